Source: an optimization exercise on an open RTL-to-GDS flow (aim: small area). Production flows keep margins and buffers that such runs may drop.
Where RTL was checked, it was by simulation tests only, not by an equivalence proof against the original.
Runs are listed by start time; runs that overlapped did not see each other's results, and the first one shown may already differ from the original design.
Not every run is shown, and edits may drop behaviour that the tests do not exercise.
No functional check of the RTL was part of runs 2, 8 and 9.
No driver is modelled on the clock port, so clocking that relies on it looks cheaper here than on a real chip.
Power is estimated from default activity; no workload was simulated.

--- config.mk ---
export PLATFORM = sky130hd
export DESIGN_NAME = fdc_mapper
export DESIGN_NICKNAME = fdc_mapper
export VERILOG_FILES = /design/flow/design.v
export SDC_FILE = /design/flow/constraint.sdc
export NUM_CORES = 4
export LEC_CHECK = 0
export CAP_MARGIN = 20
export CORE_MARGIN = 2
export CORE_UTILIZATION = 40
export SLEW_MARGIN = 20
--- constraint.sdc ---
create_clock -name core_clock -period 25.0 [get_ports {clk}]
set_input_delay 5.0000 -clock core_clock [delete_from_list [all_inputs] [get_ports {clk}]]
set_output_delay 5.0000 -clock core_clock [all_outputs]
set_load 0.01 [all_outputs]
--- design.v ---
module fdc_mapper (
    input             clk,
    input             rst,           
    input             req_valid,
    output            req_ready,
    input      [7:0]  heads,
    input      [15:0] tracks,
    input      [15:0] spt,           
    input      [15:0] first_sector,
    input      [15:0] sector_size,
    input             interleaved,
    input             sides_swapped,
    input             reverse_side0,
    input             reverse_side1,
    input      [7:0]  track,
    input             side,
    input      [7:0]  sector,
    output reg        rsp_valid,
    output     [63:0] offset,
    output     [1:0]  err,           
    output            past_end       
);
    reg        busy;
    reg [2:0]  op;
    reg [5:0]  j;
    assign req_ready = ~busy;
    wire take = req_valid & ~busy;
    wire long_op = op[2] & op[1];                  
    wire op_end  = long_op ? (j == 6'd41) : (j == 6'd25);
    wire first   = (j == 6'd0);
    wire sgn     = (j == 6'd25);                   
    always @(posedge clk) begin
        if (rst) begin
            busy      <= 1'b0;
            rsp_valid <= 1'b0;
        end else begin
            rsp_valid <= busy & op_end & (op == 3'd7);
            if (take)
                busy <= 1'b1;
            else if (busy & op_end & (op == 3'd7))
                busy <= 1'b0;
        end
        if (~busy) begin
            op <= 3'd0;
            j  <= 6'd0;
        end else if (op_end) begin
            op <= op + 3'd1;
            j  <= 6'd0;
        end else begin
            j  <= j + 6'd1;
        end
    end
    reg [7:0]  H, TRK, D;
    reg [15:0] T, S, SS;
    reg        sp, rev, inter, below;
    wire [8:0] dsub = {1'b0, sector} - {1'b0, first_sector[7:0]};
    wire       sp_in = side ^ sides_swapped;
    always @(posedge clk) begin
        if (~busy) begin
            H     <= heads;
            T     <= tracks;
            S     <= spt;
            SS    <= sector_size;
            TRK   <= track;
            D     <= dsub[7:0];
            below <= dsub[8] | (|first_sector[15:8]);
            sp    <= sp_in;
            rev   <= sp_in ? reverse_side1 : reverse_side0;
            inter <= interleaved;
        end
    end
    wire e1   = sp & ~(|H);
    wire ssnz = |SS;
    reg  qneg, nneg;
    reg [58:0] R;
    wire tap = R[16];
    reg        b, sub, cin;
    reg [15:0] M;
    reg [16:0] C;
    always @(*) begin
        b = 1'b0; sub = 1'b0; cin = 1'b0; M = 16'd0; C = 17'd0;
        case (op)
        3'd0, 3'd4: begin                          
            b = first; sub = rev; M = {8'd0, TRK};
            C = rev ? {1'b0, T} : 17'd0;
        end
        3'd1, 3'd5: begin                          
            b = tap; sub = sgn;
            M = inter ? {8'd0, H} : 16'd1;
            C = inter ? {16'd0, sp} : (sp ? {1'b0, T} : 17'd0);
        end
        3'd2: begin                                
            b = (j[5:3] == 3'd0) ? H[j[2:0]] : 1'b0;
            M = T; cin = ~tap;
        end
        3'd3: begin                                
            b = ~tap; sub = sgn; M = S; C = {9'd0, D};
        end
        3'd6: begin                                
            b = tap & (j < 6'd26); sub = sgn; M = S; C = {9'd0, D};
        end
        default: begin                             
            b = R[0] & ~e1 & ~below & ~nneg; M = SS;
        end
        endcase
    end
    wire [16:0] A    = first ? C : R[58:42];
    wire [17:0] addv = b ? (sub ? ~{2'b00, M} : {2'b00, M}) : 18'd0;
    wire [17:0] sum  = {A[16], A} + addv + {17'd0, (b & sub) | cin};
    always @(posedge clk) begin
        if (busy) begin
            R <= {sum, R[41:1]};
            if (op == 3'd3 && sgn) qneg <= sum[17];
            if (op == 3'd6 && op_end) nneg <= sum[17];
        end
    end
    assign offset   = {7'd0, R[56:0]};
    assign err      = e1 ? 2'd1 : below ? 2'd2 : (nneg & ssnz) ? 2'd3 : 2'd0;
    assign past_end = ~e1 & ~below & ~qneg & ssnz;
endmodule
--- run.sh ---
#!/bin/bash
# synth_recipe.tcl (not shown) runs the flow's synth.tcl, then flattens the netlist and writes it again
# the make line also repeats each setting of config.mk as NAME=value (left out here)
make -C /OpenROAD-flow-scripts/flow DESIGN_CONFIG=/design/flow/config.mk WORK_HOME=/design/flow/orfs CLKGATE_MAP_FILE= SYNTH_SCRIPT=/design/flow/synth_recipe.tcl finish
==> results.txt, run 1 <==
CTS max path bufs = 2
Die area = 19700 um2
Critical path arrival = 2.30 ns
Hold WC Path Type = reg -> reg
Worst EP required = 20.00 ns
PortBufs = 157
Worst-margin pin slew = 0.894 ns
Vias in the first global route = 4683
Layout Skew = 0.0110 ns
Syn avg cell area = 12.8 um2
GR Layer Usage met3 = 4.92%
Vias/cell = 5.13
Post-synth top flop = edfxtp_1
CTS root buf = clkbuf_16
Period utilization = 29.2%
Layer with the highest usage = met2
GR Layer Usage met2 = 25.5%
Synthesized netlist cell count = 583
Worst Setup Path Type = reg -> out
Minimum clock period = 7.30 ns
Grt met1 use = 22.5%
First-pass GRT wire length = 24900 um
Startpoint Class = register
Starting density of the core = 41.2%
Yosys Warn Count = 1
Setup Fix Bufs, Post-CTS = 0
Max-slew headroom = 40.4%
Total gr overflow = 0
First-pass detailed-route iteration total = 7
Most frequent cells in the layout = clkdlybuf4s50_1, edfxtp_1, nor2_1
Fmax = 137 MHz
Final ANT Viol Nets = 0
Largest net degree at the start of global routing = 67
CP max FO = 66
Area delta synth->final = 25.5%
Antenna diode count = 0
Clock sink total = 148
Outcome = timing/DRC/antenna clean
TritonCTS buffer count = 17
Post-synth EDFFs = 137
RSZ-0062 raised after global routing = no
Pwr dens = 74.2 nW/um2
Final net count = 823
CTS tree = built
Setup_tns = 0 ns
Vias = 4786
HPWL Detailed = 12400 um
DRT Wirelength = 16300 um
Peak VDD IR = 0.0364 mV
Worst skew pair latency = 0.42 ns
Post-CTS resize count = 0
Max-Cap Viols = 0
Distinct cells, synth = 57
Leak Pwr = 3.44 nW
Die Ht = 140 um
Max-slew violations = 0
#FFs+latches synth = 148
DR WL/cell = 17.4 um
Final setup viols = 0
CP endpoint kind = output port
Hold Worst Slack = 0.446 ns
Die X-Extent = 140 um
Register area share after synthesis = 58.2%
Share of post-route cells with drive strength above 1 = 6.68%
Core area = 18100 um2
H-tree levels = 4
Synthesized area = 7450 um2
Commonest non-fill, non-tap cell in the layout = clkdlybuf4s50_1
Async S/R FF share, synth = 0%
Reg clk slew, reported paths = 0.06 ns
Hold buffers post-CTS = 0
I/O pin count = 165
Final Wtd Congestion = 0.821
DRT iter0 DRCs = 396
GRT Util Overall = 16.6%
Fin. Hold Viols = 0
Drt drc = 0
Initial antenna violation count = 1
Row Count = 49
-- synthesized netlist by cell type, types with 2 or more instances --
| master | n | area, um2 |
|---|---|---|
| ha_1 | 33 | 413 |
| inv_1 | 24 | 90.1 |
| nor2_1 | 44 | 165 |
| nand2b_1 | 6 | 37.5 |
| a22o_1 | 8 | 70.1 |
| a311oi_1 | 2 | 17.5 |
| a21oi_1 | 31 | 155 |
| nand2_1 | 28 | 105 |
| o211ai_1 | 4 | 30.0 |
| edfxtp_1 | 137 | 4110 |
| o2111ai_1 | 2 | 17.5 |
| dfxtp_1 | 11 | 220 |
| and4b_1 | 2 | 20.0 |
| nand4_1 | 3 | 18.8 |
| a211oi_1 | 3 | 22.5 |
| nor3_1 | 4 | 20.0 |
| and4_1 | 3 | 26.3 |
| nor2b_1 | 9 | 56.3 |
| mux4_2 | 2 | 45.0 |
| mux2i_1 | 4 | 40.0 |
| xor2_1 | 21 | 184 |
| a21o_1 | 8 | 60.1 |
| clkbuf_1 | 6 | 22.5 |
| buf_6 | 4 | 45.0 |
| nand3_1 | 7 | 35.0 |
| a31oi_1 | 2 | 12.5 |
| nor2_2 | 5 | 31.3 |
| a222oi_1 | 16 | 160 |
| o21ai_1 | 3 | 15.0 |
| fa_1 | 3 | 60.1 |
| nor4_1 | 7 | 43.8 |
| xnor2_1 | 23 | 201 |
| buf_4 | 65 | 488 |
| o21a_1 | 4 | 30.0 |
| a22oi_1 | 7 | 52.6 |
| buf_2 | 5 | 25.0 |
| o21ai_0 | 15 | 75.1 |
| and2_1 | 3 | 18.8 |
-- power by group --
group | internal (mW) | total [mW] | switching [mW]
combinational | 0.0702 | 0.140 | 0.0701
clock | 0.145 | 0.237 | 0.0924
sequential | 0.303 | 0.315 | 0.0126
total | 0.518 | 0.693 | 0.175
-- through the flow --
stage	setup slack (ns)	cell area [um2]	total power [mW]	util, %	instances
after CTS	17.63	9340	0.699	51.7	933
after global routing	17.53	9340	0.724	51.7	933
after floorplan	16.58	7470	0.415	-	589
final	17.70	9340	0.693	51.7	933
after global placement	17.84	8790	0.457	48.6	901
after detailed placement	17.78	8790	0.461	48.6	901
-- kinds of logic after synthesis --
kind of cell / count (synthesis) / synth area share [%]
adder cells (fa/ha/maj): 36 / 6.35
AO/OA/AOI/OAI: 114 / 11.1
flip-flops: 148 / 58.2
other: 1 / 0.0504
XOR/XNOR: 44 / 5.17
AND/OR/NAND/NOR: 128 / 8.74
multiplexers: 7 / 1.29
buffers and inverters: 105 / 9.06
-- area by class of cell --
cell class              count  area (um2)
repair buffers            163        1620
flip-flops and latches    148        4340
clock inverters            12         113
well taps                 229         287
multi-input cells         336        2460
inverters                  25        93.8
clock buffers              20         437
fillers                  1530        8740
-- registers in the layout (all words and copies together), names as in the netlist, 3 cells and up --
name	count
R	59
SS	16
S	16
T	16
D	8
H	8
TRK	8
j	6
op	3
-- layer usage --
| layer | routed length (um) | share of wire [%] | up-vias |
|---|---|---|---|
| li1 | - | - | 2307 |
| met1 | 7690 | 47 | 2273 |
| met2 | 7210 | 44 | 189 |
| met3 | 1100 | 6.7 | 17 |
| met4 | 275 | 1.7 | 0 |
| met5 | 0 | 0 | - |
-- path summary, 6_finish.rpt --
path	start	end	slack, ns	depth (start not counted)
setup / recovery	busy$_SDFFE_PP0P_	req_ready	17.70	4
hold / removal	R[5]$_DFFE_PP_	R[4]$_DFFE_PP_	0.45	0
hold reg to reg	R[5]$_DFFE_PP_	R[4]$_DFFE_PP_	0.45	0
setup reg to reg	j[0]$_SDFF_PP0_	R[55]$_DFFE_PP_	20.21	16
-- worst max-delay path, cell delays in order, from the launching register on --
cell	delay [ns]
dfxtp_2	0.31
buf_4	0.34
inv_2	0.11
buf_4	0.44
clkdlybuf4s50_1	0.64
==> inputs of run 2 (changes only) <==
--- a/design.v
+++ b/design.v
@@ -109,9 +109,7 @@
     wire [17:0] sum  = {A[16], A} + addv + {17'd0, (b & sub) | cin};
     always @(posedge clk) begin
-        if (busy) begin
-            R <= {sum, R[41:1]};
-            if (op == 3'd3 && sgn) qneg <= sum[17];
-            if (op == 3'd6 && op_end) nneg <= sum[17];
-        end
+        R <= {sum, R[41:1]};
+        if (op == 3'd3 && sgn) qneg <= sum[17];
+        if (op == 3'd6 && op_end) nneg <= sum[17];
     end
     assign offset   = {7'd0, R[56:0]};
==> flow/run.sh (new file) <==
#!/bin/bash
# The standard layout, with the smallest plain buffer on the ports and no
# dummy loads in the clock tree.
set -euo pipefail
export BUFFER_PORTS_ARGS="-buffer_cell sky130_fd_sc_hd__buf_1"
export CTS_ARGS="-sink_clustering_enable -repair_clock_nets -dont_use_dummy_load -buf_list sky130_fd_sc_hd__clkbuf_4"
bash standard.sh > standard.log 2>&1
==> standard.sh (new file) <==
#!/bin/bash
# synth_recipe.tcl (not shown) runs the flow's synth.tcl, then flattens the netlist and writes it again
# the make line also repeats each setting of config.mk as NAME=value (left out here)
make -C /OpenROAD-flow-scripts/flow DESIGN_CONFIG=/design/flow/config.mk WORK_HOME=/design/flow/orfs CLKGATE_MAP_FILE= SYNTH_SCRIPT=/design/flow/synth_recipe.tcl "${@:-finish}"
--- a/config.mk
+++ b/config.mk
@@ -9,3 +9,4 @@
 export CORE_MARGIN = 2
 export CORE_UTILIZATION = 40
+export CTS_BUF_LIST = sky130_fd_sc_hd__clkbuf_4
 export SLEW_MARGIN = 20
removed: run.sh
==> results.txt, run 2 <==
Cell family contributing the most delay on the critical path = simple AND/OR/NAND/NOR gates
GRT Util Overall = 17.6%
Die area = 18500 um2
CP Buf/Inv Count = 1
Placed cell count = 915
Worst Setup Path Type = reg -> out
Total gr overflow = 0
DRT Wirelength = 15900 um
Reg2Reg Capture Point = R[57]$_DFF_P_
Hold WC Path Type = reg -> reg
First-pass GRT wire length = 24400 um
Top-count cell post-synth = edfxtp_1
Period utilization = 29.1%
Critical path arrival = 2.28 ns
Max reg flops = 59
Largest net degree at the start of global routing = 81
Vias/cell = 5.17
Pre-CTS setup slack = 18.22 ns
First-pass detailed-route iteration total = 6
Most frequent cells in the layout = buf_1, edfxtp_1, dfxtp_1
Core area = 17200 um2
Post-synth EDFFs = 78
Die Ht = 136 um
Pwr dens = 88.9 nW/um2
Final ANT Viol Nets = 0
RSZ-0062 raised after global routing = no
CP endpoint kind = output port
Hold buffers post-CTS = 0
Row Count = 48
Max-slew headroom = 31.8%
Distinct cells, synth = 63
Syn avg cell area = 11.5 um2
Fmax = 137 MHz
Leak Pwr = 2.72 nW
Minimum clock period = 7.28 ns
Synthesized area = 6980 um2
Setup_tns = 0 ns
Clock sink total = 148
Hold path start = R[5]$_DFF_P_
Async S/R FF share, synth = 0%
Reg clk slew, reported paths = 0.11 ns
DRT iter0 DRCs = 317
Setup Fix Bufs, Post-CTS = 0
CP max FO = 2
Fin. Hold Viols = 0
Outcome = timing/DRC/antenna clean
Clock share of power = 15.5%
Share of post-route cells with drive strength above 1 = 5.37%
Vias in the first global route = 4675
Reg2reg start = op[0]$_SDFFE_PN0P_
Final setup viols = 0
PortBufs = 157
Final Wtd Congestion = 0.865
Post-Route Utilization = 43.2%
Critical-path cell list = nor4_1 -> nand4_1 -> nor2b_1 -> nor3b_1 -> buf_1
Max-slew violations = 0
Initial antenna violation count = 1
Area delta synth->final = 6.37%
Worst path depth = 5
Internal Pwr Total = 0.432 mW
Switching Fraction = 34.5%
CTS tree = built
Post-synth top flop = edfxtp_1
Starting density of the core = 40.6%
Most flops, register = R
Commonest non-fill, non-tap cell in the layout = buf_1
Worst skew pair latency = 0.56 ns
Post-CTS resize count = 0
DR WL/cell = 17.0 um
Sequential share of power = 53.6%
Top post-synthesis cells by area = edfxtp_1, dfxtp_1, buf_4
Yosys top cell by area = edfxtp_1
Drt drc = 0
Yosys Warn Count = 1
Register area share after synthesis = 53.7%
Fin worst setup slack = 17.72 ns
Synthesized netlist cell count = 609
Final instance area = 7420 um2
Sw power = 0.227 mW
Worst-margin pin slew = 1.02 ns
Min-Delay Endpoint = R[4]$_DFF_P_
Peak VDD IR = 0.0490 mV
Vias = 4834
Worst R2R Setup Slack = 20.00 ns
Layout Skew = 0.0385 ns
#FFs+latches synth = 148
Max-Cap Viols = 0
Post-Place Cell Area = 7280 um2
Top post-synthesis cells by count = edfxtp_1, dfxtp_1, buf_4
I/O pin count = 165
Hold Crit Depth = 0
Startpoint Class = register
Crit-path max cell delay = 0.58 ns
H-tree levels = 4
CTS max path bufs = 2
CTS root buf = clkbuf_4
Critical-path top delay cell = nor4_1
Reg2Reg Depth = 16
HPWL Detailed = 12100 um
Final net count = 842
Worst EP required = 20.00 ns
Combinational Power Share = 30.9%
Non-Filler Instances = 935
Share of the synthesized area in the top cell type = 33.6%
Die X-Extent = 136 um
TritonCTS buffer count = 17
-- run 2: cell types whose count changed in the layout (fill, tap and decap cells not counted), sizes merged, moves of 4 or more --
cell	previous run	this run
clkdlybuf4s50	157	0
buf	6	160
dfxtp	11	70
edfxtp	137	78
clkinv	7	0
o21ai	18	24
xor2	21	15
nor3	4	9
a211oi	3	7
a21o	9	5
nand3	7	11
-- run 2: worst max path at each step --
stage                                  to         startpoint  slack [ns]
after floorplan                 req_ready  busy$_SDFFE_PP0P_       18.08
after global placement    below$_DFFE_PN_          sector[0]       18.23
after detailed placement  below$_DFFE_PN_          sector[0]       18.22
after CTS                        past_end    SS[3]$_DFFE_PN_       17.81
after global routing             past_end    SS[4]$_DFFE_PN_       17.66
final                            past_end    SS[3]$_DFFE_PN_       17.72
-- run 2: routing by layer --
metal	up-vias	track usage, %	share of wire [%]
li1	2328	-	-
met1	2294	23.3	45
met2	191	28.0	46
met3	21	4.77	7.5
met4	0	5.84	1.6
met5	-	0	0
-- run 2: worst register-to-register path: stages, from the launching register on --
cell	delay, ns
dfxtp_1	0.42
inv_1	0.10
ha_1	0.30
a21o_1	0.55
o21ai_1	0.25
and2_1	0.78
nor2_1	0.18
a21oi_1	0.23
fa_1	0.23
inv_1	0.06
fa_1	0.42
a211oi_1	0.26
o31a_1	0.24
a21oi_1	0.11
a211o_1	0.38
a211oi_2	0.28
xnor2_1	0.14
-- run 2: area by class of cell --
| cell class | count | area [um2] |
|---|---|---|
| Inverter | 27 | 101 |
| Tap cell | 225 | 282 |
| Multi-Input combinational cell | 356 | 2550 |
| Antenna cell | 2 | 5.00 |
| Fill cell | 1702 | 9760 |
| Clock buffer | 17 | 128 |
| Timing Repair Buffer | 160 | 616 |
| Sequential cell | 148 | 3740 |
-- run 2: through the flow --
| stage | hold WS, ns | total power [mW] |
|---|---|---|
| 2_1_floorplan | 0.332 | 0.553 |
| 6_report | 0.340 | 0.660 |
| 3_3_place_gp | 0.331 | 0.562 |
| 5_1_grt | 0.347 | 0.707 |
| 4_1_cts | 0.337 | 0.669 |
| 3_5_place_dp | 0.335 | 0.566 |
-- run 2: cell families (layout without fill, tap and decap cells) --
family / count (synthesis) / in the layout / share of synthesized area, %
xor+xnor: 37 / 37 / 4.64
mux: 5 / 5 / 1.09
simple gates: 146 / 146 / 10.5
buf+inv: 111 / 204 / 10.2
flops: 148 / 148 / 53.7
fa+ha+maj: 36 / 36 / 6.78
compound gates: 125 / 125 / 13.1
other cells: 1 / 9 / 0.0538
-- run 2: power by group through the flow --
stage	registers [mW]	logic (mW)	clock network, mW
after floorplan	0.348	0.205	0
after global placement	0.358	0.204	0
after detailed placement	0.361	0.205	0
after CTS	0.355	0.206	0.107
after global routing	0.362	0.228	0.117
final	0.353	0.204	0.102
==> inputs of run 3 (changes only) <==
==> design.v (replaced) <==
module fdc_mapper (
    input             clk,
    input             rst,           
    input             req_valid,
    output            req_ready,
    input      [7:0]  heads,
    input      [15:0] tracks,
    input      [15:0] spt,           
    input      [15:0] first_sector,
    input      [15:0] sector_size,
    input             interleaved,
    input             sides_swapped,
    input             reverse_side0,
    input             reverse_side1,
    input      [7:0]  track,
    input             side,
    input      [7:0]  sector,
    output reg        rsp_valid,
    output     [63:0] offset,
    output     [1:0]  err,           
    output            past_end       
);
    reg        busy;
    reg [2:0]  op;
    reg [5:0]  j;
    assign req_ready = ~busy;
    wire take = req_valid & ~busy;
    wire long_op = (op[1] & op[0]) | (op[2] & op[1]);    
    wire op_end  = long_op ? (j == 6'd40) : (j == 6'd24);
    wire first   = (j == 6'd0);
    wire ext     = (j > 6'd24);                           
    wire done    = busy & op_end & (op == 3'd7);
    always @(posedge clk) begin
        if (rst) begin
            busy      <= 1'b0;
            rsp_valid <= 1'b0;
        end else begin
            rsp_valid <= done;
            if (take)
                busy <= 1'b1;
            else if (done)
                busy <= 1'b0;
        end
        if (~busy | op_end)
            j <= 6'd0;
        else
            j <= j + 6'd1;
        if (~busy)
            op <= 3'd0;
        else if (op_end)
            op <= op + 3'd1;
    end
    reg [7:0]  H, TRK, D;
    reg [15:0] T, S, SS;
    reg        sp, rev, inter, below;
    wire [8:0] dsub  = {1'b0, sector} - {1'b0, first_sector[7:0]};
    wire       sp_in = side ^ sides_swapped;
    always @(posedge clk) begin
        if (~busy) begin
            H     <= heads;
            T     <= tracks;
            S     <= spt;
            SS    <= sector_size;
            TRK   <= track;
            D     <= dsub[7:0];
            below <= dsub[8] | (|first_sector[15:8]);
            sp    <= sp_in;
            rev   <= sp_in ? reverse_side1 : reverse_side0;
            inter <= interleaved;
        end
    end
    wire e1   = sp & ~(|H);
    wire ssnz = |SS;
    reg  qneg, nneg, sx;
    reg [56:0] R;
    wire tap = R[16];
    wire sp0 = first & sp;
    reg        b, cin;
    reg [15:0] M;
    reg [15:0] C;
    always @(*) begin
        b = 1'b0; cin = 1'b0; M = 16'd0; C = 16'd0;
        case (op)
        3'd0, 3'd4: begin                          
            b = rev | first; M = {8'd0, TRK};
            C = rev ? T : 16'd0;
        end
        3'd1, 3'd5: begin                          
            b   = inter ? tap : sp0;
            cin = inter ? sp0 : tap;
            M   = inter ? {8'd0, H} : T;
        end
        3'd2: begin                                
            b = (j[5:3] == 3'd0) ? H[j[2:0]] : 1'b0;
            M = T; cin = ~tap;
        end
        3'd3: begin                                
            b = ext ? sx : ~tap; M = S; C = {8'd0, D};
        end
        3'd6: begin                                
            b = ext ? sx : tap; M = S; C = {8'd0, D};
        end
        default: begin                             
            b = R[0] & ~e1 & ~below & ~nneg; M = SS;
        end
        endcase
    end
    wire [15:0] A   = first ? C : R[56:41];
    wire [16:0] sum = {1'b0, A} + {1'b0, b ? M : 16'd0} + {16'd0, cin};
    always @(posedge clk) begin
        R <= {sum, R[40:1]};
        if (j == 6'd24) sx <= b;
        if (op == 3'd3 && op_end) qneg <= sum[0];
        if (op == 3'd6 && op_end) nneg <= sum[0];
    end
    assign offset   = {7'd0, R[56:0]};
    assign err      = e1 ? 2'd1 : below ? 2'd2 : (nneg & ssnz) ? 2'd3 : 2'd0;
    assign past_end = ~e1 & ~below & ~qneg & ssnz;
endmodule
==> flow/run.sh (replaced) <==
#!/bin/bash
# The standard layout, with the smallest plain buffer on the ports and a
# clock tree of small buffers without dummy loads.
set -euo pipefail
export BUFFER_PORTS_ARGS="-buffer_cell sky130_fd_sc_hd__buf_1"
export CTS_ARGS="-sink_clustering_enable -repair_clock_nets -dont_use_dummy_load -buf_list sky130_fd_sc_hd__clkbuf_8"
bash standard.sh > standard.log 2>&1
--- a/config.mk
+++ b/config.mk
@@ -9,4 +9,3 @@
 export CORE_MARGIN = 2
 export CORE_UTILIZATION = 40
-export CTS_BUF_LIST = sky130_fd_sc_hd__clkbuf_4
 export SLEW_MARGIN = 20
==> results.txt, run 3 <==
Critical path arrival = 2.03 ns
Final Wtd Congestion = 0.892
CTS root buf = clkbuf_8
First-pass GRT wire length = 22500 um
Most flops, register = R
Total gr overflow = 0
Final setup viols = 0
Row Count = 45
Yosys Warn Count = 1
CP endpoint kind = output port
Worst Setup Path Type = reg -> out
Max-slew violations = 0
DRT iter0 DRCs = 460
Max-Cap Viols = 0
Fmax = 142 MHz
GRT Util Overall = 18.0%
PortBufs = 157
Setup_tns = 0 ns
HPWL Detailed = 11000 um
Synthesized netlist cell count = 509
CTS tree = built
Setup Fix Bufs, Post-CTS = 0
DR WL/cell = 16.9 um
TritonCTS buffer count = 17
Pre-CTS setup slack = 18.40 ns
Worst skew pair latency = 0.44 ns
Period utilization = 28.1%
Worst-margin pin slew = 0.897 ns
Post-CTS resize count = 0
Final instance area = 7130 um2
Max reg flops = 57
Reg clk slew, reported paths = 0.09 ns
Post-synth EDFFs = 79
DRT Wirelength = 14500 um
Share of post-route cells with drive strength above 1 = 4.64%
I/O pin count = 165
Layout Skew = 0.0343 ns
Register area share after synthesis = 60.6%
Die area = 16400 um2
Hold buffers post-CTS = 0
Initial antenna violation count = 0
Synthesized area = 6160 um2
Post-synth top flop = edfxtp_1
Top post-synthesis cells by area = edfxtp_1, dfxtp_1, ha_1
Most frequent cells in the layout = buf_1, edfxtp_1, dfxtp_1
Sw power = 0.169 mW
Fin. Hold Viols = 0
CTS max path bufs = 2
Final ANT Viol Nets = 0
CP max FO = 2
Distinct cells, synth = 58
Clock sink total = 147
First-pass detailed-route iteration total = 6
Combinational Power Share = 20.0%
Final net count = 800
Sequential share of power = 57.1%
Die X-Extent = 128 um
Syn avg cell area = 12.1 um2
Core area = 15100 um2
Yosys top cell by area = edfxtp_1
Starting density of the core = 40.7%
Share of the synthesized area in the top cell type = 38.5%
Top post-synthesis cells by count = edfxtp_1, dfxtp_1, nand2_1
Top-count cell post-synth = edfxtp_1
Async S/R FF share, synth = 0%
Area delta synth->final = 15.8%
Post-Place Cell Area = 6900 um2
Drt drc = 0
Vias in the first global route = 4376
Startpoint Class = register
Clock share of power = 22.9%
H-tree levels = 4
Minimum clock period = 7.03 ns
RSZ-0062 raised after global routing = no
Hold WC Path Type = reg -> reg
Commonest non-fill, non-tap cell in the layout = buf_1
Max-slew headroom = 40.0%
Internal Pwr Total = 0.406 mW
Largest net degree at the start of global routing = 50
Filler cells = 1395
Fin worst setup slack = 17.97 ns
Worst EP required = 20.00 ns
Antenna diode count = 0
Peak VDD IR = 0.0754 mV
Switching Fraction = 29.4%
Vias/cell = 5.22
Pwr dens = 80.6 nW/um2
Die Ht = 128 um
Vias = 4468
Leak Pwr = 2.64 nW
#FFs+latches synth = 147
Outcome = timing/DRC/antenna clean
-- run 3: cell count changes in the layout (fill, tap and decap cells not counted), moves of 5 or more --
cell      previous run  this run
nor2_2               5         0
xnor2_1             22        13
nor3_1               9        15
nand2_1             30        59
a21oi_1             30        20
a311oi_1             1        10
clkbuf_8             0        17
nand2b_1             7         2
a22o_1               8         2
nor2_1              47        24
clkbuf_4            17         0
-- run 3: path summary, 6_finish.rpt --
path	start	end	slack (ns)	cells past startpoint
worst max-delay path	SS[12]$_DFFE_PN_	past_end	17.97	5
worst min-delay path	R[4]$_DFF_P_	R[3]$_DFF_P_	0.34	0
worst max register to register	op[1]$_SDFFE_PN0P_	R[56]$_DFF_P_	20.16	14
worst min register to register	R[4]$_DFF_P_	R[3]$_DFF_P_	0.34	0
-- run 3: area by class of cell --
class                           count  area [um2]  share of cell area (%)
Clock buffer                       17         234                    3.28
Inverter                           24        90.1                    1.26
Multi-Input combinational cell    320        2230                    31.3
Sequential cell                   147        3730                    52.3
Tap cell                          188         235                    3.30
Timing Repair Buffer              160         612                    8.58
-- run 3: power groups by stage --
stage / clock, mW / combinational [mW] / sequential (mW)
after detailed placement: 0 / 0.115 / 0.334
after floorplan: 0 / 0.0548 / 0.344
after global placement: 0 / 0.114 / 0.332
after global routing: 0.145 / 0.128 / 0.333
after CTS: 0.136 / 0.116 / 0.329
final: 0.132 / 0.115 / 0.328
-- run 3: per-stage QoR --
step                util (%)  power [mW]  hold slack, ns  cells
finish                  47.1       0.575           0.345    856
global route            47.1       0.607           0.353    856
CTS                     47.1       0.581           0.347    856
detailed placement      45.6       0.449           0.336    839
global placement        45.6       0.446           0.330    839
floorplan                  -       0.399           0.377    515
-- run 3: cell families after synthesis --
kind of cell	after synthesis	share of synthesized area, %
DFF	147	60.6
xor gates and xnor gates	24	3.41
buffers and inverters	48	3.57
AOI/OAI and AO/OA	111	13.2
and+or+nand+nor	138	10.5
adders and majority gates	34	7.27
muxes	6	1.40
other	1	0.0609
-- run 3: metal layers --
metal	global-route usage (%)	part of all wire, %
met1	24.6	46
met2	27.5	45
met3	4.88	6.7
met4	6.66	2.0
met5	0	0
-- run 3: worst max-delay path: stages (launching register included) --
cell and delay [ns]:
edfxtp_1 0.42, nor4_1 0.42, and4_1 0.37, nor2_1 0.08
and3b_1 0.19, buf_1 0.12
==> inputs of run 4 (changes only) <==
==> flow/run.sh (replaced) <==
#!/bin/bash
# The standard layout, with the smallest plain buffer on the ports and a
# clock tree of small buffers without dummy loads.
set -euo pipefail
export BUFFER_PORTS_ARGS="-buffer_cell sky130_fd_sc_hd__buf_1"
export CTS_ARGS="-sink_clustering_enable -repair_clock_nets -dont_use_dummy_load -buf_list {sky130_fd_sc_hd__clkbuf_4 sky130_fd_sc_hd__clkbuf_8}"
bash standard.sh > standard.log 2>&1
==> results.txt, run 4 <==
Vias = 4468
Vias in the first global route = 4376
Min-Delay Endpoint = R[3]$_DFF_P_
Outcome = timing/DRC/antenna clean
Setup Fix Bufs, Post-CTS = 0
Async S/R FF share, synth = 0%
Setup_tns = 0 ns
Design Power = 0.575 mW
CP max FO = 2
RSZ-0062 raised after global routing = no
Cell family contributing the most delay on the critical path = simple AND/OR/NAND/NOR gates
Starting density of the core = 40.7%
Die Ht = 128 um
Most frequent cells in the layout = buf_1, edfxtp_1, dfxtp_1
PortBufs = 157
Fmax = 142 MHz
DRT Wirelength = 14500 um
Peak VDD IR = 0.0754 mV
CTS tree = built
Clock sink total = 147
Worst R2R Setup Slack = 20.16 ns
Row Count = 45
Layout Skew = 0.0343 ns
Final ANT Viol Nets = 0
Total gr overflow = 0
Hold Worst Slack = 0.345 ns
DRT iter0 DRCs = 460
Register area share after synthesis = 60.6%
CTS root buf = clkbuf_8
Die X-Extent = 128 um
Hold WC Path Type = reg -> reg
CP endpoint kind = output port
Antenna diode count = 0
Top-count cell post-synth = edfxtp_1
First-pass detailed-route iteration total = 6
Initial antenna violation count = 0
Fin. Hold Viols = 0
Filler cells = 1395
Max reg flops = 57
I/O pin count = 165
Critical path arrival = 2.03 ns
Worst skew pair latency = 0.44 ns
Leak Pwr = 2.64 nW
Hold path start = R[4]$_DFF_P_
Yosys top cell by area = edfxtp_1
Reg clk slew, reported paths = 0.09 ns
Pwr dens = 80.6 nW/um2
Non-Filler Instances = 856
TritonCTS buffer count = 17
HPWL Detailed = 11000 um
CP Buf/Inv Count = 1
Fin worst setup slack = 17.97 ns
Reg2Reg Capture Point = R[56]$_DFF_P_
Post-synth top flop = edfxtp_1
Final Wtd Congestion = 0.892
Largest net degree at the start of global routing = 50
Synthesized area = 6160 um2
Startpoint Class = register
Worst Setup Path Type = reg -> out
Top post-synthesis cells by area = edfxtp_1, dfxtp_1, ha_1
Drt drc = 0
Placed cell count = 839
Post-synth EDFFs = 79
Reg2Reg Depth = 14
Synthesized netlist cell count = 509
Worst-margin pin slew = 0.897 ns
Yosys Warn Count = 1
First-pass GRT wire length = 22500 um
Share of post-route cells with drive strength above 1 = 4.64%
CTS max path bufs = 2
Area delta synth->final = 15.8%
Crit-path max cell delay = 0.42 ns
Max-Cap Viols = 0
Critical-path cell list = nor4_1 -> and4_1 -> nor2_1 -> and3b_1 -> buf_1
Period utilization = 28.1%
Most flops, register = R
#FFs+latches synth = 147
Final setup viols = 0
H-tree levels = 4
Max-slew headroom = 40.0%
Worst EP required = 20.00 ns
Post-CTS resize count = 0
Minimum clock period = 7.03 ns
Critical-path top delay cell = edfxtp_1
Reg2reg start = op[1]$_SDFFE_PN0P_
Hold buffers post-CTS = 0
Hold Crit Depth = 0
Final net count = 800
Max-slew violations = 0
Vias/cell = 5.22
Distinct cells, synth = 58
GRT Util Overall = 18.0%
Core area = 15100 um2
DR WL/cell = 16.9 um
Commonest non-fill, non-tap cell in the layout = buf_1
Pre-CTS setup slack = 18.40 ns
Top post-synthesis cells by count = edfxtp_1, dfxtp_1, nand2_1
Die area = 16400 um2
Share of the synthesized area in the top cell type = 38.5%
Syn avg cell area = 12.1 um2
run 4: cell counts after synthesis:
No cell type changed its count.
run 4: per-stage QoR:
stage	util, %	area, um2
2_1_floorplan	-	6180
3_3_place_gp	45.6	6900
3_5_place_dp	45.6	6900
4_1_cts	47.1	7130
5_1_grt	47.1	7130
6_report	47.1	7130
run 4: power breakdown:
group | switching, mW | internal, mW
logic | 0.0724 | 0.0427
clock network | 0.0719 | 0.0599
registers | 0.0248 | 0.303
run 4: cells by family (layout without fill, tap and decap cells):
kind of cell | Yosys count | in the layout | share of synthesized area [%]
and+or+nand+nor | 138 | 138 | 10.5
xor gates and xnor gates | 24 | 24 | 3.41
other | 1 | 7 | 0.0609
AOI/OAI and AO/OA | 111 | 111 | 13.2
buffers and inverters | 48 | 201 | 3.57
muxes | 6 | 6 | 1.40
DFF | 147 | 147 | 60.6
adders and majority gates | 34 | 34 | 7.27
run 4: metal layers:
| layer | track usage (%) | up-vias | share of wire [%] |
|---|---|---|---|
| met5 | 0 | - | 0 |
| met4 | 6.66 | 0 | 2.0 |
| met3 | 4.88 | 16 | 6.7 |
| met2 | 27.5 | 171 | 45 |
| met1 | 24.6 | 2105 | 46 |
| li1 | - | 2176 | - |
run 4: final cells by class:
type	count	area (um2)	area share (%)
Inverter	24	90.1	1.26
Tap cell	188	235	3.30
Timing Repair Buffer	160	612	8.58
Clock buffer	17	234	3.28
Sequential cell	147	3730	52.3
Multi-Input combinational cell	320	2230	31.3
run 4: how the worst max path moves through the flow:
| stage | slack, ns | cells past startpoint | endpoint | start |
|---|---|---|---|---|
| 2_1_floorplan | 18.08 | 1 | req_ready | busy$_SDFFE_PP0P_ |
| 3_3_place_gp | 18.42 | 9 | below$_DFFE_PN_ | sector[0] |
| 3_5_place_dp | 18.40 | 9 | below$_DFFE_PN_ | sector[0] |
| 4_1_cts | 17.96 | 5 | past_end | SS[12]$_DFFE_PN_ |
| 5_1_grt | 17.90 | 5 | past_end | SS[12]$_DFFE_PN_ |
| 6_report | 17.97 | 5 | past_end | SS[12]$_DFFE_PN_ |
==> inputs of run 5 (changes only) <==
--- a/design.v
+++ b/design.v
@@ -54,5 +54,15 @@
     reg [15:0] T, S, SS;
     reg        sp, rev, inter, below;
-    wire [8:0] dsub  = {1'b0, sector} - {1'b0, first_sector[7:0]};
+    wire [8:0] dcy;
+    wire [8:0] dsub;
+    assign dcy[0] = 1'b1;
+    genvar k;
+    generate
+        for (k = 0; k < 8; k = k + 1) begin : g_dsub
+            assign dsub[k]  = sector[k] ^ ~first_sector[k] ^ dcy[k];
+            assign dcy[k+1] = (sector[k] & ~first_sector[k]) | (sector[k] & dcy[k]) | (~first_sector[k] & dcy[k]);
+        end
+    endgenerate
+    assign dsub[8] = ~dcy[8];                      
     wire       sp_in = side ^ sides_swapped;
     always @(posedge clk) begin
@@ -76,36 +86,44 @@
     wire tap = R[16];
     wire sp0 = first & sp;
-    reg        b, cin;
-    reg [15:0] M;
-    reg [15:0] C;
-    always @(*) begin
-        b = 1'b0; cin = 1'b0; M = 16'd0; C = 16'd0;
-        case (op)
-        3'd0, 3'd4: begin                          
-            b = rev | first; M = {8'd0, TRK};
-            C = rev ? T : 16'd0;
+    wire op_tp = ~op[1] & ~op[0];                  
+    wire op_xn = ~op[1] &  op[0];                  
+    wire op_nq = (op == 3'd2);
+    wire op_q  = (op == 3'd3);
+    wire op_n  = (op == 3'd6);
+    wire op_p  = (op == 3'd7);
+    wire b = (op_tp & (rev | first))
+           | (op_xn & (inter ? tap : sp0))
+           | (op_nq & ~j[5] & ~j[4] & ~j[3] & H[j[2:0]])
+           | (op_q  & (ext ? sx : ~tap))
+           | (op_n  & (ext ? sx : tap))
+           | (op_p  & R[0] & ~e1 & ~below & ~nneg);
+    wire cin = (op_xn & (inter ? sp0 : tap))
+             | (op_nq & ~tap);
+    wire        g_trk = b & op_tp;
+    wire        g_h   = b & op_xn & inter;
+    wire        g_t   = b & ((op_xn & ~inter) | op_nq);
+    wire        g_s   = b & (op_q | op_n);
+    wire        g_ss  = b & op_p;
+    wire [15:0] bm = ({16{g_trk}} & {8'd0, TRK})
+                   | ({16{g_h}}   & {8'd0, H})
+                   | ({16{g_t}}   & T)
+                   | ({16{g_s}}   & S)
+                   | ({16{g_ss}}  & SS);
+    wire        c_t = first & op_tp & rev;
+    wire        c_d = first & (op_q | op_n);
+    wire [15:0] A = ({16{~first}} & R[56:41])
+                  | ({16{c_t}} & T)
+                  | ({16{c_d}} & {8'd0, D});
+    wire [16:0] cy;
+    wire [15:0] sm;
+    assign cy[0] = cin;
+    genvar i;
+    generate
+        for (i = 0; i < 16; i = i + 1) begin : g_add
+            assign sm[i]   = A[i] ^ bm[i] ^ cy[i];
+            assign cy[i+1] = (A[i] & bm[i]) | (A[i] & cy[i]) | (bm[i] & cy[i]);
         end
-        3'd1, 3'd5: begin                          
-            b   = inter ? tap : sp0;
-            cin = inter ? sp0 : tap;
-            M   = inter ? {8'd0, H} : T;
-        end
-        3'd2: begin                                
-            b = (j[5:3] == 3'd0) ? H[j[2:0]] : 1'b0;
-            M = T; cin = ~tap;
-        end
-        3'd3: begin                                
-            b = ext ? sx : ~tap; M = S; C = {8'd0, D};
-        end
-        3'd6: begin                                
-            b = ext ? sx : tap; M = S; C = {8'd0, D};
-        end
-        default: begin                             
-            b = R[0] & ~e1 & ~below & ~nneg; M = SS;
-        end
-        endcase
-    end
-    wire [15:0] A   = first ? C : R[56:41];
-    wire [16:0] sum = {1'b0, A} + {1'b0, b ? M : 16'd0} + {16'd0, cin};
+    endgenerate
+    wire [16:0] sum = {cy[16], sm};
     always @(posedge clk) begin
         R <= {sum, R[40:1]};
==> flow/run.sh (replaced) <==
#!/bin/bash
# The standard layout, with the smallest plain buffer on the ports and a
# clock tree of small buffers without dummy loads.
set -euo pipefail
export BUFFER_PORTS_ARGS="-buffer_cell sky130_fd_sc_hd__buf_1"
export CTS_ARGS="-sink_clustering_enable -repair_clock_nets -dont_use_dummy_load -buf_list sky130_fd_sc_hd__clkbuf_8"
bash standard.sh > standard.log 2>&1
==> results.txt, run 5 <==
Pwr dens = 82.5 nW/um2
Reg2Reg Capture Point = R[55]$_DFF_P_
Distinct cells, synth = 53
Post-synth top flop = edfxtp_1
Starting density of the core = 41.2%
TritonCTS buffer count = 17
Vias = 3753
First-pass detailed-route iteration total = 5
Antenna diode count = 0
CTS max path bufs = 2
Worst R2R Setup Slack = 17.73 ns
Reg clk slew, reported paths = 0.07 ns
Hold Crit Depth = 0
Max reg flops = 57
Leak Pwr = 2.48 nW
Commonest non-fill, non-tap cell in the layout = buf_1
Share of post-route cells with drive strength above 1 = 5.06%
Clock sink total = 147
Syn avg cell area = 14.0 um2
Max-slew headroom = 33.4%
Register area share after synthesis = 65.0%
Final net count = 703
First-pass GRT wire length = 19300 um
DRT Wirelength = 13000 um
Yosys top cell by area = edfxtp_1
Post-Route Utilization = 48.1%
Yosys Warn Count = 1
Worst Setup Path Type = in -> reg
Row Count = 43
Minimum clock period = 8.08 ns
RSZ-0062 raised after global routing = no
CP endpoint kind = register
Largest net degree at the start of global routing = 81
PortBufs = 157
Critical path arrival = 8.25 ns
Final Wtd Congestion = 0.796
Setup Fix Bufs, Post-CTS = 0
Area delta synth->final = 16.8%
Hold WC Path Type = reg -> reg
CTS root buf = clkbuf_8
Period utilization = 32.3%
H-tree levels = 4
Die Ht = 124 um
Reg2reg start = op[0]$_SDFFE_PN0P_
Fin. Hold Viols = 0
Placed cell count = 736
Share of the synthesized area in the top cell type = 41.3%
Post-CTS resize count = 0
I/O pin count = 165
Total gr overflow = 0
Post-synth EDFFs = 79
Synthesized area = 5740 um2
Most frequent cells in the layout = buf_1, edfxtp_1, dfxtp_1
Min-Delay Endpoint = R[39]$_DFF_P_
Fmax = 124 MHz
Max-Cap Viols = 0
Core area = 13900 um2
Worst skew pair latency = 0.45 ns
Vias in the first global route = 3706
Final setup viols = 0
Worst EP required = 25.17 ns
Outcome = timing/DRC/antenna clean
Hold buffers post-CTS = 0
Top post-synthesis cells by area = edfxtp_1, dfxtp_1, fa_1
Async S/R FF share, synth = 0%
Synthesized netlist cell count = 410
Worst-margin pin slew = 0.999 ns
Top-count cell post-synth = edfxtp_1
Setup_tns = 0 ns
Reg2Reg Depth = 24
Startpoint Class = input port
Hold path start = R[40]$_DFF_P_
#FFs+latches synth = 147
HPWL Detailed = 9390 um
DR WL/cell = 17.2 um
CTS tree = built
Design Power = 0.554 mW
Drt drc = 0
Initial antenna violation count = 0
Top post-synthesis cells by count = edfxtp_1, dfxtp_1, inv_1
CP max FO = 1
Layout Skew = 0.0257 ns
Most flops, register = R
Non-Filler Instances = 753
Vias/cell = 4.98
Max-slew violations = 0
GRT Util Overall = 17.4%
Die X-Extent = 124 um
Final ANT Viol Nets = 0
Die area = 15300 um2
DRT iter0 DRCs = 269
Peak VDD IR = 0.0312 mV
## run 5: changes by cell type after synthesis, sizes merged, moves of 9 or more
| cell | before | now |
|---|---|---|
| inv | 24 | 35 |
| nor3 | 15 | 5 |
| fa | 3 | 23 |
| a311oi | 10 | 1 |
| a21boi | 0 | 9 |
| a21oi | 21 | 3 |
| ha | 31 | 9 |
| nand2 | 59 | 29 |
| o21ai | 24 | 3 |
| xnor2 | 13 | 3 |
## run 5: worst max path at each step
stage / from / to / slack (ns) / depth (start not counted)
2_1_floorplan: sector[0] / below$_DFFE_PN_ / 16.78 / 11
6_report: sector[0] / below$_DFFE_PN_ / 16.92 / 12
3_3_place_gp: sector[0] / below$_DFFE_PN_ / 16.57 / 12
3_5_place_dp: sector[0] / below$_DFFE_PN_ / 16.46 / 12
4_1_cts: sector[0] / below$_DFFE_PN_ / 16.94 / 12
5_1_grt: sector[0] / below$_DFFE_PN_ / 16.77 / 12
## run 5: report_power, final
group	leakage, nW	switching (mW)	internal [mW]	total, mW
combinational	0.999	0.0584	0.0333	0.0917
sequential	1.36	0.0249	0.303	0.328
clock	0.122	0.0738	0.0598	0.134
## run 5: through the flow
step                hold slack, ns  instance area [um2]  setup slack, ns
finish                       0.331                 6710            16.92
global route                 0.335                 6710            16.77
CTS                          0.336                 6710            16.94
detailed placement           0.339                 6470            16.46
global placement             0.334                 6470            16.57
floorplan                    0.382                 5760            16.78
## run 5: area by class of cell
type	instances	area (um2)
fillers	1247	7230
flip-flops and latches	147	3730
multi-input cells	213	1760
repair buffers	161	619
clock buffers	17	234
well taps	180	225
inverters	35	131
## run 5: cells by family (layout without fill, tap and decap cells)
group | Yosys count | count (layout) | synth area share (%)
buffers and inverters | 56 | 213 | 4.62
other | 1 | 7 | 0.0653
XOR/XNOR | 6 | 6 | 0.916
multiplexers | 6 | 6 | 1.07
AO/OA/AOI/OAI | 68 | 68 | 9.94
flip-flops | 147 | 147 | 65.0
AND/OR/NAND/NOR | 94 | 94 | 8.37
adder cells (fa/ha/maj) | 32 | 32 | 9.98
## run 5: per-layer routing
layer	vias up	routed length, um	track usage, %
met5	-	0	0
met4	0	189	7.10
met3	15	660	4.90
met2	115	6650	27.8
met1	1834	5480	22.5
li1	1789	-	-
## run 5: worst max-delay path, cell delays in order
cell	delay (ns)
buf_1	0.06
inv_1	0.04
ha_1	0.18
fa_1	0.38
fa_1	0.39
fa_1	0.43
fa_1	0.40
fa_1	0.40
fa_1	0.42
fa_1	0.38
nor2_1	0.10
nand3_1	0.07
==> inputs of run 6 (changes only) <==
==> flow/run.sh (replaced) <==
#!/bin/bash
# The standard layout, with the smallest plain buffer on the ports and a
# clock tree of small buffers without dummy loads.
set -euo pipefail
export BUFFER_PORTS_ARGS="-buffer_cell sky130_fd_sc_hd__buf_1"
export CTS_ARGS="-sink_clustering_enable -repair_clock_nets -dont_use_dummy_load -buf_list sky130_fd_sc_hd__clkbuf_4 -sink_buffer_max_cap_derate 0.5"
bash standard.sh > standard.log 2>&1
==> results.txt, run 6 <==
Yosys top cell by area = edfxtp_1
Cell family contributing the most delay on the critical path = adder cells
Max-slew headroom = 33.6%
CP Buf/Inv Count = 2
First-pass detailed-route iteration total = 6
CTS max path bufs = 2
Placed cell count = 736
Synthesized area = 5740 um2
Post-Place Cell Area = 6470 um2
Setup_tns = 0 ns
Hold Worst Slack = 0.318 ns
Max reg flops = 57
Hold buffers post-CTS = 0
Die Ht = 124 um
H-tree levels = 4
TritonCTS buffer count = 17
Area of the multi-input gates = 1760 um2
Total gr overflow = 0
Period utilization = 31.9%
Fmax = 125 MHz
Drt drc = 0
Max-Cap Viols = 0
Critical path arrival = 8.25 ns
Die X-Extent = 124 um
Initial antenna violation count = 1
DR WL/cell = 17.0 um
Die area = 15300 um2
Peak VDD IR = 0.0360 mV
Register area share after synthesis = 65.0%
Post-CTS resize count = 0
Leak Pwr = 2.43 nW
Vias = 3745
Hold WC Path Type = reg -> reg
Reg2Reg Depth = 24
DRT Wirelength = 12800 um
CP endpoint kind = register
Vias/cell = 4.97
Layout Skew = 0.0349 ns
Worst-margin pin slew = 0.996 ns
Reg clk slew, reported paths = 0.12 ns
CP max FO = 1
Critical-path top delay cell = fa_1
Vias in the first global route = 3701
Worst Setup Path Type = in -> reg
Worst EP required = 25.26 ns
Top post-synthesis cells by area = edfxtp_1, dfxtp_1, fa_1
CTS tree = built
Startpoint Class = input port
Most frequent cells in the layout = buf_1, edfxtp_1, dfxtp_1
Top post-synthesis cells by count = edfxtp_1, dfxtp_1, inv_1
Commonest non-fill, non-tap cell in the layout = buf_1
Max-slew violations = 0
Final net count = 703
First-pass GRT wire length = 19300 um
Final Wtd Congestion = 0.796
Critical-path cell list = buf_1 -> inv_1 -> ha_1 -> fa_1 -> fa_1 -> fa_1 -> fa_1 -> fa_1 -> fa_1 -> fa_1 -> nor2_1 -> nand3_1
Largest net degree at the start of global routing = 81
Area delta synth->final = 15.0%
Final instance area = 6600 um2
RSZ-0062 raised after global routing = no
Post-synthesis compound-gate area fraction = 9.94%
Outcome = timing/DRC/antenna clean
Reg2reg start = op[0]$_SDFFE_PN0P_
Row Count = 43
Share of the synthesized area in the top cell type = 41.3%
Min-Delay Endpoint = R[39]$_DFF_P_
Hold path start = R[40]$_DFF_P_
DRT iter0 DRCs = 278
Hold Crit Depth = 0
Post-synthesis adder-cell area fraction = 9.98%
Clock sink total = 147
Fin. Hold Viols = 0
Top-count cell post-synth = edfxtp_1
PortBufs = 157
Mux contribution to synthesized area = 1.07%
Worst R2R Setup Slack = 17.76 ns
Non-Filler Instances = 754
Setup Fix Bufs, Post-CTS = 0
Worst skew pair latency = 0.55 ns
I/O pin count = 165
Share of post-route cells with drive strength above 1 = 5.06%
Final setup viols = 0
Filler cells = 1263
Starting density of the core = 41.2%
Reg2Reg Capture Point = R[55]$_DFF_P_
Most frequent CP cell = fa_1
Pwr dens = 78.8 nW/um2
Crit-path max cell delay = 0.43 ns
GRT Util Overall = 17.4%
Syn avg cell area = 14.0 um2
Async S/R FF share, synth = 0%
Distinct cells, synth = 53
Post-synth EDFFs = 79
Core area = 13900 um2
Register area = 3730 um2
HPWL Detailed = 9390 um
Largest family of logic cells by synthesized area = adder cells
Post-Route Utilization = 47.4%
Final ANT Viol Nets = 0
Post-synth top flop = edfxtp_1
Synthesized netlist cell count = 410
Yosys Warn Count = 1
CTS root buf = clkbuf_4
Minimum clock period = 7.99 ns
Post-synthesis xor/xnor area fraction = 0.915%
#FFs+latches synth = 147
Most flops, register = R
Simple-gate portion of the synthesized area = 8.37%
[run 6: how the worst max path moves through the flow]
stage          startpoint  cells after the start         endpoint  slack, ns
3_3_place_gp    sector[0]                     12  below$_DFFE_PN_      16.57
5_1_grt         sector[0]                     12  below$_DFFE_PN_      16.88
6_report        sector[0]                     12  below$_DFFE_PN_      17.01
3_5_place_dp    sector[0]                     12  below$_DFFE_PN_      16.46
4_1_cts         sector[0]                     12  below$_DFFE_PN_      17.06
2_1_floorplan   sector[0]                     11  below$_DFFE_PN_      16.78
[run 6: report_power, final]
part	internal (mW)	leakage, nW	total (mW)	switching, mW
Clock	0.0310	0.0782	0.101	0.0697
Sequential	0.303	1.36	0.328	0.0249
Combinational	0.0333	0.999	0.0915	0.0582
[run 6: cells by family (layout without fill, tap and decap cells)]
group / count (synthesis) / after routing
AO/OA/AOI/OAI: 68 / 68
XOR/XNOR: 6 / 6
adder cells (fa/ha/maj): 32 / 32
buffers and inverters: 56 / 213
flip-flops: 147 / 147
multiplexers: 6 / 6
other: 1 / 8
AND/OR/NAND/NOR: 94 / 94
[run 6: cell type report]
cell class / count / area share (%)
Sequential cell: 147 / 56.5
Inverter: 35 / 1.99
Timing Repair Buffer: 161 / 9.38
Antenna cell: 1 / 0.0379
Multi-Input combinational cell: 213 / 26.7
Clock buffer: 17 / 1.93
Tap cell: 180 / 3.41
[run 6: metrics by stage]
stage          setup WS (ns)  power, mW
2_1_floorplan          16.78      0.379
3_5_place_dp           16.46      0.426
3_3_place_gp           16.57      0.423
6_report               17.01      0.520
4_1_cts                17.06      0.527
5_1_grt                16.88      0.551
[run 6: worst register-to-register path, cell delays in order, from the launching register on]
cell and delay [ns]:
dfxtp_1 0.42, inv_1 0.08, ha_1 0.39, a32o_1 0.30, a31oi_1 0.17, o21ai_0 0.11
nand3b_1 0.36, a32oi_1 0.35, fa_1 0.22, fa_1 0.18, fa_1 0.19, fa_1 0.20
fa_1 0.19, fa_1 0.19, fa_1 0.20, fa_1 0.17, inv_1 0.06, fa_1 0.40
fa_1 0.41, fa_1 0.39, fa_1 0.40, fa_1 0.40, fa_1 0.43, fa_1 0.46
fa_1 0.53
[run 6: layer usage]
| metal | share of wire, % | wire (um) | global-route usage (%) |
|---|---|---|---|
| met2 | 51 | 6540 | 27.7 |
| met3 | 5.7 | 731 | 5.17 |
| met4 | 1.6 | 210 | 6.68 |
| met5 | 0 | 0 | 0 |
| met1 | 42 | 5360 | 22.5 |
==> inputs of run 7 (changes only) <==
==> flow/run.sh (replaced) <==
#!/bin/bash
# The standard layout, with the smallest plain buffer on the ports and a
# clock tree of small buffers without dummy loads.
set -euo pipefail
export BUFFER_PORTS_ARGS="-buffer_cell sky130_fd_sc_hd__buf_1"
export CTS_ARGS="-sink_clustering_enable -repair_clock_nets -dont_use_dummy_load -root_buf sky130_fd_sc_hd__clkbuf_8 -buf_list sky130_fd_sc_hd__clkbuf_4"
bash standard.sh > standard.log 2>&1
==> results.txt, run 7 <==
Pre-CTS setup slack = 16.46 ns
Post-Place Cell Area = 6470 um2
Row Count = 43
Share of the synthesized area in the top cell type = 41.3%
CTS root buf = clkbuf_8
Top-count cell post-synth = edfxtp_1
Most frequent cells in the layout = buf_1, edfxtp_1, dfxtp_1
Max reg flops = 57
Top post-synthesis cells by area = edfxtp_1, dfxtp_1, fa_1
Most flops, register = R
Share of post-route cells with drive strength above 1 = 5.06%
DR WL/cell = 17.1 um
First-pass GRT wire length = 19300 um
Critical path arrival = 8.25 ns
Worst-margin pin slew = 1.00 ns
Max-slew violations = 0
Total gr overflow = 0
CP Buf/Inv Count = 2
Final instance area = 6610 um2
Post-CTS resize count = 0
GR Layer Usage met3 = 5.17%
Die area = 15300 um2
DRT Wirelength = 12900 um
Outcome = timing/DRC/antenna clean
GR Layer Usage met2 = 27.7%
HPWL Detailed = 9390 um
Die Ht = 124 um
H-tree levels = 4
DRT iter0 DRCs = 255
TritonCTS buffer count = 17
Setup Fix Bufs, Post-CTS = 0
Peak VDD IR = 0.0362 mV
Register area = 3730 um2
Critical-path top delay cell = fa_1
Layer with the highest usage = met2
Initial antenna violation count = 0
Grt met1 use = 22.5%
CP max FO = 1
Hold WC Path Type = reg -> reg
Vias/cell = 4.99
Post-Route Utilization = 47.4%
I/O pin count = 165
Filler cells = 1264
Final Wtd Congestion = 0.796
Fin worst setup slack = 16.90 ns
Fmax = 123 MHz
First-pass detailed-route iteration total = 7
Die X-Extent = 124 um
Area delta synth->final = 15.1%
Pwr dens = 79.1 nW/um2
Period utilization = 32.4%
CTS max path bufs = 2
CTS tree = built
GRT Util Overall = 17.4%
Crit-path max cell delay = 0.43 ns
Yosys top cell by area = edfxtp_1
Vias in the first global route = 3687
Fin. Hold Viols = 0
Commonest non-fill, non-tap cell in the layout = buf_1
Largest net degree at the start of global routing = 81
Core area = 13900 um2
Synthesized area = 5740 um2
Leak Pwr = 2.44 nW
Max-Cap Viols = 0
Cell family contributing the most delay on the critical path = adder cells
Hold buffers post-CTS = 0
Most frequent CP cell = fa_1
Critical-path cell list = buf_1 -> inv_1 -> ha_1 -> fa_1 -> fa_1 -> fa_1 -> fa_1 -> fa_1 -> fa_1 -> fa_1 -> nor2_1 -> nand3_1
Reg clk slew, reported paths = 0.12 ns
Startpoint Class = input port
Minimum clock period = 8.10 ns
Design Power = 0.523 mW
Post-synth top flop = edfxtp_1
Async S/R FF share, synth = 0%
Final ANT Viol Nets = 0
Synthesized netlist cell count = 410
Vias = 3761
#FFs+latches synth = 147
RSZ-0062 raised after global routing = no
Final net count = 703
Max-slew headroom = 33.2%
Area of the multi-input gates = 1760 um2
Setup_tns = 0 ns
Syn avg cell area = 14.0 um2
Worst Setup Path Type = in -> reg
Final setup viols = 0
Layout Skew = 0.0340 ns
Register area share after synthesis = 65.0%
Distinct cells, synth = 53
Yosys Warn Count = 1
Top post-synthesis cells by count = edfxtp_1, dfxtp_1, inv_1
Post-synth EDFFs = 79
Drt drc = 0
CP endpoint kind = register
Clock sink total = 147
Worst EP required = 25.15 ns
PortBufs = 157
Antenna diode count = 0
Worst skew pair latency = 0.43 ns
Starting density of the core = 41.2%
[run 7: changes by cell type in the layout (fill, tap and decap cells not counted), sizes merged]
cell	delta
diode	-1
[run 7: worst paths after layout]
path	endpoint	cells after the start	slack (ns)	startpoint
max reg2reg	R[55]$_DFF_P_	24	17.75	op[0]$_SDFFE_PN0P_
max	below$_DFFE_PN_	12	16.90	sector[0]
min	R[39]$_DFF_P_	0	0.32	R[40]$_DFF_P_
min reg2reg	R[39]$_DFF_P_	0	0.32	R[40]$_DFF_P_
[run 7: cell type report]
| class | count | share of cell area (%) |
|---|---|---|
| Sequential cell | 147 | 56.5 |
| Multi-Input combinational cell | 213 | 26.7 |
| Timing Repair Buffer | 161 | 9.37 |
| Tap cell | 180 | 3.41 |
| Clock buffer | 17 | 2.03 |
| Inverter | 35 | 1.99 |
[run 7: routing by layer]
metal	wire, um	vias to the layer above
met5	0	-
met4	232	0
met3	780	18
met2	6540	129
met1	5350	1819
li1	-	1795
[run 7: cell families after synthesis]
logic type / after synthesis / synth area share [%]
AOI/OAI and AO/OA: 68 / 9.94
other: 1 / 0.0653
muxes: 6 / 1.07
xor gates and xnor gates: 6 / 0.916
buffers and inverters: 56 / 4.62
adders and majority gates: 32 / 9.98
DFF: 147 / 65.0
and+or+nand+nor: 94 / 8.37
[run 7: metrics by stage]
stage,cells,hold WS (ns)
CTS,753,0.322
finish,753,0.318
global route,753,0.314
floorplan,416,0.382
detailed placement,736,0.339
global placement,736,0.334
[run 7: report_power, final]
group          internal, mW  switching, mW  leakage, nW
logic                0.0334         0.0582        0.999
registers             0.303         0.0249         1.36
clock network        0.0334         0.0698       0.0808
total                 0.370          0.153         2.44
==> inputs of run 8 (changes only) <==
--- a/design.v
+++ b/design.v
@@ -82,5 +82,6 @@
     wire e1   = sp & ~(|H);
     wire ssnz = |SS;
-    reg  qneg, nneg, sx;
+    reg  qneg, sx;
+    wire nneg = sx;
     reg [56:0] R;
     wire tap = R[16];
@@ -128,7 +129,7 @@
     always @(posedge clk) begin
         R <= {sum, R[40:1]};
-        if (j == 6'd24) sx <= b;
-        if (op == 3'd3 && op_end) qneg <= sum[0];
-        if (op == 3'd6 && op_end) nneg <= sum[0];
+        if ((op_q | op_n) & (j == 6'd24)) sx <= b;
+        if (op_n & op_end) sx <= sum[0];
+        if (op_q & op_end) qneg <= sum[0];
     end
     assign offset   = {7'd0, R[56:0]};
==> flow/run.sh (replaced) <==
#!/bin/bash
# The standard layout, with the smallest plain buffer on the ports and a
# clock tree of small buffers without dummy loads.
set -euo pipefail
export BUFFER_PORTS_ARGS="-buffer_cell sky130_fd_sc_hd__buf_1"
export CTS_ARGS="-sink_clustering_enable -repair_clock_nets -dont_use_dummy_load -buf_list sky130_fd_sc_hd__clkbuf_16 -sink_clustering_size 40 -sink_clustering_max_diameter 300"
bash standard.sh > standard.log 2>&1
==> results.txt, run 8 <==
Leak Pwr = 2.56 nW
Worst R2R Setup Slack = 17.36 ns
Final instance area = 6810 um2
HPWL Detailed = 8820 um
Top post-synthesis cells by count = edfxtp_1, dfxtp_1, inv_1
Total gr overflow = 0
Post-synth EDFFs = 78
Initial antenna violation count = 0
#FFs+latches synth = 146
H-tree levels = 4
Non-Filler Instances = 741
Commonest non-fill, non-tap cell in the layout = buf_1
Simple-gate portion of the synthesized area = 7.55%
Largest net degree at the start of global routing = 80
Most frequent CP cell = fa_1
Post-Place Cell Area = 6390 um2
Worst EP required = 25.15 ns
Synthesized area = 5650 um2
Fin. Hold Viols = 0
Top post-synthesis cells by area = edfxtp_1, dfxtp_1, fa_1
Worst Setup Path Type = in -> reg
Die X-Extent = 123 um
Row Count = 43
Hold Crit Depth = 0
Reg2reg start = op[1]$_SDFFE_PN0P_
Post-CTS resize count = 0
Min-Delay Endpoint = R[19]$_DFF_P_
Fin worst setup slack = 16.96 ns
First-pass GRT wire length = 18600 um
Clock sink total = 146
Share of the synthesized area in the top cell type = 41.4%
Core area = 13800 um2
Starting density of the core = 40.9%
Antenna diode count = 0
DRT Wirelength = 12200 um
Synthesized netlist cell count = 399
Post-synthesis xor/xnor area fraction = 0.930%
CTS max path bufs = 2
DR WL/cell = 16.5 um
Async S/R FF share, synth = 0%
Crit-path max cell delay = 0.41 ns
Area delta synth->final = 20.6%
Most flops, register = R
Syn avg cell area = 14.2 um2
Final net count = 691
CTS tree = built
Hold WC Path Type = reg -> reg
Final Wtd Congestion = 0.792
Outcome = timing/DRC/antenna clean
Setup_tns = 0 ns
First-pass detailed-route iteration total = 5
Critical-path top delay cell = fa_1
Critical-path cell list = buf_1 -> inv_1 -> ha_1 -> fa_1 -> fa_1 -> fa_1 -> fa_1 -> fa_1 -> fa_1 -> fa_1 -> nor2_1 -> nand3_1
Pre-CTS setup slack = 16.52 ns
Post-synth top flop = edfxtp_1
CTS root buf = clkbuf_16
CP endpoint kind = register
Fmax = 124 MHz
Pwr dens = 89.9 nW/um2
RSZ-0062 raised after global routing = no
Share of post-route cells with drive strength above 1 = 6.06%
Register area share after synthesis = 65.5%
Setup Fix Bufs, Post-CTS = 0
Vias = 3684
Hold path start = R[20]$_DFF_P_
Most frequent cells in the layout = buf_1, edfxtp_1, dfxtp_1
Top-count cell post-synth = edfxtp_1
PortBufs = 157
Drt drc = 0
Largest family of logic cells by synthesized area = adder cells
Max-slew headroom = 35.0%
Worst skew pair latency = 0.41 ns
Worst-margin pin slew = 0.975 ns
Vias/cell = 4.97
Post-synthesis compound-gate area fraction = 9.92%
Max-Cap Viols = 0
Critical path arrival = 8.19 ns
Die Ht = 123 um
Hold buffers post-CTS = 0
Vias in the first global route = 3687
Startpoint Class = input port
CP max FO = 1
Distinct cells, synth = 52
Final setup viols = 0
Die area = 15100 um2
Peak VDD IR = 0.0634 mV
Register area = 3700 um2
Max reg flops = 57
Area of the multi-input gates = 1710 um2
Max-slew violations = 0
Yosys Warn Count = 1
Mux contribution to synthesized area = 1.31%
Reg2Reg Depth = 24
Period utilization = 32.2%
Placed cell count = 724
Yosys top cell by area = edfxtp_1
Post-Route Utilization = 49.3%
Post-synthesis adder-cell area fraction = 10.1%
GRT Util Overall = 16.8%
I/O pin count = 165
DRT iter0 DRCs = 228
Minimum clock period = 8.04 ns
Filler cells = 1234
TritonCTS buffer count = 17
Layout Skew = 0.0227 ns
Reg2Reg Capture Point = R[55]$_DFF_P_
Final ANT Viol Nets = 0
Reg clk slew, reported paths = 0.05 ns
-- run 8: cell count changes in the layout (fill, tap and decap cells not counted), moves of 8 or more --
cell	previous run	this run
clkbuf_16	0	17
clkbuf_4	16	0
a222oi_1	8	16
a22oi_1	9	1
nor2_1	16	24
-- run 8: cells by family (layout without fill, tap and decap cells) --
logic type                 Yosys count  after routing
other                                1              7
DFF                                146            146
and+or+nand+nor                     87             87
adders and majority gates           32             32
xor gates and xnor gates             6              6
AOI/OAI and AO/OA                   64             64
muxes                                6              6
buffers and inverters               57            213
-- run 8: worst max-delay path by stage --
stage,endpoint,slack (ns),startpoint
6_report,below$_DFFE_PN_,16.96,sector[0]
5_1_grt,below$_DFFE_PN_,16.77,sector[0]
4_1_cts,below$_DFFE_PN_,16.96,sector[0]
3_5_place_dp,below$_DFFE_PN_,16.52,sector[0]
3_3_place_gp,below$_DFFE_PN_,16.59,sector[0]
2_1_floorplan,below$_DFFE_PN_,16.78,sector[0]
-- run 8: worst max-delay path, delay by kind of cell --
kind          cells  cell delay, ns
fa+ha+maj         8            2.91
buf+inv           2            0.11
simple gates      2            0.17
-- run 8: stage by stage --
stage	hold slack (ns)	power [mW]
after floorplan	0.382	0.376
after global placement	0.335	0.419
after detailed placement	0.335	0.422
after CTS	0.342	0.621
after global routing	0.350	0.645
final	0.342	0.613
-- run 8: per-layer routing --
metal / track usage, % / wire length, um / part of all wire [%]
met5: 0 / 0 / 0
met2: 27.6 / 6060 / 50
met3: 5.39 / 743 / 6.1
met4: 6.68 / 206 / 1.7
met1: 20.7 / 5190 / 43
-- run 8: layout make-up --
cell class                 count  share of cell area, %
tap                          180                   3.31
inverter                      36                   1.98
sequential                   146                   54.4
multi-input combinational    202                   25.1
timing repair buffer         160                   8.98
clock buffer                  17                   6.24
-- run 8: power by group --
| group | internal [mW] | leakage (nW) | total [mW] | switching, mW |
|---|---|---|---|---|
| clock network | 0.117 | 0.209 | 0.197 | 0.0797 |
| registers | 0.302 | 1.35 | 0.326 | 0.0246 |
| logic | 0.0332 | 0.999 | 0.0894 | 0.0562 |
| total | 0.452 | 2.56 | 0.613 | 0.160 |
==> inputs of run 9 (changes only) <==
==> flow/run.sh (replaced) <==
#!/bin/bash
# The standard layout, with the smallest plain buffer on the ports and a
# clock tree of small buffers without dummy loads.
set -euo pipefail
export BUFFER_PORTS_ARGS="-buffer_cell sky130_fd_sc_hd__buf_1"
export CTS_ARGS="-sink_clustering_enable -repair_clock_nets -dont_use_dummy_load -buf_list sky130_fd_sc_hd__clkbuf_8 -sink_clustering_size 30 -sink_clustering_max_diameter 200"
bash standard.sh > standard.log 2>&1
==> results.txt, run 9 <==
Outcome = timing/DRC/antenna clean
Final instance area = 6620 um2
Most flops, register = R
Startpoint Class = input port
Drt drc = 0
Yosys Warn Count = 1
Max-slew headroom = 34.7%
Synthesized netlist cell count = 399
Distinct cells, synth = 52
Worst EP required = 25.17 ns
CTS max path bufs = 2
Layout Skew = 0.0204 ns
HPWL Detailed = 8820 um
Top post-synthesis cells by count = edfxtp_1, dfxtp_1, inv_1
First-pass detailed-route iteration total = 5
Antenna diode count = 0
Die area = 15100 um2
Setup Fix Bufs, Post-CTS = 0
Worst Setup Path Type = in -> reg
RSZ-0062 raised after global routing = no
Leak Pwr = 2.47 nW
Minimum clock period = 8.02 ns
Max reg flops = 57
DR WL/cell = 16.4 um
Area of the multi-input gates = 1710 um2
Commonest non-fill, non-tap cell in the layout = buf_1
Cell family contributing the most delay on the critical path = adder cells
#FFs+latches synth = 146
Vias in the first global route = 3680
Starting density of the core = 40.9%
Most frequent CP cell = fa_1
Post-CTS resize count = 0
CP Buf/Inv Count = 2
Max-Cap Viols = 0
CP max FO = 1
Final setup viols = 0
Peak VDD IR = 0.0496 mV
Core area = 13800 um2
Critical path arrival = 8.19 ns
Pwr dens = 82.7 nW/um2
Period utilization = 32.1%
Post-synth EDFFs = 78
PortBufs = 157
Critical-path cell list = buf_1 -> inv_1 -> ha_1 -> fa_1 -> fa_1 -> fa_1 -> fa_1 -> fa_1 -> fa_1 -> fa_1 -> nor2_1 -> nand3_1
Post-Place Cell Area = 6390 um2
First-pass GRT wire length = 18500 um
Async S/R FF share, synth = 0%
I/O pin count = 165
CP endpoint kind = register
Final ANT Viol Nets = 0
Initial antenna violation count = 0
Total gr overflow = 0
Hold WC Path Type = reg -> reg
Final net count = 691
Final Wtd Congestion = 0.792
TritonCTS buffer count = 17
Fin. Hold Viols = 0
Top post-synthesis cells by area = edfxtp_1, dfxtp_1, fa_1
Area delta synth->final = 17.2%
Die X-Extent = 123 um
Reg clk slew, reported paths = 0.08 ns
Syn avg cell area = 14.2 um2
CTS root buf = clkbuf_8
Register area share after synthesis = 65.5%
Worst skew pair latency = 0.43 ns
Share of the synthesized area in the top cell type = 41.4%
Vias/cell = 4.99
Row Count = 43
CTS tree = built
Yosys top cell by area = edfxtp_1
H-tree levels = 4
Filler cells = 1249
Setup_tns = 0 ns
Max-slew violations = 0
Post-synth top flop = edfxtp_1
Top-count cell post-synth = edfxtp_1
DRT iter0 DRCs = 204
Crit-path max cell delay = 0.41 ns
DRT Wirelength = 12200 um
GRT Util Overall = 16.8%
Register area = 3700 um2
Critical-path top delay cell = fa_1
Share of post-route cells with drive strength above 1 = 6.06%
Die Ht = 123 um
Most frequent cells in the layout = buf_1, edfxtp_1, dfxtp_1
Hold buffers post-CTS = 0
Synthesized area = 5650 um2
Largest net degree at the start of global routing = 80
Worst-margin pin slew = 0.979 ns
Clock sink total = 146
Fmax = 125 MHz
Vias = 3697
run 9: changes by cell type in the layout (fill, tap and decap cells not counted):
cell,delta
clkbuf_16,-17
clkbuf_8,+17
run 9: cell type report:
class                      instances  area share, %
sequential                       146           55.9
multi-input combinational        202           25.9
timing repair buffer             160           9.24
clock buffer                      17           3.53
tap                              180           3.40
inverter                          36           2.04
run 9: final timing paths:
kind                                          from              end  slack [ns]  cells past startpoint
worst max-delay path                     sector[0]  below$_DFFE_PN_       16.98                     12
worst min-delay path                 R[34]$_DFF_P_    R[33]$_DFF_P_        0.34                      0
worst max register to register  op[1]$_SDFFE_PN0P_    R[55]$_DFF_P_       17.37                     24
worst min register to register       R[34]$_DFF_P_    R[33]$_DFF_P_        0.34                      0
run 9: logic make-up after synthesis:
family / after synthesis / share of synthesized area [%]
buffers and inverters: 57 / 4.56
AO/OA/AOI/OAI: 64 / 9.92
AND/OR/NAND/NOR: 87 / 7.55
multiplexers: 6 / 1.31
adder cells (fa/ha/maj): 32 / 10.1
XOR/XNOR: 6 / 0.930
flip-flops: 146 / 65.5
other: 1 / 0.0664
run 9: worst register-to-register path, cell delays in order (launching register included):
cell	delay, ns
dfxtp_1	0.41
ha_1	0.29
ha_1	0.74
nand4bb_1	0.19
o211ai_1	0.30
a311oi_4	0.07
buf_4	0.23
a31o_2	0.25
fa_1	0.42
fa_1	0.40
fa_1	0.40
fa_1	0.40
fa_1	0.40
fa_1	0.41
fa_1	0.42
fa_1	0.37
inv_1	0.08
fa_1	0.20
fa_1	0.19
fa_1	0.19
fa_1	0.18
fa_1	0.18
fa_1	0.19
fa_1	0.22
fa_1	0.42
run 9: through the flow:
stage / util [%] / cells / total power, mW / setup WS, ns / hold slack (ns)
finish: 47.9 / 741 / 0.548 / 16.98 / 0.337
global route: 47.9 / 741 / 0.578 / 16.80 / 0.343
CTS: 47.9 / 741 / 0.555 / 16.99 / 0.338
detailed placement: 46.2 / 724 / 0.422 / 16.52 / 0.335
global placement: 46.2 / 724 / 0.419 / 16.59 / 0.335
floorplan: - / 405 / 0.376 / 16.78 / 0.382
run 9: metal layers:
layer,routed length (um),global-route usage (%),up-vias,share of wire [%]
met5,0,0,-,0
met4,205,5.60,0,1.7
met3,861,5.67,19,7.1
met2,6030,27.5,163,50
met1,5080,20.8,1757,42
li1,-,-,1758,-
run 9: power breakdown:
| part | internal (mW) | switching (mW) | leakage [nW] |
|---|---|---|---|
| Combinational | 0.0332 | 0.0563 | 0.999 |
| Clock | 0.0599 | 0.0726 | 0.122 |
| Sequential | 0.301 | 0.0243 | 1.35 |
==> inputs of run 10 (changes only) <==
--- a/design.v
+++ b/design.v
@@ -52,5 +52,5 @@
     end
     reg [7:0]  H, TRK, D;
-    reg [15:0] T, S, SS;
+    reg [15:0] S, SS;
     reg        sp, rev, inter, below;
     wire [8:0] dcy;
@@ -69,5 +69,4 @@
         if (~busy) begin
             H     <= heads;
-            T     <= tracks;
             S     <= spt;
             SS    <= sector_size;
@@ -85,4 +84,5 @@
     wire nneg = sx;
     reg [56:0] R;
+    wire [15:0] T = R[15:0];
     wire tap = R[16];
     wire sp0 = first & sp;
@@ -128,5 +128,9 @@
     wire [16:0] sum = {cy[16], sm};
     always @(posedge clk) begin
-        R <= {sum, R[40:1]};
+        R[56:16] <= {sum, R[40:17]};
+        if (~busy)
+            R[15:0] <= tracks;
+        else if (op[2] & op[1])
+            R[15:0] <= R[16:1];
         if ((op_q | op_n) & (j == 6'd24)) sx <= b;
         if (op_n & op_end) sx <= sum[0];
==> flow/run.sh (replaced) <==
#!/bin/bash
# The standard layout, with the smallest plain buffer on the ports and a
# clock tree of small buffers without dummy loads.
set -euo pipefail
export BUFFER_PORTS_ARGS="-buffer_cell sky130_fd_sc_hd__buf_1"
export CTS_ARGS="-sink_clustering_enable -repair_clock_nets -dont_use_dummy_load -buf_list sky130_fd_sc_hd__clkbuf_8"
bash standard.sh > standard.log 2>&1
==> results.txt, run 10 <==
Outcome = timing/DRC/antenna clean
RSZ-0062 raised after global routing = no
Synthesized netlist cell count = 399
Core area = 13300 um2
WL met3 = 894 um
Layout Skew = 0.0190 ns
GRT Util Overall = 18.5%
Total gr overflow = 0
Internal Pwr Total = 0.361 mW
Worst EP required = 25.16 ns
CTS tree = built
Drt drc = 0
I/O pin count = 165
Area of the multi-input gates = 1890 um2
Max-slew headroom = 38.7%
CP endpoint kind = register
Routed wl met2 = 6650 um
Critical path arrival = 8.20 ns
First-pass GRT wire length = 19800 um
Filler cells = 1252
Post-CTS resize count = 0
Most frequent cells in the layout = buf_1, edfxtp_1, dfxtp_1
CP max FO = 1
Yosys top cell by area = edfxtp_1
Antenna diode count = 0
Hold WC Path Type = reg -> reg
PortBufs = 157
Setup Fix Bufs, Post-CTS = 0
Largest net degree at the start of global routing = 66
HPWL Detailed = 9640 um
DRT Wirelength = 13100 um
Share of post-route cells with drive strength above 1 = 9.27%
Clock share of power = 24.9%
Initial antenna violation count = 0
Final ANT Viol Nets = 0
Sw power = 0.143 mW
TritonCTS buffer count = 17
Placed cell count = 720
Minimum clock period = 8.04 ns
Register area share after synthesis = 61.5%
Pwr dens = 77.7 nW/um2
Post-Route Utilization = 48.6%
Startpoint Class = input port
Peak VDD IR = 0.0341 mV
Vias = 3771
Biggest regs = R x57, SS x16, S x16
Starting density of the core = 41.2%
Sequential share of power = 57.5%
Distinct cells, synth = 46
Row Count = 42
Die X-Extent = 121 um
Commonest non-fill, non-tap cell in the layout = buf_1
Worst-margin pin slew = 0.916 ns
Max-Cap Viols = 0
Clock sink total = 130
Combinational Power Share = 17.6%
Max-slew violations = 0
Wl on met1 = 5290 um
DR WL/cell = 17.7 um
CTS max path bufs = 2
#FFs+latches synth = 130
Vias/cell = 5.12
Share of the synthesized area in the top cell type = 42.6%
Die area = 14700 um2
Final net count = 691
Fmax = 124 MHz
Period utilization = 32.1%
First-pass detailed-route iteration total = 6
Hold Crit Depth = 0
Vias in the first global route = 3779
Area delta synth->final = 17.8%
Die Ht = 121 um
Async S/R FF share, synth = 0%
Top post-synthesis cells by count = edfxtp_1, dfxtp_1, inv_1
Hold buffers post-CTS = 0
Register area = 3380 um2
Reg clk slew, reported paths = 0.07 ns
DR top layer = met4
Top post-synthesis cells by area = edfxtp_1, dfxtp_1, fa_1
Final setup viols = 0
Top-count cell post-synth = edfxtp_1
Setup_tns = 0 ns
Non-Filler Instances = 737
H-tree levels = 4
Synthesized area = 5500 um2
Post-synth top flop = edfxtp_1
Worst Setup Path Type = in -> reg
Final Wtd Congestion = 0.801
Reg2Reg Depth = 22
Worst skew pair latency = 0.44 ns
Leak Pwr = 2.41 nW
Max reg flops = 57
Syn avg cell area = 13.8 um2
Yosys Warn Count = 1
DRT iter0 DRCs = 311
CTS root buf = clkbuf_8
Most flops, register = R
Switching Fraction = 28.4%
Post-synth EDFFs = 78
Fin. Hold Viols = 0
[run 10: cell families after synthesis]
logic type	Yosys count	share of synthesized area, %
simple gates	86	7.52
buf+inv	58	4.66
other cells	1	0.0681
compound gates	63	9.71
mux	23	5.21
flops	130	61.5
xor+xnor	6	0.955
fa+ha+maj	32	10.4
[run 10: worst paths after layout]
check        slack [ns]              end            start
max reg2reg       17.21    R[55]$_DFF_P_  j[0]$_SDFF_PP0_
min reg2reg        0.35    R[32]$_DFF_P_    R[33]$_DFF_P_
max               16.96  below$_DFFE_PN_        sector[0]
min                0.35    R[32]$_DFF_P_    R[33]$_DFF_P_
[run 10: power by group through the flow]
stage	clock network (mW)	logic, mW	registers (mW)
after detailed placement	0	0.0896	0.294
after CTS	0.129	0.0899	0.290
after global placement	0	0.0878	0.293
final	0.126	0.0885	0.290
after floorplan	0	0.0386	0.301
after global routing	0.137	0.0997	0.294
[run 10: final cells by class]
class,count,area share (%)
sequential,130,52.2
multi-input combinational,217,29.1
timing repair buffer,162,9.67
clock buffer,17,3.61
tap,176,3.40
inverter,35,2.03
[run 10: stage by stage]
step	worst slack, ns	power, mW	hold slack [ns]	area, um2
after detailed placement	16.52	0.384	0.335	6250
after floorplan	16.78	0.340	0.382	5530
after global placement	16.58	0.380	0.334	6250
final	16.96	0.504	0.348	6480
after global routing	16.79	0.531	0.356	6480
after CTS	17.00	0.510	0.352	6480
[run 10: layer usage]
layer,GRT usage (%),up-vias
met5,0,-
met3,5.50,18
met2,30.7,160
li1,-,1765
met1,22.1,1828
met4,8.26,0
[run 10: critical path: stages]
cell     delay [ns]
buf_1          0.07
inv_1          0.04
ha_1           0.18
fa_1           0.38
fa_1           0.40
fa_1           0.40
fa_1           0.40
fa_1           0.40
fa_1           0.39
fa_1           0.36
nor2_1         0.09
nand3_1        0.08
==> inputs of run 11 (changes only) <==
--- a/design.v
+++ b/design.v
@@ -51,18 +51,17 @@
             op <= op + 3'd1;
     end
-    reg [7:0]  H, TRK, D;
+    reg [7:0]  H, TRK, ND;                 
     reg [15:0] S, SS;
     reg        sp, rev, inter, below;
     wire [8:0] dcy;
-    wire [8:0] dsub;
-    assign dcy[0] = 1'b1;
+    wire [7:0] nd;
+    assign dcy[0] = 1'b0;
     genvar k;
     generate
         for (k = 0; k < 8; k = k + 1) begin : g_dsub
-            assign dsub[k]  = sector[k] ^ ~first_sector[k] ^ dcy[k];
-            assign dcy[k+1] = (sector[k] & ~first_sector[k]) | (sector[k] & dcy[k]) | (~first_sector[k] & dcy[k]);
+            assign nd[k]    = first_sector[k] ^ ~sector[k] ^ dcy[k];
+            assign dcy[k+1] = (first_sector[k] & ~sector[k]) | (first_sector[k] & dcy[k]) | (~sector[k] & dcy[k]);
         end
     endgenerate
-    assign dsub[8] = ~dcy[8];                      
     wire       sp_in = side ^ sides_swapped;
     always @(posedge clk) begin
@@ -72,6 +71,6 @@
             SS    <= sector_size;
             TRK   <= track;
-            D     <= dsub[7:0];
-            below <= dsub[8] | (|first_sector[15:8]);
+            ND    <= nd;
+            below <= dcy[8] | (|first_sector[15:8]);
             sp    <= sp_in;
             rev   <= sp_in ? reverse_side1 : reverse_side0;
@@ -115,5 +114,5 @@
     wire [15:0] A = ({16{~first}} & R[56:41])
                   | ({16{c_t}} & T)
-                  | ({16{c_d}} & {8'd0, D});
+                  | ({16{c_d}} & {8'd0, ~ND});
     wire [16:0] cy;
     wire [15:0] sm;
==> results.txt, run 11 <==
Yosys Warn Count = 1
Vias/cell = 5.13
Most flops, register = R
Hold buffers post-CTS = 0
Register area share after synthesis = 61.5%
Setup_tns = 0 ns
First-pass GRT wire length = 19900 um
Worst EP required = 25.15 ns
Post-synthesis compound-gate area fraction = 9.46%
Share of post-route cells with drive strength above 1 = 9.24%
Max-slew headroom = 28.0%
CP Buf/Inv Count = 4
Initial antenna violation count = 0
Most frequent CP cell = fa_1
Biggest regs = R x57, SS x16, S x16
CP endpoint kind = register
Most frequent cells in the layout = buf_1, edfxtp_1, dfxtp_1
Post-synth top flop = edfxtp_1
Die X-Extent = 121 um
Outcome = timing/DRC/antenna clean
Filler cells = 1280
Post-Route Utilization = 48.5%
Post-synthesis adder-cell area fraction = 10.4%
PortBufs = 157
Mux contribution to synthesized area = 4.98%
Max reg flops = 57
DRT Wirelength = 13000 um
Final Wtd Congestion = 0.819
Vias = 3791
Die area = 14700 um2
Peak VDD IR = 0.0493 mV
First-pass detailed-route iteration total = 5
I/O pin count = 165
Top-count cell post-synth = edfxtp_1
Startpoint Class = input port
Top post-synthesis cells by count = edfxtp_1, dfxtp_1, inv_1
TritonCTS buffer count = 17
Clock sink total = 130
Starting density of the core = 41.2%
DR WL/cell = 17.5 um
Antenna diode count = 0
Final setup viols = 0
CP max FO = 1
Core area = 13300 um2
Die Ht = 121 um
Yosys top cell by area = edfxtp_1
Post-synth EDFFs = 78
Worst-margin pin slew = 1.08 ns
HPWL Detailed = 9620 um
Pwr dens = 78.0 nW/um2
Fin. Hold Viols = 0
Hold WC Path Type = reg -> reg
Largest net degree at the start of global routing = 66
Drt drc = 0
Layout Skew = 0.0204 ns
Critical path arrival = 8.10 ns
Async S/R FF share, synth = 0%
DRT iter0 DRCs = 327
Worst Setup Path Type = in -> reg
Row Count = 42
Post-CTS resize count = 0
CTS root buf = clkbuf_8
Simple-gate portion of the synthesized area = 7.94%
Period utilization = 31.8%
Final ANT Viol Nets = 0
Synthesized netlist cell count = 402
Minimum clock period = 7.95 ns
RSZ-0062 raised after global routing = no
Critical-path cell list = buf_1 -> inv_1 -> ha_1 -> inv_1 -> fa_1 -> fa_1 -> fa_1 -> fa_1 -> fa_1 -> fa_1 -> inv_1 -> fa_1
Critical-path top delay cell = fa_1
Reg clk slew, reported paths = 0.06 ns
Fmax = 126 MHz
Distinct cells, synth = 51
H-tree levels = 4
Crit-path max cell delay = 0.43 ns
Worst skew pair latency = 0.44 ns
Commonest non-fill, non-tap cell in the layout = buf_1
Area delta synth->final = 17.7%
Leak Pwr = 2.36 nW
Post-synthesis xor/xnor area fraction = 0.955%
Setup Fix Bufs, Post-CTS = 0
Share of the synthesized area in the top cell type = 42.6%
Vias in the first global route = 3789
Max-slew violations = 0
Top post-synthesis cells by area = edfxtp_1, dfxtp_1, fa_1
CTS tree = built
Total gr overflow = 0
Cell family contributing the most delay on the critical path = adder cells
#FFs+latches synth = 130
Max-Cap Viols = 0
Syn avg cell area = 13.7 um2
Largest family of logic cells by synthesized area = adder cells
Synthesized area = 5500 um2
CTS max path bufs = 2
GRT Util Overall = 18.4%
Final net count = 693
-- run 11: cell types whose count changed in the layout (fill, tap and decap cells not counted), sizes merged, moves of 2 or more --
cell,change
a21oi,-3
and3,-9
buf,-2
mux2,-2
nand2b,+3
nor2,+5
nor3,+8
-- run 11: worst reg2reg max path, stage by stage, from the launching register on --
cell and delay [ns]:
dfxtp_1 0.37, inv_1 0.08, ha_1 0.14, nor2b_2 0.23
nand2_1 0.56, nor2_2 0.81, a221oi_1 0.22, fa_1 0.48
fa_1 0.40, fa_1 0.40, fa_1 0.41, fa_1 0.41
fa_1 0.40, fa_1 0.42, fa_1 0.38, inv_1 0.08
fa_1 0.20, fa_1 0.21, fa_1 0.23, fa_1 0.22
fa_1 0.21, fa_1 0.21, fa_1 0.21, fa_1 0.40
-- run 11: routing by layer --
| metal | vias to the layer above | wire [um] | part of all wire, % | track usage (%) |
|---|---|---|---|---|
| li1 | 1767 | - | - | - |
| met1 | 1828 | 5720 | 44 | 24.3 |
| met2 | 186 | 6010 | 46 | 28.4 |
| met3 | 10 | 1110 | 8.6 | 7.00 |
| met4 | 0 | 120 | 0.93 | 5.39 |
| met5 | - | 0 | 0 | 0 |
-- run 11: metrics by stage --
stage	hold WS (ns)	power, mW	area (um2)	setup WS, ns	instances
global route	0.346	0.533	6470	16.76	739
finish	0.334	0.505	6470	17.05	739
floorplan	0.382	0.341	5520	16.84	408
detailed placement	0.339	0.385	6240	16.60	722
global placement	0.333	0.381	6240	16.71	722
CTS	0.339	0.511	6470	16.91	739
-- run 11: cell type report --
cell class | instances | area [um2] | share of cell area, %
Tap cell | 176 | 220 | 3.40
Clock buffer | 17 | 234 | 3.61
Multi-Input combinational cell | 220 | 1890 | 29.2
Sequential cell | 130 | 3380 | 52.3
Timing Repair Buffer | 160 | 612 | 9.45
Inverter | 36 | 135 | 2.09
-- run 11: logic make-up after synthesis --
family	Yosys count
mux	22
buf+inv	58
fa+ha+maj	32
other cells	1
xor+xnor	6
compound gates	59
flops	130
simple gates	94
-- run 11: report_power, final --
group / switching [mW] / internal, mW
registers: 0.0222 / 0.268
logic: 0.0554 / 0.0343
clock network: 0.0654 / 0.0596
-- run 11: worst paths after layout --
path,start,endpoint,slack [ns],depth (start not counted)
setup / recovery,sector[0],ND[7]$_DFFE_PN_,17.05,12
hold / removal,R[31]$_DFF_P_,R[30]$_DFF_P_,0.33,0
setup reg to reg,j[1]$_SDFF_PP0_,R[55]$_DFF_P_,17.20,23
hold reg to reg,R[31]$_DFF_P_,R[30]$_DFF_P_,0.33,0
==> inputs of run 12 (changes only) <==
==> flow/run.sh (replaced) <==
#!/bin/bash
# The standard layout, with the smallest plain buffer on the ports and a
# clock tree of small buffers without dummy loads.
set -euo pipefail
export BUFFER_PORTS_ARGS="-buffer_cell sky130_fd_sc_hd__buf_1"
export CTS_ARGS="-sink_clustering_enable -repair_clock_nets -dont_use_dummy_load -root_buf sky130_fd_sc_hd__clkbuf_16 -buf_list sky130_fd_sc_hd__clkbuf_4"
bash standard.sh > standard.log 2>&1
==> results.txt, run 12 <==
Outcome = timing/DRC/antenna clean
H-tree levels = 4
Distinct cells, synth = 51
Die Ht = 121 um
Final ANT Viol Nets = 0
Sequential share of power = 60.7%
Critical path arrival = 8.10 ns
Starting density of the core = 41.2%
Max-Cap Viols = 0
Top-count cell post-synth = edfxtp_1
Vias = 3785
Top post-synthesis cells by area = edfxtp_1, dfxtp_1, fa_1
Worst skew pair latency = 0.37 ns
Hold buffers post-CTS = 0
Worst EP required = 25.08 ns
Vias in the first global route = 3783
Pwr dens = 74.8 nW/um2
Synthesized netlist cell count = 402
TritonCTS buffer count = 17
Startpoint Class = input port
Final Wtd Congestion = 0.819
Fmax = 125 MHz
DR WL/cell = 17.5 um
Max reg flops = 57
RSZ-0062 raised after global routing = no
Total gr overflow = 0
Largest net degree at the start of global routing = 66
First-pass detailed-route iteration total = 5
Row Count = 42
Drt drc = 0
Register area = 3380 um2
Post-CTS resize count = 0
Layout Skew = 0.0333 ns
Synthesized area = 5500 um2
Setup Fix Bufs, Post-CTS = 0
Syn avg cell area = 13.7 um2
Register area share after synthesis = 61.5%
Cell family contributing the most delay on the critical path = adder cells
Core area = 13300 um2
Antenna diode count = 0
Hold Crit Depth = 0
Worst Setup Path Type = in -> reg
Reg2Reg Depth = 23
Fin. Hold Viols = 0
Final setup viols = 0
CP Buf/Inv Count = 4
Reg2reg start = j[1]$_SDFF_PP0_
Hold path start = R[31]$_DFF_P_
DRT iter0 DRCs = 268
Min-Delay Endpoint = R[30]$_DFF_P_
Share of post-route cells with drive strength above 1 = 9.24%
Reg2Reg Capture Point = R[55]$_DFF_P_
Reg clk slew, reported paths = 0.09 ns
Area of the multi-input gates = 1890 um2
Design Power = 0.478 mW
Max-slew headroom = 31.5%
Sw power = 0.139 mW
Commonest non-fill, non-tap cell in the layout = buf_1
Async S/R FF share, synth = 0%
Leak Pwr = 2.32 nW
Critical-path cell list = buf_1 -> inv_1 -> ha_1 -> inv_1 -> fa_1 -> fa_1 -> fa_1 -> fa_1 -> fa_1 -> fa_1 -> inv_1 -> fa_1
CTS max path bufs = 2
Most frequent CP cell = fa_1
Hold WC Path Type = reg -> reg
PortBufs = 157
Most flops, register = R
Combinational Power Share = 18.6%
DRT Wirelength = 12900 um
Share of the synthesized area in the top cell type = 42.6%
Yosys top cell by area = edfxtp_1
Switching Fraction = 29.1%
#FFs+latches synth = 130
Critical-path top delay cell = fa_1
Max-slew violations = 0
Vias/cell = 5.12
CTS tree = built
Area delta synth->final = 16.1%
HPWL Detailed = 9620 um
Most frequent cells in the layout = buf_1, edfxtp_1, dfxtp_1
Post-synth top flop = edfxtp_1
CTS root buf = clkbuf_16
Final net count = 693
Clock sink total = 130
Biggest regs = R x57, SS x16, S x16
CP max FO = 1
Period utilization = 32.1%
Die X-Extent = 121 um
Crit-path max cell delay = 0.42 ns
Worst R2R Setup Slack = 17.19 ns
Die area = 14700 um2
Clock share of power = 20.7%
CP endpoint kind = register
GRT Util Overall = 18.3%
Top post-synthesis cells by count = edfxtp_1, dfxtp_1, inv_1
Worst-margin pin slew = 1.03 ns
I/O pin count = 165
First-pass GRT wire length = 19800 um
Filler cells = 1293
Yosys Warn Count = 1
Internal Pwr Total = 0.339 mW
Post-synth EDFFs = 78
Initial antenna violation count = 0
Minimum clock period = 8.02 ns
Setup_tns = 0 ns
Peak VDD IR = 0.0423 mV
run 12: cell counts after synthesis:
No cell type changed its count.
run 12: worst max-delay path by stage:
stage	from	end	slack, ns	cells past startpoint
finish	sector[0]	ND[7]$_DFFE_PN_	16.98	12
global route	j[1]$_SDFF_PP0_	R[55]$_DFF_P_	16.74	23
CTS	j[1]$_SDFF_PP0_	R[55]$_DFF_P_	16.90	23
detailed placement	sector[0]	ND[7]$_DFFE_PN_	16.60	12
global placement	sector[0]	ND[7]$_DFFE_PN_	16.71	12
floorplan	sector[0]	ND[7]$_DFFE_PN_	16.84	11
run 12: metal layers:
layer / GRT usage (%) / vias up / share of wire [%] / routed length (um)
li1: - / 1769 / - / -
met1: 24.4 / 1805 / 44 / 5630
met2: 28.0 / 200 / 46 / 5900
met3: 6.53 / 11 / 9.6 / 1240
met4: 5.53 / 0 / 1.1 / 136
met5: 0 / - / 0 / 0
run 12: power by group through the flow:
| stage | sequential [mW] | clock, mW | combinational, mW |
|---|---|---|---|
| after global placement | 0.294 | 0 | 0.0878 |
| after CTS | 0.290 | 0.103 | 0.0908 |
| after global routing | 0.294 | 0.112 | 0.0998 |
| after detailed placement | 0.295 | 0 | 0.0904 |
| final | 0.290 | 0.0987 | 0.0891 |
| after floorplan | 0.302 | 0 | 0.0388 |
run 12: logic make-up (layout without fill, tap and decap cells):
logic type,Yosys count,after routing,share of synthesized area [%]
AND/OR/NAND/NOR,94,94,7.94
other,1,7,0.0682
AO/OA/AOI/OAI,59,59,9.46
flip-flops,130,130,61.5
buffers and inverters,58,213,4.69
XOR/XNOR,6,6,0.955
multiplexers,22,22,4.98
adder cells (fa/ha/maj),32,32,10.4
run 12: per-stage QoR:
step | util (%) | hold WS (ns) | std cells | setup WS, ns | area, um2
CTS | 47.8 | 0.335 | 739 | 16.90 | 6380
finish | 47.8 | 0.330 | 739 | 16.98 | 6380
detailed placement | 46.7 | 0.339 | 722 | 16.60 | 6240
floorplan | - | 0.382 | 408 | 16.84 | 5520
global placement | 46.7 | 0.333 | 722 | 16.71 | 6240
global route | 47.8 | 0.340 | 739 | 16.74 | 6380
run 12: layout make-up:
class | instances | share of cell area (%)
well taps | 176 | 3.45
multi-input cells | 220 | 29.6
repair buffers | 160 | 9.58
clock buffers | 17 | 2.27
inverters | 36 | 2.12
flip-flops and latches | 130 | 53.0
==> inputs of run 13 (changes only) <==
--- a/design.v
+++ b/design.v
@@ -86,4 +86,5 @@
     wire tap = R[16];
     wire sp0 = first & sp;
+    wire rot = ~j[5] & ~j[4];                      
     wire op_tp = ~op[1] & ~op[0];                  
     wire op_xn = ~op[1] &  op[0];                  
@@ -93,22 +94,22 @@
     wire op_p  = (op == 3'd7);
     wire b = (op_tp & (rev | first))
-           | (op_xn & (inter ? tap : sp0))
-           | (op_nq & ~j[5] & ~j[4] & ~j[3] & H[j[2:0]])
+           | (op_xn & tap)
+           | (op_nq & rot & R[0])
            | (op_q  & (ext ? sx : ~tap))
            | (op_n  & (ext ? sx : tap))
            | (op_p  & R[0] & ~e1 & ~below & ~nneg);
-    wire cin = (op_xn & (inter ? sp0 : tap))
+    wire cin = (op_xn & inter & sp0)
              | (op_nq & ~tap);
     wire        g_trk = b & op_tp;
-    wire        g_h   = b & op_xn & inter;
-    wire        g_t   = b & ((op_xn & ~inter) | op_nq);
+    wire        g_h   = b & ((op_xn & inter) | op_nq);
+    wire        g_one = b & op_xn & ~inter;
     wire        g_s   = b & (op_q | op_n);
     wire        g_ss  = b & op_p;
     wire [15:0] bm = ({16{g_trk}} & {8'd0, TRK})
                    | ({16{g_h}}   & {8'd0, H})
-                   | ({16{g_t}}   & T)
+                   | {15'd0, g_one}
                    | ({16{g_s}}   & S)
                    | ({16{g_ss}}  & SS);
-    wire        c_t = first & op_tp & rev;
+    wire        c_t = first & ((op_tp & rev) | (op_xn & ~inter & sp));
     wire        c_d = first & (op_q | op_n);
     wire [15:0] A = ({16{~first}} & R[56:41])
@@ -130,6 +131,6 @@
         if (~busy)
             R[15:0] <= tracks;
-        else if (op[2] & op[1])
-            R[15:0] <= R[16:1];
+        else if (op[2] & op[1] | op_nq & rot)
+            R[15:0] <= {op_nq ? R[0] : R[16], R[15:1]};
         if ((op_q | op_n) & (j == 6'd24)) sx <= b;
         if (op_n & op_end) sx <= sum[0];
==> results.txt, run 13 <==
Synthesized area = 5480 um2
Antenna diode count = 0
Outcome = timing/DRC/antenna clean
#FFs+latches synth = 130
Syn avg cell area = 14.0 um2
CTS max path bufs = 2
Area delta synth->final = 15.5%
Hold WC Path Type = reg -> reg
Async S/R FF share, synth = 0%
Setup_tns = 0 ns
Critical path arrival = 8.93 ns
Post-synth EDFFs = 78
Share of the synthesized area in the top cell type = 42.8%
Setup Fix Bufs, Post-CTS = 0
Critical-path top delay cell = fa_1
Die area = 14600 um2
Most frequent cells in the layout = buf_1, edfxtp_1, dfxtp_1
Critical-path cell list = ha_1 -> ha_1 -> nor4b_1 -> a221oi_2 -> buf_4 -> a32o_1 -> fa_1 -> inv_1 -> fa_1 -> fa_1 -> fa_1 -> fa_1 -> fa_1 -> fa_1 -> fa_1 -> fa_1 -> fa_1 -> fa_1 -> fa_1 -> fa_1 -> fa_1 -> fa_1 -> fa_1
CP endpoint kind = register
Peak VDD IR = 0.0382 mV
Starting density of the core = 41.2%
Initial antenna violation count = 0
Vias in the first global route = 3737
Max-slew headroom = 45.9%
CP Buf/Inv Count = 2
Worst Setup Path Type = reg -> reg
Synthesized netlist cell count = 391
Register area share after synthesis = 61.8%
RSZ-0062 raised after global routing = no
DR WL/cell = 17.5 um
Final net count = 680
Leak Pwr = 2.31 nW
Top-count cell post-synth = edfxtp_1
Yosys top cell by area = edfxtp_1
Clock sink total = 130
Commonest non-fill, non-tap cell in the layout = buf_1
Crit-path max cell delay = 0.48 ns
Post-synth top flop = edfxtp_1
Drt drc = 0
Area of the multi-input gates = 1840 um2
CP max FO = 19
GRT Util Overall = 17.8%
Die X-Extent = 121 um
Filler cells = 1223
Core area = 13300 um2
Most frequent CP cell = fa_1
PortBufs = 157
Row Count = 42
Layout Skew = 0.0419 ns
Most flops, register = R
HPWL Detailed = 9580 um
Post-CTS resize count = 0
Max-slew violations = 0
Final ANT Viol Nets = 0
Top post-synthesis cells by count = edfxtp_1, dfxtp_1, inv_1
TritonCTS buffer count = 17
DRT iter0 DRCs = 332
Die Ht = 121 um
Register area = 3380 um2
Final setup viols = 0
Hold buffers post-CTS = 0
CTS tree = built
Share of post-route cells with drive strength above 1 = 8.36%
Vias/cell = 5.15
Biggest regs = R x57, SS x16, S x16
Pwr dens = 75.1 nW/um2
First-pass GRT wire length = 19400 um
Startpoint Class = register
Fmax = 115 MHz
Vias = 3739
Fin. Hold Viols = 0
Total gr overflow = 0
I/O pin count = 165
Post-Place Cell Area = 6180 um2
First-pass detailed-route iteration total = 5
Final Wtd Congestion = 0.819
Distinct cells, synth = 51
Max-Cap Viols = 0
H-tree levels = 4
Max reg flops = 57
Minimum clock period = 8.71 ns
Cell family contributing the most delay on the critical path = adder cells
DRT Wirelength = 12700 um
Reg clk slew, reported paths = 0.09 ns
Worst skew pair latency = 0.36 ns
Worst EP required = 25.22 ns
Period utilization = 34.8%
Yosys Warn Count = 1
Largest net degree at the start of global routing = 66
Worst-margin pin slew = 0.812 ns
Top post-synthesis cells by area = edfxtp_1, dfxtp_1, fa_1
Final instance area = 6330 um2
CTS root buf = clkbuf_16
-- run 13: report_power, final --
group          internal [mW]  leakage, nW  switching, mW
registers              0.267         1.21         0.0221
logic                 0.0332         1.02         0.0525
clock network         0.0371       0.0859         0.0633
-- run 13: metrics by stage --
| step | hold slack [ns] | power (mW) | cells | utilization [%] | worst slack [ns] |
|---|---|---|---|---|---|
| 2_1_floorplan | 0.382 | 0.338 | 397 | - | 16.84 |
| 3_3_place_gp | 0.333 | 0.378 | 709 | 46.5 | 16.56 |
| 6_report | 0.313 | 0.475 | 726 | 47.6 | 16.29 |
| 4_1_cts | 0.328 | 0.480 | 726 | 47.6 | 16.33 |
| 3_5_place_dp | 0.336 | 0.380 | 709 | 46.5 | 16.35 |
| 5_1_grt | 0.329 | 0.501 | 726 | 47.6 | 16.00 |
-- run 13: worst paths after layout --
kind	cells after the start	to	slack, ns	startpoint
max	23	R[55]$_DFF_P_	16.29	op[0]$_SDFFE_PN0P_
min	0	R[16]$_DFF_P_	0.31	R[17]$_DFF_P_
max reg2reg	23	R[55]$_DFF_P_	16.29	op[0]$_SDFFE_PN0P_
min reg2reg	0	R[16]$_DFF_P_	0.31	R[17]$_DFF_P_
-- run 13: logic make-up (layout without fill, tap and decap cells) --
logic type / count (synthesis) / count (layout) / share of synthesized area (%)
AO/OA/AOI/OAI: 73 / 73 / 10.6
buffers and inverters: 55 / 208 / 5.16
flip-flops: 130 / 130 / 61.8
adder cells (fa/ha/maj): 32 / 32 / 10.5
other: 1 / 7 / 0.0685
AND/OR/NAND/NOR: 76 / 76 / 7.26
multiplexers: 19 / 19 / 3.86
XOR/XNOR: 5 / 5 / 0.800
-- run 13: final cells by class --
| type | count | share of cell area (%) |
|---|---|---|
| Sequential cell | 130 | 53.5 |
| Multi-Input combinational cell | 212 | 29.1 |
| Timing Repair Buffer | 162 | 9.91 |
| Tap cell | 176 | 3.48 |
| Clock buffer | 17 | 2.29 |
| Inverter | 29 | 1.72 |
-- run 13: per-layer routing --
metal  GRT usage [%]  vias to the layer above  share of wire, %
met3            5.36                       12               6.8
met5               0                        -                 0
li1                -                     1748                 -
met4            5.74                        0               1.3
met2            29.2                      165                50
met1            22.7                     1814                42
-- run 13: worst register-to-register path, delay by kind of cell (launching register included) --
family | cells | cell delay [ns]
fa+ha+maj | 18 | 7.21
compound gates | 2 | 0.41
flops | 1 | 0.36
buf+inv | 2 | 0.30
simple gates | 1 | 0.29
==> inputs of run 14 (changes only) <==
--- a/design.v
+++ b/design.v
@@ -42,26 +42,16 @@
                 busy <= 1'b0;
         end
-        if (~busy | op_end)
+        if (rst | ~busy | op_end)
             j <= 6'd0;
         else
             j <= j + 6'd1;
-        if (~busy)
+        if (rst | ~busy)
             op <= 3'd0;
         else if (op_end)
             op <= op + 3'd1;
     end
-    reg [7:0]  H, TRK, ND;                 
+    reg [7:0]  H, TRK, D;
     reg [15:0] S, SS;
     reg        sp, rev, inter, below;
-    wire [8:0] dcy;
-    wire [7:0] nd;
-    assign dcy[0] = 1'b0;
-    genvar k;
-    generate
-        for (k = 0; k < 8; k = k + 1) begin : g_dsub
-            assign nd[k]    = first_sector[k] ^ ~sector[k] ^ dcy[k];
-            assign dcy[k+1] = (first_sector[k] & ~sector[k]) | (first_sector[k] & dcy[k]) | (~sector[k] & dcy[k]);
-        end
-    endgenerate
     wire       sp_in = side ^ sides_swapped;
     always @(posedge clk) begin
@@ -71,6 +61,6 @@
             SS    <= sector_size;
             TRK   <= track;
-            ND    <= nd;
-            below <= dcy[8] | (|first_sector[15:8]);
+            D     <= sm[7:0];
+            below <= ~cy[8] | (|first_sector[15:8]);
             sp    <= sp_in;
             rev   <= sp_in ? reverse_side1 : reverse_side0;
@@ -93,5 +83,5 @@
     wire op_n  = (op == 3'd6);
     wire op_p  = (op == 3'd7);
-    wire b = (op_tp & (rev | first))
+    wire b = busy & (op_tp & (rev | first))
            | (op_xn & tap)
            | (op_nq & rot & R[0])
@@ -99,5 +89,6 @@
            | (op_n  & (ext ? sx : tap))
            | (op_p  & R[0] & ~e1 & ~below & ~nneg);
-    wire cin = (op_xn & inter & sp0)
+    wire cin = ~busy
+             | (op_xn & inter & sp0)
              | (op_nq & ~tap);
     wire        g_trk = b & op_tp;
@@ -110,10 +101,12 @@
                    | {15'd0, g_one}
                    | ({16{g_s}}   & S)
-                   | ({16{g_ss}}  & SS);
-    wire        c_t = first & ((op_tp & rev) | (op_xn & ~inter & sp));
+                   | ({16{g_ss}}  & SS)
+                   | ({16{~busy}} & {8'd0, ~first_sector[7:0]});
+    wire        c_t = busy & first & ((op_tp & rev) | (op_xn & ~inter & sp));
     wire        c_d = first & (op_q | op_n);
     wire [15:0] A = ({16{~first}} & R[56:41])
                   | ({16{c_t}} & T)
-                  | ({16{c_d}} & {8'd0, ~ND});
+                  | ({16{c_d}} & {8'd0, D})
+                  | ({16{~busy}} & {8'd0, sector});
     wire [16:0] cy;
     wire [15:0] sm;
==> results.txt, run 14 <==
#FFs+latches synth = 130
Final ANT Viol Nets = 0
Core area = 13200 um2
Yosys Warn Count = 1
Share of post-route cells with drive strength above 1 = 10.2%
First-pass GRT wire length = 19600 um
Setup Fix Bufs, Post-CTS = 0
Final setup viols = 0
CP endpoint kind = register
Die area = 14400 um2
Vias/cell = 5.01
Antenna diode count = 0
CP max FO = 2
Leak Pwr = 2.24 nW
GRT Util Overall = 18.3%
I/O pin count = 165
Fin. Hold Viols = 0
Max-slew headroom = 39.8%
CTS root buf = clkbuf_16
First-pass detailed-route iteration total = 4
Synthesized area = 5400 um2
DR top layer = met4
Routed wl met2 = 6020 um
PortBufs = 157
Die Ht = 120 um
Distinct cells, synth = 57
Layout Skew = 0.0293 ns
Initial antenna violation count = 0
Min-Delay Endpoint = R[16]$_DFF_P_
RSZ-0062 raised after global routing = no
Hold WC Path Type = reg -> reg
Max-Cap Viols = 0
Worst EP required = 25.23 ns
Post-synth top flop = edfxtp_1
Startpoint Class = input port
Placed cell count = 716
Max-slew violations = 0
Minimum clock period = 12.19 ns
Most flops, register = R
Starting density of the core = 40.9%
Share of the synthesized area in the top cell type = 43.4%
Vias in the first global route = 3706
Critical path arrival = 12.42 ns
DRT iter0 DRCs = 238
H-tree levels = 4
Final Wtd Congestion = 0.824
DR WL/cell = 17.3 um
Max reg flops = 57
Setup_tns = 0 ns
Clock sink total = 130
Hold Crit Depth = 0
Top post-synthesis cells by count = edfxtp_1, dfxtp_1, nor2_1
Yosys top cell by area = edfxtp_1
Vias = 3669
Commonest non-fill, non-tap cell in the layout = buf_1
Drt drc = 0
Fmax = 82.0 MHz
Reg2Reg Depth = 23
Top-count cell post-synth = edfxtp_1
TritonCTS buffer count = 17
Top post-synthesis cells by area = edfxtp_1, dfxtp_1, fa_1
Non-Filler Instances = 733
WL met3 = 908 um
Worst-margin pin slew = 0.903 ns
Total gr overflow = 0
Biggest regs = R x57, SS x16, S x16
Register area share after synthesis = 62.7%
Hold buffers post-CTS = 0
Syn avg cell area = 13.6 um2
DRT Wirelength = 12700 um
Area delta synth->final = 15.4%
Async S/R FF share, synth = 0%
Most frequent cells in the layout = buf_1, edfxtp_1, dfxtp_1
HPWL Detailed = 9460 um
Worst skew pair latency = 0.36 ns
Die X-Extent = 120 um
Wl on met1 = 5460 um
Hold path start = R[17]$_DFF_P_
CTS tree = built
Row Count = 42
Period utilization = 48.8%
Worst R2R Setup Slack = 15.74 ns
CTS max path bufs = 2
Outcome = timing/DRC/antenna clean
Largest net degree at the start of global routing = 71
Design Power = 0.456 mW
Worst Setup Path Type = in -> reg
Final net count = 679
Synthesized netlist cell count = 398
Post-synth EDFFs = 78
Reg2reg start = op[0]$_SDFFE_PP0P_
Filler cells = 1206
Reg clk slew, reported paths = 0.09 ns
Peak VDD IR = 0.0462 mV
Post-CTS resize count = 0
Reg2Reg Capture Point = R[55]$_DFF_P_
Pwr dens = 73.1 nW/um2
==> run 14: area by class of cell <==
type	count	area [um2]	area share [%]
flip-flops and latches	130	3380	54.3
multi-input cells	238	1820	29.3
repair buffers	161	619	9.94
well taps	176	220	3.53
clock buffers	17	145	2.33
inverters	11	41.3	0.663
==> run 14: worst max-delay path by stage <==
stage                     cells after the start       endpoint       startpoint  slack [ns]
final                                        21  R[55]$_DFF_P_  first_sector[0]       12.81
after global routing                         21  R[55]$_DFF_P_  first_sector[0]       12.55
after CTS                                    21  R[55]$_DFF_P_  first_sector[0]       12.80
after detailed placement                     21  R[55]$_DFF_P_  first_sector[0]       12.43
after global placement                       21  R[55]$_DFF_P_  first_sector[0]       12.54
after floorplan                              20  R[55]$_DFF_P_  first_sector[0]       12.91
==> run 14: stage by stage <==
step	hold slack [ns]	instance area (um2)	utilization (%)	worst slack (ns)
after floorplan	0.382	5420	-	12.91
after global placement	0.334	6090	46.1	12.54
after detailed placement	0.333	6090	46.1	12.43
after CTS	0.348	6230	47.2	12.80
after global routing	0.350	6230	47.2	12.55
final	0.350	6230	47.2	12.81
==> run 14: kinds of logic (layout without fill, tap and decap cells) <==
| logic type | Yosys count | after routing | synth area share, % |
|---|---|---|---|
| flops | 130 | 130 | 62.7 |
| simple gates | 111 | 111 | 10.6 |
| compound gates | 70 | 70 | 9.78 |
| buf+inv | 36 | 189 | 4.06 |
| fa+ha+maj | 24 | 24 | 7.79 |
| mux | 20 | 20 | 4.08 |
| xor+xnor | 6 | 6 | 0.974 |
| other cells | 1 | 7 | 0.0695 |
==> run 14: routing by layer <==
layer	track usage (%)	up-vias
li1	-	1751
met1	23.9	1726
met2	28.9	168
met3	5.24	24
met4	7.13	0
met5	0	-
==> run 14: where the power goes <==
part	internal [mW]	switching, mW	leakage, nW
registers	0.266	0.0185	1.21
clock network	0.0372	0.0624	0.0859
logic	0.0274	0.0447	0.946
==> run 14: worst max-delay path: stages <==
cell and delay [ns]:
buf_1 0.06, or2_2 0.11, a21boi_0 0.17, a32o_1 0.22
fa_1 0.21, inv_1 0.06, fa_1 0.38, fa_1 0.41
fa_1 0.40, fa_1 0.40, fa_1 0.42, fa_1 0.40
fa_1 0.45, fa_1 0.47, fa_1 0.46, fa_1 0.46
fa_1 0.46, fa_1 0.47, fa_1 0.47, fa_1 0.47
fa_1 0.48
==> inputs of run 15 (changes only) <==
--- a/design.v
+++ b/design.v
@@ -73,5 +73,4 @@
     wire nneg = sx;
     reg [56:0] R;
-    wire [15:0] T = R[15:0];
     wire tap = R[16];
     wire sp0 = first & sp;
@@ -85,10 +84,12 @@
     wire b = busy & (op_tp & (rev | first))
            | (op_xn & tap)
-           | (op_nq & rot & R[0])
+           | (op_nq & tt)
            | (op_q  & (ext ? sx : ~tap))
            | (op_n  & (ext ? sx : tap))
            | (op_p  & R[0] & ~e1 & ~below & ~nneg);
+    wire tt  = rot & R[0];                         
     wire cin = ~busy
-             | (op_xn & inter & sp0)
+             | (op_tp & rev & tt)
+             | (op_xn & (inter ? sp0 : sp & tt))
              | (op_nq & ~tap);
     wire        g_trk = b & op_tp;
@@ -103,8 +104,6 @@
                    | ({16{g_ss}}  & SS)
                    | ({16{~busy}} & {8'd0, ~first_sector[7:0]});
-    wire        c_t = busy & first & ((op_tp & rev) | (op_xn & ~inter & sp));
     wire        c_d = first & (op_q | op_n);
     wire [15:0] A = ({16{~first}} & R[56:41])
-                  | ({16{c_t}} & T)
                   | ({16{c_d}} & {8'd0, D})
                   | ({16{~busy}} & {8'd0, sector});
@@ -124,6 +123,6 @@
         if (~busy)
             R[15:0] <= tracks;
-        else if (op[2] & op[1] | op_nq & rot)
-            R[15:0] <= {op_nq ? R[0] : R[16], R[15:1]};
+        else if (op[2] & op[1] | rot)
+            R[15:0] <= {(op[2] & op[1]) ? R[16] : R[0], R[15:1]};
         if ((op_q | op_n) & (j == 6'd24)) sx <= b;
         if (op_n & op_end) sx <= sum[0];
==> flow/run.sh (replaced) <==
#!/bin/bash
# The standard layout, with the smallest plain buffer on the ports, a
# clock tree of small buffers without dummy loads, and combinational cells
# at their smallest drive strength before repair_design.
set -euo pipefail
export BUFFER_PORTS_ARGS="-buffer_cell sky130_fd_sc_hd__buf_1"
export CTS_ARGS="-sink_clustering_enable -repair_clock_nets -dont_use_dummy_load -root_buf sky130_fd_sc_hd__clkbuf_16 -buf_list sky130_fd_sc_hd__clkbuf_4"
export PRE_RESIZE_TCL="$PWD/flow/downsize.tcl"
bash standard.sh > standard.log 2>&1
==> flow/downsize.tcl (new file) <==
# Before repair_design: put every combinational cell that synthesis sized
# up at the smallest drive strength of its function; repair_design then
# fixes whatever slew or capacitance that leaves out of limits.
set skip {dfxtp edfxtp dfrtp dfstp dfxbp sdfxtp clkbuf clkinv clkdlybuf4s50 conb tapvpwrvgnd}
set n 0
foreach inst [[ord::get_db_block] getInsts] {
  set mname [[$inst getMaster] getName]
  if {![regexp {^sky130_fd_sc_hd__(.+)_([0-9]+)$} $mname -> base drv]} { continue }
  if {[lsearch -exact $skip $base] >= 0} { continue }
  if {$drv <= 1} { continue }
  foreach d {0 1} {
    if {$d >= $drv} { break }
    set cells [get_lib_cells -quiet */sky130_fd_sc_hd__${base}_$d]
    if {[llength $cells] > 0 && ![sta::is_dont_use [lindex $cells 0]]} {
      replace_cell [get_cells [$inst getName]] [lindex $cells 0]
      incr n
      break
    }
  }
}
puts "downsize: $n cells"
==> results.txt, run 15 <==
Outcome = aborted with a tool error
Tool error = Error: resize.tcl, 5 invalid command name "sta::is_dont_use"
Row Count = 42
Yosys top cell by area = edfxtp_1
Async S/R FF share, synth = 0%
Post-synthesis adder-cell area fraction = 7.92%
Register area share after synthesis = 63.7%
Top post-synthesis cells by area = edfxtp_1, dfxtp_1, fa_1
Yosys Warn Count = 1
Post-synthesis xor/xnor area fraction = 0.989%
Mux contribution to synthesized area = 4.36%
Distinct cells, synth = 58
Die X-Extent = 119 um
PortBufs = 157
Last stage = 3_4_place_resized
Synthesized netlist cell count = 387
Syn avg cell area = 13.7 um2
Top post-synthesis cells by count = edfxtp_1, dfxtp_1, nand2_1
Die Ht = 119 um
Top-count cell post-synth = edfxtp_1
Synthesized area = 5310 um2
Simple-gate portion of the synthesized area = 9.35%
Post-synth top flop = edfxtp_1
Starting density of the core = 40.6%
#FFs+latches synth = 130
I/O pin count = 165
Final Wtd Congestion = 0.807
Largest family of logic cells by synthesized area = compound AO/OA/AOI/OAI gates
Post-synth EDFFs = 78
Share of the synthesized area in the top cell type = 44.1%
Post-synthesis compound-gate area fraction = 9.42%
[run 15: kinds of logic after synthesis]
group	Yosys count
flip-flops	130
AO/OA/AOI/OAI	55
buffers and inverters	44
adder cells (fa/ha/maj)	24
AND/OR/NAND/NOR	106
other	1
XOR/XNOR	6
multiplexers	21
[run 15: how the worst max path moves through the flow]
stage / start / endpoint / slack, ns / cells past startpoint
2_1_floorplan: sector[0] / R[55]$_DFF_P_ / 14.95 / 20
3_3_place_gp: first_sector[0] / R[55]$_DFF_P_ / 14.53 / 22
[run 15: power by group through the flow]
stage,logic (mW),registers (mW),clock network (mW)
after global placement,0.0657,0.284,0
after floorplan,0.0280,0.293,0
[run 15: per-stage QoR]
| stage | setup WS (ns) | total power, mW |
|---|---|---|
| after floorplan | 14.95 | 0.321 |
| after global placement | 14.53 | 0.350 |
==> inputs of run 16 (changes only) <==
--- a/flow/downsize.tcl
+++ b/flow/downsize.tcl
@@ -12,5 +12,9 @@
     if {$d >= $drv} { break }
     set cells [get_lib_cells -quiet */sky130_fd_sc_hd__${base}_$d]
-    if {[llength $cells] > 0 && ![sta::is_dont_use [lindex $cells 0]]} {
+    set ok [expr {[llength $cells] > 0}]
+    foreach pat $::env(DONT_USE_CELLS) {
+      if {[string match $pat sky130_fd_sc_hd__${base}_$d]} { set ok 0 }
+    }
+    if {$ok} {
       replace_cell [get_cells [$inst getName]] [lindex $cells 0]
       incr n
==> results.txt, run 16 <==
Die area = 14200 um2
Final instance area = 6150 um2
TritonCTS buffer count = 17
HPWL Detailed = 8720 um
Vias/cell = 4.82
Final net count = 670
Max-slew violations = 0
CTS max path bufs = 2
First-pass detailed-route iteration total = 4
Final ANT Viol Nets = 0
Biggest regs = R x57, SS x16, S x16
Share of the synthesized area in the top cell type = 44.1%
Setup_tns = 0 ns
Worst Setup Path Type = in -> reg
Most flops, register = R
Worst-margin pin slew = 0.929 ns
Drt drc = 0
Hold path start = R[19]$_DFF_P_
Commonest non-fill, non-tap cell in the layout = buf_1
CTS root buf = clkbuf_16
DRT iter0 DRCs = 231
Synthesized area = 5310 um2
Yosys top cell by area = edfxtp_1
DRT Wirelength = 11600 um
Share of post-route cells with drive strength above 1 = 4.20%
Reg clk slew, reported paths = 0.11 ns
Fmax = 98.2 MHz
Syn avg cell area = 13.7 um2
Outcome = timing/DRC/antenna clean
Top-count cell post-synth = edfxtp_1
PortBufs = 157
Reg2reg start = busy$_SDFFE_PP0P_
Max-Cap Viols = 0
Core area = 13100 um2
Async S/R FF share, synth = 0%
Critical Path Source = sector[0]
CP endpoint kind = register
I/O pin count = 165
Die X-Extent = 119 um
Setup Fix Bufs, Post-CTS = 0
Worst EP required = 25.21 ns
Post-Place Cell Area = 6000 um2
Post-CTS resize count = 0
Post-synth EDFFs = 78
Worst skew pair latency = 0.37 ns
First-pass GRT wire length = 18200 um
Area delta synth->final = 15.8%
Minimum clock period = 10.19 ns
Max reg flops = 57
Vias = 3490
Die Ht = 119 um
Layout Skew = 0.0464 ns
Crit-path max cell delay = 0.46 ns
RSZ-0062 raised after global routing = no
H-tree levels = 4
Peak VDD IR = 0.0634 mV
Critical-path cell list = buf_1 -> a221oi_1 -> fa_1 -> inv_1 -> fa_1 -> fa_1 -> fa_1 -> fa_1 -> fa_1 -> fa_1 -> fa_1 -> inv_1 -> fa_1 -> fa_1 -> fa_1 -> fa_1 -> fa_1 -> fa_1 -> fa_1 -> inv_1 -> fa_1
Antenna diode count = 0
CTS tree = built
Hold WC Path Type = reg -> reg
Register area share after synthesis = 63.7%
Final setup viols = 0
Most frequent cells in the layout = buf_1, edfxtp_1, dfxtp_1
Distinct cells, synth = 58
Starting density of the core = 40.6%
Critical path arrival = 10.39 ns
CP Buf/Inv Count = 4
Fin. Hold Viols = 0
Leak Pwr = 2.22 nW
DR WL/cell = 16.0 um
Max-slew headroom = 37.9%
Vias in the first global route = 3525
Post-synth top flop = edfxtp_1
Initial antenna violation count = 0
Clock sink total = 130
Hold buffers post-CTS = 0
Largest net degree at the start of global routing = 34
GRT Util Overall = 17.3%
Row Count = 42
Most frequent CP cell = fa_1
Critical-path top delay cell = fa_1
Yosys Warn Count = 1
Total gr overflow = 0
Top post-synthesis cells by count = edfxtp_1, dfxtp_1, nand2_1
Final Wtd Congestion = 0.807
Pwr dens = 72.0 nW/um2
Top post-synthesis cells by area = edfxtp_1, dfxtp_1, fa_1
Startpoint Class = input port
#FFs+latches synth = 130
Cell family contributing the most delay on the critical path = adder cells
Period utilization = 40.7%
CP max FO = 2
Synthesized netlist cell count = 387
run 16: through the flow:
step | worst slack, ns | util [%] | hold slack (ns) | std cells | total power [mW]
finish | 14.82 | 47.0 | 0.326 | 724 | 0.443
global route | 14.60 | 47.0 | 0.332 | 724 | 0.468
detailed placement | 14.43 | 45.9 | 0.338 | 707 | 0.350
floorplan | 14.95 | - | 0.382 | 393 | 0.321
CTS | 14.80 | 47.0 | 0.329 | 724 | 0.450
global placement | 14.53 | 46.0 | 0.334 | 705 | 0.350
run 16: worst paths after layout:
kind              depth (start not counted)             to  slack (ns)
setup / recovery                         21  R[55]$_DFF_P_       14.82
hold / removal                            0  R[18]$_DFF_P_        0.33
hold reg to reg                           0  R[18]$_DFF_P_        0.33
setup reg to reg                         24  R[55]$_DFF_P_       17.35
run 16: cell type report:
class | count | area (um2)
clock buffer | 17 | 145
fill | 1246 | 6940
inverter | 21 | 78.8
multi-input combinational | 219 | 1680
sequential | 130 | 3380
tap | 176 | 220
timing repair buffer | 161 | 638
run 16: logic make-up (layout without fill, tap and decap cells):
kind of cell / after synthesis / after routing / synth area share [%]
adders and majority gates: 24 / 24 / 7.92
other: 1 / 7 / 0.0706
xor gates and xnor gates: 6 / 6 / 0.990
muxes: 21 / 21 / 4.36
DFF: 130 / 130 / 63.7
and+or+nand+nor: 106 / 106 / 9.35
buffers and inverters: 44 / 199 / 4.19
AOI/OAI and AO/OA: 55 / 55 / 9.42
run 16: per-layer routing:
metal / wire length [um] / share of wire, % / vias up / track usage, %
met4: 73 / 0.63 / 0 / 5.65
met2: 5510 / 47 / 133 / 26.3
met3: 864 / 7.4 / 4 / 6.94
met1: 5160 / 44 / 1650 / 22.6
li1: - / - / 1703 / -
met5: 0 / 0 / - / 0
run 16: where the power goes:
part	total, mW	leakage, nW	switching, mW	internal, mW
sequential	0.280	1.22	0.0157	0.264
clock	0.0979	0.0859	0.0607	0.0371
combinational	0.0650	0.912	0.0403	0.0247
total	0.443	2.22	0.117	0.326
==> inputs of run 17 (changes only) <==
==> flow/run.sh (replaced) <==
#!/bin/bash
# The standard layout, with the smallest plain buffer on the ports and a
# clock tree of small buffers without dummy loads; leaf buffers with a
# high clock slew are upsized after CTS.
set -euo pipefail
export BUFFER_PORTS_ARGS="-buffer_cell sky130_fd_sc_hd__buf_1"
export CTS_ARGS="-sink_clustering_enable -repair_clock_nets -dont_use_dummy_load -root_buf sky130_fd_sc_hd__clkbuf_16 -buf_list sky130_fd_sc_hd__clkbuf_4"
export POST_CTS_TCL="$PWD/flow/post_cts.tcl"
bash standard.sh > standard.log 2>&1
==> flow/post_cts.tcl (new file) <==
estimate_parasitics -placement
set up 0
foreach inst [get_cells -filter "ref_name == sky130_fd_sc_hd__clkbuf_4"] {
  set out [get_pins -of_objects $inst -filter "direction == output"]
  set worst 0
  foreach p [get_pins -of_objects [get_nets -of_objects $out] -filter "direction == input"] {
    foreach e {rise fall} {
      set s [get_property $p slew_max_$e]
      if {$s > $worst} { set worst $s }
    }
  }
  if {$worst > 95e-12} {
    replace_cell $inst [lindex [get_lib_cells */sky130_fd_sc_hd__clkbuf_8] 0]
    incr up
  }
}
puts "post_cts: $up clock buffers upsized"
if {$up > 0} {
  detailed_placement
  check_placement -verbose
  estimate_parasitics -placement
}
removed: flow/downsize.tcl
==> results.txt, run 17 <==
Most frequent cells in the layout = buf_1, edfxtp_1, dfxtp_1
Synthesized netlist cell count = 387
RSZ-0062 raised after global routing = no
GRT Util Overall = 17.3%
DRT Wirelength = 11600 um
Vias in the first global route = 3526
Die X-Extent = 119 um
Clock sink total = 130
DR WL/cell = 16.1 um
Clock share of power = 27.2%
Yosys Warn Count = 1
Worst-margin pin slew = 0.913 ns
Pwr dens = 76.0 nW/um2
I/O pin count = 165
Minimum clock period = 10.18 ns
Antenna diode count = 0
Hold Worst Slack = 0.346 ns
HPWL Detailed = 8590 um
Initial antenna violation count = 0
Cell family contributing the most delay on the critical path = adder cells
Worst EP required = 25.23 ns
Most frequent CP cell = fa_1
Yosys top cell by area = edfxtp_1
CP Buf/Inv Count = 4
Core area = 13100 um2
Die area = 14200 um2
DRT iter0 DRCs = 207
Sequential share of power = 59.0%
Max-slew violations = 0
Outcome = timing/DRC/antenna clean
Worst Setup Path Type = in -> reg
PortBufs = 157
#FFs+latches synth = 130
Critical-path cell list = buf_1 -> nor2_1 -> a21oi_1 -> fa_1 -> inv_1 -> fa_1 -> fa_1 -> fa_1 -> fa_1 -> fa_1 -> fa_1 -> fa_1 -> inv_1 -> fa_1 -> fa_1 -> fa_1 -> fa_1 -> fa_1 -> fa_1 -> fa_1 -> inv_1 -> fa_1
Max reg flops = 57
Period utilization = 40.7%
Fin worst setup slack = 14.82 ns
Syn avg cell area = 13.7 um2
Worst skew pair latency = 0.37 ns
First-pass GRT wire length = 18100 um
Final ANT Viol Nets = 0
CTS tree = built
Startpoint Class = input port
Sw power = 0.122 mW
Top post-synthesis cells by area = edfxtp_1, dfxtp_1, fa_1
Placed cell count = 705
Post-synth top flop = edfxtp_1
CP max FO = 2
Biggest regs = R x57, SS x16, S x16
Commonest non-fill, non-tap cell in the layout = buf_1
Layout Skew = 0.0224 ns
Crit-path max cell delay = 0.44 ns
Synthesized area = 5310 um2
Post-synth EDFFs = 78
Internal Pwr Total = 0.354 mW
Non-Filler Instances = 722
Peak VDD IR = 0.0766 mV
Max-Cap Viols = 0
Critical path arrival = 10.41 ns
Die Ht = 119 um
Pre-CTS setup slack = 14.40 ns
Final setup viols = 0
Hold WC Path Type = reg -> reg
Final Wtd Congestion = 0.807
Share of post-route cells with drive strength above 1 = 8.42%
Leak Pwr = 2.25 nW
Largest net degree at the start of global routing = 45
Distinct cells, synth = 58
Critical-path top delay cell = fa_1
Register area share after synthesis = 63.7%
Switching Fraction = 25.6%
Async S/R FF share, synth = 0%
Most flops, register = R
Total gr overflow = 0
Starting density of the core = 40.6%
Setup_tns = 0 ns
Combinational Power Share = 13.8%
First-pass detailed-route iteration total = 5
Vias/cell = 4.84
Final net count = 668
Fin. Hold Viols = 0
Share of the synthesized area in the top cell type = 44.1%
Fmax = 98.2 MHz
CP endpoint kind = register
Vias = 3495
Drt drc = 0
Reg clk slew, reported paths = 0.06 ns
Max-slew headroom = 39.0%
Top post-synthesis cells by count = edfxtp_1, dfxtp_1, nand2_1
Area delta synth->final = 17.9%
Top-count cell post-synth = edfxtp_1
Row Count = 42
## run 17: cell counts after synthesis
No cell type changed its count.
## run 17: power groups by stage
stage                     Sequential, mW  Combinational [mW]  Clock [mW]
after floorplan                    0.293              0.0280           0
final                              0.280              0.0658       0.129
after global placement             0.284              0.0657           0
after global routing               0.285              0.0728       0.143
after detailed placement           0.285              0.0665           0
## run 17: path summary, 6_finish.rpt
kind | from | end | slack, ns | cells past startpoint
worst max register to register | op[1]$_SDFFE_PP0P_ | R[55]$_DFF_P_ | 17.33 | 25
worst max-delay path | first_sector[0] | R[55]$_DFF_P_ | 14.82 | 22
worst min-delay path | R[20]$_DFF_P_ | R[19]$_DFF_P_ | 0.35 | 0
worst min register to register | R[20]$_DFF_P_ | R[19]$_DFF_P_ | 0.35 | 0
## run 17: per-stage QoR
step	utilization [%]	cell area [um2]	power, mW
after global placement	46.0	6010	0.350
after floorplan	-	5330	0.321
after detailed placement	46.0	6010	0.351
after global routing	47.8	6260	0.500
final	47.8	6260	0.475
## run 17: cell type report
cell class	count	area, um2
Fill cell	1228	6830
Sequential cell	130	3380
Multi-Input combinational cell	219	1730
Timing Repair Buffer	159	604
Clock buffer	17	245
Tap cell	176	220
Inverter	21	78.8
## run 17: kinds of logic after synthesis
kind of cell / synth area share, %
buf+inv: 4.19
compound gates: 9.42
flops: 63.7
mux: 4.36
other cells: 0.0706
fa+ha+maj: 7.92
simple gates: 9.35
xor+xnor: 0.990
## run 17: metal layers
layer	wire, um	GRT usage [%]	up-vias
met2	5480	26.6	145
met1	5100	22.3	1642
met5	0	0	-
li1	-	-	1697
met4	140	5.88	0
met3	909	6.61	11
==> inputs of run 18 (changes only) <==
--- a/flow/post_cts.tcl
+++ b/flow/post_cts.tcl
@@ -1,3 +1,4 @@
 estimate_parasitics -placement
+# slews are in ns
 set up 0
 foreach inst [get_cells -filter "ref_name == sky130_fd_sc_hd__clkbuf_4"] {
@@ -10,5 +11,5 @@
     }
   }
-  if {$worst > 95e-12} {
+  if {$worst > 0.095} {
     replace_cell $inst [lindex [get_lib_cells */sky130_fd_sc_hd__clkbuf_8] 0]
     incr up
==> results.txt, run 18 <==
Outcome = timing/DRC/antenna clean
Vias in the first global route = 3505
Commonest non-fill, non-tap cell in the layout = buf_1
Synthesized netlist cell count = 387
Leak Pwr = 2.22 nW
Largest net degree at the start of global routing = 45
Reg clk slew, reported paths = 0.09 ns
HPWL Detailed = 8590 um
Min-Delay Endpoint = R[20]$_DFF_P_
Fin worst setup slack = 14.82 ns
Final net count = 668
Reg2reg start = op[1]$_SDFFE_PP0P_
Post-synthesis adder-cell area fraction = 7.92%
Largest family of logic cells by synthesized area = compound AO/OA/AOI/OAI gates
Distinct cells, synth = 58
DRT iter0 DRCs = 226
CP max FO = 2
Max-slew headroom = 36.7%
Minimum clock period = 10.18 ns
DRT Wirelength = 11600 um
Simple-gate portion of the synthesized area = 9.35%
Worst EP required = 25.23 ns
#FFs+latches synth = 130
Final Wtd Congestion = 0.807
Worst Setup Path Type = in -> reg
Vias/cell = 4.86
Hold path start = R[21]$_DFF_P_
CP endpoint kind = register
Period utilization = 40.7%
Post-synth top flop = edfxtp_1
Synthesized area = 5310 um2
Top post-synthesis cells by area = edfxtp_1, dfxtp_1, fa_1
Final setup viols = 0
Die area = 14200 um2
Post-synth EDFFs = 78
Reg2Reg Depth = 25
Core area = 13100 um2
Fin. Hold Viols = 0
Antenna diode count = 0
RSZ-0062 raised after global routing = no
Pre-CTS setup slack = 14.40 ns
Worst skew pair latency = 0.35 ns
Clock sink total = 130
First-pass GRT wire length = 18000 um
Most flops, register = R
Peak VDD IR = 0.0765 mV
Hold WC Path Type = reg -> reg
Pwr dens = 72.8 nW/um2
Post-synthesis xor/xnor area fraction = 0.989%
Critical path arrival = 10.41 ns
GRT Util Overall = 17.1%
Yosys top cell by area = edfxtp_1
Worst-margin pin slew = 0.948 ns
Share of post-route cells with drive strength above 1 = 8.42%
Die X-Extent = 119 um
Layout Skew = 0.0268 ns
Die Ht = 119 um
Startpoint Class = input port
Biggest regs = R x57, SS x16, S x16
Post-synthesis compound-gate area fraction = 9.42%
Syn avg cell area = 13.7 um2
Final ANT Viol Nets = 0
Initial antenna violation count = 0
Reg2Reg Capture Point = R[55]$_DFF_P_
I/O pin count = 165
Top post-synthesis cells by count = edfxtp_1, dfxtp_1, nand2_1
PortBufs = 157
Top-count cell post-synth = edfxtp_1
Total gr overflow = 0
Worst R2R Setup Slack = 17.31 ns
Register area share after synthesis = 63.7%
Share of the synthesized area in the top cell type = 44.1%
Most frequent cells in the layout = buf_1, edfxtp_1, dfxtp_1
Yosys Warn Count = 1
CTS tree = built
Max-slew violations = 0
Vias = 3508
Setup_tns = 0 ns
Fmax = 98.2 MHz
Hold Crit Depth = 0
Mux contribution to synthesized area = 4.36%
Max-Cap Viols = 0
First-pass detailed-route iteration total = 4
Area delta synth->final = 16.4%
Max reg flops = 57
Row Count = 42
Starting density of the core = 40.6%
DR WL/cell = 16.0 um
Drt drc = 0
Async S/R FF share, synth = 0%
## run 18: cell count changes in the layout (fill, tap and decap cells not counted)
cell / previous run / this run
clkbuf_8: 16 / 4
clkbuf_4: 0 / 12
## run 18: report_power, final
part / switching, mW / internal [mW] / leakage [nW]
clock network: 0.0611 / 0.0439 / 0.0963
registers: 0.0156 / 0.264 / 1.22
logic: 0.0404 / 0.0253 / 0.903
## run 18: worst max-delay path, cell delays in order
cell and delay, ns:
buf_1 0.07, nor2_1 0.13, a21oi_1 0.11, fa_1 0.45, inv_1 0.08, fa_1 0.18
fa_1 0.19, fa_1 0.19, fa_1 0.18, fa_1 0.19, fa_1 0.19, fa_1 0.20
inv_1 0.06, fa_1 0.38, fa_1 0.40, fa_1 0.39, fa_1 0.38, fa_1 0.39
fa_1 0.39, fa_1 0.38, inv_1 0.09, fa_1 0.42
## run 18: logic make-up after synthesis
kind of cell | count (synthesis)
simple gates | 106
xor+xnor | 6
mux | 21
compound gates | 55
flops | 130
buf+inv | 44
fa+ha+maj | 24
other cells | 1
## run 18: how the worst max path moves through the flow
stage	startpoint	to	slack (ns)
global route	first_sector[0]	R[55]$_DFF_P_	14.62
finish	first_sector[0]	R[55]$_DFF_P_	14.82
detailed placement	first_sector[0]	R[55]$_DFF_P_	14.40
global placement	first_sector[0]	R[55]$_DFF_P_	14.53
floorplan	sector[0]	R[55]$_DFF_P_	14.95
## run 18: through the flow
step / cells / hold WS (ns) / util [%] / instance area, um2 / total power [mW]
after global placement: 705 / 0.334 / 46.0 / 6010 / 0.350
after global routing: 722 / 0.324 / 47.3 / 6180 / 0.476
final: 722 / 0.323 / 47.3 / 6180 / 0.451
after detailed placement: 705 / 0.334 / 46.0 / 6010 / 0.351
after floorplan: 393 / 0.382 / - / 5330 / 0.321
## run 18: metal layers
layer | routed length, um | vias up | track usage (%) | share of wire, %
li1 | - | 1699 | - | -
met1 | 5210 | 1659 | 22.3 | 45
met2 | 5380 | 137 | 26.5 | 47
met3 | 829 | 13 | 6.03 | 7.2
met4 | 134 | 0 | 5.65 | 1.2
met5 | 0 | - | 0 | 0
## run 18: cell type report
class                      count  area (um2)
clock buffer                  17         170
fill                        1244        6900
inverter                      21        78.8
multi-input combinational    219        1730
sequential                   130        3380
tap                          176         220
timing repair buffer         159         604
==> inputs of run 19 (changes only) <==
--- a/design.v
+++ b/design.v
@@ -55,4 +55,6 @@
     reg        sp, rev, inter, below;
     wire       sp_in = side ^ sides_swapped;
+    wire [16:0] cy;
+    wire [15:0] sm;
     always @(posedge clk) begin
         if (~busy) begin
@@ -108,6 +110,4 @@
                   | ({16{c_d}} & {8'd0, D})
                   | ({16{~busy}} & {8'd0, sector});
-    wire [16:0] cy;
-    wire [15:0] sm;
     assign cy[0] = cin;
     genvar i;
==> results.txt, run 19 <==
Largest family of logic cells by synthesized area = compound AO/OA/AOI/OAI gates
Register area = 3380 um2
Critical path arrival = 10.41 ns
Pwr dens = 73.3 nW/um2
Distinct cells, synth = 58
Register area share after synthesis = 63.7%
Leak Pwr = 2.22 nW
Yosys Warn Count = 1
Yosys top cell by area = edfxtp_1
Worst Setup Path Type = in -> reg
Worst R2R Setup Slack = 17.36 ns
Worst skew pair latency = 0.36 ns
Peak VDD IR = 0.0470 mV
Fin worst setup slack = 14.85 ns
Reg2Reg Depth = 25
Pre-CTS setup slack = 14.45 ns
Minimum clock period = 10.15 ns
Period utilization = 40.6%
Mux contribution to synthesized area = 4.36%
Top post-synthesis cells by area = edfxtp_1, dfxtp_1, fa_1
Post-synth EDFFs = 78
#FFs+latches synth = 130
Async S/R FF share, synth = 0%
Starting density of the core = 40.6%
Top post-synthesis cells by count = edfxtp_1, dfxtp_1, nand2_1
Fin. Hold Viols = 0
Reg2reg start = op[1]$_SDFFE_PP0P_
Die Ht = 119 um
Hold path start = R[33]$_DFF_P_
Vias = 3519
Drt drc = 0
Simple-gate portion of the synthesized area = 9.35%
Fmax = 98.5 MHz
DRT iter0 DRCs = 213
Die X-Extent = 119 um
Max-slew violations = 0
Largest net degree at the start of global routing = 54
Commonest non-fill, non-tap cell in the layout = buf_1
Most frequent cells in the layout = buf_1, edfxtp_1, dfxtp_1
I/O pin count = 165
Max reg flops = 57
Clock sink total = 130
Worst EP required = 25.25 ns
Area of the multi-input gates = 1730 um2
Reg2Reg Capture Point = R[55]$_DFF_P_
Total gr overflow = 0
Antenna diode count = 0
Worst-margin pin slew = 0.931 ns
Die area = 14200 um2
CP max FO = 2
Setup_tns = 0 ns
CTS tree = built
Biggest regs = R x57, SS x16, S x16
Post-synth top flop = edfxtp_1
Area delta synth->final = 16.4%
Core area = 13100 um2
Syn avg cell area = 13.7 um2
Initial antenna violation count = 0
Post-synthesis compound-gate area fraction = 9.42%
Filler cells = 1238
DRT Wirelength = 11900 um
DR WL/cell = 16.4 um
Post-synthesis adder-cell area fraction = 7.92%
Min-Delay Endpoint = R[32]$_DFF_P_
Synthesized netlist cell count = 387
CP endpoint kind = register
Hold WC Path Type = reg -> reg
Final net count = 668
Post-synthesis xor/xnor area fraction = 0.989%
Share of post-route cells with drive strength above 1 = 8.42%
First-pass detailed-route iteration total = 4
Startpoint Class = input port
Synthesized area = 5310 um2
Max-Cap Viols = 0
HPWL Detailed = 8910 um
GRT Util Overall = 17.6%
Final Wtd Congestion = 0.778
Layout Skew = 0.0270 ns
PortBufs = 157
Most flops, register = R
Final ANT Viol Nets = 0
First-pass GRT wire length = 18600 um
RSZ-0062 raised after global routing = no
Share of the synthesized area in the top cell type = 44.1%
Final setup viols = 0
Max-slew headroom = 37.8%
Top-count cell post-synth = edfxtp_1
Hold Crit Depth = 0
Outcome = timing/DRC/antenna clean
Reg clk slew, reported paths = 0.09 ns
Row Count = 42
Vias in the first global route = 3584
Vias/cell = 4.87
## run 19: cell counts after synthesis
Identical to the previous run, type by type.
## run 19: layout make-up
cell class,instances,area share [%]
timing repair buffer,159,9.77
sequential,130,54.7
multi-input combinational,219,27.9
inverter,21,1.27
clock buffer,17,2.75
tap,176,3.56
## run 19: worst max-delay path by stage
| stage | startpoint | end | cells past startpoint |
|---|---|---|---|
| after detailed placement | first_sector[0] | R[55]$_DFF_P_ | 22 |
| final | first_sector[0] | R[55]$_DFF_P_ | 22 |
| after global routing | first_sector[0] | R[55]$_DFF_P_ | 22 |
| after floorplan | sector[0] | R[55]$_DFF_P_ | 20 |
| after global placement | first_sector[0] | R[55]$_DFF_P_ | 22 |
## run 19: per-layer routing
layer / wire, um / GRT usage (%) / vias to the layer above / part of all wire, %
met1: 5090 / 22.3 / 1646 / 43
li1: - / - / 1700 / -
met2: 5590 / 27.4 / 153 / 47
met5: 0 / 0 / - / 0
met4: 245 / 7.66 / 0 / 2.1
met3: 948 / 5.80 / 20 / 8.0
## run 19: logic make-up after synthesis
logic type | count (synthesis)
flip-flops | 130
AND/OR/NAND/NOR | 106
AO/OA/AOI/OAI | 55
buffers and inverters | 44
adder cells (fa/ha/maj) | 24
multiplexers | 21
XOR/XNOR | 6
other | 1
## run 19: metrics by stage
stage | utilization [%] | cells | hold WS, ns | cell area (um2) | total power [mW]
finish | 47.3 | 722 | 0.338 | 6180 | 0.453
global route | 47.3 | 722 | 0.350 | 6180 | 0.477
detailed placement | 46.0 | 705 | 0.337 | 6010 | 0.352
global placement | 46.0 | 705 | 0.334 | 6010 | 0.350
floorplan | - | 393 | 0.382 | 5330 | 0.321
## run 19: worst max-delay path, cell delays in order
cell,delay (ns)
buf_1,0.07
nor2_1,0.14
a21oi_1,0.09
fa_1,0.44
inv_1,0.09
fa_1,0.19
fa_1,0.19
fa_1,0.19
fa_1,0.18
fa_1,0.19
fa_1,0.19
fa_1,0.21
inv_1,0.06
fa_1,0.38
fa_1,0.39
fa_1,0.39
fa_1,0.39
fa_1,0.39
fa_1,0.39
fa_1,0.36
inv_1,0.08
fa_1,0.41
## run 19: report_power, final
group	internal (mW)	leakage, nW	switching, mW	total (mW)
Sequential	0.264	1.22	0.0160	0.280
Combinational	0.0253	0.903	0.0404	0.0657
Clock	0.0439	0.0963	0.0634	0.107
Total	0.334	2.22	0.120	0.453
==> inputs of run 20 (changes only) <==
==> flow/run.sh (replaced) <==
#!/bin/bash
# The standard layout, with the smallest plain buffer on the ports and a
# clock tree of small buffers without dummy loads; leaf buffers with a
# high clock slew are upsized after CTS.
set -euo pipefail
export BUFFER_PORTS_ARGS="-buffer_cell sky130_fd_sc_hd__buf_1"
export CTS_ARGS="-repair_clock_nets -dont_use_dummy_load -root_buf sky130_fd_sc_hd__clkbuf_16 -buf_list sky130_fd_sc_hd__clkbuf_4"
export POST_CTS_TCL="$PWD/flow/post_cts.tcl"
bash standard.sh > standard.log 2>&1
==> results.txt, run 20 <==
Outcome = timing/DRC/antenna clean
Core area = 13100 um2
Initial antenna violation count = 0
DRT Wirelength = 11900 um
Most frequent cells in the layout = buf_1, edfxtp_1, dfxtp_1
Period utilization = 40.6%
Filler cells = 1238
I/O pin count = 165
Vias/cell = 4.87
CTS tree = built
Post-synth top flop = edfxtp_1
Starting density of the core = 40.6%
Die X-Extent = 119 um
Die Ht = 119 um
DRT iter0 DRCs = 213
Vias = 3519
GRT Util Overall = 17.6%
Hold path start = R[33]$_DFF_P_
Area delta synth->final = 16.4%
Hold Worst Slack = 0.338 ns
Hold WC Path Type = reg -> reg
Post-Route Utilization = 47.3%
Worst-margin pin slew = 0.931 ns
Leak Pwr = 2.22 nW
Fin worst setup slack = 14.85 ns
Top post-synthesis cells by area = edfxtp_1, dfxtp_1, fa_1
Area of the multi-input gates = 1730 um2
Share of post-route cells with drive strength above 1 = 8.42%
Final setup viols = 0
Yosys Warn Count = 1
Minimum clock period = 10.15 ns
Worst skew pair latency = 0.36 ns
Layout Skew = 0.0270 ns
Max reg flops = 57
First-pass detailed-route iteration total = 4
Register area = 3380 um2
Placed cell count = 705
Syn avg cell area = 13.7 um2
Final instance area = 6180 um2
Register area share after synthesis = 63.7%
Vias in the first global route = 3584
Reg clk slew, reported paths = 0.09 ns
Total gr overflow = 0
Max-slew headroom = 37.8%
Clock sink total = 130
Commonest non-fill, non-tap cell in the layout = buf_1
CP endpoint kind = register
Biggest regs = R x57, SS x16, S x16
Critical Path Source = first_sector[0]
First-pass GRT wire length = 18600 um
Distinct cells, synth = 58
Die area = 14200 um2
Pre-CTS setup slack = 14.45 ns
Top post-synthesis cells by count = edfxtp_1, dfxtp_1, nand2_1
Most flops, register = R
Max-slew violations = 0
Fin. Hold Viols = 0
Row Count = 42
Critical path arrival = 10.41 ns
Share of the synthesized area in the top cell type = 44.1%
Antenna diode count = 0
Design Power = 0.453 mW
Post-Place Cell Area = 6010 um2
Largest net degree at the start of global routing = 54
Synthesized area = 5310 um2
Final net count = 668
Max-Cap Viols = 0
Non-Filler Instances = 722
CP max FO = 2
Synthesized netlist cell count = 387
RSZ-0062 raised after global routing = no
#FFs+latches synth = 130
DR WL/cell = 16.4 um
Peak VDD IR = 0.0470 mV
Reg2reg start = op[1]$_SDFFE_PP0P_
Pwr dens = 73.3 nW/um2
Post-synth EDFFs = 78
Fmax = 98.5 MHz
Startpoint Class = input port
Final Wtd Congestion = 0.778
Setup_tns = 0 ns
Drt drc = 0
Worst Setup Path Type = in -> reg
Final ANT Viol Nets = 0
Async S/R FF share, synth = 0%
HPWL Detailed = 8910 um
PortBufs = 157
Top-count cell post-synth = edfxtp_1
Yosys top cell by area = edfxtp_1
Worst EP required = 25.25 ns
-- run 20: cell counts after synthesis --
No cell type changed its count.
-- run 20: layout make-up --
class                   instances  area share [%]
inverters                      21            1.27
multi-input cells             219            27.9
repair buffers                159            9.77
clock buffers                  17            2.75
well taps                     176            3.56
flip-flops and latches        130            54.7
-- run 20: final timing paths --
path / to / slack [ns] / cells after the start
setup reg to reg: R[55]$_DFF_P_ / 17.36 / 25
hold reg to reg: R[32]$_DFF_P_ / 0.34 / 0
setup / recovery: R[55]$_DFF_P_ / 14.85 / 22
hold / removal: R[32]$_DFF_P_ / 0.34 / 0
-- run 20: kinds of logic (layout without fill, tap and decap cells) --
| family | count (synthesis) | count (layout) | synth area share, % |
|---|---|---|---|
| AO/OA/AOI/OAI | 55 | 55 | 9.42 |
| adder cells (fa/ha/maj) | 24 | 24 | 7.92 |
| AND/OR/NAND/NOR | 106 | 106 | 9.35 |
| other | 1 | 7 | 0.0706 |
| flip-flops | 130 | 130 | 63.7 |
| multiplexers | 21 | 21 | 4.36 |
| XOR/XNOR | 6 | 6 | 0.990 |
| buffers and inverters | 44 | 197 | 4.19 |
-- run 20: routing by layer --
metal	vias up	global-route usage, %	routed length (um)
met4	0	7.66	245
met1	1646	22.3	5090
met3	20	5.80	948
li1	1700	-	-
met5	-	0	0
met2	153	27.4	5590
-- run 20: power by group --
group          internal (mW)  leakage (nW)  switching, mW
Sequential             0.264          1.22         0.0160
Clock                 0.0439        0.0963         0.0634
Combinational         0.0253         0.903         0.0404
Total                  0.334          2.22          0.120
-- run 20: worst max-delay path, stage by stage --
cell and delay [ns]:
buf_1 0.07, nor2_1 0.14, a21oi_1 0.09, fa_1 0.44
inv_1 0.09, fa_1 0.19, fa_1 0.19, fa_1 0.19
fa_1 0.18, fa_1 0.19, fa_1 0.19, fa_1 0.21
inv_1 0.06, fa_1 0.38, fa_1 0.39, fa_1 0.39
fa_1 0.39, fa_1 0.39, fa_1 0.39, fa_1 0.36
inv_1 0.08, fa_1 0.41
==> inputs of run 21 (changes only) <==
--- a/flow/run.sh
+++ b/flow/run.sh
@@ -5,5 +5,5 @@
 set -euo pipefail
 export BUFFER_PORTS_ARGS="-buffer_cell sky130_fd_sc_hd__buf_1"
-export CTS_ARGS="-repair_clock_nets -dont_use_dummy_load -root_buf sky130_fd_sc_hd__clkbuf_16 -buf_list sky130_fd_sc_hd__clkbuf_4"
+export CTS_ARGS="-sink_clustering_enable -sink_clustering_size 20 -sink_clustering_max_diameter 120 -sink_clustering_levels 1 -repair_clock_nets -dont_use_dummy_load -root_buf sky130_fd_sc_hd__clkbuf_16 -buf_list sky130_fd_sc_hd__clkbuf_4"
 export POST_CTS_TCL="$PWD/flow/post_cts.tcl"
 bash standard.sh > standard.log 2>&1
==> results.txt, run 21 <==
Outcome = timing/DRC/antenna clean
Most flops, register = R
Row Count = 42
HPWL Detailed = 8910 um
Worst skew pair latency = 0.36 ns
Max-slew headroom = 37.8%
Vias = 3519
Initial antenna violation count = 0
Final setup viols = 0
Critical-path top delay cell = fa_1
Max-slew violations = 0
Fin. Hold Viols = 0
Period utilization = 40.6%
Final net count = 668
Max-Cap Viols = 0
Share of the synthesized area in the top cell type = 44.1%
CP endpoint kind = register
Yosys Warn Count = 1
Vias/cell = 4.87
Post-synth top flop = edfxtp_1
Syn avg cell area = 13.7 um2
Hold WC Path Type = reg -> reg
Reg clk slew, reported paths = 0.09 ns
Final ANT Viol Nets = 0
Cell family contributing the most delay on the critical path = adder cells
PortBufs = 157
Biggest regs = R x57, SS x16, S x16
Critical path arrival = 10.41 ns
CP max FO = 2
Placed cell count = 705
DR WL/cell = 16.4 um
Peak VDD IR = 0.0470 mV
Worst-margin pin slew = 0.931 ns
Area delta synth->final = 16.4%
First-pass detailed-route iteration total = 4
#FFs+latches synth = 130
Share of post-route cells with drive strength above 1 = 8.42%
Synthesized area = 5310 um2
Leak Pwr = 2.22 nW
Core area = 13100 um2
Starting density of the core = 40.6%
I/O pin count = 165
Register area share after synthesis = 63.7%
CP Buf/Inv Count = 4
Most frequent CP cell = fa_1
Worst Setup Path Type = in -> reg
Die X-Extent = 119 um
Critical-path cell list = buf_1 -> nor2_1 -> a21oi_1 -> fa_1 -> inv_1 -> fa_1 -> fa_1 -> fa_1 -> fa_1 -> fa_1 -> fa_1 -> fa_1 -> inv_1 -> fa_1 -> fa_1 -> fa_1 -> fa_1 -> fa_1 -> fa_1 -> fa_1 -> inv_1 -> fa_1
Startpoint Class = input port
DRT iter0 DRCs = 213
Async S/R FF share, synth = 0%
Design Power = 0.453 mW
Synthesized netlist cell count = 387
Max reg flops = 57
Largest net degree at the start of global routing = 54
CTS tree = built
Layout Skew = 0.0270 ns
Final instance area = 6180 um2
Antenna diode count = 0
Commonest non-fill, non-tap cell in the layout = buf_1
First-pass GRT wire length = 18600 um
Pwr dens = 73.3 nW/um2
Vias in the first global route = 3584
Clock sink total = 130
Final Wtd Congestion = 0.778
RSZ-0062 raised after global routing = no
Non-Filler Instances = 722
Worst EP required = 25.25 ns
Yosys top cell by area = edfxtp_1
Distinct cells, synth = 58
Top post-synthesis cells by count = edfxtp_1, dfxtp_1, nand2_1
Top post-synthesis cells by area = edfxtp_1, dfxtp_1, fa_1
Post-synth EDFFs = 78
GRT Util Overall = 17.6%
Die Ht = 119 um
Setup_tns = 0 ns
Fmax = 98.5 MHz
Hold Worst Slack = 0.338 ns
Post-Place Cell Area = 6010 um2
Top-count cell post-synth = edfxtp_1
Most frequent cells in the layout = buf_1, edfxtp_1, dfxtp_1
Total gr overflow = 0
Die area = 14200 um2
DRT Wirelength = 11900 um
Drt drc = 0
Minimum clock period = 10.15 ns
Crit-path max cell delay = 0.44 ns
==> run 21: layout make-up <==
type                       count  area [um2]
timing repair buffer         159         604
fill                        1238        6900
tap                          176         220
multi-input combinational    219        1730
inverter                      21        78.8
clock buffer                  17         170
sequential                   130        3380
==> run 21: power breakdown <==
part	total [mW]	switching [mW]	internal, mW
Combinational	0.0657	0.0404	0.0253
Sequential	0.280	0.0160	0.264
Clock	0.107	0.0634	0.0439
Total	0.453	0.120	0.334
==> run 21: final timing paths <==
kind | startpoint | endpoint | slack [ns] | cells after the start
worst max-delay path | first_sector[0] | R[55]$_DFF_P_ | 14.85 | 22
worst min-delay path | R[33]$_DFF_P_ | R[32]$_DFF_P_ | 0.34 | 0
worst max register to register | op[1]$_SDFFE_PP0P_ | R[55]$_DFF_P_ | 17.36 | 25
worst min register to register | R[33]$_DFF_P_ | R[32]$_DFF_P_ | 0.34 | 0
==> run 21: metal layers <==
metal  routed length [um]  GRT usage, %
met1                 5090          22.3
met2                 5590          27.4
met3                  948          5.80
met4                  245          7.66
met5                    0             0
==> run 21: cell families after synthesis <==
family | share of synthesized area (%)
AOI/OAI and AO/OA | 9.42
other | 0.0706
DFF | 63.7
muxes | 4.36
xor gates and xnor gates | 0.990
buffers and inverters | 4.19
and+or+nand+nor | 9.35
adders and majority gates | 7.92
==> run 21: through the flow <==
stage,utilization (%),setup WS [ns]
finish,47.3,14.85
global route,47.3,14.57
detailed placement,46.0,14.45
global placement,46.0,14.54
floorplan,-,14.95
==> run 21: worst register-to-register path: cells and delay by family (launching register included) <==
family,cells,cell delay (ns)
simple gates,1,0.38
flops,1,0.43
compound gates,3,0.60
buf+inv,3,0.23
fa+ha+maj,18,5.90

==> what the ideal ports hide <==
The results above use ideal ports. As a check the final layouts listed here were re-extracted and re-timed, cells and wires unchanged. Step 1 sets driving cells, clkbuf_16 on the clock port and buf_2 on the other inputs (assumed; they add their load-dependent delay and slew). Step 2 times the ports against the registers' clock, not the clock port: input delays grow and output delays shrink by t, the midpoint of the rising clock arrivals with the driver on. Slacks: no drivers / after step 1 / after step 2; pairs: no drivers / after step 1.
| run | t, ns | setup WS [ns] | worst setup path at the end |
|---|---|---|---|
| run 1 | 0.463 | 17.704 / 17.659 / 17.761 | input to register |
| run 2 | 0.573 | 17.717 / 17.683 / 18.203 | input to register |
| run 3 | 0.458 | 17.967 / 17.930 / 18.383 | input to register |
| run 4 | 0.458 | 17.967 / 17.930 / 18.383 | input to register |
| run 5 | 0.469 | 16.919 / 16.931 / 16.462 | input to register |
| run 6 | 0.567 | 17.013 / 17.024 / 16.458 | input to register |
| run 7 | 0.450 | 16.901 / 16.910 / 16.460 | input to register |
| run 8 | 0.441 | 16.961 / 16.977 / 16.536 | input to register |
| run 9 | 0.459 | 16.981 / 16.994 / 16.535 | input to register |
| run 10 | 0.469 | 16.963 / 16.976 / 16.508 | input to register |
| run 11 | 0.464 | 17.046 / 17.059 / 16.595 | input to register |
| run 12 | 0.391 | 16.980 / 16.996 / 16.605 | input to register |
| run 13 | 0.384 | 16.289 / 16.289 / 16.289 | register to register |
| run 14 | 0.384 | 12.809 / 12.817 / 12.433 | input to register |
| run 16 | 0.386 | 14.815 / 14.831 / 14.444 | input to register |
| run 17 | 0.395 | 14.816 / 14.833 / 14.438 | input to register |
| run 18 | 0.380 | 14.815 / 14.834 / 14.454 | input to register |
| run 19 | 0.390 | 14.845 / 14.862 / 14.472 | input to register |
| run 20 | 0.390 | 14.845 / 14.862 / 14.472 | input to register |
| run 21 | 0.390 | 14.845 / 14.862 / 14.472 | input to register |
After both steps setup and hold are still met in every run listed. For run 6, which loses most, drivers alone change the setup slack by +0.011 ns; drivers and shift together by -0.555 ns.
